This is an optimization exercise on Yosys and OpenROAD, whose aim is small area, a short achievable clock period and few clock cycles, not a production implementation.
In this exercise RTL edits were held to simulation tests only and were not proved equivalent to the original.
Order is by start time. A run may have started before the one above it ended, and the first run may already hold edits.
The series may have gaps, and a smaller design here may also do less where the tests do not look.

$ cat flow/design.v
module radix_converter (
    input  wire       clk,
    input  wire       rst,         
    input  wire       in_we,
    input  wire [5:0] in_addr,
    input  wire [7:0] in_wdata,
    input  wire       start,
    input  wire [6:0] in_len,
    input  wire [8:0] src_base,
    input  wire [8:0] dst_base,
    output reg        busy,
    output reg        done,
    output reg        err,
    output reg  [7:0] errcode,
    output reg  [6:0] out_len,
    input  wire [5:0] out_addr,
    output wire [7:0] out_rdata
);
    localparam CAP = 64;
    localparam [7:0] ERR_BASE     = 8'h02;
    localparam [7:0] ERR_DIGIT    = 8'h03;
    localparam [7:0] ERR_CAPACITY = 8'h07;
    localparam [1:0] S_CHECK = 2'd0;
    localparam [1:0] S_COPY  = 2'd1;
    localparam [1:0] S_SWEEP = 2'd2;
    reg [7:0] in_mem [0:CAP-1];    
    reg [7:0] w_mem  [0:CAP-1];    
    reg [7:0] stk    [0:CAP-1];    
    reg [1:0] state;
    reg [6:0] n;                   
    reg [8:0] a;                   
    reg [8:0] b;                   
    reg [5:0] idx;                 
    reg [7:0] rem;                 
    reg       nz;                  
    reg [6:0] cnt;                 
    always @(posedge clk) begin
        if (in_we)
            in_mem[in_addr] <= in_wdata;
    end
    wire [7:0]  cur   = w_mem[idx];
    wire [15:0] value = rem * a + cur;
    wire [15:0] quo   = value / b;
    wire [15:0] rmd   = value % b;
    wire        last  = ({1'b0, idx} == n - 7'd1);
    wire        nz_q  = nz | (quo != 16'd0);
    wire [7:0]  din   = in_mem[idx];
    always @(posedge clk) begin
        if (rst) begin
            busy    <= 1'b0;
            done    <= 1'b0;
            err     <= 1'b0;
            errcode <= 8'h00;
            out_len <= 7'd0;
            state   <= S_CHECK;
            cnt     <= 7'd0;
        end else if (!busy) begin
            if (start) begin
                busy    <= 1'b1;
                done    <= 1'b0;
                err     <= 1'b0;
                errcode <= 8'h00;
                out_len <= 7'd0;
                n       <= in_len;
                a       <= src_base;
                b       <= dst_base;
                state   <= S_CHECK;
            end
        end else begin
            case (state)
                S_CHECK: begin
                    idx <= 6'd0;
                    nz  <= 1'b0;
                    cnt <= 7'd0;
                    if (n > CAP) begin
                        busy    <= 1'b0;
                        done    <= 1'b1;
                        err     <= 1'b1;
                        errcode <= ERR_CAPACITY;
                    end else if (a < 9'd2 || a > 9'd256 || b < 9'd2 || b > 9'd256) begin
                        busy    <= 1'b0;
                        done    <= 1'b1;
                        err     <= 1'b1;
                        errcode <= ERR_BASE;
                    end else if (n == 7'd0) begin
                        stk[0]  <= 8'd0;
                        out_len <= 7'd1;
                        busy    <= 1'b0;
                        done    <= 1'b1;
                    end else begin
                        state <= S_COPY;
                    end
                end
                S_COPY: begin
                    if ({1'b0, din} >= a) begin
                        busy    <= 1'b0;
                        done    <= 1'b1;
                        err     <= 1'b1;
                        errcode <= ERR_DIGIT;
                    end else begin
                        w_mem[idx] <= din;
                        if (last) begin
                            idx <= 6'd0;
                            rem <= 8'd0;
                            nz  <= 1'b0;
                            if (!(nz || din != 8'd0)) begin
                                stk[0]  <= 8'd0;
                                out_len <= 7'd1;
                                busy    <= 1'b0;
                                done    <= 1'b1;
                            end else begin
                                state <= S_SWEEP;
                            end
                        end else begin
                            idx <= idx + 6'd1;
                            nz  <= nz | (din != 8'd0);
                        end
                    end
                end
                S_SWEEP: begin
                    w_mem[idx] <= quo[7:0];
                    if (last) begin
                        idx <= 6'd0;
                        rem <= 8'd0;
                        nz  <= 1'b0;
                        if (cnt == CAP) begin
                            busy    <= 1'b0;
                            done    <= 1'b1;
                            err     <= 1'b1;
                            errcode <= ERR_CAPACITY;
                        end else begin
                            stk[cnt[5:0]] <= rmd[7:0];
                            cnt           <= cnt + 7'd1;
                            if (!nz_q) begin
                                out_len <= cnt + 7'd1;
                                busy    <= 1'b0;
                                done    <= 1'b1;
                            end
                        end
                    end else begin
                        idx <= idx + 6'd1;
                        rem <= rmd[7:0];
                        nz  <= nz_q;
                    end
                end
                default: state <= S_CHECK;
            endcase
        end
    end
    wire [5:0] rd_idx = out_len[5:0] - 6'd1 - out_addr;
    assign out_rdata = stk[rd_idx];
endmodule
$ cat flow/run.sh
#!/bin/bash
# synth_recipe.tcl (not shown) runs the flow's synth.tcl, then flattens the netlist and writes it again
# the make line also repeats each setting of config.mk as NAME=value (left out here)
make -C /OpenROAD-flow-scripts/flow DESIGN_CONFIG=/design/flow/config.mk WORK_HOME=/design/flow/orfs CLKGATE_MAP_FILE= SYNTH_SCRIPT=/design/flow/synth_recipe.tcl finish
$ cat flow/config.mk
export PLATFORM = sky130hd
export DESIGN_NAME = radix_converter
export DESIGN_NICKNAME = radix_converter
export VERILOG_FILES = /design/flow/design.v
export SDC_FILE = /design/flow/constraint.sdc
export NUM_CORES = 4
export LEC_CHECK = 0
export CAP_MARGIN = 20
export CORE_MARGIN = 2
export CORE_UTILIZATION = 40
export SLEW_MARGIN = 20
$ cat flow/constraint.sdc
create_clock -name core_clock -period 40.0 [get_ports {clk}]
set_input_delay 8.0000 -clock core_clock [delete_from_list [all_inputs] [get_ports {clk}]]
set_output_delay 8.0000 -clock core_clock [all_outputs]
set_load 0.01 [all_outputs]
==> run summary, run 1 <==
EDFF count, synth=~1600; Remaining Overflow, GRT=0; initial antenna violation count=2; Seq/Total Area, Yosys=66.9%; Worst Tran Pin Value=~1.2 ns; Setup TNS=0 ns; Place WS=0.225 ns; Post-Route WL=173 mm; Post-route DRC=0; CTS Buf Count=161; run status=no timing/DRC/antenna violations; Ports=75; Hold Crit Start=errcode[2]; DP Wirelength=110 mm; normalized max-slew margin=about 22%; Port Buffers=between 60 and 70; Crit Reg-Reg Endpoint=stk[63][6]; WL/cell=approximately 26 um; Worst Hold Depth=2; Clock Skew=0.0712 ns; type of the tightest min-delay check=flip-flop to flip-flop; ANT nets after route=0; fin crit period=37.85 ns; Mapped Cells=~4000; Final setup viols=0; GPL Wtd Cong=approximately 0.84; Clock Tree Buf Depth=3; Synth Flop Type=edfxtp_1; Antenna Cells=0; Distinct cells, synth=100; Max Freq=0.0264 GHz; Yosys reg bits=1603; TritonRoute pass-1 iters=5; Area Overhead vs Synth=13.5%; yosys synthesis warning count=1; Netlist Area Pre-Place=approximately 0.072 sq mm; die height=427 um; total number of vias=37800; crit path max-delay cell type=or4b_4; TritonCTS clock tree=done; WHS Endpoint=errcode[2]; crit path launch type=flip-flop; Reg clk slew, reported paths=0.06 ns; critical path data arrival time=roughly 38 ns; CP max stage delay=0.62 ns; row cnt=155; first-pass GRT wire length=255 mm; starting density of the core=40.2%; GRT Util Overall=18.9%; final hold vios=0; hold buffers post-CTS=0; Final Core Density=roughly 46%; Core Area=0.178 sq mm; depth of the CTS H-tree=4; clock sink total=1603; worst reg-to-reg path cell count=164; final worst slack=~2.2 ns; DR vias/cell=between 5 and 6; worst skew pair latency=approximately 0.8 ns; layout cell share with drive strength beyond 1=23.3%; period utilisation layout=94.6%; Worst Path Max Fanout=40; Slew Limit Fails=0; asr flop ratio synth=0%; number of global-route vias before repair=38100; max_cap viols=0; Die Width=427 um; critical path class=flip-flop to flip-flop; syn avg cell area=17.8 sq um; Most common cell on crit path=o21a_1; critical path data required time=between 40 and 50 ns; nature of the critical path endpoint=flip-flop; CTS Root Cell=clkbuf_16; die area=0.182 sq mm; largest net degree at the start of global routing=101; R2R Setup Slk=2.15 ns; Detailed Route Iter0 Violations=3938; nets=around 4500
## area by class of cell
type	instances	area, sq um
Clock buffer	207	4250
Clock inverter	85	747
Fill cell	15200	96800
Inverter	159	597
Multi-Input combinational cell	2088	22900
Sequential cell	1603	47900
Tap cell	2355	2950
Timing Repair Buffer	211	1950
## per-layer routing
metal / GRT usage, % / wire length (um) / part of all wire [%]
met5: 0 / 34 / 0.020
met4: 5.39 / 4130 / 2.4
met3: 2.55 / 8370 / 4.8
met2: 31.8 / 86800 / 50
met1: 25.8 / 73700 / 43
## worst max-delay path by stage
stage / end / depth (start not counted) / slack (ns) / start
final: stk[63][6] / 164 / 2.15 / flip-flop
after global routing: stk[30][0] / 166 / -0.06 / flip-flop
after CTS: stk[28][5] / 166 / 0.08 / flip-flop
after detailed placement: stk[21][5] / 166 / 0.22 / flip-flop
after global placement: stk[22][0] / 166 / 0.96 / flip-flop
after floorplan: stk[0][0] / 171 / 0.90 / flip-flop
## state kept, by name, summed over array words and instances, names as in the netlist, 2 cells and up, named ones only
signal / cells
rem: 8
b: 9
state: 2
cnt: 7
a: 9
in_mem: 512
out_len: 7
idx: 6
n: 7
errcode: 3
w_mem: 512
stk: 512
## Yosys cell counts (24+ instances only)
master,n,area share [%]
inv_1,158,0.83
mux2_2,31,0.49
nand2b_1,24,0.21
fa_1,51,1.4
and2_1,42,0.37
nand3_1,54,0.38
mux4_2,496,16
xnor2_1,49,0.60
nor2b_1,29,0.25
o31ai_1,24,0.25
ha_1,168,2.9
o21a_1,46,0.48
edfxtp_1,1576,66
clkbuf_1,126,0.66
xor2_1,31,0.38
dfxtp_1,27,0.76
mux2i_1,29,0.41
o21ai_0,60,0.42
nor2_1,320,1.7
buf_1,41,0.22
a21oi_1,99,0.69
nand2_1,177,0.93
nor3_1,67,0.47
a21o_1,40,0.42
## metrics by stage
stage | std cells | hold slack [ns] | instance area, sq um
after floorplan | 4028 | 0.476 | 71600
final | 6708 | 0.567 | 81300
after global routing | 6708 | 0.588 | 81300
after global placement | 6366 | 0.563 | 75500
after CTS | 6663 | 0.574 | 80600
after detailed placement | 6371 | 0.563 | 75600
## cells in the final DEF (no fill, tap or decap), types with 43 or more instances in the layout
| master | instances |
|---|---|
| edfxtp_1 | 1576 |
| xnor2_1 | 46 |
| clkdlybuf4s50_1 | 61 |
| clkbuf_16 | 163 |
| nand2_1 | 176 |
| o21ai_0 | 50 |
| nand3_1 | 54 |
| nor3_1 | 64 |
| ha_1 | 166 |
| nor2_1 | 301 |
| inv_1 | 158 |
| buf_4 | 120 |
| o21a_1 | 46 |
| clkbuf_1 | 43 |
| fa_1 | 50 |
| a21oi_1 | 94 |
| mux4_2 | 496 |
## logic make-up (layout without fill, tap and decap cells)
group | Yosys count | count (layout) | synth area share, %
adder cells (fa/ha/maj) | 219 | 219 | 4.36
buffers and inverters | 342 | 662 | 1.87
multiplexers | 557 | 557 | 16.5
XOR/XNOR | 80 | 80 | 0.979
flip-flops | 1603 | 1603 | 66.9
other | 1 | 5 | 0.00524
AND/OR/NAND/NOR | 824 | 828 | 5.40
AO/OA/AOI/OAI | 398 | 399 | 3.98
## what timing repair did
item                                    4_1_cts  5_1_grt
setup buffers                                 0       39
endpoints found under the setup margin        0      594
gates resized for setup                       0       76
## critical path, delay by kind of cell, from the launching register on
family / cells / cell delay, ns
buffers and inverters: 18 / 2.66
adders and majority gates: 21 / 7.21
DFF: 1 / 0.46
AOI/OAI and AO/OA: 83 / 17.34
and+or+nand+nor: 30 / 5.53
muxes: 12 / 4.29
Testbench counts, summed over its fixed seeds: cycles 194,923.
Power of run 1 is not shown: default switching activity piles up to over one toggle a cycle in this logic, so the estimate is an artifact.
==> run 2, diff against run 1 <==
==> flow/design.v (replaced) <==
module radix_converter (
    input  wire       clk,
    input  wire       rst,         
    input  wire       in_we,
    input  wire [5:0] in_addr,
    input  wire [7:0] in_wdata,
    input  wire       start,
    input  wire [6:0] in_len,
    input  wire [8:0] src_base,
    input  wire [8:0] dst_base,
    output reg        busy,
    output reg        done,
    output reg        err,
    output reg  [7:0] errcode,
    output reg  [6:0] out_len,
    input  wire [5:0] out_addr,
    output wire [7:0] out_rdata
);
    localparam P  = 4;             
    localparam LP = 2;             
    localparam [7:0] ERR_BASE     = 8'h02;
    localparam [7:0] ERR_DIGIT    = 8'h03;
    localparam [7:0] ERR_CAPACITY = 8'h07;
    reg [7:0] in_mem [0:63];       
    reg [7:0] mem    [0:63];       
    always @(posedge clk) begin
        if (in_we)
            in_mem[in_addr] <= in_wdata;
    end
    reg [8:0] a;                   
    reg [8:0] b;                   
    reg [5:0] olm1;                
    reg [9:0] e_num;               
    reg [6:0] e_den;
    reg [5:0] e_q;
    reg [2:0] e_cnt;
    wire      e_rdy = (e_cnt == 3'd0);
    wire [12:0] e_sub = {6'd0, e_den} << (e_cnt - 3'd1);
    function [3:0] msb_pos;        
        input [8:0] v;
        integer i;
        begin
            msb_pos = 4'd0;
            for (i = 1; i < 9; i = i + 1)
                if (v[i]) msb_pos = i[3:0];
        end
    endfunction
    wire [3:0] ea  = msb_pos(src_base);
    wire [3:0] eb  = msb_pos(dst_base);
    wire [11:0] sa = {src_base, 3'b000} >> ea;   
    wire [11:0] sb = {dst_base, 3'b000} >> eb;
    wire [2:0] ma  = sa[2:0];
    wire [2:0] mb  = sb[2:0];
    wire [8:0] low_mask = (ea > 4'd3) ? ((9'd1 << (ea - 4'd3)) - 9'd1) : 9'd0;
    wire       sticky   = ((src_base & low_mask) != 9'd0);
    wire [3:0] mas = {1'b0, ma} + {3'b0, sticky};
    wire [3:0] tab = (mas == 4'd0) ? 4'd0 : (mas == 4'd8) ? 4'd8 : mas + 4'd1;
    wire [6:0] la8 = {ea[2:0], 3'b000} + {3'b0, tab} + (ea[3] ? 7'd64 : 7'd0);
    wire [6:0] lb8 = {eb[2:0], mb} + (eb[3] ? 7'd64 : 7'd0);
    reg        rd_on;              
    reg [7:0]  rj;                 
    reg [7:0]  s_prev;             
    reg [6:0]  len_done;           
    reg [4:0]  gleft;              
    reg [7:0] dptr;           
    reg [7:0]  din;                
    reg        ovf;                
    wire [7:0] s_need  = {1'b0, len_done} + {2'b0, e_q};
    wire       rd_last = rd_on && (rj >= P + 1) && e_rdy && ({rj} + 8'd1 >= s_need);
    wire       rd_fin  = rd_last && (gleft == 5'd1);
    reg [7:0] tx [0:P];
    reg       tv [0:P];
    reg       tf [0:P];            
    reg       tl [0:P];            
    reg       tz [0:P];            
    reg [7:0] pc [0:P-1];          
    wire [5:0] rd_idx = busy ? rj[5:0] : (olm1 - out_addr);
    wire [7:0] rd_val = mem[rd_idx];
    assign out_rdata  = rd_val;
    wire       dreal  = !dptr[7];
    wire [7:0] dval   = in_mem[dptr[5:0]];
    wire [1:0] pad    = (~in_len[1:0]) + 2'd1;   
    wire       dbad   = rd_on && (rj < P) && dreal && (a[8] == 1'b0) && (dval >= a[7:0]);
    reg  [7:0] jw;
    reg  [7:0] len_acc;
    wire [7:0] jw_cur  = tf[P] ? 8'd0 : jw + 8'd1;
    wire       w_nz    = (tx[P] != 8'd0);
    wire [7:0] len_cur = w_nz ? jw_cur + 8'd1 : (tf[P] ? 8'd0 : len_acc);
    wire       ovf_cur = ovf || (tv[P] && w_nz && jw_cur[7:6] != 2'b00);
    genvar k;
    generate
        for (k = 0; k < P; k = k + 1) begin : pe
            wire [7:0]  dsel = tf[k] ? din : 8'd0;
            wire [16:0] t    = tx[k] * a + {9'd0, dsel} + {9'd0, pc[k]};
            wire [16:0] s [0:8];
            wire [7:0]  q;
            assign s[8] = t;
            genvar i;
            for (i = 7; i >= 0; i = i - 1) begin : st
                wire [9:0]  hi = s[i+1][i+9:i];
                wire [10:0] d  = {1'b0, hi} - {2'b0, b};
                assign q[i] = ~d[10];
                if (i > 0) begin : m
                    assign s[i] = d[10] ? s[i+1] : {{(7-i){1'b0}}, d[9:0], s[i+1][i-1:0]};
                end else begin : m
                    assign s[i] = d[10] ? s[i+1] : {7'd0, d[9:0]};
                end
            end
            always @(posedge clk) begin
                pc[k]    <= tv[k] ? q : 8'd0;
                tx[k+1]  <= s[0][7:0];
            end
        end
    endgenerate
    integer m;
    always @(posedge clk) begin
        for (m = 0; m < P; m = m + 1) begin
            tf[m+1] <= tf[m];
            tl[m+1] <= tl[m];
            tz[m+1] <= tz[m];
        end
    end
    always @(posedge clk) begin
        if (rst) begin
            busy    <= 1'b0;
            done    <= 1'b0;
            err     <= 1'b0;
            errcode <= 8'h00;
            out_len <= 7'd0;
            olm1    <= 6'd0;
            rd_on   <= 1'b0;
            for (m = 0; m <= P; m = m + 1)
                tv[m] <= 1'b0;
        end else begin
            for (m = 0; m < P; m = m + 1)
                tv[m+1] <= tv[m];
            tv[0] <= rd_on;
            if (!busy) begin
                if (start) begin
                    done    <= 1'b0;
                    err     <= 1'b0;
                    errcode <= 8'h00;
                    out_len <= 7'd0;
                    if (in_len > 7'd64) begin
                        done    <= 1'b1;
                        err     <= 1'b1;
                        errcode <= ERR_CAPACITY;
                    end else if (src_base < 9'd2 || src_base > 9'd256 ||
                                 dst_base < 9'd2 || dst_base > 9'd256) begin
                        done    <= 1'b1;
                        err     <= 1'b1;
                        errcode <= ERR_BASE;
                    end else begin
                        busy  <= 1'b1;
                        rd_on <= 1'b1;
                    end
                end
            end else if (dbad) begin
                busy    <= 1'b0;
                done    <= 1'b1;
                err     <= 1'b1;
                errcode <= ERR_DIGIT;
                rd_on   <= 1'b0;
                for (m = 0; m <= P; m = m + 1)
                    tv[m] <= 1'b0;
            end else begin
                if (rd_fin)
                    rd_on <= 1'b0;
                if (tv[P] && tz[P]) begin
                    busy <= 1'b0;
                    done <= 1'b1;
                    if (ovf_cur) begin
                        err     <= 1'b1;
                        errcode <= ERR_CAPACITY;
                    end else begin
                        out_len <= (len_cur == 8'd0) ? 7'd1 : len_cur[6:0];
                        olm1    <= (len_cur == 8'd0) ? 6'd0 : len_cur[5:0] - 6'd1;
                    end
                end
            end
        end
    end
    always @(posedge clk) begin
        if (!busy) begin
            a        <= src_base;
            b        <= dst_base;
            rj       <= 8'd0;
            s_prev   <= 8'd0;
            len_done <= 7'd0;
            gleft    <= (in_len == 7'd0) ? 5'd1 : ((in_len + 7'd3) >> LP);
            dptr     <= (in_len == 7'd0) ? 8'hfc : (8'd0 - {6'd0, pad});
            ovf      <= 1'b0;
            e_num    <= ({3'b0, la8} << LP) + {3'b0, lb8} - 10'd1;
            e_den    <= lb8;
            e_q      <= 6'd0;
            e_cnt    <= 3'd6;
        end else begin
            if (!e_rdy) begin
                if ({3'b0, e_num} >= e_sub) begin
                    e_num <= e_num - e_sub[9:0];
                    e_q   <= e_q | (6'd1 << (e_cnt - 3'd1));
                end
                e_cnt <= e_cnt - 3'd1;
            end
            if (rd_last) begin
                rj     <= 8'd0;
                s_prev <= rj + 8'd1;
                gleft  <= gleft - 5'd1;
            end else begin
                rj <= rj + 8'd1;
            end
            if (rd_on && rj < P) begin
                din  <= dreal ? dval : 8'd0;
                dptr <= dptr + 8'd1;
            end
            if (tv[P]) begin
                jw      <= jw_cur;
                len_acc <= len_cur;
                ovf     <= ovf_cur;
                if (tl[P])
                    len_done <= ovf_cur ? 7'd64 : len_cur[6:0];
            end
        end
        tx[0] <= (rd_on && rj < s_prev && rj < 8'd64) ? rd_val : 8'd0;
        tf[0] <= (rj == 8'd0);
        tl[0] <= rd_last;
        tz[0] <= rd_fin;
    end
    always @(posedge clk) begin
        if (busy && tv[P] && jw_cur[7:6] == 2'b00)
            mem[jw_cur[5:0]] <= tx[P];
    end
endmodule
==> run 2 against run 1 <==
Compared with the run above: cell count grew 38%; routed wire length grew 11%; hold slack lost 0.24 ns; cell area grew 4.8%; critical endpoint is now tx[1][3]; register-to-register slack gained 12 ns; sequential share of layout area shrank 17 points.
==> run summary, run 2 <==
run status=no timing/DRC/antenna violations (unchanged); area of the multi-input gates=0.0385 sq mm (was 0.0229 sq mm); Post-route DRC=0 (unchanged); Netlist Area Pre-Place=0.0772 sq mm (was 0.0716 sq mm); TritonCTS clock tree=done (unchanged); critical path data arrival time=26.06 ns (was 38.38 ns); ANT nets after route=0 (unchanged); Worst Tran Pin Value=1.05 ns (was 1.16 ns); Ports=75 (unchanged); clock sink total=1245 (was 1603); GRT Util Overall=19.4% (was 18.9%); Final setup viols=0 (unchanged); row cnt=161 (was 155); R2R Setup Slk=14.56 ns (was 2.15 ns); DP Wirelength=130 mm (was 110 mm); Port Buffers=69 (unchanged); leading cell type in the layout, fill and taps excluded=edfxtp_1 (unchanged); number of global-route vias before repair=51100 (was 38100); Distinct cells, synth=122 (was 100); reg2reg start=a[6]; layout cell share with drive strength beyond 1=10.3% (was 23.3%); nature of the critical path endpoint=flip-flop (unchanged); period utilisation layout=63.6% (was 94.6%); WHS Endpoint=tl[4] (was errcode[2]); Hold Crit Start=tl[3] (was errcode[2]); design area=0.0851 sq mm (was 0.0813 sq mm); initial antenna violation count=9 (was 2); most frequent cells in the layout=edfxtp_1, nand2_1, ha_1, inv_1, nor2_1 (was edfxtp_1, mux4_2, nor2_1, nand2_1, ha_1); Worst Hold Depth=0 (was 2); fin crit period=25.44 ns (was 37.85 ns); Yosys reg bits=1245 (was 1603); final hold vios=0 (unchanged); asr flop ratio synth=0% (unchanged); crit path max-delay cell type=o22ai_1 (was or4b_4); first-pass GRT wire length=299 mm (was 255 mm); WL/cell=20.7 um (was 25.8 um); Max Freq=0.0393 GHz (was 0.0264 GHz); Worst Path Max Fanout=33 (was 40); RSZ-0062 raised after global routing=false; Area Overhead vs Synth=10.3% (was 13.5%); max_cap viols=0 (unchanged); Register Area=0.0359 sq mm (was 0.0479 sq mm); syn avg cell area=11.8 sq um (was 17.8 sq um); TritonRoute pass-1 iters=6 (was 5); Remaining Overflow, GRT=0 (unchanged); total number of vias=50500 (was 37800); normalized max-slew margin=29.5% (was 22.1%); post-CTS setup buffer count=0 (unchanged); top cell type's share of synthesized area=42.6% (was 66.1%); CTS Buf Count=136 (was 161); Post-Route WL=191 mm (was 173 mm); Clock Tree Buf Depth=3 (unchanged); Detailed Route Iter0 Violations=3806 (was 3938); type of the tightest min-delay check=flip-flop to flip-flop (unchanged); Synth area leader=edfxtp_1 (unchanged); Core Area=0.192 sq mm (was 0.178 sq mm); CTS Root Cell=clkbuf_16 (unchanged); largest net degree at the start of global routing=179 (was 101); crit path launch type=flip-flop (unchanged); Mapped Cells=6560 (was 4024); Most common cell on crit path=a21o_1 (was o21a_1); Seq/Total Area, Yosys=46.5% (was 66.9%); synth cell count leaders=edfxtp_1, nand2_1, ha_1 (was edfxtp_1, mux4_2, nor2_1); Synth Flop Type=edfxtp_1 (unchanged); Setup TNS=0 ns (unchanged); crit path launch=a[6]; Fill cells=17700 (was 15200); starting density of the core=40.2% (about the same); top cells by area, synth=edfxtp_1, ha_1, fa_1, mux4_2, dfxtp_1 (was edfxtp_1, mux4_2, ha_1, nor2_1, fa_1); DP Area=0.0806 sq mm (was 0.0756 sq mm); critical path data required time=40.62 ns (was 40.54 ns); worst skew pair latency=0.80 ns (was 0.82 ns); die height=443 um (was 427 um); CP max stage delay=0.77 ns (was 0.62 ns); most instantiated library cell after synthesis=edfxtp_1 (unchanged); depth of the CTS H-tree=4 (unchanged); critical path class=flip-flop to flip-flop (unchanged); cts repair resizes=0 (unchanged); Clock Skew=0.0441 ns (was 0.0712 ns); DR vias/cell=5.46 (was 5.64); worst reg-to-reg path cell count=110 (was 164); die area=0.196 sq mm (was 0.182 sq mm); GPL Wtd Cong=0.848 (was 0.841); EDFF count, synth=1095 (was 1576); Reg clk slew, reported paths=0.06 ns (about the same); yosys synthesis warning count=7 (was 1); hold buffers post-CTS=0 (unchanged); Die Width=443 um (was 427 um); nets=7481 (was 4492); Crit Reg-Reg Endpoint=tx[1][3] (was stk[63][6]); Slew Limit Fails=0 (unchanged)
## run 2: changes by cell type in the layout (fill, tap and decap cells not counted), moves of 129 or more
cell | previous run | this run
mux4_2 | 496 | 200
xnor2_1 | 46 | 175
nand2_1 | 176 | 706
and2_1 | 42 | 252
fa_1 | 50 | 256
a21oi_1 | 94 | 259
o21ai_0 | 50 | 199
edfxtp_1 | 1576 | 1095
inv_1 | 158 | 509
ha_1 | 166 | 575
## run 2: final cells by class
type / instances / share of cell area (%)
multi-input cells: 4563 / 45.2
flip-flops and latches: 1245 / 42.2
clock buffers: 183 / 4.35
well taps: 2526 / 3.71
inverters: 518 / 2.28
repair buffers: 137 / 1.41
clock inverters: 62 / 0.872
diodes: 2 / 0.00588
## run 2: worst max-delay path: cells and delay by family, from the launching register on
kind	cells	cell delay, ns
buf+inv	9	0.88
fa+ha+maj	14	5.76
mux	5	1.54
compound gates	59	11.94
simple gates	22	4.68
flops	1	0.32
xor+xnor	1	0.11
## run 2: worst max-delay path by stage
stage,to,cells past startpoint
final,tx[1][3],110
after global routing,tx[1][0],109
after CTS,tx[1][0],110
after detailed placement,tx[1][0],110
after global placement,tx[1][0],109
after floorplan,tx[1][2],116
## run 2: stage by stage
step           instances  hold WS (ns)  setup WS, ns  util [%]
2_1_floorplan       6564         0.310         17.54         -
3_3_place_gp        8987         0.311         15.18      42.0
3_5_place_dp        8988         0.312         14.70      42.0
4_1_cts             9233         0.322         14.61      44.3
5_1_grt             9234         0.330         12.44      44.3
6_report            9236         0.324         14.56      44.3
## run 2: kinds of logic after synthesis
group | share of synthesized area (%)
DFF | 46.5
adders and majority gates | 16.0
and+or+nand+nor | 12.0
other | 0.00486
AOI/OAI and AO/OA | 9.32
xor gates and xnor gates | 3.41
muxes | 9.05
buffers and inverters | 3.77
## run 2: layer usage
layer	vias to the layer above	GRT usage (%)	part of all wire [%]	wire length (um)
met5	-	0	0.022	42
met4	4	5.63	2.8	5270
met3	267	2.56	5.1	9790
met2	1176	33.2	49	93900
met1	25200	25.6	43	82200
li1	23800	-	-	-
Testbench counts for the RTL of run 2, summed over its fixed seeds: cycles 40,081.
Power of run 2 is left out for the same reason.
==> run 3, diff against run 2 <==
--- a/flow/design.v
+++ b/flow/design.v
@@ -20,2 +20,3 @@
     localparam LP = 2;             
+    localparam R4 = 2;             
     localparam [7:0] ERR_BASE     = 8'h02;
@@ -31,2 +32,4 @@
     reg [8:0] b;                   
+    reg [9:0] b2;                  
+    reg [10:0] b3;                 
     reg [5:0] olm1;                
@@ -35,5 +38,12 @@
     reg [5:0] e_q;
-    reg [2:0] e_cnt;
-    wire      e_rdy = (e_cnt == 3'd0);
-    wire [12:0] e_sub = {6'd0, e_den} << (e_cnt - 3'd1);
+    reg [1:0] e_cnt;
+    wire      e_rdy = (e_cnt == 2'd0);
+    wire [3:0]  e_sh1 = {1'b0, e_cnt, 1'b0} - 4'd1;
+    wire [3:0]  e_sh2 = {1'b0, e_cnt, 1'b0} - 4'd2;
+    wire [15:0] e_sub1 = {9'd0, e_den} << e_sh1;
+    wire [15:0] e_sub2 = {9'd0, e_den} << e_sh2;
+    wire        e_q1  = ({6'd0, e_num} >= e_sub1);
+    wire [9:0]  e_n1  = e_q1 ? e_num - e_sub1[9:0] : e_num;
+    wire        e_q2  = ({6'd0, e_n1} >= e_sub2);
+    wire [9:0]  e_n2  = e_q2 ? e_n1 - e_sub2[9:0] : e_n1;
     function [3:0] msb_pos;        
@@ -63,3 +73,3 @@
     reg [6:0]  len_done;           
-    reg [4:0]  gleft;              
+    reg [6:0]  gleft;              
     reg [7:0] dptr;           
@@ -67,5 +77,7 @@
     reg        ovf;                
-    wire [7:0] s_need  = {1'b0, len_done} + {2'b0, e_q};
-    wire       rd_last = rd_on && (rj >= P + 1) && e_rdy && ({rj} + 8'd1 >= s_need);
-    wire       rd_fin  = rd_last && (gleft == 5'd1);
+    wire [6:0] len_eff;            
+    wire [7:0] s_need  = {1'b0, len_eff} + {2'b0, e_q};
+    wire       rd_last = rd_on && (rj >= P) && e_rdy && (rj + 8'd1 >= s_need);
+    wire       byp     = (s_prev == P + 1);   
+    wire       rd_fin  = rd_last && (gleft == 7'd1);
     reg [7:0] tx [0:P];
@@ -81,3 +93,3 @@
     wire [7:0] dval   = in_mem[dptr[5:0]];
-    wire [1:0] pad    = (~in_len[1:0]) + 2'd1;   
+    wire [6:0] pad    = (7'd0 - in_len) & (P - 1);   
     wire       dbad   = rd_on && (rj < P) && dreal && (a[8] == 1'b0) && (dval >= a[7:0]);
@@ -89,2 +101,4 @@
     wire       ovf_cur = ovf || (tv[P] && w_nz && jw_cur[7:6] != 2'b00);
+    wire [6:0] len_fin = ovf_cur ? 7'd64 : len_cur[6:0];
+    assign     len_eff = (tv[P] && tl[P]) ? len_fin : len_done;
     genvar k;
@@ -94,19 +108,8 @@
             wire [16:0] t    = tx[k] * a + {9'd0, dsel} + {9'd0, pc[k]};
-            wire [16:0] s [0:8];
             wire [7:0]  q;
-            assign s[8] = t;
-            genvar i;
-            for (i = 7; i >= 0; i = i - 1) begin : st
-                wire [9:0]  hi = s[i+1][i+9:i];
-                wire [10:0] d  = {1'b0, hi} - {2'b0, b};
-                assign q[i] = ~d[10];
-                if (i > 0) begin : m
-                    assign s[i] = d[10] ? s[i+1] : {{(7-i){1'b0}}, d[9:0], s[i+1][i-1:0]};
-                end else begin : m
-                    assign s[i] = d[10] ? s[i+1] : {7'd0, d[9:0]};
-                end
-            end
+            wire [7:0]  r;
+            radix_converter_div #(.R4(R4)) u_div (.t(t), .b(b), .b2(b2), .b3(b3), .q(q), .r(r));
             always @(posedge clk) begin
                 pc[k]    <= tv[k] ? q : 8'd0;
-                tx[k+1]  <= s[0][7:0];
+                tx[k+1]  <= r;
             end
@@ -186,2 +189,4 @@
             b        <= dst_base;
+            b2       <= {dst_base, 1'b0};
+            b3       <= {dst_base, 1'b0} + {2'b0, dst_base};
             rj       <= 8'd0;
@@ -189,4 +194,4 @@
             len_done <= 7'd0;
-            gleft    <= (in_len == 7'd0) ? 5'd1 : ((in_len + 7'd3) >> LP);
-            dptr     <= (in_len == 7'd0) ? 8'hfc : (8'd0 - {6'd0, pad});
+            gleft    <= (in_len == 7'd0) ? 7'd1 : ({1'b0, in_len} + P - 1) >> LP;
+            dptr     <= (in_len == 7'd0) ? (8'd0 - P) : (8'd0 - {1'b0, pad});
             ovf      <= 1'b0;
@@ -195,10 +200,8 @@
             e_q      <= 6'd0;
-            e_cnt    <= 3'd6;
+            e_cnt    <= 2'd3;
         end else begin
             if (!e_rdy) begin
-                if ({3'b0, e_num} >= e_sub) begin
-                    e_num <= e_num - e_sub[9:0];
-                    e_q   <= e_q | (6'd1 << (e_cnt - 3'd1));
-                end
-                e_cnt <= e_cnt - 3'd1;
+                e_num <= e_n2;
+                e_q   <= {e_q[3:0], e_q1, e_q2};
+                e_cnt <= e_cnt - 2'd1;
             end
@@ -207,3 +210,3 @@
                 s_prev <= rj + 8'd1;
-                gleft  <= gleft - 5'd1;
+                gleft  <= gleft - 7'd1;
             end else begin
@@ -220,6 +223,6 @@
                 if (tl[P])
-                    len_done <= ovf_cur ? 7'd64 : len_cur[6:0];
-            end
-        end
-        tx[0] <= (rd_on && rj < s_prev && rj < 8'd64) ? rd_val : 8'd0;
+                    len_done <= len_fin;
+            end
+        end
+        tx[0] <= (rd_on && rj < s_prev && rj < 8'd64) ? (byp ? tx[P] : rd_val) : 8'd0;
         tf[0] <= (rj == 8'd0);
@@ -233 +236,44 @@
 endmodule
+module radix_converter_div #(
+    parameter R4 = 2
+) (
+    input  wire [16:0] t,
+    input  wire [8:0]  b,
+    input  wire [9:0]  b2,
+    input  wire [10:0] b3,
+    output wire [7:0]  q,
+    output wire [7:0]  r
+);
+    wire [16:0] rem [0:8];
+    assign rem[8] = t;
+    genvar j, i;
+    generate
+        for (j = 0; j < R4; j = j + 1) begin : r4
+            localparam LP = 6 - 2 * j;
+            wire [10:0] hi = rem[LP+2][LP+10:LP];
+            wire [11:0] d1 = {1'b0, hi} - {3'b0, b};
+            wire [11:0] d2 = {1'b0, hi} - {2'b0, b2};
+            wire [11:0] d3 = {1'b0, hi} - {1'b0, b3};
+            wire [10:0] nh = !d3[11] ? d3[10:0] : !d2[11] ? d2[10:0] : !d1[11] ? d1[10:0] : hi;
+            assign q[LP+1] = !d2[11];
+            assign q[LP]   = !d3[11] | (d2[11] & !d1[11]);
+            assign rem[LP+1] = 17'd0;
+            if (LP > 0) begin : m
+                assign rem[LP] = {{(6-LP){1'b0}}, nh, rem[LP+2][LP-1:0]};
+            end else begin : m
+                assign rem[LP] = {6'd0, nh};
+            end
+        end
+        for (i = 7 - 2 * R4; i >= 0; i = i - 1) begin : r2
+            wire [9:0]  hi = rem[i+1][i+9:i];
+            wire [10:0] d  = {1'b0, hi} - {2'b0, b};
+            assign q[i] = ~d[10];
+            if (i > 0) begin : m
+                assign rem[i] = d[10] ? rem[i+1] : {{(7-i){1'b0}}, d[9:0], rem[i+1][i-1:0]};
+            end else begin : m
+                assign rem[i] = d[10] ? rem[i+1] : {7'd0, d[9:0]};
+            end
+        end
+    endgenerate
+    assign r = rem[0][7:0];
+endmodule
==> run 3 against run 2 <==
Compared with the run above: clock skew grew 0.0011 ns; synthesized cell count is 2.1% higher; critical path type unchanged; global-route usage rose by 0.88 points; still clean on timing, DRC and antenna; non-clock buffer count up 18.
==> run summary, run 3 <==
top cell type's share of synthesized area=41.2% (was 42.6%); CTS Buf Count=135 (was 136); total number of vias=52800 (was 50500); Distinct cells, synth=105 (was 122); critical path data required time=40.66 ns (was 40.62 ns); Worst Path Max Fanout=33 (unchanged); largest net degree at the start of global routing=129 (was 179); Final setup viols=0 (unchanged); Worst Hold Depth=0 (unchanged); crit path max-delay cell type=or4_1 (was o22ai_1); CTS Root Cell=clkbuf_16 (unchanged); yosys synthesis warning count=8 (was 7); die height=453 um (was 443 um); critical path data arrival time=22.06 ns (was 26.06 ns); normalized max-slew margin=32.5% (was 29.5%); Antenna Cells=0 (was 2); worst reg-to-reg path cell count=79 (was 110); post-CTS setup buffer count=0 (unchanged); syn avg cell area=12.1 sq um (was 11.8 sq um); Reg clk slew, reported paths=0.06 ns (about the same); Seq/Total Area, Yosys=44.9% (was 46.5%); Remaining Overflow, GRT=0 (unchanged); Clock Tree Buf Depth=3 (unchanged); Detailed Route Iter0 Violations=3771 (was 3806); nature of the critical path endpoint=flip-flop (unchanged); Ports=75 (unchanged); max_cap viols=0 (unchanged); ANT nets after route=0 (unchanged); Netlist Area Pre-Place=0.0807 sq mm (was 0.0772 sq mm); DP Wirelength=145 mm (was 130 mm); Die Width=453 um (was 443 um); GRT Util Overall=20.2% (was 19.4%); crit path launch type=flip-flop (unchanged); GPL Wtd Cong=0.868 (was 0.848); R2R Setup Slk=18.60 ns (was 14.56 ns); Synth Flop Type=edfxtp_1 (unchanged); leading cell type in the layout, fill and taps excluded=edfxtp_1 (unchanged); critical path class=flip-flop to flip-flop (unchanged); Worst Tran Pin Value=1.01 ns (was 1.05 ns); DR vias/cell=5.53 (was 5.46); period utilisation layout=53.5% (was 63.6%); die area=0.205 sq mm (was 0.196 sq mm); top cells by area, synth=edfxtp_1, ha_1, mux4_2, fa_1, dfxtp_1 (was edfxtp_1, ha_1, fa_1, mux4_2, dfxtp_1); Slew Limit Fails=0 (unchanged); first-pass GRT wire length=321 mm (was 299 mm); Core Area=0.200 sq mm (was 0.192 sq mm); Setup TNS=0 ns (unchanged); cts repair resizes=0 (unchanged); TritonCTS clock tree=done (unchanged); WL/cell=21.8 um (was 20.7 um); EDFF count, synth=1107 (was 1095); layout cell share with drive strength beyond 1=11.0% (was 10.3%); Clock Skew=0.0452 ns (was 0.0441 ns); TritonRoute pass-1 iters=6 (unchanged); depth of the CTS H-tree=4 (unchanged); row cnt=164 (was 161); final hold vios=0 (unchanged); clock sink total=1256 (was 1245); Post-route DRC=0 (unchanged); asr flop ratio synth=0% (unchanged); worst skew pair latency=0.80 ns (about the same); RSZ-0062 raised after global routing=false (unchanged); nets=7767 (was 7481); Max Freq=0.0467 GHz (was 0.0393 GHz); synth cell count leaders=edfxtp_1, ha_1, inv_1 (was edfxtp_1, nand2_1, ha_1); Port Buffers=69 (unchanged); starting density of the core=40.4% (was 40.2%); Synth area leader=edfxtp_1 (unchanged); fin crit period=21.40 ns (was 25.44 ns); number of global-route vias before repair=54000 (was 51100); most instantiated library cell after synthesis=edfxtp_1 (unchanged); initial antenna violation count=3 (was 9); Area Overhead vs Synth=10.3% (about the same); Mapped Cells=6696 (was 6560); CP max stage delay=0.80 ns (was 0.77 ns); Post-Route WL=208 mm (was 191 mm); run status=no timing/DRC/antenna violations (unchanged); most frequent cells in the layout=edfxtp_1, ha_1, inv_1, nand2_1, nor2_1 (was edfxtp_1, nand2_1, ha_1, inv_1, nor2_1); hold buffers post-CTS=0 (unchanged); Most common cell on crit path=a21oi_1 (was a21o_1); type of the tightest min-delay check=flip-flop to flip-flop (unchanged); Yosys reg bits=1256 (was 1245)
==> run 3: critical path: cells and delay by family (launching register included) <==
family / cells / cell delay (ns)
mux: 6 / 2.21
buf+inv: 6 / 0.62
fa+ha+maj: 12 / 5.43
xor+xnor: 1 / 0.59
simple gates: 14 / 2.72
compound gates: 40 / 9.35
flops: 1 / 0.31
==> run 3: cell type report <==
type	count	area, sq um
Timing Repair Buffer	155	1330
Clock buffer	163	3530
Inverter	534	2010
Clock inverter	85	867
Tap cell	2656	3320
Fill cell	18300	111000
Sequential cell	1256	36200
Multi-Input combinational cell	4696	41700
==> run 3: final timing paths <==
check	start	endpoint
setup / recovery	a[6]	tx[1][1]
hold / removal	tl[2]	tl[3]
setup reg to reg	a[6]	tx[1][1]
hold reg to reg	tl[2]	tl[3]
==> run 3: cells by family after synthesis <==
family	count (synthesis)	share of synthesized area, %
simple gates	1656	9.88
flops	1256	44.9
compound gates	1233	10.1
fa+ha+maj	940	17.0
buf+inv	748	3.56
mux	504	10.7
xor+xnor	358	3.89
other cells	1	0.00464
==> run 3: layer usage <==
layer  up-vias  global-route usage (%)  wire length, um
met4         0                    6.46             6710
li1      24700                       -                -
met5         -                       0                0
met3       300                    2.76            10700
met1     26500                    26.6            89900
met2      1340                    34.5           101000
==> run 3: metrics by stage <==
stage | hold slack [ns] | setup slack [ns] | instance area [sq um] | cells | utilization, %
4_1_cts | 0.329 | 18.65 | 89000 | 9545 | 44.5
6_report | 0.330 | 18.60 | 89000 | 9545 | 44.5
2_1_floorplan | 0.310 | 20.88 | 80700 | 6700 | -
3_3_place_gp | 0.317 | 19.02 | 84600 | 9295 | 42.3
3_5_place_dp | 0.315 | 18.78 | 84600 | 9297 | 42.3
5_1_grt | 0.344 | 16.91 | 89000 | 9545 | 44.5
Testbench counts for the RTL of run 3, summed over its fixed seeds: cycles 39,087.
Power of run 3 is left out for the same reason.
==> run 4, diff against run 3 <==
--- a/flow/design.v
+++ b/flow/design.v
@@ -32,5 +32,27 @@
     reg [8:0] b;                   
-    reg [9:0] b2;                  
-    reg [10:0] b3;                 
     reg [5:0] olm1;                
+    reg       pk;                  
+    reg [3:0] aw;                  
+    reg [3:0] bw;                  
+    function [3:0] msb_pos;        
+        input [8:0] v;
+        integer i;
+        begin
+            msb_pos = 4'd0;
+            for (i = 1; i < 9; i = i + 1)
+                if (v[i]) msb_pos = i[3:0];
+        end
+    endfunction
+    wire [3:0]  ea  = msb_pos(src_base);
+    wire [3:0]  eb  = msb_pos(dst_base);
+    wire [11:0] sa  = {src_base, 3'b000} >> ea;   
+    wire [11:0] sb  = {dst_base, 3'b000} >> eb;
+    wire [8:0]  low_mask = (ea > 4'd3) ? ((9'd1 << (ea - 4'd3)) - 9'd1) : 9'd0;
+    wire        sticky   = ((src_base & low_mask) != 9'd0);
+    wire [3:0]  mas = {1'b0, sa[2:0]} + {3'b0, sticky};
+    wire [3:0]  tab = (mas == 4'd0) ? 4'd0 : (mas == 4'd8) ? 4'd8 : mas + 4'd1;
+    wire [6:0]  la8 = {ea[2:0], 3'b000} + {3'b0, tab} + (ea[3] ? 7'd64 : 7'd0);
+    wire [6:0]  lb8 = {eb[2:0], sb[2:0]} + (eb[3] ? 7'd64 : 7'd0);
+    wire        a_p2 = ((src_base & (src_base - 9'd1)) == 9'd0);
+    wire        b_p2 = ((dst_base & (dst_base - 9'd1)) == 9'd0);
     reg [9:0] e_num;               
@@ -48,24 +70,10 @@
     wire [9:0]  e_n2  = e_q2 ? e_n1 - e_sub2[9:0] : e_n1;
-    function [3:0] msb_pos;        
-        input [8:0] v;
-        integer i;
-        begin
-            msb_pos = 4'd0;
-            for (i = 1; i < 9; i = i + 1)
-                if (v[i]) msb_pos = i[3:0];
-        end
-    endfunction
-    wire [3:0] ea  = msb_pos(src_base);
-    wire [3:0] eb  = msb_pos(dst_base);
-    wire [11:0] sa = {src_base, 3'b000} >> ea;   
-    wire [11:0] sb = {dst_base, 3'b000} >> eb;
-    wire [2:0] ma  = sa[2:0];
-    wire [2:0] mb  = sb[2:0];
-    wire [8:0] low_mask = (ea > 4'd3) ? ((9'd1 << (ea - 4'd3)) - 9'd1) : 9'd0;
-    wire       sticky   = ((src_base & low_mask) != 9'd0);
-    wire [3:0] mas = {1'b0, ma} + {3'b0, sticky};
-    wire [3:0] tab = (mas == 4'd0) ? 4'd0 : (mas == 4'd8) ? 4'd8 : mas + 4'd1;
-    wire [6:0] la8 = {ea[2:0], 3'b000} + {3'b0, tab} + (ea[3] ? 7'd64 : 7'd0);
-    wire [6:0] lb8 = {eb[2:0], mb} + (eb[3] ? 7'd64 : 7'd0);
+    reg  [7:0] dptr;               
+    reg  [7:0] din;                
+    wire       dreal = !dptr[7];
+    wire [7:0] dval  = in_mem[dptr[5:0]];
+    wire       dge   = (a[8] == 1'b0) && (dval >= a[7:0]);    
+    wire [6:0] pad   = (7'd0 - in_len) & (P - 1);               
     reg        rd_on;              
+    reg        lastp;              
     reg [7:0]  rj;                 
@@ -74,4 +82,2 @@
     reg [6:0]  gleft;              
-    reg [7:0] dptr;           
-    reg [7:0]  din;                
     reg        ovf;                
@@ -81,3 +87,4 @@
     wire       byp     = (s_prev == P + 1);   
-    wire       rd_fin  = rd_last && (gleft == 7'd1);
+    wire       rd_fin  = rd_last && lastp;
+    wire       hbad    = rd_on && (rj < P) && dreal && dge;
     reg [7:0] tx [0:P];
@@ -91,6 +98,2 @@
     assign out_rdata  = rd_val;
-    wire       dreal  = !dptr[7];
-    wire [7:0] dval   = in_mem[dptr[5:0]];
-    wire [6:0] pad    = (7'd0 - in_len) & (P - 1);   
-    wire       dbad   = rd_on && (rj < P) && dreal && (a[8] == 1'b0) && (dval >= a[7:0]);
     reg  [7:0] jw;
@@ -103,2 +106,10 @@
     assign     len_eff = (tv[P] && tl[P]) ? len_fin : len_done;
+    wire [7:0] chain_or;
+    wire       h_zero  = lastp && rd_on && (rj >= P + 1) && ({1'b0, rj} >= {2'b0, len_done})
+                         && (chain_or == 8'd0);
+    wire       h_end   = (tv[P] && tz[P]) || h_zero;
+    wire [9:0]  b2 = {b, 1'b0};
+    wire [10:0] b3 = {b, 1'b0} + {2'b0, b};
+    wire [7:0]  or_x [0:P];
+    assign or_x[0] = tx[0];
     genvar k;
@@ -115,4 +126,34 @@
             end
+            if (k < P - 1) begin : o
+                assign or_x[k+1] = or_x[k] | tx[k+1] | pc[k];
+            end else begin : o
+                assign or_x[k+1] = or_x[k] | pc[k];
+            end
         end
     endgenerate
+    assign chain_or = or_x[P];
+    reg        p_rd;               
+    reg        p_more;             
+    reg [7:0]  p_ir;               
+    reg [3:0]  p_in;               
+    reg [7:0]  p_or;               
+    reg [3:0]  p_on_n;             
+    reg [6:0]  p_j;                
+    reg        p_j64;              
+    reg [6:0]  p_len;
+    wire       p_on   = busy && pk;
+    wire       p_have = (p_in != 4'd0) || p_rd;
+    wire       p_flush = !p_have && !p_more && (p_on_n != 4'd0);
+    wire       p_step = p_have || p_flush;
+    wire [7:0] p_src  = (p_in != 4'd0) ? p_ir : din;
+    wire       p_bit  = p_have & p_src[0];
+    wire [3:0] p_in1  = p_have ? ((p_in != 4'd0) ? p_in : aw) - 4'd1 : 4'd0;
+    wire [7:0] p_ins  = 8'd1 << (bw - 4'd1);
+    wire [7:0] p_or1  = (p_or >> 1) | (p_bit ? p_ins : 8'd0);
+    wire       p_emit = p_on && p_step && (p_on_n + 4'd1 == bw);
+    wire       p_issue = p_on && p_more && (p_in1 == 4'd0);
+    wire       p_bad  = p_on && p_rd && (p_in == 4'd0) && ((din >> aw) != 8'd0);
+    wire       p_ovf  = ovf || (p_emit && p_j64 && p_or1 != 8'd0);
+    wire       p_end  = p_on && !p_have && !p_more && (p_on_n == 4'd0);
+    wire [7:0] p_dig  = p_or1;
     integer m;
@@ -125,2 +166,5 @@
     end
+    wire fin    = busy && (pk ? p_end : h_end);
+    wire fin_ov = pk ? ovf : ovf_cur;
+    wire [7:0] fin_len = pk ? {1'b0, p_len} : len_cur;
     always @(posedge clk) begin
@@ -157,6 +201,6 @@
                         busy  <= 1'b1;
-                        rd_on <= 1'b1;
+                        rd_on <= !(a_p2 && b_p2 && in_len != 7'd0);
                     end
                 end
-            end else if (dbad) begin
+            end else if (hbad || p_bad) begin
                 busy    <= 1'b0;
@@ -171,6 +215,9 @@
                     rd_on <= 1'b0;
-                if (tv[P] && tz[P]) begin
-                    busy <= 1'b0;
-                    done <= 1'b1;
-                    if (ovf_cur) begin
+                if (fin) begin
+                    busy  <= 1'b0;
+                    done  <= 1'b1;
+                    rd_on <= 1'b0;
+                    for (m = 0; m <= P; m = m + 1)
+                        tv[m] <= 1'b0;
+                    if (fin_ov) begin
                         err     <= 1'b1;
@@ -178,4 +225,4 @@
                     end else begin
-                        out_len <= (len_cur == 8'd0) ? 7'd1 : len_cur[6:0];
-                        olm1    <= (len_cur == 8'd0) ? 6'd0 : len_cur[5:0] - 6'd1;
+                        out_len <= (fin_len == 8'd0) ? 7'd1 : fin_len[6:0];
+                        olm1    <= (fin_len == 8'd0) ? 6'd0 : fin_len[5:0] - 6'd1;
                     end
@@ -189,4 +236,5 @@
             b        <= dst_base;
-            b2       <= {dst_base, 1'b0};
-            b3       <= {dst_base, 1'b0} + {2'b0, dst_base};
+            pk       <= a_p2 && b_p2 && (in_len != 7'd0);
+            aw       <= ea;
+            bw       <= eb;
             rj       <= 8'd0;
@@ -195,3 +243,3 @@
             gleft    <= (in_len == 7'd0) ? 7'd1 : ({1'b0, in_len} + P - 1) >> LP;
-            dptr     <= (in_len == 7'd0) ? (8'd0 - P) : (8'd0 - {1'b0, pad});
+            lastp    <= (in_len <= P);
             ovf      <= 1'b0;
@@ -201,2 +249,35 @@
             e_cnt    <= 2'd3;
+            p_rd     <= 1'b0;
+            p_more   <= 1'b1;
+            p_in     <= 4'd0;
+            p_or     <= 8'd0;
+            p_on_n   <= 4'd0;
+            p_j      <= 7'd0;
+            p_j64    <= 1'b0;
+            p_len    <= 7'd0;
+            if (a_p2 && b_p2 && in_len != 7'd0)
+                dptr <= {1'b0, in_len} - 8'd1;       
+            else
+                dptr <= (in_len == 7'd0) ? (8'd0 - P) : (8'd0 - {1'b0, pad});
+        end else if (pk) begin
+            p_rd <= p_issue;
+            if (p_issue) begin
+                din    <= dval;
+                dptr   <= dptr - 8'd1;
+                p_more <= (dptr != 8'd0);
+            end
+            if (p_step) begin
+                p_ir   <= p_src >> 1;
+                p_in   <= p_in1;
+                p_or   <= p_emit ? 8'd0 : p_or1;
+                p_on_n <= p_emit ? 4'd0 : p_on_n + 4'd1;
+            end
+            if (p_emit) begin
+                p_j   <= p_j + 7'd1;
+                if (p_j == 7'd63)
+                    p_j64 <= 1'b1;
+                if (p_dig != 8'd0 && !p_j64)
+                    p_len <= p_j + 7'd1;
+                ovf   <= p_ovf;
+            end
         end else begin
@@ -211,2 +292,3 @@
                 gleft  <= gleft - 7'd1;
+                lastp  <= (gleft == 7'd2);
             end else begin
@@ -231,5 +313,7 @@
     end
+    wire       w_h  = busy && !pk && tv[P] && jw_cur[7:6] == 2'b00;
+    wire       w_p  = p_emit && !p_j64;
     always @(posedge clk) begin
-        if (busy && tv[P] && jw_cur[7:6] == 2'b00)
-            mem[jw_cur[5:0]] <= tx[P];
+        if (w_h || w_p)
+            mem[pk ? p_j[5:0] : jw_cur[5:0]] <= pk ? p_dig : tx[P];
     end
==> run 4 against run 3 <==
Compared with the run above: global-route usage grew 0.82 points; via count grew 8.0%; register-to-register slack gained 0.44 ns; first-iteration DRC count grew 26%; synthesized area grew 3.9%; setup slack lost 0.056 ns; clock-buffer cell count grew 22; die area grew 3.9%; routed wire length grew 8.2%; critical path depth shrank 66; largest cell class unchanged.
==> run summary, run 4 <==
Clock Tree Buf Depth=3 (unchanged); WL/cell=22.2 um (was 21.8 um); Distinct cells, synth=103 (was 105); largest family of logic cells by synthesized area=adder cells (unchanged); Final Core Density=44.1% (was 44.5%); critical path data required time=32.00 ns (was 40.66 ns); Netlist Area Pre-Place=0.0839 sq mm (was 0.0807 sq mm); fin crit period=21.46 ns (was 21.40 ns); yosys synthesis warning count=8 (unchanged); Post-route DRC=0 (unchanged); row cnt=168 (was 164); Register Area=0.0369 sq mm (was 0.0362 sq mm); Port Buffers=69 (unchanged); DR vias/cell=5.63 (was 5.53); Synth area leader=edfxtp_1 (unchanged); EDFF count, synth=1109 (was 1107); Slew Limit Fails=0 (unchanged); nets=8220 (was 7767); critical path class=input port to output pin (was flip-flop to flip-flop); asr flop ratio synth=0% (unchanged); Final setup viols=0 (unchanged); Max Freq=0.0466 GHz (was 0.0467 GHz); leading cell type in the layout, fill and taps excluded=edfxtp_1 (unchanged); syn avg cell area=11.7 sq um (was 12.1 sq um); dpl cells=9882 (was 9297); DP Wirelength=159 mm (was 145 mm); type of the tightest min-delay check=flip-flop to flip-flop (unchanged); most instantiated library cell after synthesis=edfxtp_1 (unchanged); top cells by area, synth=edfxtp_1, ha_1, mux4_2, fa_1, dfxtp_1 (unchanged); DP Area=0.0878 sq mm (was 0.0846 sq mm); top cell type's share of synthesized area=39.7% (was 41.2%); run status=no timing/DRC/antenna violations (unchanged); ANT nets after route=0 (unchanged); Seq/Total Area, Yosys=44.0% (was 44.9%); total number of vias=57000 (was 52800); initial antenna violation count=15 (was 3); xor and xnor area share after synthesis=3.81% (was 3.89%); Area Overhead vs Synth=9.94% (was 10.3%); starting density of the core=40.2% (was 40.4%); Worst Tran Pin Value=1.12 ns (was 1.01 ns); number of global-route vias before repair=57100 (was 54000); Ports=75 (unchanged); die height=462 um (was 453 um); Compound-Gate Fraction of Synth Area=10.8% (was 10.1%); Die Width=462 um (was 453 um); Remaining Overflow, GRT=0 (unchanged); adder-cell share of the synthesized area=16.6% (was 17.0%); largest net degree at the start of global routing=129 (unchanged); period utilisation layout=53.6% (was 53.5%); crit path launch type=input port (was flip-flop); area of the multi-input gates=0.0440 sq mm (was 0.0417 sq mm); synth cell count leaders=edfxtp_1, ha_1, nand2_1 (was edfxtp_1, ha_1, inv_1); GRT Util Overall=21.1% (was 20.2%); TritonRoute pass-1 iters=5 (was 6); max_cap viols=0 (unchanged); normalized max-slew margin=25.3% (was 32.5%); hold buffers post-CTS=0 (unchanged); Fill cells=19200 (was 18300); Reg clk slew, reported paths=0.06 ns (about the same); CTS Root Cell=clkbuf_16 (unchanged); Mapped Cells=7187 (was 6696); Detailed Route Iter0 Violations=4736 (was 3771); cts repair resizes=0 (unchanged); TritonCTS clock tree=done (unchanged); fin cells=10100 (was 9545); Setup TNS=0 ns (unchanged); GPL Wtd Cong=0.886 (was 0.868); clock sink total=1290 (was 1256); final hold vios=0 (unchanged); worst skew pair latency=0.81 ns (was 0.80 ns); Post-Route WL=225 mm (was 208 mm); Clock Skew=0.0995 ns (was 0.0452 ns); layout cell share with drive strength beyond 1=10.3% (was 11.0%); CTS Buf Count=137 (was 135); Core Area=0.209 sq mm (was 0.200 sq mm); nature of the critical path endpoint=output pin (was flip-flop); most frequent cells in the layout=edfxtp_1, ha_1, nand2_1, inv_1, nor2_1 (was edfxtp_1, ha_1, inv_1, nand2_1, nor2_1); post-CTS setup buffer count=0 (unchanged); depth of the CTS H-tree=4 (unchanged); post-synthesis mux area share=10.3% (was 10.7%); RSZ-0062 raised after global routing=false (unchanged); critical path data arrival time=13.46 ns (was 22.06 ns); Worst Path Max Fanout=49 (was 33); design area=0.0922 sq mm (was 0.0890 sq mm); Yosys reg bits=1290 (was 1256); Synth Flop Type=edfxtp_1 (unchanged); first-pass GRT wire length=346 mm (was 321 mm); simple-gate area share of the yosys netlist=10.8% (was 9.88%); die area=0.213 sq mm (was 0.205 sq mm)
-- run 4: changes by cell type after synthesis, sizes merged, moves of 24 or more --
cell / delta
a21oi: +66
clkbuf: +40
nor2: +26
dfxtp: +32
nand2: +84
nor4: +24
a21o: +38
-- run 4: worst paths after layout --
path             endpoint  depth (start not counted)  slack (ns)         from
max reg2reg      tx[3][7]                         86       19.04       din[6]
min reg2reg         tl[3]                          0        0.31        tl[2]
min                 tl[3]                          0        0.31        tl[2]
max          out_rdata[5]                         13       18.54  out_addr[0]
-- run 4: worst max-delay path, cell delays in order --
cell	delay, ns
clkdlybuf4s50_1	0.50
ha_1	0.38
mux2i_4	0.13
buf_4	0.52
buf_4	0.73
buf_4	0.81
mux4_2	0.36
nor2b_1	0.13
a211oi_1	0.07
a211oi_1	0.30
a211oi_1	0.10
a31oi_1	0.66
clkdlybuf4s50_1	0.68
-- run 4: cells by family (layout without fill, tap and decap cells) --
| kind of cell | after synthesis | after routing |
|---|---|---|
| other | 1 | 14 |
| DFF | 1290 | 1290 |
| buffers and inverters | 806 | 939 |
| xor gates and xnor gates | 365 | 365 |
| muxes | 514 | 514 |
| and+or+nand+nor | 1874 | 1874 |
| adders and majority gates | 954 | 954 |
| AOI/OAI and AO/OA | 1383 | 1383 |
-- run 4: area by class of cell --
cell class	count	share of cell area (%)
Multi-Input combinational cell	5095	47.8
Sequential cell	1290	40.0
Clock buffer	185	4.03
Tap cell	2805	3.81
Inverter	538	2.19
Timing Repair Buffer	156	1.47
Clock inverter	60	0.662
Antenna cell	9	0.0244
-- run 4: through the flow --
| step | setup WS, ns | hold slack (ns) |
|---|---|---|
| 2_1_floorplan | 20.88 | 0.310 |
| 3_3_place_gp | 18.42 | 0.310 |
| 3_5_place_dp | 18.36 | 0.313 |
| 4_1_cts | 18.38 | 0.308 |
| 5_1_grt | 17.38 | 0.323 |
| 6_report | 18.54 | 0.310 |
-- run 4: per-layer routing --
| metal | vias to the layer above | share of wire [%] | GRT usage (%) |
|---|---|---|---|
| met5 | - | 0.0053 | 0 |
| met3 | 307 | 6.3 | 3.16 |
| met1 | 28600 | 43 | 28.4 |
| li1 | 26400 | - | - |
| met4 | 2 | 3.0 | 6.58 |
| met2 | 1773 | 48 | 34.9 |
Testbench counts for the RTL of run 4, summed over its fixed seeds: cycles 37,706.
Power of run 4 is left out for the same reason.
==> run 5, diff against run 4 <==
--- a/flow/config.mk
+++ b/flow/config.mk
@@ -7,2 +7,3 @@
 export LEC_CHECK = 0
+export ABC_AREA = 1
 export CAP_MARGIN = 20
==> run 5 against run 4 <==
Compared with the run above: still clean; maximum frequency is 1.9% higher; setup slack better by 0.39 ns; routed wire length is 13% higher; synthesized area is 2.5% higher; die area is 2.5% higher; sequential share of layout area is 0.80 points lower; hold slack better by 0.017 ns; global-route usage is 2.0 points higher; utilization is 0.20 points lower; cell count is 23% higher; flip-flop and latch count stayed put.
==> run summary, run 5 <==
final hold vios=0 (unchanged); normalized max-slew margin=14.9% (was 25.3%); first-pass GRT wire length=393 mm (was 346 mm); cts repair resizes=0 (unchanged); critical path data arrival time=13.06 ns (was 13.46 ns); Max Freq=0.0475 GHz (was 0.0466 GHz); top cell type's share of synthesized area=38.7% (was 39.7%); run status=no timing/DRC/antenna violations (unchanged); Distinct cells, synth=76 (was 103); hold buffers post-CTS=0 (unchanged); crit path launch type=input port (unchanged); starting density of the core=40.2% (about the same); Post-route DRC=0 (unchanged); DP Wirelength=177 mm (was 159 mm); Post-Route WL=256 mm (was 225 mm); area of the multi-input gates=0.0429 sq mm (was 0.0440 sq mm); Clock Skew=0.0350 ns (was 0.0995 ns); Core Area=0.214 sq mm (was 0.209 sq mm); Netlist Area Pre-Place=0.0860 sq mm (was 0.0839 sq mm); ANT nets after route=0 (unchanged); GPL Wtd Cong=0.909 (was 0.886); Worst Tran Pin Value=1.26 ns (was 1.12 ns); fin crit period=21.06 ns (was 21.46 ns); WL/cell=20.5 um (was 22.2 um); initial antenna violation count=8 (was 15); leading cell type in the layout, fill and taps excluded=nand2_1 (was edfxtp_1); clock sink total=1290 (unchanged); syn avg cell area=9.00 sq um (was 11.7 sq um); CTS Root Cell=clkbuf_16 (unchanged); EDFF count, synth=1109 (unchanged); Detailed Route Iter0 Violations=6783 (was 4736); Worst Path Max Fanout=87 (was 49); critical path class=input port to output pin (unchanged); Synth Flop Type=edfxtp_1 (unchanged); depth of the CTS H-tree=4 (unchanged); synth cell count leaders=nand2_1, inv_1, edfxtp_1 (was edfxtp_1, ha_1, nand2_1); Port Buffers=69 (unchanged); TritonRoute pass-1 iters=6 (was 5); worst skew pair latency=0.79 ns (was 0.81 ns); Seq/Total Area, Yosys=42.9% (was 44.0%); Remaining Overflow, GRT=0 (unchanged); TritonCTS clock tree=done (unchanged); top cells by area, synth=edfxtp_1, ha_1, nand2_1, fa_1, inv_1 (was edfxtp_1, ha_1, mux4_2, fa_1, dfxtp_1); nets=10500 (was 8220); Ports=75 (unchanged); max_cap viols=0 (unchanged); CTS Buf Count=139 (was 137); Mapped Cells=9556 (was 7187); total number of vias=68700 (was 57000); Fill cells=20500 (was 19200); critical path data required time=32.00 ns (about the same); yosys synthesis warning count=8 (unchanged); asr flop ratio synth=0% (unchanged); type of the tightest min-delay check=flip-flop to flip-flop (unchanged); Synth area leader=edfxtp_1 (unchanged); nature of the critical path endpoint=output pin (unchanged); Slew Limit Fails=0 (unchanged); DR vias/cell=5.51 (was 5.63); Reg clk slew, reported paths=0.06 ns (about the same); most frequent cells in the layout=nand2_1, inv_1, edfxtp_1, nor2_1, o21ai_0 (was edfxtp_1, ha_1, nand2_1, inv_1, nor2_1); period utilisation layout=52.7% (was 53.6%); number of global-route vias before repair=66400 (was 57100); Setup TNS=0 ns (unchanged); largest net degree at the start of global routing=151 (was 129); Yosys reg bits=1290 (unchanged); layout cell share with drive strength beyond 1=5.82% (was 10.3%); most instantiated library cell after synthesis=nand2_1 (was edfxtp_1); post-CTS setup buffer count=0 (unchanged); Clock Tree Buf Depth=3 (unchanged); die height=468 um (was 462 um); GRT Util Overall=23.1% (was 21.1%); die area=0.219 sq mm (was 0.213 sq mm); Register Area=0.0369 sq mm (unchanged); Die Width=468 um (was 462 um); Final setup viols=0 (unchanged); RSZ-0062 raised after global routing=false (unchanged); Area Overhead vs Synth=9.40% (was 9.94%); row cnt=170 (was 168)
==> run 5: cell types whose count changed in the layout (fill, tap and decap cells not counted), sizes merged, moves of 198 or more <==
cell	previous run	this run
and2	243	11
inv	547	1290
mux4	265	0
nand2	587	1574
nand3	100	435
nor2	441	1038
o21ai	248	915
o22ai	14	212
==> run 5: final timing paths <==
| kind | startpoint | to | slack, ns | cells past startpoint |
|---|---|---|---|---|
| setup / recovery | out_addr[0] | out_rdata[6] | 18.94 | 15 |
| hold / removal | tz[0] | tz[1] | 0.33 | 0 |
| setup reg to reg | a[6] | tx[3][2] | 20.46 | 98 |
| hold reg to reg | tz[0] | tz[1] | 0.33 | 0 |
==> run 5: area by class of cell <==
| cell class | instances | area share, % |
|---|---|---|
| repair buffers | 168 | 1.49 |
| diodes | 2 | 0.00532 |
| clock buffers | 184 | 4.00 |
| multi-input cells | 6625 | 45.6 |
| clock inverters | 61 | 0.640 |
| inverters | 1301 | 5.22 |
| well taps | 2838 | 3.77 |
| flip-flops and latches | 1290 | 39.2 |
==> run 5: metrics by stage <==
step	util [%]	setup slack [ns]	hold WS (ns)	area, sq um	std cells
after CTS	43.9	18.97	0.327	94100	12500
after detailed placement	41.9	18.99	0.312	89700	12200
after global placement	41.9	19.14	0.310	89700	12200
final	43.9	18.94	0.327	94100	12500
after global routing	43.9	18.69	0.335	94100	12500
after floorplan	-	21.79	0.310	86000	9560
==> run 5: kinds of logic after synthesis <==
| group | share of synthesized area [%] |
|---|---|
| compound gates | 13.5 |
| simple gates | 16.6 |
| buf+inv | 7.30 |
| mux | 0.0509 |
| fa+ha+maj | 16.2 |
| flops | 42.9 |
| other cells | 0.00436 |
| xor+xnor | 3.43 |
==> run 5: worst max-delay path, cell delays in order <==
cell and delay, ns:
clkdlybuf4s50_1 0.41, ha_1 0.20, inv_1 0.08, fa_1 0.42, nand2_1 0.12, nand2_4 0.28, inv_2 0.60, buf_4 0.80
o21ai_0 0.25, o221ai_1 0.27, a21oi_1 0.09, o311ai_0 0.41, o21ai_0 0.38, inv_1 0.14, clkdlybuf4s50_1 0.55
==> run 5: layer usage <==
layer | track usage (%) | share of wire (%) | vias up | wire, um
li1 | - | - | 32500 | -
met1 | 31.5 | 44 | 33300 | 112000
met2 | 37.1 | 46 | 2526 | 116000
met3 | 3.98 | 7.4 | 416 | 18900
met4 | 7.52 | 3.2 | 10 | 8160
met5 | 0 | 0.025 | - | 63
Power of run 5 is left out for the same reason.
==> run 6, diff against run 5 <==
==> flow/flow/run.sh (new file) <==
#!/bin/bash
set -euo pipefail
bash standard.sh SETUP_SLACK_MARGIN=20 finish > flow_standard.log 2>&1
==> flow/standard.sh (new file) <==
#!/bin/bash
# synth_recipe.tcl (not shown) runs the flow's synth.tcl, then flattens the netlist and writes it again
# the make line also repeats each setting of config.mk as NAME=value (left out here)
make -C /OpenROAD-flow-scripts/flow DESIGN_CONFIG=/design/flow/config.mk WORK_HOME=/design/flow/orfs CLKGATE_MAP_FILE= SYNTH_SCRIPT=/design/flow/synth_recipe.tcl "${@:-finish}"
--- a/flow/config.mk
+++ b/flow/config.mk
@@ -7,3 +7,2 @@
 export LEC_CHECK = 0
-export ABC_AREA = 1
 export CAP_MARGIN = 20
removed: flow/run.sh
==> run 6 against run 5 <==
Compared with the run above: highest routed layer unchanged; largest cell class unchanged; maximum frequency up 6.2%; still clean on timing, DRC and antenna; synthesized cell count shrank 25%; flip-flop and latch count unchanged; via count shrank 16%; critical endpoint is now out_rdata[4].
==> run summary, run 6 <==
type of the tightest min-delay check=flip-flop to flip-flop (unchanged); Mapped Cells=7187 (was 9556); ANT nets after route=0 (unchanged); R2R Setup Slk=21.13 ns (was 20.46 ns); Synth area leader=edfxtp_1 (unchanged); Detailed Route Iter0 Violations=4808 (was 6783); Core Area=0.209 sq mm (was 0.214 sq mm); Port Buffers=69 (unchanged); DP Area=0.0878 sq mm (was 0.0897 sq mm); die height=462 um (was 468 um); Area Overhead vs Synth=11.9% (was 9.40%); Hold Crit Start=tl[2] (was tz[0]); normalized max-slew margin=24.3% (was 14.9%); number of global-route vias before repair=57500 (was 66400); Post-route DRC=0 (unchanged); crit path launch type=input port (unchanged); design area=0.0938 sq mm (was 0.0941 sq mm); die area=0.213 sq mm (was 0.219 sq mm); yosys synthesis warning count=8 (unchanged); depth of the CTS H-tree=4 (unchanged); layout cell share with drive strength beyond 1=12.6% (was 5.82%); max_cap viols=0 (unchanged); worst reg-to-reg path cell count=82 (was 98); Max Freq=0.0504 GHz (was 0.0475 GHz); clock sink total=1290 (unchanged); DP Wirelength=159 mm (was 177 mm); initial antenna violation count=15 (was 8); Fill cells=19100 (was 20500); most instantiated library cell after synthesis=edfxtp_1 (was nand2_1); top cell type's share of synthesized area=39.7% (was 38.7%); TritonCTS clock tree=done (unchanged); starting density of the core=40.2% (about the same); RSZ-0062 raised after global routing=false (unchanged); GRT Util Overall=21.4% (was 23.1%); GPL Wtd Cong=0.886 (was 0.909); Most common cell on crit path=a311oi_1; Synth Flop Type=edfxtp_1 (unchanged); leading cell type in the layout, fill and taps excluded=edfxtp_1 (was nand2_1); first-pass GRT wire length=350 mm (was 393 mm); final worst slack=20.16 ns (was 18.94 ns); Setup TNS=0 ns (unchanged); largest net degree at the start of global routing=101 (was 151); worst skew pair latency=0.81 ns (was 0.79 ns); row cnt=168 (was 170); Place WS=18.36 ns (was 18.99 ns); nets=8286 (was 10500); syn avg cell area=11.7 sq um (was 9.00 sq um); Post-Route WL=230 mm (was 256 mm); critical path data required time=32.00 ns (about the same); top cells by area, synth=edfxtp_1, ha_1, mux4_2, fa_1, dfxtp_1 (was edfxtp_1, ha_1, nand2_1, fa_1, inv_1); Seq/Total Area, Yosys=44.0% (was 42.9%); nature of the critical path endpoint=output pin (unchanged); DR vias/cell=5.64 (was 5.51); Netlist Area Pre-Place=0.0839 sq mm (was 0.0860 sq mm); Remaining Overflow, GRT=0 (unchanged); CTS Root Cell=clkbuf_16 (unchanged); critical path data arrival time=11.84 ns (was 13.06 ns); CP max stage delay=0.56 ns (was 0.80 ns); Reg clk slew, reported paths=0.06 ns (about the same); Ports=75 (unchanged); Worst Tran Pin Value=1.13 ns (was 1.26 ns); Clock Tree Buf Depth=3 (unchanged); total number of vias=57500 (was 68700); CTS Buf Count=137 (was 139); synth cell count leaders=edfxtp_1, ha_1, nand2_1 (was nand2_1, inv_1, edfxtp_1); asr flop ratio synth=0% (unchanged); reg2reg start=a[3] (was a[6]); Final setup viols=0 (unchanged); period utilisation layout=49.6% (was 52.7%); WL/cell=22.5 um (was 20.5 um); most frequent cells in the layout=edfxtp_1, ha_1, nand2_1, inv_1, nor2_1 (was nand2_1, inv_1, edfxtp_1, nor2_1, o21ai_0); Yosys reg bits=1290 (unchanged); final hold vios=0 (unchanged); critical path class=input port to output pin (unchanged); EDFF count, synth=1109 (unchanged); fin crit period=19.84 ns (was 21.06 ns); WHS Endpoint=tl[3] (was tz[1]); Distinct cells, synth=103 (was 76); Slew Limit Fails=0 (unchanged); Final Core Density=44.9% (was 43.9%); Die Width=462 um (was 468 um); Crit Reg-Reg Endpoint=tx[4][4] (was tx[3][2]); Worst Hold Depth=0 (unchanged); TritonRoute pass-1 iters=6 (unchanged); run status=no timing/DRC/antenna violations (unchanged); Worst Path Max Fanout=35 (was 87); crit path max-delay cell type=clkdlybuf4s50_1 (was buf_4); crit path cell chain=dlygate4sd2_1 > inv_1 > fa_1 > xnor2_2 > o21ai_4 > buf_12 > buf_16 > nand2_1 > and3_1 > a311oi_1 > a311oi_1 > a31oi_1 > a211oi_1 > a31oi_2 > buf_4 > clkdlybuf4s50_1 (was clkdlybuf4s50_1 > ha_1 > inv_1 > fa_1 > nand2_1 > nand2_4 > inv_2 > buf_4 > o21ai_0 > o221ai_1 > a21oi_1 > o311ai_0 > o21ai_0 > inv_1 > clkdlybuf4s50_1); Clock Skew=0.104 ns (was 0.0350 ns)
run 6: cell families (layout without fill, tap and decap cells):
family / count (synthesis) / after routing / synth area share (%)
AOI/OAI and AO/OA: 1383 / 1383 / 10.8
xor gates and xnor gates: 365 / 365 / 3.81
adders and majority gates: 954 / 954 / 16.6
buffers and inverters: 806 / 1005 / 3.68
DFF: 1290 / 1290 / 44.0
muxes: 514 / 514 / 10.3
other: 1 / 11 / 0.00447
and+or+nand+nor: 1874 / 1874 / 10.8
run 6: worst max-delay path by stage:
stage	start	endpoint	slack (ns)	cells after the start
6_report	out_addr[1]	out_rdata[4]	20.16	16
5_1_grt	din[6]	tx[3][7]	19.96	87
4_1_cts	out_addr[0]	out_rdata[5]	19.98	16
3_5_place_dp	out_addr[0]	out_rdata[5]	18.36	13
3_3_place_gp	out_addr[0]	out_rdata[7]	18.42	13
2_1_floorplan	out_addr[0]	out_rdata[5]	20.88	10
run 6: per-layer routing:
| metal | global-route usage [%] | share of wire [%] | up-vias |
|---|---|---|---|
| li1 | - | - | 26500 |
| met1 | 28.7 | 43 | 28900 |
| met2 | 35.3 | 48 | 1726 |
| met3 | 3.39 | 6.4 | 359 |
| met4 | 6.85 | 3.2 | 10 |
| met5 | 0 | 0.030 | - |
run 6: stage by stage:
step                hold WS [ns]  std cells
floorplan                  0.310       7191
global placement           0.310       9882
detailed placement         0.313       9882
CTS                        0.308      10200
global route               0.323      10200
finish                     0.316      10200
run 6: critical path, delay by kind of cell:
kind	cells	cell delay, ns
AND/OR/NAND/NOR	2	0.24
buffers and inverters	6	1.72
AO/OA/AOI/OAI	6	1.16
adder cells (fa/ha/maj)	1	0.50
XOR/XNOR	1	0.19
run 6: layout make-up:
cell class,instances,area [sq um],area share (%)
diodes,6,15.0,0.0160
clock buffers,185,3720,3.96
clock inverters,60,611,0.651
inverters,538,2020,2.16
multi-input cells,5095,44800,47.7
flip-flops and latches,1290,36900,39.4
well taps,2805,3510,3.74
repair buffers,222,2230,2.38
run 6: what timing repair did:
| action | CTS | global route |
|---|---|---|
| setup buffers | 16 | 42 |
| pin swaps | 3 | 16 |
| gates resized for setup | 76 | 139 |
| hold buffers | 0 | 0 |
| setup endpoints to repair | 44 | 37 |
| cloned | 8 | 0 |
Power of run 6 is left out for the same reason.
==> run 7, diff against run 6 <==
--- a/flow/design.v
+++ b/flow/design.v
@@ -73,3 +73,5 @@
     wire       dreal = !dptr[7];
-    wire [7:0] dval  = in_mem[dptr[5:0]];
+    wire [5:0] daddr = busy ? dptr[5:0] : (in_len[5:0] - 6'd1);
+    wire [7:0] dval  = in_mem[daddr];
+    wire [7:0] dval0 = dval;
     wire       dge   = (a[8] == 1'b0) && (dval >= a[7:0]);    
@@ -85,6 +87,11 @@
     wire [7:0] s_need  = {1'b0, len_eff} + {2'b0, e_q};
-    wire       rd_last = rd_on && (rj >= P) && e_rdy && (rj + 8'd1 >= s_need);
-    wire       byp     = (s_prev == P + 1);   
+    reg        fp;                 
+    reg        e_le;               
+    wire       rd_last = rd_on && ((rj == P - 1 && fp && e_le) ||
+                                   (rj >= P && e_rdy && rj + 8'd1 >= s_need));
+    wire       byp0    = (s_prev == P);       
+    wire       byp1    = (s_prev == P + 1);   
     wire       rd_fin  = rd_last && lastp;
     wire       hbad    = rd_on && (rj < P) && dreal && dge;
+    reg        bad0;               
     reg [7:0] tx [0:P];
@@ -113,2 +120,3 @@
     wire [7:0]  or_x [0:P];
+    wire [7:0]  pe_r [0:P-1];      
     assign or_x[0] = tx[0];
@@ -122,2 +130,3 @@
             radix_converter_div #(.R4(R4)) u_div (.t(t), .b(b), .b2(b2), .b3(b3), .q(q), .r(r));
+            assign pe_r[k] = r;
             always @(posedge clk) begin
@@ -202,5 +211,6 @@
                         rd_on <= !(a_p2 && b_p2 && in_len != 7'd0);
+                        tv[0] <= !(a_p2 && b_p2 && in_len != 7'd0);
                     end
                 end
-            end else if (hbad || p_bad) begin
+            end else if (hbad || p_bad || bad0) begin
                 busy    <= 1'b0;
@@ -239,3 +249,5 @@
             bw       <= eb;
-            rj       <= 8'd0;
+            rj       <= 8'd1;
+            fp       <= 1'b1;
+            e_le     <= (la8 <= lb8);
             s_prev   <= 8'd0;
@@ -249,4 +261,2 @@
             e_cnt    <= 2'd3;
-            p_rd     <= 1'b0;
-            p_more   <= 1'b1;
             p_in     <= 4'd0;
@@ -257,6 +267,13 @@
             p_len    <= 7'd0;
-            if (a_p2 && b_p2 && in_len != 7'd0)
-                dptr <= {1'b0, in_len} - 8'd1;       
-            else
-                dptr <= (in_len == 7'd0) ? (8'd0 - P) : (8'd0 - {1'b0, pad});
+            bad0     <= 1'b0;
+            if (a_p2 && b_p2 && in_len != 7'd0) begin
+                din    <= dval0;
+                p_rd   <= 1'b1;
+                p_more <= (in_len != 7'd1);
+                dptr   <= {1'b0, in_len} - 8'd2;
+            end else begin
+                din    <= (in_len != 7'd0 && pad == 7'd0) ? in_mem[0] : 8'd0;
+                bad0   <= (in_len != 7'd0 && pad == 7'd0) && (src_base <= {1'b0, in_mem[0]});
+                dptr   <= (in_len == 7'd0) ? (8'd1 - P) : (8'd1 - {1'b0, pad});
+            end
         end else if (pk) begin
@@ -289,2 +306,3 @@
             if (rd_last) begin
+                fp     <= 1'b0;
                 rj     <= 8'd0;
@@ -308,6 +326,14 @@
         end
-        tx[0] <= (rd_on && rj < s_prev && rj < 8'd64) ? (byp ? tx[P] : rd_val) : 8'd0;
-        tf[0] <= (rj == 8'd0);
-        tl[0] <= rd_last;
-        tz[0] <= rd_fin;
+        if (!busy) begin
+            tx[0] <= 8'd0;
+            tf[0] <= 1'b1;
+            tl[0] <= 1'b0;
+            tz[0] <= 1'b0;
+        end else begin
+            tx[0] <= (rd_on && rj < s_prev && rj < 8'd64) ?
+                     (byp0 ? pe_r[P-1] : byp1 ? tx[P] : rd_val) : 8'd0;
+            tf[0] <= (rj == 8'd0);
+            tl[0] <= rd_last;
+            tz[0] <= rd_fin;
+        end
     end
==> run 7 against run 6 <==
Compared with the run above: cell area is 2.2% higher; clock-buffer cell count is 15 lower; setup slack worse by 0.042 ns; hold slack better by 0.0061 ns; first-iteration DRC count is 7.1% higher; flip-flop and latch count is 3 lower; synthesized cell count is 3.8% higher; register-to-register slack worse by 0.13 ns; sequential share of layout area is 0.88 points lower; critical path depth stayed put; maximum frequency is 0.21% lower; still clean on timing, DRC and antenna; via count is 3.9% higher.
==> run summary, run 7 <==
run status=no timing/DRC/antenna violations (unchanged); Worst Tran Pin Value=1.12 ns (was 1.13 ns); yosys synthesis warning count=8 (unchanged); Core Area=0.212 sq mm (was 0.209 sq mm); critical path data arrival time=11.88 ns (was 11.84 ns); post-synthesis mux area share=8.89% (was 10.3%); die height=465 um (was 462 um); Port Buffers=69 (unchanged); Clock Tree Buf Depth=3 (unchanged); fin crit period=19.88 ns (was 19.84 ns); crit path launch type=input port (unchanged); critical path data required time=32.00 ns (about the same); TritonCTS clock tree=done (unchanged); Mapped Cells=7458 (was 7187); Yosys reg bits=1287 (was 1290); worst skew pair latency=0.82 ns (was 0.81 ns); Distinct cells, synth=125 (was 103); top cell type's share of synthesized area=39.3% (was 39.7%); most instantiated library cell after synthesis=edfxtp_1 (unchanged); clock sink total=1287 (was 1290); critical path buffer and inverter count=5 (was 6); Max Freq=0.0503 GHz (was 0.0504 GHz); Most common cell on crit path=clkdlybuf4s50_1 (was a311oi_1); depth of the CTS H-tree=4 (unchanged); Synth Flop Type=edfxtp_1 (unchanged); CP max stage delay=0.67 ns (was 0.56 ns); number of global-route vias before repair=59100 (was 57500); top cells by area, synth=edfxtp_1, ha_1, fa_1, mux4_2, dfxtp_1 (was edfxtp_1, ha_1, mux4_2, fa_1, dfxtp_1); GPL Wtd Cong=0.906 (was 0.886); syn avg cell area=11.4 sq um (was 11.7 sq um); Seq/Total Area, Yosys=43.3% (was 44.0%); nets=8603 (was 8286); crit path cell chain=clkdlybuf4s50_1 > ha_1 > inv_1 > fa_1 > xnor2_2 > o21a_2 > buf_16 > nand2_1 > and3_1 > a311oi_2 > a211oi_1 > a31oi_2 > a21oi_1 > a21oi_2 > buf_4 > clkdlybuf4s50_1 (was dlygate4sd2_1 > inv_1 > fa_1 > xnor2_2 > o21ai_4 > buf_12 > buf_16 > nand2_1 > and3_1 > a311oi_1 > a311oi_1 > a31oi_1 > a211oi_1 > a31oi_2 > buf_4 > clkdlybuf4s50_1); fin cells=10500 (was 10200); simple-gate area share of the yosys netlist=11.1% (was 10.8%); Clock Skew=0.0591 ns (was 0.104 ns); Fill cells=19300 (was 19100); Final setup viols=0 (unchanged); type of the tightest min-delay check=flip-flop to flip-flop (unchanged); max_cap viols=0 (unchanged); Synth area leader=edfxtp_1 (unchanged); nature of the critical path endpoint=output pin (unchanged); Remaining Overflow, GRT=0 (unchanged); starting density of the core=40.2% (about the same); CTS Root Cell=clkbuf_16 (unchanged); initial antenna violation count=16 (was 15); TritonRoute pass-1 iters=8 (was 6); RSZ-0062 raised after global routing=true (was false); die area=0.217 sq mm (was 0.213 sq mm); dpl cells=10200 (was 9882); GRT Util Overall=21.8% (was 21.4%); CTS Buf Count=138 (was 137); DR vias/cell=5.68 (was 5.64); Slew Limit Fails=0 (unchanged); total number of vias=59700 (was 57500); DP Wirelength=170 mm (was 159 mm); Ports=75 (unchanged); layout cell share with drive strength beyond 1=13.0% (was 12.6%); EDFF count, synth=1113 (was 1109); final hold vios=0 (unchanged); Worst Path Max Fanout=40 (was 35); Reg clk slew, reported paths=0.06 ns (about the same); Detailed Route Iter0 Violations=5147 (was 4808); row cnt=169 (was 168); synth cell count leaders=edfxtp_1, ha_1, nand2_1 (unchanged); Final Core Density=45.3% (was 44.9%); xor and xnor area share after synthesis=3.83% (was 3.81%); ANT nets after route=0 (unchanged); normalized max-slew margin=24.8% (was 24.3%); Compound-Gate Fraction of Synth Area=12.2% (was 10.8%); most frequent cells in the layout=edfxtp_1, ha_1, nand2_1, inv_1, nor2_1 (unchanged); WL/cell=23.0 um (was 22.5 um); first-pass GRT wire length=364 mm (was 350 mm); Area Overhead vs Synth=12.6% (was 11.9%); largest family of logic cells by synthesized area=adder cells (unchanged); critical path class=input port to output pin (unchanged); Setup TNS=0 ns (unchanged); CP delay by family, top=compound AO/OA/AOI/OAI gates (was buffers and inverters); Post-Route WL=242 mm (was 230 mm); asr flop ratio synth=0% (unchanged); Post-route DRC=0 (unchanged); hold buffers post-CTS=0 (unchanged); largest net degree at the start of global routing=129 (was 101); crit path max-delay cell type=a211oi_1 (was clkdlybuf4s50_1); Min Hold Slack=0.322 ns (was 0.316 ns); leading cell type in the layout, fill and taps excluded=edfxtp_1 (unchanged); Netlist Area Pre-Place=0.0851 sq mm (was 0.0839 sq mm); period utilisation layout=49.7% (was 49.6%); adder-cell share of the synthesized area=16.7% (was 16.6%); Die Width=465 um (was 462 um)
## run 7: cell types whose count changed in the layout (fill, tap and decap cells not counted), sizes merged, moves of 21 or more
cell and delta:
buf +41, nor2b +26, o21ai +36, a211oi +62
mux4 -40, nor2 +43, a21o -21, inv +29
mux2 -30, a21oi +36
## run 7: cell type report
class	count	area, sq um	share of cell area [%]
Antenna cell	4	10.0	0.0104
Clock buffer	170	3620	3.78
Clock inverter	80	998	1.04
Inverter	573	2160	2.25
Multi-Input combinational cell	5318	46200	48.2
Sequential cell	1287	36900	38.5
Tap cell	2821	3530	3.68
Timing Repair Buffer	264	2470	2.58
## run 7: per-stage QoR
stage	cell area (sq um)	setup WS, ns
6_report	95900	20.12
3_5_place_dp	89200	17.83
2_1_floorplan	85200	20.99
3_3_place_gp	89200	18.03
4_1_cts	94700	19.99
5_1_grt	95900	19.96
## run 7: worst paths after layout
kind	startpoint	endpoint	slack [ns]	cells after the start
max reg2reg	tx[2][0]	tx[3][0]	21.00	80
max	out_addr[0]	out_rdata[7]	20.12	16
min	tz[2]	tz[3]	0.32	0
min reg2reg	tz[2]	tz[3]	0.32	0
## run 7: cells by family (layout without fill, tap and decap cells)
| kind of cell | count (synthesis) | count (layout) |
|---|---|---|
| xor+xnor | 372 | 372 |
| compound gates | 1563 | 1563 |
| flops | 1287 | 1287 |
| buf+inv | 858 | 1087 |
| mux | 459 | 460 |
| simple gates | 1943 | 1943 |
| other cells | 1 | 9 |
| fa+ha+maj | 975 | 975 |
## run 7: layer usage
metal	part of all wire (%)	GRT usage (%)	vias to the layer above
li1	-	-	27500
met1	44	30.6	30000
met2	47	35.7	1842
met3	6.1	2.80	334
met4	2.1	4.94	8
met5	0.024	0	-
## run 7: what timing repair did
action / 4_1_cts / 5_1_grt
pin swaps: 12 / 26
cloned: 5 / 5
setup endpoints to repair: 52 / 49
gates resized for setup: 110 / 138
setup buffers: 27 / 56
Testbench counts for the RTL of run 7, summed over its fixed seeds: cycles 37,272.
Power of run 7 is left out for the same reason.
==> run 8, diff against run 7 <==
--- a/flow/design.v
+++ b/flow/design.v
@@ -20,3 +20,3 @@
     localparam LP = 2;             
-    localparam R4 = 2;             
+    localparam R4 = 0;             
     localparam [7:0] ERR_BASE     = 8'h02;
--- a/flow/config.mk
+++ b/flow/config.mk
@@ -7,2 +7,3 @@
 export LEC_CHECK = 0
+export ABC_AREA = 1
 export CAP_MARGIN = 20
==> run 8 against run 7 <==
Compared with the run above: still clean; sequential share of layout area up 1.1 points; via count grew 8.7%; non-clock buffer count up 17; hold slack gained 0.0047 ns; synthesized cell count is 22% higher; maximum frequency hardly changed; flip-flop and latch count did not move; utilization decreased by 0.18 points; die area decreased by 2.2%; first-iteration DRC count rose by 12%; routed wire length is 2.1% lower.
==> run summary, run 8 <==
run status=no timing/DRC/antenna violations (unchanged); Core Area=0.207 sq mm (was 0.212 sq mm); first-pass GRT wire length=361 mm (was 364 mm); Detailed Route Iter0 Violations=5771 (was 5147); Clock Tree Buf Depth=3 (unchanged); Mapped Cells=9106 (was 7458); type of the tightest min-delay check=flip-flop to flip-flop (unchanged); number of global-route vias before repair=62700 (was 59100); Max Freq=0.0503 GHz (about the same); GPL Wtd Cong=0.892 (was 0.906); Remaining Overflow, GRT=0 (unchanged); ANT nets after route=0 (unchanged); critical path data required time=32.00 ns (about the same); leading cell type in the layout, fill and taps excluded=nand2_1 (was edfxtp_1); Worst Tran Pin Value=1.16 ns (was 1.12 ns); CTS Root Cell=clkbuf_16 (unchanged); hold buffers post-CTS=0 (unchanged); yosys synthesis warning count=8 (unchanged); die height=460 um (was 465 um); DR vias/cell=5.38 (was 5.68); initial antenna violation count=12 (was 16); Worst Path Max Fanout=37 (was 40); top cell type's share of synthesized area=40.1% (was 39.3%); synth cell count leaders=nand2_1, inv_1, edfxtp_1 (was edfxtp_1, ha_1, nand2_1); CTS Buf Count=139 (was 138); Yosys reg bits=1287 (unchanged); depth of the CTS H-tree=4 (unchanged); EDFF count, synth=1113 (unchanged); asr flop ratio synth=0% (unchanged); Port Buffers=69 (unchanged); Slew Limit Fails=0 (unchanged); total number of vias=65000 (was 59700); TritonRoute pass-1 iters=7 (was 8); normalized max-slew margin=22.3% (was 24.8%); Die Width=460 um (was 465 um); RSZ-0062 raised after global routing=true (unchanged); top cells by area, synth=edfxtp_1, ha_1, nand2_1, fa_1, inv_1 (was edfxtp_1, ha_1, fa_1, mux4_2, dfxtp_1); Clock Skew=0.0650 ns (was 0.0591 ns); nets=10100 (was 8603); Netlist Area Pre-Place=0.0833 sq mm (was 0.0851 sq mm); Reg clk slew, reported paths=0.06 ns (about the same); Distinct cells, synth=75 (was 125); final hold vios=0 (unchanged); max_cap viols=0 (unchanged); period utilisation layout=49.7% (about the same); largest net degree at the start of global routing=197 (was 129); nature of the critical path endpoint=output pin (unchanged); Seq/Total Area, Yosys=44.3% (was 43.3%); die area=0.212 sq mm (was 0.217 sq mm); Final setup viols=0 (unchanged); GRT Util Overall=21.7% (was 21.8%); clock sink total=1287 (unchanged); crit path launch type=input port (unchanged); critical path class=input port to output pin (unchanged); WL/cell=19.6 um (was 23.0 um); row cnt=167 (was 169); TritonCTS clock tree=done (unchanged); worst skew pair latency=0.82 ns (about the same); Synth Flop Type=edfxtp_1 (unchanged); Synth area leader=edfxtp_1 (unchanged); Area Overhead vs Synth=12.1% (was 12.6%); most frequent cells in the layout=nand2_1, inv_1, edfxtp_1, nor2_1, o21ai_0 (was edfxtp_1, ha_1, nand2_1, inv_1, nor2_1); DP Wirelength=159 mm (was 170 mm); fin crit period=19.88 ns (about the same); Fill cells=19600 (was 19300); starting density of the core=40.2% (about the same); layout cell share with drive strength beyond 1=8.38% (was 13.0%); Ports=75 (unchanged); syn avg cell area=9.15 sq um (was 11.4 sq um); critical path data arrival time=11.88 ns (about the same); Post-route DRC=0 (unchanged); Post-Route WL=237 mm (was 242 mm); most instantiated library cell after synthesis=nand2_1 (was edfxtp_1); Setup TNS=0 ns (unchanged)
run 8: cell types whose count changed after synthesis, sizes merged, moves of 141 or more:
cell / delta
a21o: -156
and2: -222
inv: +721
mux2i: -141
mux4: -225
nand2: +992
nand3: +388
nor2: +399
nor2b: -153
o21ai: +562
run 8: cell families after synthesis:
family          count (synthesis)  synth area share, %
xor+xnor                      297                 3.12
simple gates                 3135                 16.4
compound gates               1852                 13.0
flops                        1287                 44.3
buf+inv                      1659                 7.72
other cells                     1              0.00450
mux                             2               0.0255
fa+ha+maj                     873                 15.4
run 8: path summary, 6_finish.rpt:
path / slack, ns / depth (start not counted) / startpoint / endpoint
worst max-delay path: 20.12 / 19 / out_addr[2] / out_rdata[0]
worst min register to register: 0.33 / 0 / tz[2] / tz[3]
worst max register to register: 21.30 / 114 / a[4] / tx[1][7]
worst min-delay path: 0.33 / 0 / tz[2] / tz[3]
run 8: routing by layer:
metal  track usage [%]  wire length, um  vias to the layer above
met3              3.42            15800                      402
met5                 0               93                        -
met2              34.8           108000                     2052
li1                  -                -                    31000
met4              7.33             7910                       16
met1              29.8           105000                    31500
run 8: layout make-up:
cell class | instances | area, sq um | area share [%]
clock buffers | 168 | 3670 | 3.93
repair buffers | 281 | 2610 | 2.80
diodes | 2 | 5.00 | 0.00536
multi-input cells | 6166 | 40800 | 43.7
well taps | 2788 | 3490 | 3.74
flip-flops and latches | 1287 | 36900 | 39.5
clock inverters | 83 | 960 | 1.03
inverters | 1295 | 4930 | 5.28
repair inverters | 2 | 25.0 | 0.0268
run 8: what timing repair did:
item	4_1_cts	5_1_grt
cloned	4	7
setup buffers	7	115
endpoints found under the setup margin	52	52
pin swaps	0	46
resized for setup	82	170
run 8: worst max-delay path, stage by stage:
cell,delay [ns]
clkdlybuf4s50_1,0.45
inv_1,0.04
ha_1,0.34
a21oi_1,0.14
inv_1,0.05
a31oi_1,0.20
inv_1,0.06
nor2_1,0.08
o21ai_1,0.10
o21ai_4,0.13
buf_8,0.35
clkinvlp_4,0.28
buf_12,0.20
nand3_1,0.11
nand3_1,0.23
o31ai_1,0.26
o21ai_1,0.20
inv_1,0.08
clkdlybuf4s50_1,0.55
run 8: metrics by stage:
step,instances,cell area [sq um],util (%),hold WS [ns],setup WS [ns]
after global routing,12100,93400,45.1,0.330,19.82
final,12100,93400,45.1,0.327,20.12
after CTS,11900,91800,44.3,0.327,20.00
after global placement,11700,86700,41.9,0.311,18.47
after floorplan,9110,83300,-,0.310,21.62
after detailed placement,11700,86700,41.9,0.313,18.43
Testbench counts for the RTL of run 8, summed over its fixed seeds: cycles 37,272.
Power of run 8 is left out for the same reason.
==> run 9, diff against run 8 <==
--- a/flow/design.v
+++ b/flow/design.v
@@ -20,3 +20,3 @@
     localparam LP = 2;             
-    localparam R4 = 0;             
+    localparam R4 = 2;             
     localparam [7:0] ERR_BASE     = 8'h02;
--- a/flow/config.mk
+++ b/flow/config.mk
@@ -7,6 +7,7 @@
 export LEC_CHECK = 0
-export ABC_AREA = 1
 export CAP_MARGIN = 20
 export CORE_MARGIN = 2
-export CORE_UTILIZATION = 40
+export CORE_UTILIZATION = 55
+export CTS_BUF_LIST = sky130_fd_sc_hd__clkbuf_8
+export CTS_CLUSTER_SIZE = 24
 export SLEW_MARGIN = 20
==> run 9 against run 8 <==
Compared with the run above: still clean; non-clock buffer count decreased by 33; largest cell class unchanged; synthesized cell count decreased by 18%; global-route usage increased by 8.9 points; clock-buffer cell count is 54 higher; routed wire length up 2.6%; critical path depth fell by 6.
==> run summary, run 9 <==
fin crit period=20.01 ns (was 19.88 ns); Mapped Cells=7458 (was 9106); Reg clk slew, reported paths=0.06 ns (about the same); most instantiated library cell after synthesis=edfxtp_1 (was nand2_1); Worst Hold Depth=0 (unchanged); CP max stage delay=0.57 ns (was 0.55 ns); reg2reg start=a[3] (was a[4]); Clock Tree Buf Depth=3 (unchanged); Post-route DRC=0 (unchanged); Hold Crit Start=tl[2] (was tz[2]); Place WS=18.21 ns (was 18.43 ns); yosys synthesis warning count=8 (unchanged); Clock Skew=0.135 ns (was 0.0650 ns); clock sink total=1287 (unchanged); WL/cell=24.6 um (was 19.6 um); starting density of the core=55.3% (was 40.2%); Fill cells=12600 (was 19600); CP delay by family, top=buffers and inverters (unchanged); top cell type's share of synthesized area=39.3% (was 40.1%); CTS Root Cell=clkbuf_8 (was clkbuf_16); normalized max-slew margin=31.8% (was 22.3%); depth of the CTS H-tree=4 (unchanged); initial antenna violation count=19 (was 12); R2R Setup Slk=20.85 ns (was 21.30 ns); Netlist Area Pre-Place=0.0851 sq mm (was 0.0833 sq mm); Die Width=397 um (was 460 um); hold buffers post-CTS=0 (unchanged); RSZ-0062 raised after global routing=true (unchanged); TritonRoute pass-1 iters=6 (was 7); nets=8665 (was 10100); period utilisation layout=50.0% (was 49.7%); Seq/Total Area, Yosys=43.3% (was 44.3%); DP Wirelength=167 mm (was 159 mm); Setup TNS=0 ns (unchanged); DR vias/cell=6.06 (was 5.38); number of global-route vias before repair=59500 (was 62700); critical path data arrival time=12.01 ns (was 11.88 ns); Synth Flop Type=edfxtp_1 (unchanged); synth cell count leaders=edfxtp_1, ha_1, nand2_1 (was nand2_1, inv_1, edfxtp_1); TritonCTS clock tree=done (unchanged); Detailed Route Iter0 Violations=4880 (was 5771); Core Area=0.154 sq mm (was 0.207 sq mm); type of the tightest min-delay check=flip-flop to flip-flop (unchanged); worst reg-to-reg path cell count=83 (was 114); Slew Limit Fails=0 (unchanged); syn avg cell area=11.4 sq um (was 9.15 sq um); top cells by area, synth=edfxtp_1, ha_1, fa_1, mux4_2, dfxtp_1 (was edfxtp_1, ha_1, nand2_1, fa_1, inv_1); total number of vias=59800 (was 65000); run status=no timing/DRC/antenna violations (unchanged); most frequent cells in the layout=edfxtp_1, ha_1, inv_1, nand2_1, nor2_1 (was nand2_1, inv_1, edfxtp_1, nor2_1, o21ai_0); CTS Buf Count=216 (was 139); Final setup viols=0 (unchanged); critical path class=input port to output pin (unchanged); fin cells=9869 (was 12100); critical path buffer and inverter count=4 (was 9); Max Freq=0.0500 GHz (was 0.0503 GHz); first-pass GRT wire length=365 mm (was 361 mm); crit path cell chain=clkdlybuf4s50_1 > ha_1 > inv_1 > fa_1 > mux2i_4 > buf_16 > mux4_2 > nor2b_1 > a211oi_2 > a211oi_1 > a211oi_1 > a21oi_2 > clkdlybuf4s50_1 (was clkdlybuf4s50_1 > inv_1 > ha_1 > a21oi_1 > inv_1 > a31oi_1 > inv_1 > nor2_1 > o21ai_1 > o21ai_4 > buf_8 > clkinvlp_4 > buf_12 > nand3_1 > nand3_1 > o31ai_1 > o21ai_1 > inv_1 > clkdlybuf4s50_1); asr flop ratio synth=0% (unchanged); Crit Reg-Reg Endpoint=tx[2][6] (was tx[1][7]); Worst Path Max Fanout=32 (was 37); die area=0.158 sq mm (was 0.212 sq mm); largest net degree at the start of global routing=98 (was 197); GRT Util Overall=30.5% (was 21.7%); critical path data required time=32.00 ns (about the same); EDFF count, synth=1113 (unchanged); final hold vios=0 (unchanged); Area Overhead vs Synth=10.9% (was 12.1%); GPL Wtd Cong=0.926 (was 0.892); WHS Endpoint=tl[3] (was tz[3]); leading cell type in the layout, fill and taps excluded=edfxtp_1 (was nand2_1); final worst slack=19.99 ns (was 20.12 ns); Remaining Overflow, GRT=0 (unchanged); Port Buffers=69 (unchanged); max_cap viols=0 (unchanged); row cnt=144 (was 167); nature of the critical path endpoint=output pin (unchanged); ANT nets after route=0 (unchanged); dpl cells=9379 (was 11700); Yosys reg bits=1287 (unchanged); Distinct cells, synth=125 (was 75); crit path launch type=input port (unchanged); layout cell share with drive strength beyond 1=13.5% (was 8.38%); crit path max-delay cell type=clkdlybuf4s50_1 (unchanged); Worst Tran Pin Value=1.02 ns (was 1.16 ns); die height=397 um (was 460 um); Ports=75 (unchanged); worst skew pair latency=1.01 ns (was 0.82 ns); Post-Route WL=243 mm (was 237 mm); Synth area leader=edfxtp_1 (unchanged)
## run 9: cell types whose count changed after synthesis, moves of 101 or more
cell and delta:
nor2_1 -396, nand3_1 -336, a21o_1 +156, nor2b_1 +153
o22ai_1 -131, mux2i_1 +140, a211oi_1 +123, o21ai_0 -569
and2_1 +221, mux4_2 +225, inv_1 -715, nand2_1 -916
o221ai_1 -113, clkbuf_1 -101
## run 9: worst max path at each step
stage,cells past startpoint,endpoint,start,slack [ns]
after floorplan,10,out_rdata[3],out_addr[0],20.99
after global placement,87,tx[0][7],a[3],18.47
after detailed placement,85,tx[0][7],a[3],18.21
after CTS,16,out_rdata[6],out_addr[0],19.89
after global routing,87,tx[3][3],a[6],19.84
final,13,out_rdata[4],out_addr[0],19.99
## run 9: per-layer routing
| metal | vias to the layer above | track usage, % | wire length, um |
|---|---|---|---|
| li1 | 27700 | - | - |
| met1 | 29700 | 41.0 | 103000 |
| met2 | 1893 | 49.5 | 114000 |
| met3 | 419 | 5.67 | 16600 |
| met4 | 14 | 11.4 | 9380 |
| met5 | - | 0 | 75 |
## run 9: timing repair
action                                  CTS  global route
endpoints found under the setup margin   52            51
pin swaps                                 6            26
hold endpoints to repair                  0             0
setup buffers                            27            55
gates cloned                              7             2
resized for setup                        83           145
## run 9: cells by family after synthesis
logic type / synth area share (%)
and+or+nand+nor: 11.1
adders and majority gates: 16.7
DFF: 43.3
buffers and inverters: 3.90
muxes: 8.89
xor gates and xnor gates: 3.83
other: 0.00440
AOI/OAI and AO/OA: 12.2
## run 9: layout make-up
cell class / count / area [sq um] / share of cell area [%]
antenna: 7 / 17.5 / 0.0186
clock buffer: 222 / 3060 / 3.24
clock inverter: 170 / 1260 / 1.33
inverter: 573 / 2160 / 2.28
multi-input combinational: 5318 / 46000 / 48.8
sequential: 1287 / 36900 / 39.1
tap: 2044 / 2560 / 2.71
timing repair buffer: 248 / 2390 / 2.53
## run 9: per-stage QoR
| stage | hold WS [ns] | cell area [sq um] | util, % |
|---|---|---|---|
| 2_1_floorplan | 0.310 | 85200 | - |
| 3_3_place_gp | 0.314 | 88200 | 57.3 |
| 3_5_place_dp | 0.312 | 88200 | 57.3 |
| 4_1_cts | 0.319 | 93300 | 60.6 |
| 5_1_grt | 0.334 | 94400 | 61.3 |
| 6_report | 0.322 | 94400 | 61.3 |
Testbench counts for the RTL of run 9, summed over its fixed seeds: cycles 37,272.
Power of run 9 is left out for the same reason.
==> run 10, diff against run 9 <==
==> flow/flow/run.sh (replaced) <==
#!/bin/bash
set -euo pipefail
bash standard.sh SETUP_SLACK_MARGIN=21 "BUFFER_PORTS_ARGS=-buffer_cell sky130_fd_sc_hd__buf_4" finish > flow_standard.log 2>&1
==> flow/config.mk (replaced) <==
export PLATFORM = sky130hd
export DESIGN_NAME = radix_converter
export DESIGN_NICKNAME = radix_converter
export VERILOG_FILES = /design/flow/design.v
export SDC_FILE = /design/flow/constraint.sdc
export NUM_CORES = 4
export LEC_CHECK = 0
export CAP_MARGIN = 10
export CORE_MARGIN = 2
export CORE_UTILIZATION = 40
export SLEW_MARGIN = 10
==> run 10 against run 9 <==
Compared with the run above: die area grew 37%; critical path depth grew 4; hold slack gained 0.0036 ns; synthesized area is the same; flip-flop and latch count is the same; via count grew 0.69%; synthesized cell count is the same; maximum frequency grew 5.5%; cell count grew 7.2%.
==> run summary, run 10 <==
most frequent cells in the layout=edfxtp_1, ha_1, nand2_1, inv_1, nor2_1 (was edfxtp_1, ha_1, inv_1, nand2_1, nor2_1); most instantiated library cell after synthesis=edfxtp_1 (unchanged); depth of the CTS H-tree=4 (unchanged); total number of vias=60200 (was 59800); Setup TNS=0 ns (unchanged); first-pass GRT wire length=365 mm (about the same); die height=465 um (was 397 um); clock sink total=1287 (unchanged); worst skew pair latency=0.82 ns (was 1.01 ns); Worst Path Max Fanout=20 (was 32); Detailed Route Iter0 Violations=4788 (was 4880); leading cell type in the layout, fill and taps excluded=edfxtp_1 (unchanged); Slew Limit Fails=0 (unchanged); GPL Wtd Cong=0.896 (was 0.926); Area Overhead vs Synth=14.3% (was 10.9%); asr flop ratio synth=0% (unchanged); Die Width=465 um (was 397 um); Reg clk slew, reported paths=0.06 ns (about the same); nature of the critical path endpoint=output pin (unchanged); synth cell count leaders=edfxtp_1, ha_1, nand2_1 (unchanged); starting density of the core=40.2% (was 55.3%); top cell type's share of synthesized area=39.3% (unchanged); top cells by area, synth=edfxtp_1, ha_1, fa_1, mux4_2, dfxtp_1 (unchanged); Synth area leader=edfxtp_1 (unchanged); critical path data required time=32.00 ns (about the same); initial antenna violation count=9 (was 19); Synth Flop Type=edfxtp_1 (unchanged); Port Buffers=69 (unchanged); CTS Root Cell=clkbuf_16 (was clkbuf_8); WL/cell=23.0 um (was 24.6 um); syn avg cell area=11.4 sq um (unchanged); layout cell share with drive strength beyond 1=16.1% (was 13.5%); Yosys reg bits=1287 (unchanged); RSZ-0062 raised after global routing=true (unchanged); row cnt=169 (was 144); hold buffers post-CTS=0 (unchanged); crit path launch type=input port (unchanged); Post-Route WL=244 mm (was 243 mm); normalized max-slew margin=19.4% (was 31.8%); Clock Skew=0.0742 ns (was 0.135 ns); ANT nets after route=0 (unchanged); TritonRoute pass-1 iters=6 (unchanged); nets=8661 (was 8665); Post-route DRC=0 (unchanged); type of the tightest min-delay check=flip-flop to flip-flop (unchanged); run status=no timing/DRC/antenna violations (unchanged); critical path data arrival time=10.97 ns (was 12.01 ns); Fill cells=19300 (was 12600); die area=0.217 sq mm (was 0.158 sq mm); Final setup viols=0 (unchanged); yosys synthesis warning count=8 (unchanged); number of global-route vias before repair=59200 (was 59500); period utilisation layout=47.4% (was 50.0%); area of the multi-input gates=0.0468 sq mm (was 0.0460 sq mm); Ports=75 (unchanged); Register Area=0.0369 sq mm (about the same); Netlist Area Pre-Place=0.0851 sq mm (unchanged); final hold vios=0 (unchanged); Mapped Cells=7458 (unchanged); Remaining Overflow, GRT=0 (unchanged); Min Hold Slack=0.326 ns (was 0.322 ns); fin crit period=18.97 ns (was 20.01 ns); EDFF count, synth=1113 (unchanged); Max Freq=0.0527 GHz (was 0.0500 GHz); Seq/Total Area, Yosys=43.3% (unchanged); R2R Setup Slk=21.82 ns (was 20.85 ns); critical path class=input port to output pin (unchanged); DR vias/cell=5.69 (was 6.06); largest net degree at the start of global routing=97 (was 98); GRT Util Overall=21.9% (was 30.5%); DP Wirelength=165 mm (was 167 mm); Worst Tran Pin Value=1.20 ns (was 1.02 ns); TritonCTS clock tree=done (unchanged); Core Area=0.212 sq mm (was 0.154 sq mm); CTS Buf Count=139 (was 216); max_cap viols=0 (unchanged); Clock Tree Buf Depth=3 (unchanged); Distinct cells, synth=125 (unchanged)
==> run 10: cell counts after synthesis <==
No cell type changed its count.
==> run 10: worst max-delay path, cell delays in order <==
cell	delay, ns
buf_4	0.09
ha_4	0.11
inv_2	0.04
fa_2	0.38
xnor2_4	0.20
o21ai_4	0.22
buf_6	0.17
buf_16	0.13
bufbuf_16	0.31
nand2_1	0.07
a31oi_1	0.19
a211oi_2	0.13
a31oi_2	0.30
a21oi_1	0.14
a21oi_2	0.19
buf_6	0.15
buf_4	0.13
==> run 10: layer usage <==
layer	wire length [um]	vias to the layer above	GRT usage (%)
met4	6710	2	6.17
met3	14300	331	2.80
li1	-	27700	-
met1	109000	30300	30.8
met2	113000	1830	35.4
met5	8	-	0
==> run 10: final timing paths <==
check,from,to,depth (start not counted)
setup / recovery,out_addr[0],out_rdata[7],17
hold / removal,tz[3],tz[4],0
setup reg to reg,a[3],tx[2][1],83
hold reg to reg,tz[3],tz[4],0
==> run 10: cell type report <==
type / count / area share [%]
Clock buffer: 165 / 3.72
Inverter: 573 / 2.22
Antenna cell: 4 / 0.0103
Sequential cell: 1287 / 38.0
Timing Repair Buffer: 321 / 3.25
Tap cell: 2821 / 3.63
Clock inverter: 89 / 1.08
Multi-Input combinational cell: 5318 / 48.1
==> run 10: timing repair <==
item,4_1_cts,5_1_grt
pin swaps,40,82
setup buffers,66,77
endpoints found under the setup margin,52,52
endpoints found under the hold margin,0,0
cloned,15,6
resized for setup,171,258
==> run 10: stage by stage <==
stage | util, % | std cells | worst slack [ns] | instance area [sq um]
after floorplan | - | 7462 | 21.03 | 85200
after global placement | 42.0 | 10200 | 19.28 | 89000
after detailed placement | 42.0 | 10200 | 18.79 | 89000
after CTS | 45.0 | 10500 | 20.96 | 95400
after global routing | 45.9 | 10600 | 20.86 | 97300
final | 45.9 | 10600 | 21.03 | 97300
==> run 10: cells by family after synthesis <==
family,count (synthesis),synth area share (%)
simple gates,1943,11.1
flops,1287,43.3
xor+xnor,372,3.83
compound gates,1563,12.2
fa+ha+maj,975,16.7
buf+inv,858,3.90
other cells,1,0.00440
mux,459,8.89
Power of run 10 is left out for the same reason.
==> run 11, diff against run 10 <==
--- a/flow/design.v
+++ b/flow/design.v
@@ -20,3 +20,3 @@
     localparam LP = 2;             
-    localparam R4 = 2;             
+    localparam R4 = 0;             
     localparam [7:0] ERR_BASE     = 8'h02;
--- a/flow/config.mk
+++ b/flow/config.mk
@@ -7,2 +7,3 @@
 export LEC_CHECK = 0
+export ABC_AREA = 1
 export CAP_MARGIN = 10
==> run 11 against run 10 <==
Compared with the run above: clock-buffer cell count rose by 8; critical path type unchanged; first-iteration DRC count rose by 15%; maximum frequency fell by 0.11%; utilization rose by 0.11 points; clock skew rose by 0.0016 ns.
==> run summary, run 11 <==
run status=no timing/DRC/antenna violations (unchanged); Distinct cells, synth=75 (was 125); critical path data arrival time=11.00 ns (was 10.97 ns); leading cell type in the layout, fill and taps excluded=nand2_1 (was edfxtp_1); Final setup viols=0 (unchanged); design area=0.0953 sq mm (was 0.0973 sq mm); TritonCTS clock tree=done (unchanged); Ports=75 (unchanged); normalized max-slew margin=23.6% (was 19.4%); Netlist Area Pre-Place=0.0833 sq mm (was 0.0851 sq mm); Synth area leader=edfxtp_1 (unchanged); Compound-Gate Fraction of Synth Area=13.0% (was 12.2%); DP Area=0.0865 sq mm (was 0.0890 sq mm); Worst Tran Pin Value=1.15 ns (was 1.20 ns); GRT Util Overall=21.9% (about the same); post-synthesis mux area share=0.0255% (was 8.89%); WL/cell=19.9 um (was 23.0 um); Remaining Overflow, GRT=0 (unchanged); syn avg cell area=9.15 sq um (was 11.4 sq um); starting density of the core=40.2% (about the same); synth cell count leaders=nand2_1, inv_1, edfxtp_1 (was edfxtp_1, ha_1, nand2_1); Area Overhead vs Synth=14.5% (was 14.3%); top cells by area, synth=edfxtp_1, ha_1, nand2_1, fa_1, inv_1 (was edfxtp_1, ha_1, fa_1, mux4_2, dfxtp_1); worst skew pair latency=0.81 ns (was 0.82 ns); Synth Flop Type=edfxtp_1 (unchanged); max_cap viols=0 (unchanged); DR vias/cell=5.42 (was 5.69); yosys synthesis warning count=8 (unchanged); Detailed Route Iter0 Violations=5512 (was 4788); adder-cell share of the synthesized area=15.4% (was 16.7%); largest family of logic cells by synthesized area=simple AND/OR/NAND/NOR gates (was adder cells); EDFF count, synth=1113 (unchanged); reg2reg start=a[5] (was a[3]); Place WS=19.13 ns (was 18.79 ns); crit path launch type=input port (unchanged); Clock Tree Buf Depth=3 (unchanged); layout cell share with drive strength beyond 1=11.8% (was 16.1%); asr flop ratio synth=0% (unchanged); Worst Path Max Fanout=11 (was 20); first-pass GRT wire length=364 mm (was 365 mm); worst reg-to-reg path cell count=116 (was 83); largest net degree at the start of global routing=201 (was 97); CTS Root Cell=clkbuf_16 (unchanged); Core Area=0.207 sq mm (was 0.212 sq mm); Die Width=460 um (was 465 um); Yosys reg bits=1287 (unchanged); GPL Wtd Cong=0.865 (was 0.896); nature of the critical path endpoint=output pin (unchanged); clock sink total=1287 (unchanged); ANT nets after route=0 (unchanged); most instantiated library cell after synthesis=nand2_1 (was edfxtp_1); hold buffers post-CTS=0 (unchanged); fin crit period=19.00 ns (was 18.97 ns); die area=0.212 sq mm (was 0.217 sq mm); Max Freq=0.0526 GHz (was 0.0527 GHz); critical path data required time=32.00 ns (about the same); Clock Skew=0.0757 ns (was 0.0742 ns); fin cells=12200 (was 10600); most frequent cells in the layout=nand2_1, inv_1, edfxtp_1, nor2_1, o21ai_0 (was edfxtp_1, ha_1, nand2_1, inv_1, nor2_1); period utilisation layout=47.5% (was 47.4%); CTS Buf Count=140 (was 139); Post-Route WL=242 mm (was 244 mm); number of global-route vias before repair=63200 (was 59200); TritonRoute pass-1 iters=6 (unchanged); depth of the CTS H-tree=4 (unchanged); Reg clk slew, reported paths=0.05 ns (was 0.06 ns); Post-route DRC=0 (unchanged); Fill cells=19500 (was 19300); top cell type's share of synthesized area=40.1% (was 39.3%); Crit Reg-Reg Endpoint=tx[2][5] (was tx[2][1]); DP Wirelength=157 mm (was 165 mm); dpl cells=11700 (was 10200); Worst Setup EP=out_rdata[5] (was out_rdata[7]); initial antenna violation count=13 (was 9); Port Buffers=69 (unchanged); crit path launch=out_addr[0] (unchanged); nets=10200 (was 8661); xor and xnor area share after synthesis=3.12% (was 3.83%); Setup TNS=0 ns (unchanged); final hold vios=0 (unchanged); Slew Limit Fails=0 (unchanged); total number of vias=65900 (was 60200); final worst slack=21.00 ns (was 21.03 ns); Seq/Total Area, Yosys=44.3% (was 43.3%); R2R Setup Slk=21.96 ns (was 21.82 ns); Mapped Cells=9106 (was 7458); die height=460 um (was 465 um); simple-gate area share of the yosys netlist=16.4% (was 11.1%); type of the tightest min-delay check=flip-flop to flip-flop (unchanged); RSZ-0062 raised after global routing=true (unchanged); critical path class=input port to output pin (unchanged); row cnt=167 (was 169)
-- run 11: cell types whose count changed in the layout (fill, tap and decap cells not counted), sizes merged, moves of 153 or more --
| cell | change |
|---|---|
| and2 | -222 |
| nand2 | +993 |
| mux4 | -225 |
| nand3 | +391 |
| nor2 | +399 |
| o21ai | +564 |
| a21o | -156 |
| inv | +717 |
| nor2b | -153 |
-- run 11: how the worst min path moves through the flow --
stage / start / end / slack (ns) / depth (start not counted)
after floorplan: tl[0] / tl[1] / 0.31 / 0
after global placement: tz[1] / tz[2] / 0.31 / 0
after detailed placement: tz[2] / tz[3] / 0.31 / 0
after CTS: tz[2] / tz[3] / 0.33 / 0
after global routing: tl[3] / tl[4] / 0.33 / 0
final: tz[2] / tz[3] / 0.33 / 0
-- run 11: cells by family after synthesis --
group	after synthesis
simple gates	3135
compound gates	1852
buf+inv	1659
flops	1287
fa+ha+maj	873
xor+xnor	297
mux	2
other cells	1
-- run 11: area by class of cell --
type	count	area, sq um	share of cell area (%)
clock buffer	173	3670	3.85
inverter	1295	4950	5.20
antenna	4	10.0	0.0105
clock inverter	86	1040	1.09
timing repair buffer	347	3340	3.51
timing repair inverter	1	8.76	0.00919
sequential	1287	36900	38.7
multi-input combinational	6171	41900	44.0
tap	2788	3490	3.66
-- run 11: stage by stage --
step,util (%),hold slack [ns]
finish,46.0,0.326
global route,46.0,0.332
CTS,44.6,0.325
detailed placement,41.8,0.312
global placement,41.8,0.313
floorplan,-,0.310
-- run 11: routing by layer --
| layer | wire length [um] | vias to the layer above | track usage [%] |
|---|---|---|---|
| met2 | 113000 | 2150 | 35.4 |
| li1 | - | 31200 | - |
| met5 | 73 | - | 0 |
| met4 | 6100 | 12 | 6.22 |
| met1 | 107000 | 32200 | 30.5 |
| met3 | 16200 | 357 | 2.95 |
-- run 11: repair_timing --
item,in CTS,in global routing
resized for setup,183,336
gates cloned,10,14
endpoints found under the setup margin,52,52
setup buffers,41,152
hold endpoints to repair,0,0
pin swaps,21,125
-- run 11: critical path, stage by stage --
cell and delay (ns):
buf_6 0.08, ha_4 0.13, inv_4 0.04, fa_2 0.65, clkinv_4 0.12, o21ai_4 0.16
buf_12 0.16, buf_16 0.17, clkbuf_16 0.21, o21ai_0 0.11, o22ai_1 0.13, nand2_1 0.08
a21oi_1 0.20, nor3_2 0.09, a21oi_1 0.13, inv_1 0.08, o21ai_4 0.23, buf_4 0.17
Testbench counts for the RTL of run 11, summed over its fixed seeds: cycles 37,272.
Power of run 11 is left out for the same reason.
==> run 12, diff against run 11 <==
==> flow/flow/run.sh (replaced) <==
#!/bin/bash
set -euo pipefail
bash standard.sh SETUP_SLACK_MARGIN=22 "BUFFER_PORTS_ARGS=-buffer_cell sky130_fd_sc_hd__buf_4" finish > flow_standard.log 2>&1
==> run 12 against run 11 <==
Compared with the run above: highest routed layer unchanged; routed wire length increased by 5.2%; critical path type unchanged; non-clock buffer count increased by 127; clock skew increased by 0.0068 ns; clock-buffer cell count increased by 13; critical endpoint is now out_rdata[4].
==> run summary, run 12 <==
critical path class=input port to output pin (unchanged); R2R Setup Slk=22.68 ns (was 21.96 ns); Post-route DRC=0 (unchanged); Synth Flop Type=edfxtp_1 (unchanged); crit path launch type=input port (unchanged); WHS Endpoint=tz[1] (was tz[3]); layout cell share with drive strength beyond 1=16.4% (was 11.8%); Setup TNS=0 ns (unchanged); adder-cell share of the synthesized area=15.4% (unchanged); starting density of the core=40.2% (unchanged); top cell type's share of synthesized area=40.1% (unchanged); DP Wirelength=160 mm (was 157 mm); Final setup viols=0 (unchanged); Crit Reg-Reg Endpoint=tx[0][7] (was tx[2][5]); yosys synthesis warning count=8 (unchanged); Reg clk slew, reported paths=0.06 ns (was 0.05 ns); RSZ-0062 raised after global routing=true (unchanged); normalized max-slew margin=23.9% (was 23.6%); type of the tightest min-delay check=flip-flop to flip-flop (unchanged); first-pass GRT wire length=382 mm (was 364 mm); Worst Hold Depth=0 (unchanged); Synth area leader=edfxtp_1 (unchanged); Port Buffers=69 (unchanged); Die Width=460 um (unchanged); Ports=75 (unchanged); Clock Tree Buf Depth=3 (unchanged); depth of the CTS H-tree=4 (unchanged); hold buffers post-CTS=0 (unchanged); CTS Buf Count=146 (was 140); ANT nets after route=0 (unchanged); Antenna Cells=0 (was 4); Detailed Route Iter0 Violations=6194 (was 5512); Clock Skew=0.0825 ns (was 0.0757 ns); TritonCTS clock tree=done (unchanged); critical path data required time=32.00 ns (about the same); fin crit period=18.67 ns (was 19.00 ns); Remaining Overflow, GRT=0 (unchanged); clock sink total=1287 (unchanged); Hold Crit Start=tz[0] (was tz[2]); run status=no timing/DRC/antenna violations (unchanged); Mapped Cells=9106 (unchanged); top cells by area, synth=edfxtp_1, ha_1, nand2_1, fa_1, inv_1 (unchanged); syn avg cell area=9.15 sq um (unchanged); Worst Path Max Fanout=6 (was 11); critical path data arrival time=10.67 ns (was 11.00 ns); Yosys reg bits=1287 (unchanged); row cnt=167 (unchanged); WL/cell=20.8 um (was 19.9 um); reg2reg start=a[3] (was a[5]); asr flop ratio synth=0% (unchanged); die height=460 um (unchanged); Worst Tran Pin Value=1.14 ns (was 1.15 ns); most frequent cells in the layout=nand2_1, inv_1, edfxtp_1, nor2_1, o21ai_0 (unchanged); CTS Root Cell=clkbuf_16 (unchanged); Max Freq=0.0536 GHz (was 0.0526 GHz); EDFF count, synth=1113 (unchanged); DR vias/cell=5.49 (was 5.42); GPL Wtd Cong=0.889 (was 0.865); worst reg-to-reg path cell count=116 (unchanged); number of global-route vias before repair=65100 (was 63200); max_cap viols=0 (unchanged); largest family of logic cells by synthesized area=simple AND/OR/NAND/NOR gates (unchanged); worst skew pair latency=0.83 ns (was 0.81 ns); GRT Util Overall=23.1% (was 21.9%); nature of the critical path endpoint=output pin (unchanged); Core Area=0.207 sq mm (unchanged); Netlist Area Pre-Place=0.0833 sq mm (unchanged); post-synthesis mux area share=0.0255% (unchanged); Post-Route WL=255 mm (was 242 mm); period utilisation layout=46.7% (was 47.5%); Slew Limit Fails=0 (unchanged); simple-gate area share of the yosys netlist=16.4% (unchanged); Distinct cells, synth=75 (unchanged); synth cell count leaders=nand2_1, inv_1, edfxtp_1 (unchanged); die area=0.212 sq mm (unchanged); TritonRoute pass-1 iters=7 (was 6); most instantiated library cell after synthesis=nand2_1 (unchanged); nets=10300 (was 10200); Compound-Gate Fraction of Synth Area=13.0% (unchanged); xor and xnor area share after synthesis=3.12% (unchanged); Seq/Total Area, Yosys=44.3% (unchanged); leading cell type in the layout, fill and taps excluded=nand2_1 (unchanged); total number of vias=67500 (was 65900); final hold vios=0 (unchanged); Area Overhead vs Synth=18.9% (was 14.5%); initial antenna violation count=6 (was 13); largest net degree at the start of global routing=129 (was 201)
==> run 12: cell counts after synthesis <==
Identical to the previous run, type by type.
==> run 12: how the worst max path moves through the flow <==
stage	cells after the start	slack, ns	endpoint	startpoint
after floorplan	121	21.98	tx[1][1]	a[5]
after global placement	16	19.40	out_rdata[6]	out_addr[0]
after detailed placement	119	18.99	tx[0][4]	a[6]
after CTS	18	21.34	out_rdata[3]	out_addr[0]
after global routing	17	21.27	out_rdata[6]	out_addr[0]
final	16	21.33	out_rdata[4]	out_addr[0]
==> run 12: area by class of cell <==
cell class / instances / area [sq um]
tap: 2788 / 3490
clock buffer: 186 / 3870
inverter: 1295 / 4990
timing repair inverter: 7 / 78.8
clock inverter: 82 / 1030
timing repair buffer: 474 / 4770
fill: 19000 / 108000
multi-input combinational: 6172 / 43800
sequential: 1287 / 36900
==> run 12: critical path, cell delays in order <==
cell and delay (ns):
buf_6 0.07, ha_4 0.12, inv_2 0.04, fa_1 0.49, inv_2 0.05, o21ai_4 0.18
clkbuf_16 0.21, buf_4 0.13, buf_8 0.14, o21ai_0 0.12, o221ai_2 0.22, a21oi_2 0.15
o311ai_4 0.37, o21ai_2 0.12, inv_2 0.13, buf_6 0.11
==> run 12: cell families (layout without fill, tap and decap cells) <==
family	count (synthesis)	in the layout
multiplexers	2	2
AO/OA/AOI/OAI	1852	1852
other	1	5
buffers and inverters	1659	2044
flip-flops	1287	1287
AND/OR/NAND/NOR	3135	3143
XOR/XNOR	297	297
adder cells (fa/ha/maj)	873	873
==> run 12: per-stage QoR <==
step / hold WS (ns) / util (%) / instance area, sq um / cells / setup WS [ns]
2_1_floorplan: 0.310 / - / 83400 / 9110 / 21.98
4_1_cts: 0.325 / 46.0 / 95200 / 12100 / 21.34
5_1_grt: 0.329 / 47.8 / 99000 / 12300 / 21.27
3_5_place_dp: 0.312 / 41.8 / 86500 / 11700 / 18.99
6_report: 0.325 / 47.8 / 99000 / 12300 / 21.33
3_3_place_gp: 0.312 / 41.8 / 86500 / 11700 / 19.40
==> run 12: metal layers <==
layer	GRT usage (%)	wire length [um]	share of wire, %	vias to the layer above
met5	0	48	0.019	-
met4	9.94	12000	4.7	8
met3	3.53	18200	7.2	560
met2	37.9	119000	47	2421
met1	30.4	106000	41	33000
li1	-	-	-	31500
==> run 12: timing repair <==
item	4_1_cts	5_1_grt
cloned	29	13
pin swaps	137	216
hold endpoints to repair	0	0
setup endpoints to repair	55	52
resized for setup	440	543
setup buffers	166	141
Power of run 12 is left out for the same reason.
==> run 13, diff against run 12 <==
==> flow/flow/run.sh (replaced) <==
#!/bin/bash
set -euo pipefail
bash standard.sh SETUP_SLACK_MARGIN=21 "BUFFER_PORTS_ARGS=-buffer_cell sky130_fd_sc_hd__buf_4" finish > flow_standard.log 2>&1
--- a/flow/config.mk
+++ b/flow/config.mk
@@ -11,2 +11,3 @@
 export CORE_UTILIZATION = 40
+export GPL_TIMING_DRIVEN = 1
 export SLEW_MARGIN = 10
==> run 13 against run 12 <==
Compared with the run above: still clean on timing, DRC and antenna; clock skew down 0.0068 ns; maximum frequency shrank 1.7%; cell area fell by 3.7%; register-to-register slack got worse by 0.72 ns; via count decreased by 2.3%; flip-flop and latch count did not move; die area unchanged; critical path type unchanged; largest cell class unchanged.
==> run summary, run 13 <==
Netlist Area Pre-Place=0.0833 sq mm (unchanged); Seq/Total Area, Yosys=44.3% (unchanged); largest net degree at the start of global routing=201 (was 129); most frequent cells in the layout=nand2_1, inv_1, edfxtp_1, nor2_1, o21ai_0 (unchanged); top cells by area, synth=edfxtp_1, ha_1, nand2_1, fa_1, inv_1 (unchanged); number of global-route vias before repair=63200 (was 65100); M1 WL=107 mm (was 106 mm); depth of the CTS H-tree=4 (unchanged); Min Hold Slack=0.326 ns (was 0.325 ns); Detailed Route Iter0 Violations=5512 (was 6194); Area Overhead vs Synth=14.5% (was 18.9%); Reg clk slew, reported paths=0.05 ns (was 0.06 ns); Synth Flop Type=edfxtp_1 (unchanged); critical path data required time=32.00 ns (about the same); layout cell share with drive strength beyond 1=11.8% (was 16.4%); Mapped Cells=9106 (unchanged); Core Area=0.207 sq mm (unchanged); Clock Tree Buf Depth=3 (unchanged); WL/cell=19.9 um (was 20.8 um); Die Width=460 um (unchanged); total number of vias=65900 (was 67500); Yosys reg bits=1287 (unchanged); fin crit period=19.00 ns (was 18.67 ns); nature of the critical path endpoint=output pin (unchanged); hold buffers post-CTS=0 (unchanged); max_cap viols=0 (unchanged); Distinct cells, synth=75 (unchanged); die area=0.212 sq mm (unchanged); Port Buffers=69 (unchanged); type of the tightest min-delay check=flip-flop to flip-flop (unchanged); clock sink total=1287 (unchanged); DP Wirelength=157 mm (was 160 mm); TritonRoute pass-1 iters=6 (was 7); Slew Limit Fails=0 (unchanged); Worst Tran Pin Value=1.15 ns (was 1.14 ns); starting density of the core=40.2% (unchanged); Synth area leader=edfxtp_1 (unchanged); Final setup viols=0 (unchanged); CTS Buf Count=140 (was 146); ANT nets after route=0 (unchanged); Setup TNS=0 ns (unchanged); syn avg cell area=9.15 sq um (unchanged); period utilisation layout=47.5% (was 46.7%); routed wl met3=16.2 mm (was 18.2 mm); Max Used Layer=met5 (unchanged); asr flop ratio synth=0% (unchanged); critical path class=input port to output pin (unchanged); die height=460 um (unchanged); critical path data arrival time=11.00 ns (was 10.67 ns); GPL Wtd Cong=0.865 (was 0.889); leading cell type in the layout, fill and taps excluded=nand2_1 (unchanged); met2 WL=113 mm (was 119 mm); crit path launch type=input port (unchanged); Remaining Overflow, GRT=0 (unchanged); row cnt=167 (unchanged); Place WS=19.13 ns (was 18.99 ns); yosys synthesis warning count=8 (unchanged); Max Freq=0.0526 GHz (was 0.0536 GHz); initial antenna violation count=13 (was 6); GRT Util Overall=21.9% (was 23.1%); normalized max-slew margin=23.6% (was 23.9%); DR vias/cell=5.42 (was 5.49); Ports=75 (unchanged); most instantiated library cell after synthesis=nand2_1 (unchanged); RSZ-0062 raised after global routing=true (unchanged); Post-route DRC=0 (unchanged); worst skew pair latency=0.81 ns (was 0.83 ns); top cell type's share of synthesized area=40.1% (unchanged); run status=no timing/DRC/antenna violations (unchanged); Post-Route WL=242 mm (was 255 mm); final hold vios=0 (unchanged); synth cell count leaders=nand2_1, inv_1, edfxtp_1 (unchanged); Worst Path Max Fanout=11 (was 6); EDFF count, synth=1113 (unchanged); TritonCTS clock tree=done (unchanged); final worst slack=21.00 ns (was 21.33 ns); first-pass GRT wire length=364 mm (was 382 mm); CTS Root Cell=clkbuf_16 (unchanged); Clock Skew=0.0757 ns (was 0.0825 ns); nets=10200 (was 10300)
-- run 13: cell type report --
| type | instances | area (sq um) |
|---|---|---|
| Clock buffer | 173 | 3670 |
| Sequential cell | 1287 | 36900 |
| Timing Repair inverter | 1 | 8.76 |
| Fill cell | 19500 | 112000 |
| Inverter | 1295 | 4950 |
| Antenna cell | 4 | 10.0 |
| Multi-Input combinational cell | 6171 | 41900 |
| Timing Repair Buffer | 347 | 3340 |
| Tap cell | 2788 | 3490 |
| Clock inverter | 86 | 1040 |
-- run 13: final timing paths --
kind / start / endpoint / slack, ns / cells after the start
setup / recovery: out_addr[0] / out_rdata[5] / 21.00 / 18
hold / removal: tz[2] / tz[3] / 0.33 / 0
setup reg to reg: a[5] / tx[2][5] / 21.96 / 116
hold reg to reg: tz[2] / tz[3] / 0.33 / 0
-- run 13: timing repair --
item / CTS / global route
setup buffers: 41 / 152
resized for setup: 183 / 336
gates cloned: 10 / 14
pin swaps: 21 / 125
endpoints found under the setup margin: 52 / 52
-- run 13: metal layers --
layer  GRT usage, %  up-vias
met5              0        -
li1               -    31200
met2           35.4     2150
met1           30.5    32200
met4           6.22       12
met3           2.95      357
-- run 13: kinds of logic after synthesis --
group | after synthesis | share of synthesized area (%)
DFF | 1287 | 44.3
adders and majority gates | 873 | 15.4
and+or+nand+nor | 3135 | 16.4
buffers and inverters | 1659 | 7.72
other | 1 | 0.00450
xor gates and xnor gates | 297 | 3.12
muxes | 2 | 0.0255
AOI/OAI and AO/OA | 1852 | 13.0
-- run 13: critical path, stage by stage --
cell and delay [ns]:
buf_6 0.08, ha_4 0.13, inv_4 0.04, fa_2 0.65, clkinv_4 0.12, o21ai_4 0.16, buf_12 0.16, buf_16 0.17
clkbuf_16 0.21, o21ai_0 0.11, o22ai_1 0.13, nand2_1 0.08, a21oi_1 0.20, nor3_2 0.09, a21oi_1 0.13, inv_1 0.08
o21ai_4 0.23, buf_4 0.17
-- run 13: stage by stage --
step / util, % / area [sq um] / instances
after detailed placement: 41.8 / 86500 / 11700
after floorplan: - / 83300 / 9110
after global routing: 46.0 / 95300 / 12200
final: 46.0 / 95300 / 12200
after CTS: 44.6 / 92400 / 12000
after global placement: 41.8 / 86500 / 11700
Power of run 13 is left out for the same reason.
==> run 14, diff against run 13 <==
--- a/flow/config.mk
+++ b/flow/config.mk
@@ -11,3 +11,4 @@
 export CORE_UTILIZATION = 40
-export GPL_TIMING_DRIVEN = 1
+export CTS_CLUSTER_DIAMETER = 120
+export CTS_CLUSTER_SIZE = 20
 export SLEW_MARGIN = 10
==> run 14 against run 13 <==
Compared with the run above: clock skew decreased by 0.044 ns; first-iteration DRC count increased by 5.0%; flip-flop and latch count unchanged; critical endpoint is now out_rdata[4].
==> run summary, run 14 <==
largest net degree at the start of global routing=201 (unchanged); Seq/Total Area, Yosys=44.3% (unchanged); first-pass GRT wire length=361 mm (was 364 mm); final hold vios=0 (unchanged); Compound-Gate Fraction of Synth Area=13.0% (unchanged); yosys synthesis warning count=8 (unchanged); Clock Tree Buf Depth=3 (unchanged); worst skew pair latency=0.74 ns (was 0.81 ns); DR vias/cell=5.47 (was 5.42); TritonCTS clock tree=done (unchanged); type of the tightest min-delay check=flip-flop to flip-flop (unchanged); row cnt=167 (unchanged); ANT nets after route=0 (unchanged); WL/cell=20.2 um (was 19.9 um); nets=10100 (was 10200); EDFF count, synth=1113 (unchanged); RSZ-0062 raised after global routing=true (unchanged); Synth Flop Type=edfxtp_1 (unchanged); most frequent cells in the layout=nand2_1, inv_1, edfxtp_1, nor2_1, o21ai_0 (unchanged); Clock Skew=0.0319 ns (was 0.0757 ns); number of global-route vias before repair=62300 (was 63200); normalized max-slew margin=20.5% (was 23.6%); syn avg cell area=9.15 sq um (unchanged); Netlist Area Pre-Place=0.0833 sq mm (unchanged); synth cell count leaders=nand2_1, inv_1, edfxtp_1 (unchanged); Mapped Cells=9106 (unchanged); Yosys reg bits=1287 (unchanged); initial antenna violation count=13 (unchanged); Final setup viols=0 (unchanged); DP Area=0.0865 sq mm (unchanged); period utilisation layout=47.5% (about the same); post-synthesis mux area share=0.0255% (unchanged); clock sink total=1287 (unchanged); starting density of the core=40.2% (unchanged); critical path class=input port to output pin (unchanged); critical path data arrival time=11.01 ns (was 11.00 ns); die area=0.212 sq mm (unchanged); top cell type's share of synthesized area=40.1% (unchanged); CTS Buf Count=76 (was 140); Detailed Route Iter0 Violations=5785 (was 5512); die height=460 um (unchanged); adder-cell share of the synthesized area=15.4% (unchanged); critical path data required time=32.00 ns (about the same); TritonRoute pass-1 iters=7 (was 6); Ports=75 (unchanged); run status=no timing/DRC/antenna violations (unchanged); largest family of logic cells by synthesized area=simple AND/OR/NAND/NOR gates (unchanged); M2 GR Usage=35.0% (was 35.4%); top cells by area, synth=edfxtp_1, ha_1, nand2_1, fa_1, inv_1 (unchanged); Core Area=0.207 sq mm (unchanged); Post-Route WL=243 mm (was 242 mm); M3 GR Usage=2.69% (was 2.95%); Remaining Overflow, GRT=0 (unchanged); asr flop ratio synth=0% (unchanged); Reg clk slew, reported paths=0.09 ns (was 0.05 ns); most instantiated library cell after synthesis=nand2_1 (unchanged); Distinct cells, synth=75 (unchanged); Setup TNS=0 ns (unchanged); Fill cells=19600 (was 19500); simple-gate area share of the yosys netlist=16.4% (unchanged); layout cell share with drive strength beyond 1=10.8% (was 11.8%); fin crit period=19.01 ns (was 19.00 ns); depth of the CTS H-tree=3 (was 4); max_cap viols=0 (unchanged); Max Freq=0.0526 GHz (about the same); xor and xnor area share after synthesis=3.12% (unchanged); GR Util met1=30.5% (about the same); Worst Path Max Fanout=10 (was 11); CTS Root Cell=clkbuf_16 (unchanged); Slew Limit Fails=0 (unchanged); Die Width=460 um (unchanged); leading cell type in the layout, fill and taps excluded=nand2_1 (unchanged); Area Overhead vs Synth=11.7% (was 14.5%); GPL Wtd Cong=0.865 (unchanged); DP Wirelength=157 mm (unchanged); Port Buffers=69 (unchanged); Synth area leader=edfxtp_1 (unchanged); GRT Util Overall=21.6% (was 21.9%); Worst Tran Pin Value=1.19 ns (was 1.15 ns); Post-route DRC=0 (unchanged); Most Crowded Layer GR=met2 (unchanged); design area=0.0931 sq mm (was 0.0953 sq mm); total number of vias=65800 (was 65900); crit path launch type=input port (unchanged); nature of the critical path endpoint=output pin (unchanged)
[run 14: per-layer routing]
metal / routed length, um / part of all wire, %
met2: 113000 / 46
met1: 108000 / 44
met4: 5920 / 2.4
met3: 16200 / 6.7
met5: 69 / 0.028
[run 14: logic make-up (layout without fill, tap and decap cells)]
logic type | Yosys count | count (layout)
simple gates | 3135 | 3139
compound gates | 1852 | 1855
buf+inv | 1659 | 1767
flops | 1287 | 1287
fa+ha+maj | 873 | 873
xor+xnor | 297 | 297
mux | 2 | 2
other cells | 1 | 9
[run 14: worst max-delay path, cell delays in order]
cell      delay [ns]
buf_4           0.09
ha_4            0.12
inv_2           0.05
fa_2            0.65
clkinv_4        0.12
buf_4           0.17
o21ai_2         0.46
o21ai_0         0.19
o221ai_1        0.24
a21oi_1         0.17
o31ai_2         0.38
o21ai_2         0.17
inv_2           0.08
buf_4           0.11
[run 14: final timing paths]
| path | startpoint | depth (start not counted) | slack, ns | endpoint |
|---|---|---|---|---|
| max | out_addr[0] | 14 | 20.99 | out_rdata[4] |
| min reg2reg | tz[1] | 0 | 0.33 | tz[2] |
| max reg2reg | a[5] | 114 | 21.84 | tx[2][3] |
| min | tz[1] | 0 | 0.33 | tz[2] |
[run 14: metrics by stage]
step,util (%),instances,hold slack [ns],setup slack [ns]
after floorplan,-,9110,0.310,21.62
after global placement,41.8,11700,0.313,19.21
after detailed placement,41.8,11700,0.312,19.13
after CTS,43.4,11800,0.310,20.97
after global routing,44.9,12000,0.336,20.65
final,44.9,12000,0.333,20.99
[run 14: final cells by class]
| cell class | count | area, sq um | area share [%] |
|---|---|---|---|
| clock inverters | 12 | 258 | 0.277 |
| diodes | 4 | 10.0 | 0.0108 |
| repair buffers | 352 | 3450 | 3.70 |
| well taps | 2788 | 3490 | 3.75 |
| clock buffers | 103 | 2010 | 2.16 |
| repair inverters | 5 | 58.8 | 0.0632 |
| multi-input cells | 6171 | 41900 | 45.0 |
| flip-flops and latches | 1287 | 36900 | 39.7 |
| inverters | 1295 | 4960 | 5.33 |
[run 14: repair_timing]
action | CTS | global route
resized for setup | 183 | 337
gates cloned | 9 | 25
setup buffers | 40 | 152
pin swaps | 21 | 121
hold buffers | 0 | 0
endpoints found under the setup margin | 52 | 52
Power of run 14 is left out for the same reason.
==> run 15, diff against run 14 <==
--- a/flow/config.mk
+++ b/flow/config.mk
@@ -10,5 +10,5 @@
 export CORE_MARGIN = 2
-export CORE_UTILIZATION = 40
-export CTS_CLUSTER_DIAMETER = 120
-export CTS_CLUSTER_SIZE = 20
+export CORE_UTILIZATION = 50
+export CTS_CLUSTER_DIAMETER = 100
+export CTS_CLUSTER_SIZE = 16
 export SLEW_MARGIN = 10
==> run 15 against run 14 <==
Compared with the run above: setup slack improved by 0.096 ns; cell count decreased by 5.1%; first-iteration DRC count fell by 4.5%; critical endpoint is now out_rdata[2]; register-to-register slack better by 0.28 ns; largest cell class unchanged.
==> run summary, run 15 <==
Post-route DRC=0 (unchanged); worst skew pair latency=0.77 ns (was 0.74 ns); max_cap viols=0 (unchanged); EDFF count, synth=1113 (unchanged); starting density of the core=50.4% (was 40.2%); crit path launch type=input port (unchanged); layout cell share with drive strength beyond 1=10.4% (was 10.8%); Setup TNS=0 ns (unchanged); Clock Skew=0.0520 ns (was 0.0319 ns); Worst Path Max Fanout=32 (was 10); GPL Wtd Cong=0.937 (was 0.865); critical path class=input port to output pin (unchanged); CTS Root Cell=clkbuf_16 (unchanged); largest net degree at the start of global routing=100 (was 201); Remaining Overflow, GRT=0 (unchanged); yosys synthesis warning count=8 (unchanged); GRT Util Overall=27.7% (was 21.6%); final hold vios=0 (unchanged); total number of vias=65100 (was 65800); nature of the critical path endpoint=output pin (unchanged); synth cell count leaders=nand2_1, inv_1, edfxtp_1 (unchanged); Hold Crit Start=tl[3] (was tz[1]); TritonRoute pass-1 iters=6 (was 7); fin crit period=18.91 ns (was 19.01 ns); simple-gate area share of the yosys netlist=16.4% (unchanged); worst reg-to-reg path cell count=115 (was 114); WHS Endpoint=tl[4] (was tz[2]); Core Area=0.165 sq mm (was 0.207 sq mm); Reg clk slew, reported paths=0.07 ns (was 0.09 ns); Detailed Route Iter0 Violations=5523 (was 5785); Crit Reg-Reg Endpoint=tx[1][6] (was tx[2][3]); period utilisation layout=47.3% (was 47.5%); Worst Tran Pin Value=1.17 ns (was 1.19 ns); WL/cell=21.2 um (was 20.2 um); critical path data arrival time=10.91 ns (was 11.01 ns); run status=no timing/DRC/antenna violations (unchanged); ANT nets after route=0 (unchanged); R2R Setup Slk=22.12 ns (was 21.84 ns); most frequent cells in the layout=nand2_1, inv_1, edfxtp_1, nor2_1, o21ai_0 (unchanged); Max Freq=0.0529 GHz (was 0.0526 GHz); Compound-Gate Fraction of Synth Area=13.0% (unchanged); critical path data required time=32.00 ns (about the same); number of global-route vias before repair=63300 (was 62300); Port Buffers=69 (unchanged); Synth Flop Type=edfxtp_1 (unchanged); area of the multi-input gates=0.0417 sq mm (was 0.0419 sq mm); xor and xnor area share after synthesis=3.12% (unchanged); Register Area=0.0369 sq mm (unchanged); Fill cells=14800 (was 19600); row cnt=149 (was 167); Post-Route WL=241 mm (was 243 mm); depth of the CTS H-tree=3 (unchanged); Distinct cells, synth=75 (unchanged); first-pass GRT wire length=366 mm (was 361 mm); normalized max-slew margin=21.3% (was 20.5%); Die Width=412 um (was 460 um); Mapped Cells=9106 (unchanged); Netlist Area Pre-Place=0.0833 sq mm (unchanged); Seq/Total Area, Yosys=44.3% (unchanged); asr flop ratio synth=0% (unchanged); RSZ-0062 raised after global routing=false (was true); largest family of logic cells by synthesized area=simple AND/OR/NAND/NOR gates (unchanged); adder-cell share of the synthesized area=15.4% (unchanged); hold buffers post-CTS=0 (unchanged); DP Wirelength=161 mm (was 157 mm); Slew Limit Fails=0 (unchanged); nets=10100 (about the same); Worst Hold Depth=0 (unchanged); Synth area leader=edfxtp_1 (unchanged); Final setup viols=0 (unchanged); TritonCTS clock tree=done (unchanged); syn avg cell area=9.15 sq um (unchanged); clock sink total=1287 (unchanged); Ports=75 (unchanged); Yosys reg bits=1287 (unchanged); die area=0.170 sq mm (was 0.212 sq mm); type of the tightest min-delay check=flip-flop to flip-flop (unchanged); top cell type's share of synthesized area=40.1% (unchanged); die height=412 um (was 460 um); most instantiated library cell after synthesis=nand2_1 (unchanged); top cells by area, synth=edfxtp_1, ha_1, nand2_1, fa_1, inv_1 (unchanged); post-synthesis mux area share=0.0255% (unchanged); Area Overhead vs Synth=10.7% (was 11.7%); DR vias/cell=5.71 (was 5.47); leading cell type in the layout, fill and taps excluded=nand2_1 (unchanged); reg2reg start=din[6] (was a[5]); initial antenna violation count=7 (was 13); CTS Buf Count=94 (was 76); Clock Tree Buf Depth=3 (unchanged)
[run 15: cell count changes in the layout (fill, tap and decap cells not counted), sizes merged]
| cell | change |
|---|---|
| buf | -16 |
| clkbuf | +4 |
| bufbuf | +3 |
| o21ai | -3 |
| diode | -2 |
| inv | +2 |
| nand2 | +2 |
| bufinv | -1 |
| clkinv | +1 |
| nand3b | -1 |
[run 15: final cells by class]
class,instances,share of cell area [%]
multi-input cells,6169,45.2
flip-flops and latches,1287,40.0
inverters,1295,5.34
repair buffers,333,3.41
well taps,2189,2.97
clock buffers,113,2.65
clock inverters,16,0.328
repair inverters,3,0.0285
diodes,2,0.00543
[run 15: stage by stage]
stage / cells / utilization [%] / hold slack (ns) / instance area, sq um / setup WS, ns
after floorplan: 9110 / - / 0.310 / 83300 / 21.62
after global placement: 11100 / 51.9 / 0.316 / 85800 / 19.05
after detailed placement: 11100 / 51.9 / 0.313 / 85800 / 18.99
after CTS: 11300 / 54.4 / 0.334 / 89800 / 20.95
after global routing: 11400 / 55.8 / 0.340 / 92200 / 20.75
final: 11400 / 55.8 / 0.334 / 92200 / 21.09
[run 15: what timing repair did]
item                                    CTS  global route
pin swaps                                25            87
endpoints found under the setup margin   52            52
setup buffers                            46           124
resized for setup                       187           263
cloned                                   14            10
[run 15: per-layer routing]
| layer | up-vias | GRT usage, % | routed length [um] |
|---|---|---|---|
| li1 | 31000 | - | - |
| met4 | 8 | 10.1 | 8920 |
| met3 | 434 | 4.03 | 15700 |
| met2 | 2083 | 47.4 | 118000 |
| met1 | 31600 | 35.8 | 98700 |
| met5 | - | 0 | 50 |
[run 15: critical path, stage by stage]
cell	delay, ns
buf_4	0.09
ha_1	0.14
inv_1	0.06
fa_1	0.38
o21ai_0	0.21
nand2_2	0.15
inv_6	0.28
buf_8	0.32
o221ai_1	0.19
a21oi_1	0.25
nor3_2	0.07
a311oi_2	0.41
a31oi_2	0.12
buf_4	0.19
[run 15: how the worst max path moves through the flow]
stage | endpoint | startpoint | slack (ns) | depth (start not counted)
floorplan | out_rdata[0] | out_addr[2] | 21.62 | 15
global placement | out_rdata[5] | out_addr[0] | 19.05 | 16
detailed placement | out_rdata[5] | out_addr[0] | 18.99 | 16
CTS | out_rdata[3] | out_addr[2] | 20.95 | 20
global route | tx[1][2] | din[6] | 20.75 | 116
finish | out_rdata[2] | out_addr[0] | 21.09 | 14
[run 15: cell families after synthesis]
kind of cell / after synthesis
adders and majority gates: 873
and+or+nand+nor: 3135
other: 1
buffers and inverters: 1659
muxes: 2
DFF: 1287
xor gates and xnor gates: 297
AOI/OAI and AO/OA: 1852
Power of run 15 is left out for the same reason.
==> run 16, diff against run 15 <==
--- a/flow/config.mk
+++ b/flow/config.mk
@@ -10,3 +10,3 @@
 export CORE_MARGIN = 2
-export CORE_UTILIZATION = 50
+export CORE_UTILIZATION = 60
 export CTS_CLUSTER_DIAMETER = 100
==> run 16 against run 15 <==
Compared with the run above: maximum frequency barely moved; first-iteration DRC count rose by 15%; critical path type unchanged; clock-buffer cell count grew 19; clock skew up 0.016 ns.
==> run summary, run 16 <==
Post-route DRC=0 (unchanged); period utilisation layout=47.3% (about the same); top cell type's share of synthesized area=40.1% (unchanged); most instantiated library cell after synthesis=nand2_1 (unchanged); Die Width=377 um (was 412 um); Mapped Cells=9106 (unchanged); Hold Crit Start=tl[2] (was tl[3]); number of global-route vias before repair=62200 (was 63300); Port Buffers=69 (unchanged); fin crit period=18.92 ns (was 18.91 ns); leading cell type in the layout, fill and taps excluded=nand2_1 (unchanged); crit path max-delay cell type=fa_1 (was a311oi_2); Clock Skew=0.0677 ns (was 0.0520 ns); Register Area=0.0369 sq mm (unchanged); RSZ-0062 raised after global routing=false (unchanged); Max Freq=0.0529 GHz (about the same); critical path class=input port to output pin (unchanged); crit path launch=out_addr[0] (unchanged); crit path launch type=input port (unchanged); final hold vios=0 (unchanged); CP delay by family, top=buffers and inverters (was compound AO/OA/AOI/OAI gates); Most common cell on crit path=inv_1 (was buf_4); hold buffers post-CTS=0 (unchanged); Clock Tree Buf Depth=3 (unchanged); WL/cell=22.0 um (was 21.2 um); Synth area leader=edfxtp_1 (unchanged); M2 GR Usage=52.7% (was 47.4%); type of the tightest min-delay check=flip-flop to flip-flop (unchanged); yosys synthesis warning count=8 (unchanged); clock sink total=1287 (unchanged); Fill cells=11300 (was 14800); Netlist Area Pre-Place=0.0833 sq mm (unchanged); run status=no timing/DRC/antenna violations (unchanged); worst reg-to-reg path cell count=114 (was 115); Worst Path Max Fanout=24 (was 32); M3 GR Usage=4.43% (was 4.03%); largest net degree at the start of global routing=162 (was 100); die height=377 um (was 412 um); Slew Limit Fails=0 (unchanged); row cnt=136 (was 149); top cells by area, synth=edfxtp_1, ha_1, nand2_1, fa_1, inv_1 (unchanged); TritonRoute pass-1 iters=8 (was 6); CTS Root Cell=clkbuf_16 (unchanged); asr flop ratio synth=0% (unchanged); crit path cell chain=buf_4 > ha_1 > inv_1 > fa_1 > nand2_1 > inv_1 > nor2_1 > o21ai_2 > nand2_2 > buf_8 > inv_4 > buf_16 > nand2_1 > nand3_1 > nand3_1 > o31ai_2 > o21ai_2 > inv_1 > buf_4 (was buf_4 > ha_1 > inv_1 > fa_1 > o21ai_0 > nand2_2 > inv_6 > buf_8 > o221ai_1 > a21oi_1 > nor3_2 > a311oi_2 > a31oi_2 > buf_4); TritonCTS clock tree=done (unchanged); nature of the critical path endpoint=output pin (unchanged); normalized max-slew margin=24.1% (was 21.3%); Setup TNS=0 ns (unchanged); Core Area=0.138 sq mm (was 0.165 sq mm); critical path data required time=32.00 ns (about the same); Yosys reg bits=1287 (unchanged); GRT Util Overall=33.0% (was 27.7%); Remaining Overflow, GRT=0 (unchanged); Reg clk slew, reported paths=0.08 ns (was 0.07 ns); first-pass GRT wire length=362 mm (was 366 mm); total number of vias=65800 (was 65100); CP max stage delay=0.41 ns (about the same); nets=10100 (about the same); worst skew pair latency=0.74 ns (was 0.77 ns); GR Util met1=47.2% (was 35.8%); most frequent cells in the layout=nand2_1, inv_1, edfxtp_1, nor2_1, o21ai_0 (unchanged); critical path buffer and inverter count=8 (was 5); ANT nets after route=0 (unchanged); Crit path depth=19 (was 14); Most Crowded Layer GR=met2 (unchanged); reg2reg start=a[5] (was din[6]); Seq/Total Area, Yosys=44.3% (unchanged); EDFF count, synth=1113 (unchanged); layout cell share with drive strength beyond 1=10.4% (about the same); Synth Flop Type=edfxtp_1 (unchanged); initial antenna violation count=8 (was 7); synth cell count leaders=nand2_1, inv_1, edfxtp_1 (unchanged); Area Overhead vs Synth=9.91% (was 10.7%); Detailed Route Iter0 Violations=6340 (was 5523); Worst Tran Pin Value=1.13 ns (was 1.17 ns); area of the multi-input gates=0.0418 sq mm (was 0.0417 sq mm); Distinct cells, synth=75 (unchanged); max_cap viols=0 (unchanged); syn avg cell area=9.15 sq um (unchanged); DP Wirelength=159 mm (was 161 mm); GPL Wtd Cong=0.939 (was 0.937); DR vias/cell=5.98 (was 5.71); Worst Hold Depth=0 (unchanged); die area=0.142 sq mm (was 0.170 sq mm); Post-Route WL=242 mm (was 241 mm); depth of the CTS H-tree=3 (unchanged); CTS Buf Count=94 (unchanged); Ports=75 (unchanged); starting density of the core=60.5% (was 50.4%); critical path data arrival time=10.92 ns (was 10.91 ns); Final setup viols=0 (unchanged)
[run 16: cell type report]
| class | instances | area share (%) |
|---|---|---|
| multi-input cells | 6168 | 45.6 |
| flip-flops and latches | 1287 | 40.3 |
| inverters | 1295 | 5.41 |
| repair buffers | 315 | 3.16 |
| clock buffers | 132 | 2.74 |
| well taps | 1794 | 2.45 |
| clock inverters | 14 | 0.273 |
| repair inverters | 1 | 0.0123 |
| diodes | 1 | 0.00273 |
[run 16: metrics by stage]
step                instances  hold slack (ns)  util, %  setup slack [ns]  cell area, sq um
floorplan                9110            0.310        -             21.62             83300
global route            11000            0.336     66.5             20.76             91500
CTS                     10900            0.330     64.6             21.01             88900
detailed placement      10700            0.315     61.9             18.70             85200
global placement        10700            0.311     61.9             19.04             85200
finish                  11000            0.323     66.5             21.08             91600
[run 16: kinds of logic after synthesis]
logic type,Yosys count,share of synthesized area [%]
adders and majority gates,873,15.4
AOI/OAI and AO/OA,1852,13.0
muxes,2,0.0255
xor gates and xnor gates,297,3.12
and+or+nand+nor,3135,16.4
other,1,0.00450
DFF,1287,44.3
buffers and inverters,1659,7.72
[run 16: path summary, 6_finish.rpt]
path | end | slack (ns)
worst max-delay path | out_rdata[1] | 21.08
worst min-delay path | tl[3] | 0.32
worst max register to register | tx[0][7] | 22.07
worst min register to register | tl[3] | 0.32
[run 16: per-layer routing]
layer / part of all wire, % / up-vias / wire [um]
met5: 0.024 / - / 57
met4: 3.3 / 10 / 7870
met3: 8.5 / 427 / 20500
met2: 46 / 2614 / 111000
met1: 42 / 31800 / 102000
li1: - / 30900 / -
[run 16: repair_timing]
| item | CTS | global route |
|---|---|---|
| setup endpoints to repair | 52 | 52 |
| pin swaps | 14 | 81 |
| setup buffers | 33 | 133 |
| cloned | 6 | 13 |
| resized for setup | 156 | 306 |
Power of run 16 is left out for the same reason.
==> run 17, diff against run 16 <==
--- a/flow/config.mk
+++ b/flow/config.mk
@@ -10,5 +10,5 @@
 export CORE_MARGIN = 2
-export CORE_UTILIZATION = 60
-export CTS_CLUSTER_DIAMETER = 100
-export CTS_CLUSTER_SIZE = 16
+export CORE_UTILIZATION = 50
+export CTS_CLUSTER_DIAMETER = 120
+export CTS_CLUSTER_SIZE = 20
 export SLEW_MARGIN = 10
==> run 17 against run 16 <==
Compared with the run above: cell count rose by 3.4%; critical path type unchanged; clock skew fell by 0.0090 ns; sequential share of layout area fell by 0.059 points; critical endpoint is now out_rdata[4]; utilization fell by 11 points; critical path depth fell by 2; setup slack got worse by 0.036 ns; routed wire length fell by 0.52%; non-clock buffer count rose by 18; die area rose by 20%; first-iteration DRC count fell by 19%; highest routed layer unchanged.
==> run summary, run 17 <==
run status=no timing/DRC/antenna violations (unchanged); WL/cell=21.1 um (was 22.0 um); leading cell type in the layout, fill and taps excluded=nand2_1 (unchanged); CTS Root Cell=clkbuf_16 (unchanged); first-pass GRT wire length=366 mm (was 362 mm); critical path data arrival time=10.96 ns (was 10.92 ns); Final setup viols=0 (unchanged); initial antenna violation count=8 (unchanged); Most common cell on crit path=inv_2 (was inv_1); critical path class=input port to output pin (unchanged); Mapped Cells=9106 (unchanged); synth cell count leaders=nand2_1, inv_1, edfxtp_1 (unchanged); Ports=75 (unchanged); Seq/Total Area, Yosys=44.3% (unchanged); TritonCTS clock tree=done (unchanged); top cells by area, synth=edfxtp_1, ha_1, nand2_1, fa_1, inv_1 (unchanged); nets=10100 (about the same); period utilisation layout=47.4% (was 47.3%); Worst Path Max Fanout=13 (was 24); total number of vias=64900 (was 65800); Distinct cells, synth=75 (unchanged); critical path data required time=32.00 ns (about the same); largest net degree at the start of global routing=100 (was 162); yosys synthesis warning count=8 (unchanged); final hold vios=0 (unchanged); crit path cell chain=buf_4 > ha_1 > inv_2 > fa_1 > inv_2 > o21ai_4 > buf_12 > inv_6 > buf_16 > buf_16 > o21ai_0 > o221ai_2 > a21oi_1 > o31ai_2 > o21ai_2 > inv_2 > buf_4 (was buf_4 > ha_1 > inv_1 > fa_1 > nand2_1 > inv_1 > nor2_1 > o21ai_2 > nand2_2 > buf_8 > inv_4 > buf_16 > nand2_1 > nand3_1 > nand3_1 > o31ai_2 > o21ai_2 > inv_1 > buf_4); TritonRoute pass-1 iters=5 (was 8); layout cell share with drive strength beyond 1=10.2% (was 10.4%); Synth area leader=edfxtp_1 (unchanged); type of the tightest min-delay check=flip-flop to flip-flop (unchanged); R2R Setup Slk=22.10 ns (was 22.07 ns); worst skew pair latency=0.74 ns (about the same); Fill cells=14800 (was 11300); Worst Tran Pin Value=1.20 ns (was 1.13 ns); DR vias/cell=5.70 (was 5.98); starting density of the core=50.4% (was 60.5%); ANT nets after route=0 (unchanged); Synth Flop Type=edfxtp_1 (unchanged); Post-route DRC=0 (unchanged); Post-Route WL=241 mm (was 242 mm); CP max stage delay=0.42 ns (was 0.41 ns); Area Overhead vs Synth=10.1% (was 9.91%); Max Freq=0.0528 GHz (was 0.0529 GHz); normalized max-slew margin=19.5% (was 24.1%); EDFF count, synth=1113 (unchanged); Reg clk slew, reported paths=0.09 ns (was 0.08 ns); GPL Wtd Cong=0.937 (was 0.939); depth of the CTS H-tree=3 (unchanged); Final Core Density=55.5% (was 66.5%); die height=412 um (was 377 um); critical path buffer and inverter count=9 (was 8); Yosys reg bits=1287 (unchanged); max_cap viols=0 (unchanged); Detailed Route Iter0 Violations=5160 (was 6340); Remaining Overflow, GRT=0 (unchanged); Core Area=0.165 sq mm (was 0.138 sq mm); Slew Limit Fails=0 (unchanged); Port Buffers=69 (unchanged); asr flop ratio synth=0% (unchanged); crit path launch type=input port (unchanged); CP delay by family, top=compound AO/OA/AOI/OAI gates (was buffers and inverters); dpl cells=11100 (was 10700); crit path max-delay cell type=fa_1 (unchanged); Setup TNS=0 ns (unchanged); GRT Util Overall=27.8% (was 33.0%); most instantiated library cell after synthesis=nand2_1 (unchanged); die area=0.170 sq mm (was 0.142 sq mm); fin crit period=18.96 ns (was 18.92 ns); top cell type's share of synthesized area=40.1% (unchanged); syn avg cell area=9.15 sq um (unchanged); number of global-route vias before repair=63400 (was 62200); most frequent cells in the layout=nand2_1, inv_1, edfxtp_1, nor2_1, o21ai_0 (unchanged); row cnt=149 (was 136); Min Hold Slack=0.315 ns (was 0.323 ns); nature of the critical path endpoint=output pin (unchanged); Clock Skew=0.0587 ns (was 0.0677 ns); RSZ-0062 raised after global routing=false (unchanged); hold buffers post-CTS=0 (unchanged); CTS Buf Count=76 (was 94); Netlist Area Pre-Place=0.0833 sq mm (unchanged); DP Wirelength=161 mm (was 159 mm); Die Width=412 um (was 377 um); Clock Tree Buf Depth=3 (unchanged); fin cells=11400 (was 11000); clock sink total=1287 (unchanged)
## run 17: cell counts after synthesis
No cell type changed its count.
## run 17: worst paths after layout
path               start           end  depth (start not counted)
max          out_addr[0]  out_rdata[4]                         17
min                tz[1]         tz[2]                          0
min reg2reg        tz[1]         tz[2]                          0
max reg2reg         a[6]      pc[0][0]                        115
## run 17: repair_timing
action                     in CTS  in global routing
setup buffers                  47                126
resized for setup             190                264
hold endpoints to repair        0                  0
setup endpoints to repair      52                 52
pin swaps                      28                 87
gates cloned                   14                  7
## run 17: cells by family after synthesis
kind of cell / Yosys count / share of synthesized area (%)
simple gates: 3135 / 16.4
compound gates: 1852 / 13.0
buf+inv: 1659 / 7.72
flops: 1287 / 44.3
fa+ha+maj: 873 / 15.4
xor+xnor: 297 / 3.12
mux: 2 / 0.0255
other cells: 1 / 0.00450
## run 17: area by class of cell
type                       count  area (sq um)  area share (%)
multi-input combinational   6169         41700            45.5
sequential                  1287         36900            40.3
inverter                    1295          4930            5.38
timing repair buffer         333          3110            3.39
tap                         2189          2740            2.99
clock buffer                  87          1940            2.12
clock inverter                16           300           0.328
timing repair inverter         3          26.3          0.0287
antenna                        1          2.50         0.00273
## run 17: worst reg2reg max path: cells and delay by family (launching register included)
| family | cells | cell delay, ns |
|---|---|---|
| adders and majority gates | 14 | 5.36 |
| AOI/OAI and AO/OA | 43 | 6.23 |
| buffers and inverters | 16 | 1.57 |
| and+or+nand+nor | 41 | 4.04 |
| xor gates and xnor gates | 1 | 0.18 |
| DFF | 1 | 0.41 |
## run 17: routing by layer
layer  routed length (um)  global-route usage (%)  up-vias
met4                 9540                    10.4       10
met1                98500                    35.6    31500
met3                15200                    4.20      446
met2               117000                    47.4     1987
li1                     -                       -    30900
met5                   55                       0        -
## run 17: metrics by stage
| step | worst slack (ns) | area [sq um] |
|---|---|---|
| global route | 20.76 | 91700 |
| detailed placement | 18.99 | 85800 |
| CTS | 20.95 | 89400 |
| global placement | 19.05 | 85800 |
| floorplan | 21.62 | 83300 |
| finish | 21.04 | 91700 |
Power of run 17 is left out for the same reason.
==> run 18, diff against run 17 <==
--- a/flow/config.mk
+++ b/flow/config.mk
@@ -10,3 +10,3 @@
 export CORE_MARGIN = 2
-export CORE_UTILIZATION = 50
+export CORE_UTILIZATION = 60
 export CTS_CLUSTER_DIAMETER = 120
==> run 18 against run 17 <==
Compared with the run above: largest cell class unchanged; utilization grew 11 points; still clean; critical endpoint is now out_rdata[1]; cell count decreased by 3.5%; synthesized area stayed put; critical path type unchanged.
==> run summary, run 18 <==
run status=no timing/DRC/antenna violations (unchanged); Port Buffers=69 (unchanged); asr flop ratio synth=0% (unchanged); Post-Route WL=241 mm (about the same); crit path max-delay cell type=fa_1 (unchanged); top cell type's share of synthesized area=40.1% (unchanged); critical path data arrival time=10.96 ns (about the same); Setup TNS=0 ns (unchanged); most instantiated library cell after synthesis=nand2_1 (unchanged); Reg clk slew, reported paths=0.09 ns (about the same); clock sink total=1287 (unchanged); Die Width=377 um (was 412 um); fin crit period=18.96 ns (about the same); worst reg-to-reg path cell count=118 (was 115); Netlist Area Pre-Place=0.0833 sq mm (unchanged); Final setup viols=0 (unchanged); crit path launch type=input port (unchanged); depth of the CTS H-tree=3 (unchanged); Mapped Cells=9106 (unchanged); type of the tightest min-delay check=flip-flop to flip-flop (unchanged); M2 GR Usage=52.5% (was 47.4%); Ports=75 (unchanged); GPL Wtd Cong=0.939 (was 0.937); Antenna Cells=0 (was 1); CP delay by family, top=buffers and inverters (was compound AO/OA/AOI/OAI gates); WL/cell=21.9 um (was 21.1 um); Post-route DRC=0 (unchanged); most frequent cells in the layout=nand2_1, inv_1, edfxtp_1, nor2_1, o21ai_0 (unchanged); total number of vias=65700 (was 64900); DP Wirelength=159 mm (was 161 mm); Most common cell on crit path=inv_1 (was inv_2); hold buffers post-CTS=0 (unchanged); normalized max-slew margin=22.8% (was 19.5%); Clock Skew=0.0341 ns (was 0.0587 ns); critical path buffer and inverter count=8 (was 9); CTS Root Cell=clkbuf_16 (unchanged); crit path cell chain=buf_4 > ha_1 > inv_1 > fa_1 > nand2_1 > inv_1 > nor2_1 > o21ai_2 > nand2_2 > buf_12 > inv_4 > buf_12 > nand2_1 > nand3_1 > nand3_1 > o31ai_1 > o21ai_2 > inv_1 > buf_4 (was buf_4 > ha_1 > inv_2 > fa_1 > inv_2 > o21ai_4 > buf_12 > inv_6 > buf_16 > buf_16 > o21ai_0 > o221ai_2 > a21oi_1 > o31ai_2 > o21ai_2 > inv_2 > buf_4); CP max stage delay=0.41 ns (was 0.42 ns); DR vias/cell=5.98 (was 5.70); row cnt=136 (was 149); top cells by area, synth=edfxtp_1, ha_1, nand2_1, fa_1, inv_1 (unchanged); worst skew pair latency=0.71 ns (was 0.74 ns); syn avg cell area=9.15 sq um (unchanged); leading cell type in the layout, fill and taps excluded=nand2_1 (unchanged); first-pass GRT wire length=362 mm (was 366 mm); Max Freq=0.0527 GHz (was 0.0528 GHz); synth cell count leaders=nand2_1, inv_1, edfxtp_1 (unchanged); R2R Setup Slk=21.97 ns (was 22.10 ns); starting density of the core=60.5% (was 50.4%); nets=10100 (about the same); DP Area=0.0852 sq mm (was 0.0858 sq mm); Worst Hold Depth=0 (unchanged); Remaining Overflow, GRT=0 (unchanged); EDFF count, synth=1113 (unchanged); nature of the critical path endpoint=output pin (unchanged); Area Overhead vs Synth=9.31% (was 10.1%); layout cell share with drive strength beyond 1=10.3% (was 10.2%); period utilisation layout=47.4% (about the same); GRT Util Overall=33.0% (was 27.8%); die height=377 um (was 412 um); Seq/Total Area, Yosys=44.3% (unchanged); die area=0.142 sq mm (was 0.170 sq mm); largest net degree at the start of global routing=162 (was 100); final hold vios=0 (unchanged); Detailed Route Iter0 Violations=6408 (was 5160); Distinct cells, synth=75 (unchanged); TritonCTS clock tree=done (unchanged); number of global-route vias before repair=62200 (was 63400); RSZ-0062 raised after global routing=true (was false); M3 GR Usage=4.23% (was 4.20%); Synth Flop Type=edfxtp_1 (unchanged); Yosys reg bits=1287 (unchanged); TritonRoute pass-1 iters=8 (was 5); max_cap viols=0 (unchanged); GR Util met1=47.4% (was 35.6%); critical path class=input port to output pin (unchanged); Min Hold Slack=0.332 ns (was 0.315 ns); Crit path depth=19 (was 17); Clock Tree Buf Depth=3 (unchanged); CTS Buf Count=77 (was 76); ANT nets after route=0 (unchanged); Synth area leader=edfxtp_1 (unchanged); Slew Limit Fails=0 (unchanged); yosys synthesis warning count=8 (unchanged); Register Area=0.0369 sq mm (about the same); Fill cells=11400 (was 14800); Worst Tran Pin Value=1.15 ns (was 1.20 ns); design area=0.0911 sq mm (was 0.0917 sq mm); Most Crowded Layer GR=met2 (unchanged); area of the multi-input gates=0.0418 sq mm (was 0.0417 sq mm); critical path data required time=32.00 ns (about the same); initial antenna violation count=9 (was 8); Worst Path Max Fanout=47 (was 13); Core Area=0.138 sq mm (was 0.165 sq mm)
## run 18: cell counts after synthesis
Identical to the previous run, type by type.
## run 18: routing by layer
metal | vias up | share of wire [%] | wire length [um]
li1 | 30900 | - | -
met1 | 31800 | 43 | 102000
met2 | 2574 | 46 | 110000
met3 | 464 | 8.2 | 19900
met4 | 16 | 3.5 | 8400
met5 | - | 0.039 | 94
## run 18: path summary, 6_finish.rpt
path	startpoint	to
max	out_addr[0]	out_rdata[1]
min	tl[2]	tl[3]
max reg2reg	a[5]	tx[0][3]
min reg2reg	tl[2]	tl[3]
## run 18: logic make-up (layout without fill, tap and decap cells)
kind of cell | count (synthesis) | after routing | share of synthesized area, %
flip-flops | 1287 | 1287 | 44.3
multiplexers | 2 | 2 | 0.0255
other | 1 | 5 | 0.00450
AND/OR/NAND/NOR | 3135 | 3138 | 16.4
buffers and inverters | 1659 | 1736 | 7.72
XOR/XNOR | 297 | 297 | 3.12
AO/OA/AOI/OAI | 1852 | 1852 | 13.0
adder cells (fa/ha/maj) | 873 | 873 | 15.4
## run 18: area by class of cell
cell class / count / area share, %
multi-input cells: 6167 / 45.9
repair inverters: 1 / 0.00962
clock inverters: 14 / 0.206
inverters: 1295 / 5.44
well taps: 1794 / 2.47
repair buffers: 316 / 3.17
flip-flops and latches: 1287 / 40.6
clock buffers: 110 / 2.25
## run 18: what timing repair did
action	CTS	global route
gates cloned	7	9
resized for setup	154	317
pin swaps	15	81
setup endpoints to repair	52	52
setup buffers	34	135
## run 18: stage by stage
stage / util (%) / cells / setup WS, ns
2_1_floorplan: - / 9110 / 21.62
3_3_place_gp: 61.9 / 10700 / 19.04
3_5_place_dp: 61.9 / 10700 / 18.70
4_1_cts: 64.2 / 10800 / 21.00
5_1_grt: 66.1 / 11000 / 20.77
6_report: 66.1 / 11000 / 21.04
Power of run 18 is left out for the same reason.
==> run 19, diff against run 18 <==
==> flow/flow/run.sh (replaced) <==
#!/bin/bash
set -euo pipefail
bash standard.sh SETUP_SLACK_MARGIN=20.5 "BUFFER_PORTS_ARGS=-buffer_cell sky130_fd_sc_hd__buf_4" finish > flow_standard.log 2>&1
--- a/flow/config.mk
+++ b/flow/config.mk
@@ -10,3 +10,3 @@
 export CORE_MARGIN = 2
-export CORE_UTILIZATION = 60
+export CORE_UTILIZATION = 50
 export CTS_CLUSTER_DIAMETER = 120
==> run 19 against run 18 <==
Compared with the run above: cell count increased by 3.2%; die area increased by 20%; non-clock buffer count decreased by 29; hold slack got worse by 0.020 ns; maximum frequency decreased by 2.1%; setup slack got worse by 0.41 ns; largest cell class unchanged; highest routed layer unchanged.
==> run summary, run 19 <==
row cnt=149 (was 136); normalized max-slew margin=18.4% (was 22.8%); design area=0.0904 sq mm (was 0.0911 sq mm); nature of the critical path endpoint=output pin (unchanged); syn avg cell area=9.15 sq um (unchanged); DR vias/cell=5.70 (was 5.98); critical path data arrival time=11.37 ns (was 10.96 ns); Seq/Total Area, Yosys=44.3% (unchanged); GPL Wtd Cong=0.937 (was 0.939); starting density of the core=50.4% (was 60.5%); TritonRoute pass-1 iters=5 (was 8); period utilisation layout=48.4% (was 47.4%); DP Wirelength=161 mm (was 159 mm); EDFF count, synth=1113 (unchanged); first-pass GRT wire length=361 mm (was 362 mm); run status=no timing/DRC/antenna violations (unchanged); Yosys reg bits=1287 (unchanged); routed wl met3=14.3 mm (was 19.9 mm); clock sink total=1287 (unchanged); top cell type's share of synthesized area=40.1% (unchanged); initial antenna violation count=6 (was 9); TritonCTS clock tree=done (unchanged); Final setup viols=0 (unchanged); CTS Buf Count=76 (was 77); Max Freq=0.0516 GHz (was 0.0527 GHz); reg2reg start=din[6] (was a[5]); WHS Endpoint=tz[2] (was tl[3]); Netlist Area Pre-Place=0.0833 sq mm (unchanged); RSZ-0062 raised after global routing=true (unchanged); Compound-Gate Fraction of Synth Area=13.0% (unchanged); fin crit period=19.37 ns (was 18.96 ns); Port Buffers=69 (unchanged); leading cell type in the layout, fill and taps excluded=nand2_1 (unchanged); Detailed Route Iter0 Violations=5459 (was 6408); Antenna Cells=0 (unchanged); largest net degree at the start of global routing=100 (was 162); ANT nets after route=0 (unchanged); DP Area=0.0858 sq mm (was 0.0852 sq mm); nets=10000 (was 10100); Reg clk slew, reported paths=0.09 ns (about the same); Place WS=18.99 ns (was 18.70 ns); type of the tightest min-delay check=flip-flop to flip-flop (unchanged); Remaining Overflow, GRT=0 (unchanged); met2 WL=115 mm (was 110 mm); largest family of logic cells by synthesized area=simple AND/OR/NAND/NOR gates (unchanged); Synth Flop Type=edfxtp_1 (unchanged); Ports=75 (unchanged); xor and xnor area share after synthesis=3.12% (unchanged); crit path launch type=input port (unchanged); CTS Root Cell=clkbuf_16 (unchanged); adder-cell share of the synthesized area=15.4% (unchanged); Crit Reg-Reg Endpoint=tx[1][6] (was tx[0][3]); Synth area leader=edfxtp_1 (unchanged); Post-Route WL=236 mm (was 241 mm); Hold Crit Start=tz[1] (was tl[2]); R2R Setup Slk=21.78 ns (was 21.97 ns); critical path class=input port to output pin (unchanged); critical path data required time=32.00 ns (about the same); Worst Hold Depth=0 (unchanged); yosys synthesis warning count=8 (unchanged); worst reg-to-reg path cell count=114 (was 118); Distinct cells, synth=75 (unchanged); Die Width=412 um (was 377 um); M1 WL=97.8 mm (was 102 mm); synth cell count leaders=nand2_1, inv_1, edfxtp_1 (unchanged); Slew Limit Fails=0 (unchanged); simple-gate area share of the yosys netlist=16.4% (unchanged); max_cap viols=0 (unchanged); Setup TNS=0 ns (unchanged); Clock Tree Buf Depth=3 (unchanged); most frequent cells in the layout=nand2_1, inv_1, edfxtp_1, nor2_1, o21ai_0 (unchanged); Core Area=0.165 sq mm (was 0.138 sq mm); asr flop ratio synth=0% (unchanged); post-synthesis mux area share=0.0255% (unchanged); Area Overhead vs Synth=8.54% (was 9.31%); Clock Skew=0.0578 ns (was 0.0341 ns); die area=0.170 sq mm (was 0.142 sq mm); Worst Path Max Fanout=28 (was 47); Post-route DRC=0 (unchanged); Worst Tran Pin Value=1.21 ns (was 1.15 ns); die height=412 um (was 377 um); Max Used Layer=met5 (unchanged); final hold vios=0 (unchanged); worst skew pair latency=0.75 ns (was 0.71 ns); total number of vias=64500 (was 65700); number of global-route vias before repair=62800 (was 62200); GRT Util Overall=27.3% (was 33.0%); layout cell share with drive strength beyond 1=8.50% (was 10.3%); WL/cell=20.9 um (was 21.9 um); top cells by area, synth=edfxtp_1, ha_1, nand2_1, fa_1, inv_1 (unchanged); final worst slack=20.63 ns (was 21.04 ns); most instantiated library cell after synthesis=nand2_1 (unchanged); Mapped Cells=9106 (unchanged); depth of the CTS H-tree=3 (unchanged)
-- run 19: kinds of logic after synthesis --
| group | count (synthesis) |
|---|---|
| multiplexers | 2 |
| buffers and inverters | 1659 |
| XOR/XNOR | 297 |
| AO/OA/AOI/OAI | 1852 |
| AND/OR/NAND/NOR | 3135 |
| adder cells (fa/ha/maj) | 873 |
| flip-flops | 1287 |
| other | 1 |
-- run 19: cell type report --
cell class                      instances  area, sq um
Timing Repair Buffer                  287         2490
Tap cell                             2189         2740
Timing Repair inverter                  1         8.76
Clock inverter                         16          300
Multi-Input combinational cell       6168        41100
Inverter                             1295         4920
Fill cell                           15000        74800
Clock buffer                           87         1940
Sequential cell                      1287        36900
-- run 19: how the worst max path moves through the flow --
stage,start,endpoint,slack (ns),depth (start not counted)
6_report,out_addr[0],out_rdata[1],20.63,18
5_1_grt,a[7],tx[3][6],20.35,111
4_1_cts,out_addr[0],out_rdata[5],20.49,19
3_5_place_dp,out_addr[0],out_rdata[5],18.99,16
3_3_place_gp,out_addr[0],out_rdata[5],19.05,16
2_1_floorplan,out_addr[2],out_rdata[0],21.62,15
-- run 19: per-stage QoR --
stage | std cells | hold WS (ns) | util, %
2_1_floorplan | 9110 | 0.310 | -
3_3_place_gp | 11100 | 0.316 | 51.9
3_5_place_dp | 11100 | 0.313 | 51.9
4_1_cts | 11200 | 0.311 | 53.6
5_1_grt | 11300 | 0.331 | 54.7
6_report | 11300 | 0.312 | 54.7
-- run 19: critical path, stage by stage --
cell and delay, ns:
buf_4 0.09, ha_1 0.14, inv_1 0.06, fa_1 0.38
nand2_1 0.08, inv_1 0.04, nor2_1 0.13, nor2_1 0.07
nor2_1 0.08, nand2_1 0.06, nand3_1 0.07, and2_1 0.46
inv_2 0.45, nand3_1 0.33, o31ai_2 0.15, o21ai_1 0.39
inv_1 0.16, buf_4 0.18
-- run 19: what timing repair did --
action,in CTS,in global routing
cloned,2,9
resized for setup,106,187
pin swaps,10,56
hold buffers,0,0
hold endpoints to repair,0,0
setup endpoints to repair,52,52
setup buffers,23,111
-- run 19: layer usage --
metal | track usage [%] | vias up
met3 | 3.93 | 410
met1 | 35.2 | 31400
met4 | 9.91 | 10
met2 | 46.6 | 1882
met5 | 0 | -
li1 | - | 30800
Power of run 19 is left out for the same reason.

what the ideal ports hide:
No port has a modelled driver above. Below, the same layouts with a new extraction and two added sets of constraints. Step 1 (the two cells are an assumption about what drives the block):
set clk [get_ports {clk}]
set_driving_cell -lib_cell sky130_fd_sc_hd__clkbuf_16 $clk
set_driving_cell -lib_cell sky130_fd_sc_hd__buf_2 [delete_from_list [all_inputs] $clk]
Step 2 also shifts input and output timing later by t, the mid clock arrival at the registers, as if the neighbouring blocks saw the same clock. a / b / c = ideal / step 1 / step 2; a / b = the first two.
| run | shift t [ns] | setup slack, ns | clock arrival spread, ns | slew at the worst register clock pin (ns) | cell pins on the clock port's net |
|---|---|---|---|---|---|
| run 1 | 0.870 | 2.154 / 2.154 / 2.154 | 0.071 / 0.072 | 0.07 / 0.07 | 1 |
| run 2 | 0.864 | 14.563 / 14.563 / 14.563 | 0.044 / 0.044 | 0.07 / 0.07 | 1 |
| run 3 | 0.855 | 18.598 / 18.598 / 18.598 | 0.052 / 0.052 | 0.07 / 0.07 | 1 |
| run 4 | 0.850 | 18.542 / 18.521 / 18.521 | 0.105 / 0.106 | 0.07 / 0.07 | 1 |
| run 5 | 0.863 | 18.935 / 18.914 / 18.914 | 0.036 / 0.035 | 0.06 / 0.06 | 1 |
| run 6 | 0.852 | 20.159 / 20.136 / 20.136 | 0.110 / 0.110 | 0.07 / 0.07 | 1 |
| run 7 | 0.863 | 20.117 / 20.092 / 20.092 | 0.061 / 0.061 | 0.09 / 0.09 | 1 |
| run 8 | 0.865 | 20.123 / 20.099 / 20.099 | 0.076 / 0.077 | 0.06 / 0.06 | 1 |
| run 9 | 1.026 | 19.986 / 19.964 / 19.964 | 0.144 / 0.143 | 0.08 / 0.08 | 1 |
| run 10 | 0.863 | 21.025 / 21.001 / 21.001 | 0.074 / 0.074 | 0.09 / 0.09 | 1 |
| run 11 | 0.860 | 21.005 / 20.968 / 20.968 | 0.076 / 0.076 | 0.08 / 0.08 | 1 |
| run 12 | 0.869 | 21.331 / 21.295 / 21.295 | 0.084 / 0.084 | 0.07 / 0.07 | 1 |
| run 13 | 0.860 | 21.005 / 20.968 / 20.968 | 0.076 / 0.076 | 0.08 / 0.08 | 1 |
| run 14 | 0.798 | 20.995 / 20.970 / 20.970 | 0.044 / 0.044 | 0.10 / 0.10 | 1 |
| run 15 | 0.808 | 21.091 / 21.066 / 21.066 | 0.054 / 0.054 | 0.08 / 0.08 | 1 |
| run 16 | 0.790 | 21.079 / 21.055 / 21.055 | 0.068 / 0.069 | 0.08 / 0.08 | 1 |
| run 17 | 0.788 | 21.044 / 21.022 / 21.022 | 0.067 / 0.067 | 0.10 / 0.10 | 1 |
| run 18 | 0.778 | 21.041 / 21.017 / 21.017 | 0.037 / 0.037 | 0.10 / 0.10 | 1 |
| run 19 | 0.790 | 20.633 / 20.607 / 20.607 | 0.067 / 0.067 | 0.10 / 0.10 | 1 |
After both steps setup and hold are still met in every run listed.
